From an optimization exercise on the open Yosys and OpenROAD flow, aimed at small area; shortcuts taken in it are not production practice. RTL that was checked went through simulation tests only; none was proved equivalent to the original. The runs stand in the order in which they began. Some may have run side by side, so a run need not build on the results above it, and the first need not be the original design. The series may have gaps, and a smaller design here may also do less where the tests do not look. Function not checked in runs 4 to 6: the RTL went through the layout flow alone. No activity file was given, so power comes from the tool's default toggle rates.

**design.v**
```verilog
module es51922_core (
    input  wire        clk,
    input  wire        rst,
    input  wire        in_valid,
    input  wire [7:0]  in_len,
    input  wire [95:0] in_pkt,
    output reg         out_valid,
    output reg         out_err,
    output reg  [2:0]  out_err_code,
    output reg  [3:0]  out_err_lane,
    output reg  [3:0]  out_mode,
    output reg  [4:0]  out_unit,
    output reg  [4:0]  out_disp_unit,
    output reg  [1:0]  out_cur_kind,
    output reg  [1:0]  out_peak,
    output reg  [1:0]  out_op,
    output reg         out_rel,
    output reg         out_hold,
    output reg         out_batt,
    output reg         out_val_present,
    output reg  [17:0] out_mant,
    output reg  [2:0]  out_disp_prec,
    output reg  [5:0]  out_val_exp,
    output reg         out_label_valid,
    output reg  [3:0]  out_label
);
    localparam [3:0] MODE_VOLT = 4'd0, MODE_CURR = 4'd1, MODE_RES  = 4'd2,
                     MODE_CONT = 4'd3, MODE_DIOD = 4'd4, MODE_FREQ = 4'd5,
                     MODE_CAP  = 4'd6, MODE_TEMP = 4'd7, MODE_ADP  = 4'd8,
                     MODE_DUTY = 4'd9;
    localparam [4:0] U_NONE = 5'd0,  U_V   = 5'd1,  U_MV  = 5'd2,  U_A   = 5'd3,
                     U_MA   = 5'd4,  U_UA  = 5'd5,  U_OHM = 5'd6,  U_KOHM= 5'd7,
                     U_MOHM = 5'd8,  U_HZ  = 5'd9,  U_KHZ = 5'd10, U_MHZ = 5'd11,
                     U_F    = 5'd12, U_NF  = 5'd13, U_UF  = 5'd14, U_MF  = 5'd15,
                     U_PCT  = 5'd16, U_DEG = 5'd17;
    localparam [2:0] E_NONE = 3'd0, E_MALFORMED = 3'd1, E_FUNC = 3'd2, E_RANGE = 3'd3,
                     E_TEMPLATE = 3'd4, E_CONFLICT = 3'd5, E_DIGIT = 3'd6;
    wire [6:0] c_range = in_pkt[6:0];
    wire [6:0] c_dig4  = in_pkt[14:8];
    wire [6:0] c_dig3  = in_pkt[22:16];
    wire [6:0] c_dig2  = in_pkt[30:24];
    wire [6:0] c_dig1  = in_pkt[38:32];
    wire [6:0] c_dig0  = in_pkt[46:40];
    wire [6:0] c_func  = in_pkt[54:48];
    wire [6:0] c_stat  = in_pkt[62:56];
    wire [6:0] c_opt1  = in_pkt[70:64];
    wire [6:0] c_opt2  = in_pkt[78:72];
    wire [6:0] c_opt3  = in_pkt[86:80];
    wire [6:0] c_opt4  = in_pkt[94:88];
    wire len_bad = (in_len != 8'd12);
    reg       fn_valid;
    reg [3:0] fn_mode;
    reg       fn_null;
    reg [3:0] fn_tbl;
    reg [4:0] fn_unit;
    always @(*) begin
        fn_valid = 1'b1;
        fn_null  = 1'b0;
        fn_mode  = 4'd0;
        fn_tbl   = 4'd0;
        fn_unit  = U_NONE;
        case (c_func)
            7'h3B: begin fn_mode = MODE_VOLT; fn_tbl = 4'd0;  fn_unit = U_V;   end
            7'h3D: begin fn_mode = MODE_CURR; fn_tbl = 4'd1;  fn_unit = U_A;   end
            7'h3F: begin fn_mode = MODE_CURR; fn_tbl = 4'd2;  fn_unit = U_A;   end
            7'h30: begin fn_mode = MODE_CURR; fn_tbl = 4'd3;  fn_unit = U_A;   end
            7'h39: begin fn_mode = MODE_CURR; fn_tbl = 4'd4;  fn_unit = U_A;   end
            7'h33: begin fn_mode = MODE_RES;  fn_tbl = 4'd5;  fn_unit = U_OHM; end
            7'h35: begin fn_mode = MODE_CONT; fn_tbl = 4'd6;  fn_unit = U_OHM; end
            7'h31: begin fn_mode = MODE_DIOD; fn_tbl = 4'd7;  fn_unit = U_V;   end
            7'h32: begin fn_mode = MODE_FREQ; fn_tbl = 4'd8;  fn_unit = U_HZ;  end
            7'h36: begin fn_mode = MODE_CAP;  fn_tbl = 4'd9;  fn_unit = U_F;   end
            7'h34: begin fn_mode = MODE_TEMP; fn_null = 1'b1; fn_unit = U_DEG; end
            7'h3E: begin fn_mode = MODE_ADP;  fn_tbl = 4'd10; fn_unit = U_NONE; end
            default: fn_valid = 1'b0;
        endcase
    end
    reg              rg_valid;
    reg              rg_label;
    reg signed [4:0] rg_exp;
    reg        [2:0] rg_prec;
    reg        [4:0] rg_unit;
    reg        [3:0] rg_lab;
    always @(*) begin
        rg_valid = 1'b1;
        rg_label = 1'b0;
        rg_exp   = 5'sd0;
        rg_prec  = 3'd0;
        rg_unit  = U_NONE;
        rg_lab   = 4'd0;
        case ({fn_tbl, c_range})
            {4'd0, 7'h30}: begin rg_exp =  5'sd0; rg_prec = 3'd4; rg_unit = U_V;    end
            {4'd0, 7'h31}: begin rg_exp =  5'sd0; rg_prec = 3'd3; rg_unit = U_V;    end
            {4'd0, 7'h32}: begin rg_exp =  5'sd0; rg_prec = 3'd2; rg_unit = U_V;    end
            {4'd0, 7'h33}: begin rg_exp =  5'sd0; rg_prec = 3'd1; rg_unit = U_V;    end
            {4'd0, 7'h34}: begin rg_exp = -5'sd3; rg_prec = 3'd2; rg_unit = U_MV;   end
            {4'd1, 7'h30}: begin rg_exp = -5'sd6; rg_prec = 3'd2; rg_unit = U_UA;   end
            {4'd1, 7'h31}: begin rg_exp = -5'sd6; rg_prec = 3'd1; rg_unit = U_UA;   end
            {4'd2, 7'h30}: begin rg_exp = -5'sd3; rg_prec = 3'd3; rg_unit = U_MA;   end
            {4'd2, 7'h31}: begin rg_exp = -5'sd3; rg_prec = 3'd2; rg_unit = U_MA;   end
            {4'd3, 7'h30}: begin rg_exp =  5'sd0; rg_prec = 3'd3; rg_unit = U_A;    end
            {4'd4, 7'h30}: begin rg_label = 1'b1; rg_lab = 4'd0; end
            {4'd5, 7'h30}: begin rg_exp =  5'sd0; rg_prec = 3'd2; rg_unit = U_OHM;  end
            {4'd5, 7'h31}: begin rg_exp =  5'sd3; rg_prec = 3'd4; rg_unit = U_KOHM; end
            {4'd5, 7'h32}: begin rg_exp =  5'sd3; rg_prec = 3'd3; rg_unit = U_KOHM; end
            {4'd5, 7'h33}: begin rg_exp =  5'sd3; rg_prec = 3'd2; rg_unit = U_KOHM; end
            {4'd5, 7'h34}: begin rg_exp =  5'sd6; rg_prec = 3'd4; rg_unit = U_MOHM; end
            {4'd5, 7'h35}: begin rg_exp =  5'sd6; rg_prec = 3'd3; rg_unit = U_MOHM; end
            {4'd5, 7'h36}: begin rg_exp =  5'sd6; rg_prec = 3'd2; rg_unit = U_MOHM; end
            {4'd6, 7'h30}: begin rg_exp =  5'sd0; rg_prec = 3'd2; rg_unit = U_OHM;  end
            {4'd7, 7'h30}: begin rg_exp =  5'sd0; rg_prec = 3'd4; rg_unit = U_V;    end
            {4'd8, 7'h30}: begin rg_exp =  5'sd0; rg_prec = 3'd2; rg_unit = U_HZ;   end
            {4'd8, 7'h31}: begin rg_exp =  5'sd0; rg_prec = 3'd1; rg_unit = U_HZ;   end
            {4'd8, 7'h32}: begin rg_exp =  5'sd3; rg_prec = 3'd3; rg_unit = U_KHZ;  end
            {4'd8, 7'h33}: begin rg_exp =  5'sd3; rg_prec = 3'd2; rg_unit = U_KHZ;  end
            {4'd8, 7'h34}: begin rg_exp =  5'sd3; rg_prec = 3'd1; rg_unit = U_KHZ;  end
            {4'd8, 7'h35}: begin rg_exp =  5'sd6; rg_prec = 3'd3; rg_unit = U_MHZ;  end
            {4'd8, 7'h36}: begin rg_exp =  5'sd6; rg_prec = 3'd2; rg_unit = U_MHZ;  end
            {4'd8, 7'h37}: begin rg_exp =  5'sd6; rg_prec = 3'd1; rg_unit = U_MHZ;  end
            {4'd9, 7'h30}: begin rg_exp = -5'sd9; rg_prec = 3'd3; rg_unit = U_NF;   end
            {4'd9, 7'h31}: begin rg_exp = -5'sd9; rg_prec = 3'd2; rg_unit = U_NF;   end
            {4'd9, 7'h32}: begin rg_exp = -5'sd6; rg_prec = 3'd4; rg_unit = U_UF;   end
            {4'd9, 7'h33}: begin rg_exp = -5'sd6; rg_prec = 3'd3; rg_unit = U_UF;   end
            {4'd9, 7'h34}: begin rg_exp = -5'sd6; rg_prec = 3'd2; rg_unit = U_UF;   end
            {4'd9, 7'h35}: begin rg_exp = -5'sd3; rg_prec = 3'd4; rg_unit = U_MF;   end
            {4'd9, 7'h36}: begin rg_exp = -5'sd3; rg_prec = 3'd3; rg_unit = U_MF;   end
            {4'd9, 7'h37}: begin rg_exp = -5'sd3; rg_prec = 3'd2; rg_unit = U_MF;   end
            {4'd10, 7'h30}: begin rg_label = 1'b1; rg_lab = 4'd0; end
            {4'd10, 7'h31}: begin rg_label = 1'b1; rg_lab = 4'd1; end
            {4'd10, 7'h32}: begin rg_label = 1'b1; rg_lab = 4'd2; end
            {4'd10, 7'h33}: begin rg_label = 1'b1; rg_lab = 4'd3; end
            default: rg_valid = 1'b0;
        endcase
    end
    wire range_bad = !fn_null && !rg_valid;
    wire tm_stat = (c_stat[6:4] != 3'b011);
    wire tm_opt1 = (c_opt1[6:4] != 3'b011);
    wire tm_opt2 = (c_opt2[6:4] != 3'b011) || c_opt2[0];
    wire tm_opt3 = (c_opt3[6:4] != 3'b011);
    wire tm_opt4 = (c_opt4[6:3] != 4'b0110);
    wire f_judge = c_stat[3];
    wire f_sign  = c_stat[2];
    wire f_batt  = c_stat[1];
    wire f_ol    = c_stat[0];
    wire f_max   = c_opt1[3];
    wire f_min   = c_opt1[2];
    wire f_rel   = c_opt1[1];
    wire f_ul    = c_opt2[3];
    wire f_dc    = c_opt3[3];
    wire f_ac    = c_opt3[2];
    wire f_vahz  = c_opt3[0];
    wire f_vbar  = c_opt4[2];
    wire f_hold  = c_opt4[1];
    wire conflict = f_ac && f_dc;
    wire dg4_ok = (c_dig4[6:4] == 3'b011) && (c_dig4[3:0] <= 4'd9);
    wire dg3_ok = (c_dig3[6:4] == 3'b011) && (c_dig3[3:0] <= 4'd9);
    wire dg2_ok = (c_dig2[6:4] == 3'b011) && (c_dig2[3:0] <= 4'd9);
    wire dg1_ok = (c_dig1[6:4] == 3'b011) && (c_dig1[3:0] <= 4'd9);
    wire dg0_ok = (c_dig0[6:4] == 3'b011) && (c_dig0[3:0] <= 4'd9);
    reg       err;
    reg [2:0] err_code;
    reg [3:0] err_lane;
    always @(*) begin
        err      = 1'b1;
        err_code = E_NONE;
        err_lane = 4'd0;
        if (len_bad)        begin err_code = E_MALFORMED; err_lane = 4'd15; end
        else if (!fn_valid) begin err_code = E_FUNC;      err_lane = 4'd6;  end
        else if (range_bad) begin err_code = E_RANGE;     err_lane = 4'd0;  end
        else if (tm_stat)   begin err_code = E_TEMPLATE;  err_lane = 4'd7;  end
        else if (tm_opt1)   begin err_code = E_TEMPLATE;  err_lane = 4'd8;  end
        else if (tm_opt2)   begin err_code = E_TEMPLATE;  err_lane = 4'd9;  end
        else if (tm_opt3)   begin err_code = E_TEMPLATE;  err_lane = 4'd10; end
        else if (tm_opt4)   begin err_code = E_TEMPLATE;  err_lane = 4'd11; end
        else if (conflict)  begin err_code = E_CONFLICT;  err_lane = 4'd10; end
        else if (!dg4_ok)   begin err_code = E_DIGIT;     err_lane = 4'd1;  end
        else if (!dg3_ok)   begin err_code = E_DIGIT;     err_lane = 4'd2;  end
        else if (!dg2_ok)   begin err_code = E_DIGIT;     err_lane = 4'd3;  end
        else if (!dg1_ok)   begin err_code = E_DIGIT;     err_lane = 4'd4;  end
        else if (!dg0_ok)   begin err_code = E_DIGIT;     err_lane = 4'd5;  end
        else                err = 1'b0;
    end
    wire [1:0] cur_kind = f_dc ? 2'd1 : (f_ac ? 2'd2 : 2'd0);
    wire [1:0] op       = f_ul ? 2'd1 : (f_ol ? 2'd2 : 2'd0);
    wire [1:0] peak     = f_max ? 2'd1 : (f_min ? 2'd2 : 2'd0);
    reg              eff_label;
    reg signed [4:0] eff_exp;
    reg        [2:0] eff_prec;
    reg        [4:0] eff_unit;
    reg        [3:0] eff_mode;
    reg        [4:0] mode_unit;
    always @(*) begin
        eff_mode  = fn_mode;
        mode_unit = fn_unit;
        eff_label = rg_label;
        eff_exp   = rg_exp;
        eff_prec  = rg_prec;
        eff_unit  = rg_unit;
        if (f_vahz && !f_judge) begin
            eff_mode  = MODE_FREQ;
            mode_unit = U_HZ;
            eff_label = 1'b0;
            eff_exp   = 5'sd0;
            eff_prec  = 3'd1;
            eff_unit  = U_HZ;
        end else if ((f_vahz || fn_mode == MODE_FREQ) && f_judge) begin
            eff_mode  = MODE_DUTY;
            mode_unit = U_PCT;
            eff_label = 1'b0;
            eff_exp   = 5'sd0;
            eff_prec  = 3'd1;
            eff_unit  = U_PCT;
        end
        if (eff_mode == MODE_TEMP) begin
            eff_label = 1'b0;
            eff_exp   = 5'sd0;
            eff_prec  = f_vbar ? 3'd1 : 3'd2;
            eff_unit  = U_DEG;
        end
    end
    wire [16:0] magnitude = c_dig4[3:0] * 17'd10000 + c_dig3[3:0] * 17'd1000
                          + c_dig2[3:0] * 17'd100   + c_dig1[3:0] * 17'd10
                          + {13'd0, c_dig0[3:0]};
    wire [17:0] signed_mag = f_sign ? -{1'b0, magnitude} : {1'b0, magnitude};
    wire        val_present = !eff_label && (op == 2'd0);
    wire signed [5:0] val_exp = $signed({eff_exp[4], eff_exp}) - $signed({3'b000, eff_prec});
    always @(posedge clk) begin
        if (rst) begin
            out_valid       <= 1'b0;
            out_err         <= 1'b0;
            out_err_code    <= 3'd0;
            out_err_lane    <= 4'd0;
            out_mode        <= 4'd0;
            out_unit        <= 5'd0;
            out_disp_unit   <= 5'd0;
            out_cur_kind    <= 2'd0;
            out_peak        <= 2'd0;
            out_op          <= 2'd0;
            out_rel         <= 1'b0;
            out_hold        <= 1'b0;
            out_batt        <= 1'b0;
            out_val_present <= 1'b0;
            out_mant        <= 18'd0;
            out_disp_prec   <= 3'd0;
            out_val_exp     <= 6'd0;
            out_label_valid <= 1'b0;
            out_label       <= 4'd0;
        end else begin
            out_valid <= in_valid;
            if (in_valid) begin
                out_err      <= err;
                out_err_code <= err_code;
                out_err_lane <= err_lane;
                if (err) begin
                    out_mode        <= 4'd0;
                    out_unit        <= 5'd0;
                    out_disp_unit   <= 5'd0;
                    out_cur_kind    <= 2'd0;
                    out_peak        <= 2'd0;
                    out_op          <= 2'd0;
                    out_rel         <= 1'b0;
                    out_hold        <= 1'b0;
                    out_batt        <= 1'b0;
                    out_val_present <= 1'b0;
                    out_mant        <= 18'd0;
                    out_disp_prec   <= 3'd0;
                    out_val_exp     <= 6'd0;
                    out_label_valid <= 1'b0;
                    out_label       <= 4'd0;
                end else begin
                    out_mode        <= eff_mode;
                    out_unit        <= mode_unit;
                    out_disp_unit   <= eff_label ? U_NONE : eff_unit;
                    out_cur_kind    <= cur_kind;
                    out_peak        <= peak;
                    out_op          <= op;
                    out_rel         <= f_rel;
                    out_hold        <= f_hold;
                    out_batt        <= f_batt;
                    out_val_present <= val_present;
                    out_mant        <= val_present ? signed_mag : 18'd0;
                    out_disp_prec   <= val_present ? eff_prec : 3'd0;
                    out_val_exp     <= val_present ? val_exp : 6'd0;
                    out_label_valid <= eff_label;
                    out_label       <= eff_label ? rg_lab : 4'd0;
                end
            end
        end
    end
endmodule
```
**run.sh**
```bash
#!/bin/bash
# synth_recipe.tcl (not shown) runs the flow's synth.tcl, then flattens the netlist and writes it again
# the make line also repeats each setting of config.mk as NAME=value (left out here)
make -C /OpenROAD-flow-scripts/flow DESIGN_CONFIG=/design/flow/config.mk WORK_HOME=/design/flow/orfs CLKGATE_MAP_FILE= SYNTH_SCRIPT=/design/flow/synth_recipe.tcl finish
```
**config.mk**
```make
export PLATFORM = sky130hd
export DESIGN_NAME = es51922_core
export DESIGN_NICKNAME = es51922_core
export VERILOG_FILES = /design/flow/design.v
export SDC_FILE = /design/flow/constraint.sdc
export NUM_CORES = 4
export LEC_CHECK = 0
export CAP_MARGIN = 20
export CORE_MARGIN = 2
export CORE_UTILIZATION = 40
export SLEW_MARGIN = 20
```
**constraint.sdc**
```tcl
create_clock -name core_clock -period 8.0 [get_ports {clk}]
set_input_delay 1.6000 -clock core_clock [delete_from_list [all_inputs] [get_ports {clk}]]
set_output_delay 1.6000 -clock core_clock [all_outputs]
set_load 0.01 [all_outputs]
```
==> results.yml, run 1 <==
pwr:
  peakVddDrop_uv: 176.4
  powerDensity_nw_per_um2: 226.6
  p_leak_uw: 0.003662
worst_setup_path:
  cp.required_ps: 8220
  r2r_start: "out_err_lane[0]"
  crit_end: "out_mant[16]"
  critPathLaunch: "in_pkt[17]"
  crit_fanout: 7
  reg2reg_slack_ps: 7160
  cp.arrival_ps: 7520
  timing.rr.end: "out_err_lane[0]"
  start_kind: "input pin"
  rr_worst_depth: 2
  crit_path_end_kind: "flip-flop"
  crit_type: "input pin to flip-flop"
die:
  start_util_pct: 40.36
  fp.dieArea_um2: 19090
  die_x_um: 138.2
  die_y_um: 138.2
  ios: 172
  rows: 49
  core_um2: 17840
yosys:
  netlist_instances: 909
  synth_common_cells: "80 x nand2_1, 78 x ha_1, 77 x nor2_1, 75 x inv_1, 64 x a21oi_1"
  synth_area_leader_cell: "dfxtp_1"
  synth_area_leaders: "dfxtp_1 18%, ha_1 14%, fa_1 7.8%"
  ys_seq_elements: 63
  synth_area_per_cell_um2: 7.922
  synth_top_area_share_pct: 17.52
  yosys_warnings: 1
  yosysMostFrequentCell: "nand2_1"
  synth_flop_cell: "dfxtp_1"
  seq_area_frac_synth_pct: 17.52
  syn_area_um2: 7201
  synth_edf_count: 0
  ys_types: 92
  async_flop_share_pct: 0
global_routing:
  grt_use_total_pct: 21.44
  grt_pass1_wl_um: 34090
  grt_pass1_vias: 6689
  grt_max_degree: 55
  antenna_found_initial: 0
  overflow: 0
cts:
  cts_buffers: 9
  worst_skew_pair.late_latency_ps: 330
  clock_path_buffers: 2
  cts_sinks: 63
  clkTransAtPathRegs_ps: 60
  cts_tree: "done"
  cts-hold-fix-buffers: 0
  cts_post_setup_buffers_inserted: 0
  clock-root-buffer: "clkbuf_16"
  cts_resized: 0
  htreeDepth: 3
status:
  status: "finished clean"
run:
  max_cap_viol_count: 0
drt:
  routed_wl_um: 20930
  routed_via_density: 5.498
  avgRoutedWirePerCell_um: 16.48
  firstDrtPassIters: 5
  ant_nets: 0
  routed-via-count: 6983
  drc: 0
  drt-initial-drc-count: 451
timing:
  totalNegativeSetupSlack_ps: 0
  fin_crit_sh_pct: 91.32
  final-setup-viol-count: 0
  setup_ws_ps: 694.6
  slew_headroom_pct: 37.50
  fin_crit_ps: 7305
  tightest_slew_ps: 934.0
  rsz0062_at_grt: "no"
  clock.fmax_ghz: 0.1369
  drv_slew: 0
  finalHoldViolations: 0
  skew_ps: 0
layout:
  antenna_cells: 0
  fill_cells: 1753
  area_growth_pct: 27.02
  nets: 1249
  drive_above_1_share_pct: 5.668
placed_design:
  port_buffers: 152
  gp_congestion: 0.9392
  place_ws_ps: 347.8
  hpwl_um: 16810
hold_path:
  hold_class: "flip-flop to flip-flop"
metrics by stage:
step	cell area, um^2	hold WS, ps	utilization [%]	total power, uW	instances
6_report	9146	441.9	51.27	2072	1270
5_1_grt	9146	470.7	51.27	2260	1270
4_1_cts	9146	447.0	51.27	2081	1270
3_5_place_dp	8815	437.6	49.41	1636	1254
3_3_place_gp	8815	427.7	49.41	1630	1254
2_1_floorplan	7204	462.3	-	1350	910
layout by cell type, fill, tap and decap left out, drive strengths merged, types with 12 or more instances in the layout:
cell           Yosys  final
nor2              78     78
nand3             21     21
nand2             81     81
nor3              31     31
xor2              12     12
dfxtp             63     63
nor2b             22     22
nor4              14     14
xnor2             29     29
nand2b            12     12
o21ai             49     49
clkdlybuf4s50      0    151
fa                28     28
a21oi             65     65
inv               75     76
ha                78     78
a22oi             26     26
area by class of cell:
| cell class | count | area (um^2) | area share [%] |
|---|---|---|---|
| Clock buffer | 10 | 239.0 | 2.613 |
| Timing Repair Buffer | 160 | 1577 | 17.24 |
| Clock inverter | 6 | 92.59 | 1.012 |
| Multi-Input combinational cell | 726 | 5405 | 59.10 |
| Sequential cell | 63 | 1261 | 13.79 |
| Tap cell | 229 | 286.5 | 3.133 |
| Inverter | 76 | 285.3 | 3.119 |
per-layer routing:
layer	vias up	GRT usage (%)	wire length [um]
li1	3501	-	-
met2	178	39.27	10670
met1	3287	27.30	9366
met3	17	2.632	702
met4	0	3.867	197
met5	-	0	0
state kept, by name (all words and copies together) (netlist names), 2 cells and up:
signal and flops:
out_cur_kind 2, out_disp_prec 3, out_disp_unit 5, out_err_code 3, out_err_lane 4, out_label 2
out_mant 18, out_mode 4, out_op 2, out_peak 2, out_unit 5, out_val_exp 6
how the worst min path moves through the flow:
stage                             from      endpoint  slack [ps]  cells after the start
after global placement     out_unit[2]   out_unit[2]         430                      2
after CTS                  out_unit[2]   out_unit[2]         450                      2
after detailed placement   out_mode[1]   out_mode[1]         440                      2
after global routing      out_mant[14]  out_mant[14]         470                      2
final                      out_unit[2]   out_unit[2]         440                      2
after floorplan            out_mode[1]   out_mode[1]         460                      2
power by group:
part | total [uW] | internal (uW) | switching (uW)
logic | 1320 | 544 | 777
clock network | 434 | 283 | 151
registers | 317 | 316 | 1.18
kinds of logic after synthesis:
family                     count (synthesis)  share of synthesized area, %
muxes                                      3                        0.4518
and+or+nand+nor                          332                         24.73
DFF                                       63                         17.52
AOI/OAI and AO/OA                        242                         23.44
xor gates and xnor gates                  41                         4.987
buffers and inverters                    121                         7.489
other                                      1                       0.05208
adders and majority gates                106                         21.34
worst max-delay path: stages:
cell	delay, ps
clkdlybuf4s50_1	550
fa_1	690
inv_1	80
fa_1	500
inv_1	40
ha_1	320
a21o_1	170
a21oi_1	210
inv_1	60
a21oi_1	150
o21ai_0	110
xor2_1	170
ha_1	300
ha_1	300
ha_1	410
inv_1	110
and3_1	180
a2111oi_0	430
nand3_1	250
or2_2	320
o41ai_1	320
xnor2_1	170
o21ai_1	70
==> run 2: changes to the inputs <==
==> design.v (replaced) <==
module es51922_core (
    input  wire        clk,
    input  wire        rst,
    input  wire        in_valid,
    input  wire [7:0]  in_len,
    input  wire [95:0] in_pkt,
    output reg         out_valid,
    output wire        out_err,
    output wire [2:0]  out_err_code,
    output wire [3:0]  out_err_lane,
    output wire [3:0]  out_mode,
    output wire [4:0]  out_unit,
    output wire [4:0]  out_disp_unit,
    output wire [1:0]  out_cur_kind,
    output wire [1:0]  out_peak,
    output wire [1:0]  out_op,
    output wire        out_rel,
    output wire        out_hold,
    output wire        out_batt,
    output wire        out_val_present,
    output wire [17:0] out_mant,
    output wire [2:0]  out_disp_prec,
    output wire [5:0]  out_val_exp,
    output wire        out_label_valid,
    output wire [3:0]  out_label
);
    wire [6:0] c_range = in_pkt[6:0];
    wire [6:0] c_dig4  = in_pkt[14:8];
    wire [6:0] c_dig3  = in_pkt[22:16];
    wire [6:0] c_dig2  = in_pkt[30:24];
    wire [6:0] c_dig1  = in_pkt[38:32];
    wire [6:0] c_dig0  = in_pkt[46:40];
    wire [6:0] c_func  = in_pkt[54:48];
    wire [6:0] c_stat  = in_pkt[62:56];
    wire [6:0] c_opt1  = in_pkt[70:64];
    wire [6:0] c_opt2  = in_pkt[78:72];
    wire [6:0] c_opt3  = in_pkt[86:80];
    wire [6:0] c_opt4  = in_pkt[94:88];
    localparam [3:0] F_VOLT = 4'hB, F_UA = 4'hD, F_MA = 4'hF, F_22A = 4'h0,
                     F_MAN  = 4'h9, F_RES = 4'h3, F_CONT = 4'h5, F_DIOD = 4'h1,
                     F_FREQ = 4'h2, F_CAP = 4'h6, F_TEMP = 4'h4, F_ADP = 4'hE,
                     F_DUTY = 4'h8, F_MISC = 4'h7, F_ETPL = 4'hC, F_EDIG = 4'hA;
    localparam [6:0] S_NONE = {F_MISC, 3'd0}, S_MALF = {F_MISC, 3'd1},
                     S_FUNC = {F_MISC, 3'd2}, S_RNG  = {F_MISC, 3'd3},
                     S_CONF = {F_MISC, 3'd4};
    wire [3:0] fn = c_func[3:0];
    wire [2:0] rg = c_range[2:0];
    wire len_ok = (in_len == 8'd12);
    wire fn_ok  = (c_func[6:4] == 3'b011) &&
                  !(fn == 4'h7 || fn == 4'h8 || fn == 4'hA || fn == 4'hC);
    reg  rg_in;
    always @(*) begin
        case (fn)
            F_VOLT:                     rg_in = (rg <= 3'd4);
            F_UA, F_MA:                 rg_in = (rg <= 3'd1);
            F_22A, F_MAN, F_CONT, F_DIOD: rg_in = (rg == 3'd0);
            F_RES:                      rg_in = (rg <= 3'd6);
            F_ADP:                      rg_in = (rg <= 3'd3);
            default:                    rg_in = 1'b1;
        endcase
    end
    wire rg_ok = (fn == F_TEMP) || ((c_range[6:3] == 4'b0110) && rg_in);
    wire tm_stat = (c_stat[6:4] != 3'b011);
    wire tm_opt1 = (c_opt1[6:4] != 3'b011);
    wire tm_opt2 = (c_opt2[6:4] != 3'b011) || c_opt2[0];
    wire tm_opt3 = (c_opt3[6:4] != 3'b011);
    wire tm_opt4 = (c_opt4[6:3] != 4'b0110);
    wire f_judge = c_stat[3];
    wire f_sign  = c_stat[2];
    wire f_ol    = c_stat[0];
    wire f_ul    = c_opt2[3];
    wire f_dc    = c_opt3[3];
    wire f_ac    = c_opt3[2];
    wire f_vahz  = c_opt3[0];
    wire f_vbar  = c_opt4[2];
    wire conflict = f_ac && f_dc;
    wire dg4_bad = (c_dig4[6:4] != 3'b011) || (c_dig4[3] && (c_dig4[2] || c_dig4[1]));
    wire dg3_bad = (c_dig3[6:4] != 3'b011) || (c_dig3[3] && (c_dig3[2] || c_dig3[1]));
    wire dg2_bad = (c_dig2[6:4] != 3'b011) || (c_dig2[3] && (c_dig2[2] || c_dig2[1]));
    wire dg1_bad = (c_dig1[6:4] != 3'b011) || (c_dig1[3] && (c_dig1[2] || c_dig1[1]));
    wire dg0_bad = (c_dig0[6:4] != 3'b011) || (c_dig0[3] && (c_dig0[2] || c_dig0[1]));
    reg [6:0] code;
    reg       ok;
    always @(*) begin
        ok = 1'b0;
        if (!len_ok)       code = S_MALF;
        else if (!fn_ok)   code = S_FUNC;
        else if (!rg_ok)   code = S_RNG;
        else if (tm_stat)  code = {F_ETPL, 3'd7};
        else if (tm_opt1)  code = {F_ETPL, 3'd0};
        else if (tm_opt2)  code = {F_ETPL, 3'd1};
        else if (tm_opt3)  code = {F_ETPL, 3'd2};
        else if (tm_opt4)  code = {F_ETPL, 3'd3};
        else if (conflict) code = S_CONF;
        else if (dg4_bad)  code = {F_EDIG, 3'd1};
        else if (dg3_bad)  code = {F_EDIG, 3'd2};
        else if (dg2_bad)  code = {F_EDIG, 3'd3};
        else if (dg1_bad)  code = {F_EDIG, 3'd4};
        else if (dg0_bad)  code = {F_EDIG, 3'd5};
        else begin
            ok = 1'b1;
            if (f_vahz && !f_judge)                      code = {F_FREQ, 3'd1};
            else if ((f_vahz || fn == F_FREQ) && f_judge) code = {F_DUTY, 3'd1};
            else if (fn == F_TEMP)                       code = {F_TEMP, 1'b0, !f_vbar, f_vbar};
            else                                         code = {fn, rg};
        end
    end
    wire label_n = (fn == F_MAN || fn == F_ADP) && !f_vahz;
    wire op_n    = f_ul || f_ol;
    wire vp_n    = ok && !label_n && !op_n;
    wire [3:0] d4 = c_dig4[3:0], d3 = c_dig3[3:0], d2 = c_dig2[3:0],
               d1 = c_dig1[3:0], d0 = c_dig0[3:0];
    wire s = f_sign;
    wire [17:0] mant_n;
    wire r1_3_1 = (~d1[0] & d1[2]) | (d1[0] & ~d1[2]);
    wire r1_4_2 = (~d1[0] & d1[1]) | (d1[0] & ~d1[1] & d1[2]) | (d1[1] & ~d1[2]) | (d1[3]);
    wire r1_5_3 = (~d1[0] & d1[2]) | (~d1[1] & d1[2]);
    wire r1_6_4 = (d1[0] & d1[1] & d1[2]) | (d1[3]);
    wire r2_5_5 = (~d2[0] & d2[3]) | (d2[0] & ~d2[3]);
    wire r2_6_6 = (~d2[0] & d2[1]) | (d2[0] & ~d2[1] & ~d2[3]);
    wire r2_7_7 = (~d2[0] & d2[1] & ~d2[2]) | (d2[0] & d2[2]) | (d2[0] & d2[3]) | (~d2[1] & d2[2]);
    wire r2_8_8 = (d2[0] & d2[1] & ~d2[2]) | (~d2[1] & d2[2]) | (d2[3]);
    wire r2_9_9 = (d2[1] & d2[2]) | (d2[3]);
    wire r3_5_10 = (~d3[0] & d3[2]) | (d3[0] & ~d3[2]);
    wire r3_6_11 = (~d3[0] & d3[1]) | (~d3[0] & d3[3]) | (d3[0] & ~d3[1] & ~d3[2] & ~d3[3]) | (d3[1] & d3[2]);
    wire r3_7_12 = (d3[0] & ~d3[1] & ~d3[3]) | (~d3[1] & d3[2]) | (d3[1] & ~d3[2]);
    wire r3_8_13 = (d3[0]) | (d3[1]) | (d3[2]) | (d3[3]);
    wire r3_9_14 = (d3[0]) | (d3[1]) | (d3[2]) | (d3[3]);
    wire r3_10_15 = (~d3[0] & d3[1]) | (~d3[0] & d3[2]) | (~d3[0] & d3[3]);
    wire r3_11_16 = (~d3[0] & ~d3[1] & d3[2]) | (~d3[0] & d3[3]) | (d3[0] & d3[1]);
    wire r3_12_17 = (~d3[0] & d3[3]) | (d3[0] & d3[2]) | (d3[1] & d3[2]);
    wire r3_13_18 = (d3[0] & d3[3]);
    wire r4_9_19 = (~d4[0] & d4[1]) | (d4[0] & ~d4[1]);
    wire r4_10_20 = (~d4[0] & ~d4[1] & d4[2]) | (d4[0] & ~d4[2]) | (d4[1] & ~d4[2]);
    wire r4_11_21 = (~d4[0] & d4[1]) | (~d4[0] & d4[2]) | (d4[3]);
    wire r4_12_22 = (~d4[0] & ~d4[1] & d4[2]) | (d4[0] & d4[1]) | (d4[3]);
    wire r4_13_23 = (~d4[0] & d4[1] & d4[2]) | (~d4[0] & d4[3]) | (d4[0] & ~d4[2] & ~d4[3]);
    wire r4_14_24 = (~d4[0] & d4[1]) | (d4[0] & ~d4[1] & d4[2]) | (d4[0] & d4[3]) | (d4[1] & ~d4[2]);
    wire r4_15_25 = (~d4[0] & d4[2]) | (~d4[1] & d4[2]);
    wire r4_16_26 = (d4[0] & d4[1] & d4[2]) | (d4[3]);
    wire hs27, hc28;
  es51922_ha uhs27 (.a((d0[1])), .b(d1[0]), .s(hs27), .co(hc28));
    wire fs29, fc30;
  es51922_fa ufs29 (.a((d0[2])), .b((d1[1])), .c(d2[0]), .s(fs29), .co(fc30));
    wire hs31, hc32;
  es51922_ha uhs31 (.a(hc28), .b(fs29), .s(hs31), .co(hc32));
    wire fs33, fc34;
  es51922_fa ufs33 (.a((d0[3])), .b((d2[1])), .c(d3[0]), .s(fs33), .co(fc34));
    wire fs35, fc36;
  es51922_fa ufs35 (.a(r1_3_1), .b(fc30), .c(fs33), .s(fs35), .co(fc36));
    wire hs37, hc38;
  es51922_ha uhs37 (.a(hc32), .b(fs35), .s(hs37), .co(hc38));
    wire fs39, fc40;
  es51922_fa ufs39 (.a((d2[2])), .b((d3[1])), .c(d4[0]), .s(fs39), .co(fc40));
    wire fs41, fc42;
  es51922_fa ufs41 (.a(r1_4_2), .b(fc34), .c(fs39), .s(fs41), .co(fc42));
    wire fs43, fc44;
  es51922_fa ufs43 (.a(fc36), .b(fs41), .c(hc38), .s(fs43), .co(fc44));
    wire fs45, fc46;
  es51922_fa ufs45 (.a((d4[1])), .b(r1_5_3), .c(r2_5_5), .s(fs45), .co(fc46));
    wire fs47, fc48;
  es51922_fa ufs47 (.a(r3_5_10), .b(fc40), .c(fs45), .s(fs47), .co(fc48));
    wire fs49, fc50;
  es51922_fa ufs49 (.a(fc42), .b(fs47), .c(fc44), .s(fs49), .co(fc50));
    wire fs51, fc52;
  es51922_fa ufs51 (.a((d4[2])), .b(r1_6_4), .c(r2_6_6), .s(fs51), .co(fc52));
    wire fs53, fc54;
  es51922_fa ufs53 (.a(r3_6_11), .b(fc46), .c(fs51), .s(fs53), .co(fc54));
    wire fs55, fc56;
  es51922_fa ufs55 (.a(fc48), .b(fs53), .c(fc50), .s(fs55), .co(fc56));
    wire fs57, fc58;
  es51922_fa ufs57 (.a((d4[3])), .b(r2_7_7), .c(r3_7_12), .s(fs57), .co(fc58));
    wire fs59, fc60;
  es51922_fa ufs59 (.a(fc52), .b(fs57), .c(fc54), .s(fs59), .co(fc60));
    wire hs61, hc62;
  es51922_ha uhs61 (.a(fs59), .b(fc56), .s(hs61), .co(hc62));
    wire fs63, fc64;
  es51922_fa ufs63 (.a((d4[0])), .b(r2_8_8), .c(r3_8_13), .s(fs63), .co(fc64));
    wire fs65, fc66;
  es51922_fa ufs65 (.a(fc58), .b(fs63), .c(fc60), .s(fs65), .co(fc66));
    wire hs67, hc68;
  es51922_ha uhs67 (.a(fs65), .b(hc62), .s(hs67), .co(hc68));
    wire fs69, fc70;
  es51922_fa ufs69 (.a(r2_9_9), .b(r3_9_14), .c(r4_9_19), .s(fs69), .co(fc70));
    wire fs71, fc72;
  es51922_fa ufs71 (.a(fc64), .b(fs69), .c(fc66), .s(fs71), .co(fc72));
    wire hs73, hc74;
  es51922_ha uhs73 (.a(fs71), .b(hc68), .s(hs73), .co(hc74));
    wire fs75, fc76;
  es51922_fa ufs75 (.a(r3_10_15), .b(r4_10_20), .c(fc70), .s(fs75), .co(fc76));
    wire fs77, fc78;
  es51922_fa ufs77 (.a(fs75), .b(fc72), .c(hc74), .s(fs77), .co(fc78));
    wire fs79, fc80;
  es51922_fa ufs79 (.a(r3_11_16), .b(r4_11_21), .c(fc76), .s(fs79), .co(fc80));
    wire hs81, hc82;
  es51922_ha uhs81 (.a(fs79), .b(fc78), .s(hs81), .co(hc82));
    wire fs83, fc84;
  es51922_fa ufs83 (.a(r3_12_17), .b(r4_12_22), .c(fc80), .s(fs83), .co(fc84));
    wire hs85, hc86;
  es51922_ha uhs85 (.a(fs83), .b(hc82), .s(hs85), .co(hc86));
    wire fs87, fc88;
  es51922_fa ufs87 (.a(r3_13_18), .b(r4_13_23), .c(fc84), .s(fs87), .co(fc88));
    wire hs89, hc90;
  es51922_ha uhs89 (.a(fs87), .b(hc86), .s(hs89), .co(hc90));
    wire fs91, fc92;
  es51922_fa ufs91 (.a(r4_14_24), .b(fc88), .c(hc90), .s(fs91), .co(fc92));
    wire hs93, hc94;
  es51922_ha uhs93 (.a(r4_15_25), .b(fc92), .s(hs93), .co(hc94));
    wire hs95, hc96;
  es51922_ha uhs95 (.a(r4_16_26), .b(hc94), .s(hs95), .co(hc96));
    wire [16:0] mag = {hs95,hs93,fs91,hs89,hs85,hs81,fs77,hs73,hs67,hs61,fs55,fs49,fs43,hs37,hs31,hs27,d0[0]};
    wire [17:0] ng;
    assign ng[0] = 1'b0;
    genvar gi;
    generate for (gi = 1; gi < 18; gi = gi + 1) begin : g_neg
        assign ng[gi] = ng[gi-1] | (s & mag[gi-1]);
    end endgenerate
    assign mant_n = {1'b0, mag} ^ ng;
    reg  [6:0]  r_code;
    reg  [1:0]  r_cur, r_peak, r_op;
    reg         r_rel, r_hold, r_batt;
    reg  [17:0] r_mant;
    wire [1:0] cur_n  = f_dc ? 2'd1 : (f_ac ? 2'd2 : 2'd0);
    wire [1:0] peak_n = c_opt1[3] ? 2'd1 : (c_opt1[2] ? 2'd2 : 2'd0);
    wire [1:0] opv_n  = f_ul ? 2'd1 : (f_ol ? 2'd2 : 2'd0);
    always @(posedge clk) begin
        if (rst) begin
            out_valid <= 1'b0;
            r_code    <= S_NONE;
            r_cur     <= 2'd0;
            r_peak    <= 2'd0;
            r_op      <= 2'd0;
            r_rel     <= 1'b0;
            r_hold    <= 1'b0;
            r_batt    <= 1'b0;
            r_mant    <= 18'd0;
        end else begin
            out_valid <= in_valid;
            if (in_valid) begin
                r_code <= code;
                r_cur  <= ok ? cur_n  : 2'd0;
                r_peak <= ok ? peak_n : 2'd0;
                r_op   <= ok ? opv_n  : 2'd0;
                r_rel  <= ok & c_opt1[1];
                r_hold <= ok & c_opt4[1];
                r_batt <= ok & c_stat[1];
                r_mant <= vp_n ? mant_n : 18'd0;
            end
        end
    end
    assign out_cur_kind = r_cur;
    assign out_peak     = r_peak;
    assign out_op       = r_op;
    assign out_rel      = r_rel;
    assign out_hold     = r_hold;
    assign out_batt     = r_batt;
    assign out_mant     = r_mant;
    wire [2:0] e_prec;
    wire [5:0] e_vexp;
    wire       e_num;
    wire [1:0] e_lab;
    es51922_dec u_dec (
        .code(r_code), .err(out_err), .err_code(out_err_code), .err_lane(out_err_lane),
        .mode(out_mode), .unit(out_unit), .disp_unit(out_disp_unit),
        .label_valid(out_label_valid), .lab(e_lab), .num(e_num), .prec(e_prec), .vexp(e_vexp));
    assign out_val_present = e_num && (r_op == 2'd0);
    assign out_disp_prec   = out_val_present ? e_prec : 3'd0;
    assign out_val_exp     = out_val_present ? e_vexp : 6'd0;
    assign out_label       = {2'b00, e_lab};
endmodule
module es51922_fa(input a, input b, input c, output s, output co);
  assign s = a ^ b ^ c;
  assign co = (a & b) | (a & c) | (b & c);
endmodule
module es51922_ha(input a, input b, output s, output co);
  assign s = a ^ b;
  assign co = a & b;
endmodule
module es51922_dec (
    input  wire [6:0] code,
    output wire err,
    output wire [2:0] err_code,
    output wire [3:0] err_lane,
    output wire [3:0] mode,
    output wire [4:0] unit,
    output wire [4:0] disp_unit,
    output wire label_valid,
    output wire [1:0] lab,
    output wire num,
    output wire [2:0] prec,
    output wire [5:0] vexp
);
    assign err = (~code[3] & code[4] & ~code[5] & code[6]) | (code[2] & code[3] & code[5]) | (~code[3] & ~code[4] & code[5] & code[6]) | (code[1] & code[3] & code[5]) | (code[0] & code[3] & code[5] & ~code[6]);
    assign err_code[0] = (code[2] & code[3] & code[5]) | (code[0] & code[3] & code[5] & ~code[6]);
    assign err_code[1] = (~code[3] & code[4] & ~code[5] & code[6]) | (code[1] & code[3] & code[5]);
    assign err_code[2] = (~code[3] & code[4] & ~code[5] & code[6]) | (code[2] & code[3] & code[5]) | (~code[3] & ~code[4] & code[5] & code[6]);
    assign err_lane[0] = (code[0] & ~code[1] & code[3] & code[5] & ~code[6]) | (code[0] & ~code[3] & ~code[4] & code[5] & code[6]) | (code[0] & ~code[3] & code[4] & ~code[5] & code[6]);
    assign err_lane[1] = (code[0] & ~code[1] & code[3] & code[5] & ~code[6]) | (code[1] & ~code[4] & code[6]) | (code[2] & code[3] & code[5]) | (~code[0] & code[1] & code[3] & code[5]) | (code[1] & ~code[3] & ~code[5] & code[6]);
    assign err_lane[2] = (code[0] & ~code[1] & code[3] & code[5] & ~code[6]) | (code[2] & ~code[3] & code[6]) | (~code[0] & code[1] & code[3] & code[5]);
    assign err_lane[3] = (code[0] & ~code[1] & code[3] & code[5] & ~code[6]) | (~code[2] & ~code[3] & ~code[4] & code[5] & code[6]) | (code[2] & code[3] & code[5]);
    assign mode[0] = (code[3] & code[5] & code[6]) | (~code[3] & ~code[5] & ~code[6]) | (~code[4] & code[5] & ~code[6]) | (~code[4] & ~code[5] & code[6]);
    assign mode[1] = (~code[3] & code[5] & ~code[6]) | (code[3] & code[4] & ~code[5] & ~code[6]) | (~code[4] & code[5] & ~code[6]);
    assign mode[2] = (~code[3] & code[4] & ~code[6]) | (~code[3] & code[5] & ~code[6]) | (code[3] & ~code[4] & ~code[5] & ~code[6]);
    assign mode[3] = (~code[3] & code[4] & code[5] & code[6]) | (code[0] & ~code[4] & ~code[5]);
    assign unit[0] = (~code[3] & ~code[4] & ~code[6]) | (~code[0] & ~code[4] & ~code[5]) | (~code[3] & ~code[5] & ~code[6]) | (code[3] & code[6]);
    assign unit[1] = (~code[3] & ~code[4] & ~code[5] & ~code[6]) | (code[3] & code[5] & code[6]) | (code[3] & code[4] & ~code[5] & ~code[6]) | (code[3] & ~code[4] & code[6]) | (code[3] & ~code[4] & code[5]);
    assign unit[2] = (~code[3] & code[4] & code[5] & ~code[6]) | (code[3] & code[4] & ~code[5] & ~code[6]) | (code[3] & ~code[4] & code[5] & ~code[6]);
    assign unit[3] = (~code[3] & code[4] & ~code[6]);
    assign unit[4] = (code[0] & ~code[4] & ~code[5]) | (~code[3] & ~code[4] & code[5] & ~code[6]);
    assign disp_unit[0] = (~code[1] & ~code[2] & ~code[3] & ~code[6]) | (code[0] & code[2] & ~code[3] & ~code[6]) | (code[1] & ~code[2] & code[3] & ~code[5]) | (~code[0] & code[1] & code[2] & ~code[3]) | (code[3] & ~code[4] & code[5] & code[6]) | (code[0] & ~code[2] & code[3] & ~code[5]) | (~code[3] & ~code[4] & ~code[6]) | (~code[4] & ~code[5] & ~code[6]) | (~code[2] & code[3] & code[4] & ~code[5] & code[6]);
    assign disp_unit[1] = (code[2] & ~code[3] & ~code[6]) | (code[1] & ~code[3] & code[4] & ~code[6]) | (~code[2] & code[3] & code[4] & ~code[5] & ~code[6]) | (code[2] & code[3] & code[6]) | (code[3] & ~code[4] & code[5] & ~code[6]) | (~code[3] & ~code[4] & ~code[5] & ~code[6]);
    assign disp_unit[2] = (~code[3] & code[4] & code[5] & ~code[6]) | (code[3] & code[5] & code[6]) | (~code[2] & code[3] & code[4] & ~code[5] & ~code[6]) | (code[3] & ~code[4] & code[5]);
    assign disp_unit[3] = (~code[3] & code[4] & ~code[6]) | (code[2] & ~code[5] & ~code[6]);
    assign disp_unit[4] = (code[0] & ~code[4] & ~code[5]) | (~code[3] & ~code[4] & code[5] & ~code[6]);
    assign label_valid = (~code[0] & ~code[4] & ~code[5] & code[6]) | (~code[3] & code[4] & code[5] & code[6]);
    assign lab[0] = (code[0] & ~code[3] & code[4] & code[5] & code[6]);
    assign lab[1] = (code[1] & code[4] & code[5] & code[6]);
    assign num = (~code[3] & ~code[6]) | (code[3] & code[4] & ~code[5]) | (code[3] & code[5] & code[6]) | (~code[4] & ~code[6]) | (~code[3] & ~code[4] & ~code[5]);
    assign prec[0] = (~code[3] & ~code[4] & ~code[5]) | (code[0] & ~code[4] & ~code[6]) | (code[0] & code[1] & ~code[2] & ~code[3] & code[5] & ~code[6]) | (code[0] & ~code[1] & ~code[3] & ~code[5] & ~code[6]) | (~code[0] & code[1] & code[2] & code[5]) | (~code[0] & code[3] & code[4] & code[5] & code[6]) | (code[0] & code[3] & ~code[4]) | (code[0] & code[2] & ~code[5] & ~code[6]) | (~code[0] & ~code[1] & ~code[2] & ~code[3] & code[5] & ~code[6]) | (code[0] & code[3] & ~code[5] & code[6]) | (~code[1] & code[2] & ~code[3] & ~code[5] & ~code[6]) | (~code[0] & code[1] & ~code[2] & ~code[5] & ~code[6]);
    assign prec[1] = (~code[0] & code[1] & ~code[5] & ~code[6]) | (~code[0] & ~code[1] & ~code[2] & ~code[3] & ~code[6]) | (code[3] & code[4] & code[5] & code[6]) | (code[1] & code[2] & code[4] & code[5]) | (~code[0] & ~code[4] & code[5] & ~code[6]) | (code[1] & ~code[2] & ~code[5] & ~code[6]) | (code[0] & ~code[1] & code[2] & ~code[5] & ~code[6]) | (code[0] & ~code[2] & ~code[3] & code[4] & code[5] & ~code[6]) | (code[2] & code[3] & code[6]) | (~code[0] & code[1] & code[3] & code[6]) | (~code[0] & code[3] & code[5] & code[6]) | (~code[0] & code[2] & ~code[3] & code[5]) | (code[0] & ~code[1] & code[3] & ~code[5] & code[6]) | (~code[0] & ~code[2] & code[4] & ~code[5] & ~code[6]);
    assign prec[2] = (code[0] & ~code[1] & ~code[2] & code[3] & ~code[5] & ~code[6]) | (~code[0] & ~code[1] & code[2] & code[3] & ~code[5] & ~code[6]) | (~code[0] & code[1] & ~code[2] & ~code[3] & code[4] & code[5] & ~code[6]) | (code[0] & ~code[1] & code[2] & code[5]) | (~code[0] & ~code[1] & ~code[2] & code[4] & ~code[5] & code[6]) | (code[3] & ~code[4] & ~code[5] & ~code[6]);
    assign vexp[0] = (code[0] & ~code[5] & ~code[6]) | (code[2] & code[3] & code[6]) | (code[0] & ~code[3] & ~code[6]) | (~code[3] & ~code[4] & ~code[5]) | (code[0] & code[3] & code[6]);
    assign vexp[1] = (code[3] & code[4] & code[5] & code[6]) | (code[0] & ~code[4] & ~code[5]) | (code[1] & code[3] & code[6]) | (~code[4] & code[5] & ~code[6]) | (~code[1] & code[4] & ~code[5] & ~code[6]) | (code[2] & code[3] & code[6]) | (code[1] & ~code[3] & code[5] & ~code[6]);
    assign vexp[2] = (~code[3] & ~code[4] & ~code[5]) | (~code[1] & ~code[2] & ~code[5] & ~code[6]) | (code[1] & code[2] & ~code[5]) | (~code[2] & code[3] & code[4] & ~code[5] & code[6]) | (~code[4] & ~code[6]) | (~code[2] & ~code[3] & code[5] & ~code[6]);
    assign vexp[3] = (code[3] & code[4] & code[6]) | (~code[1] & ~code[2] & ~code[5] & ~code[6]) | (code[2] & ~code[3] & code[5] & ~code[6]) | (~code[4] & ~code[6]) | (code[3] & code[5] & code[6]) | (~code[3] & ~code[4] & ~code[5]);
    assign vexp[4] = (~code[3] & code[5] & ~code[6]) | (code[3] & code[4] & code[6]) | (~code[1] & ~code[2] & ~code[5] & ~code[6]) | (code[3] & ~code[4] & code[5]) | (~code[3] & ~code[4] & ~code[5]);
    assign vexp[5] = (~code[3] & code[5] & ~code[6]) | (code[3] & code[4] & code[6]) | (~code[1] & ~code[2] & ~code[5] & ~code[6]) | (code[3] & ~code[4] & code[5]) | (~code[3] & ~code[4] & ~code[5]);
endmodule
--- a/config.mk
+++ b/config.mk
@@ -9,3 +9,4 @@
 export CORE_MARGIN = 2
 export CORE_UTILIZATION = 40
 export SLEW_MARGIN = 20
+export SYNTH_HIERARCHICAL = 1
==> run 2 against run 1 <==
Against the previous run: global-route usage is 0.11 points higher; critical path depth shrank 4; power shrank 70%; sequential power decreased by 44%; highest routed layer unchanged; critical path type unchanged; cell count fell by 38%.
==> results.yml, run 2 <==
drt:
  drt-initial-drc-count: 150
  drc: 0
  ant_nets: 0
  firstDrtPassIters: 4
  routed_wl_um: 12170
  routed_via_density: 5.494
  avgRoutedWirePerCell_um: 15.44
  routed-via-count: 4329
yosys:
  synth_area_leader_cell: "dfxtp_1"
  synth_common_cells: "61 x nand2_1, 56 x o21ai_0, 45 x nor2_1, 35 x dfxtp_1"
  synth_compound_gate_area_share_pct: 27.18
  seq_area_frac_synth_pct: 17.35
  synth_area_leaders: "dfxtp_1 17%, fa_1 12%, o21ai_0 6.9%"
  async_flop_share_pct: 0
  synthAdderAreaFrac_pct: 17.48
  synthSimpleGateAreaFrac_pct: 26.59
  ys_seq_elements: 35
  synth_xor_area_share_pct: 4.338
  yosys_warnings: 7
  syn_area_um2: 4038
  synth_top_area_share_pct: 17.35
  synth_comb_area_leader: "compound AO/OA/AOI/OAI gates"
  synth_flop_cell: "dfxtp_1"
  ys_types: 74
  synth_edf_count: 0
  synth_area_per_cell_um2: 7.720
  yosysMostFrequentCell: "nand2_1"
  netlist_instances: 523
  synth.area.mux_share_pct: 0.7747
layout:
  max_flop_register: "r_mant"
  drive_above_1_share_pct: 4.122
  layoutNonFillerInstCount: 788
  reg_top3: "r_mant: 18 flops, r_code: 7 flops"
  nets: 803
  largest_reg_flops: 18
  layout_common_cells: "152 x clkdlybuf4s50_1, 61 x nand2_1, 56 x o21ai_0, 44 x nor2_1, 35 x dfxtp_1"
  final_cell_area_um2: 5713
  antenna_cells: 0
  final_common_cell: "clkdlybuf4s50_1"
  final_util_pct: 58.45
  fill_cells: 969
  area_growth_pct: 41.49
die:
  ios: 172
  die_y_um: 104.5
  start_util_pct: 41.31
  fp.dieArea_um2: 10910
  rows: 36
  core_um2: 9774
  die_x_um: 104.5
timing:
  finalHoldViolations: 0
  drv_slew: 0
  tightest_slew_ps: 991.0
  fin_crit_ps: 7071
  slew_headroom_pct: 33.84
  final-setup-viol-count: 0
  clock.fmax_ghz: 0.1414
  totalNegativeSetupSlack_ps: 0
  fin_crit_sh_pct: 88.39
  skew_ps: 0
  timing.hold.ws_ps: 457.4
  rsz0062_at_grt: "no"
worst_setup_path:
  critPathLaunch: "in_pkt[16]"
  start_kind: "input pin"
  cp.required_ps: 8160
  crit_fanout: 9
  cp.arrival_ps: 7230
  reg2reg_slack_ps: 6720
  crit_path_end_kind: "flip-flop"
  crit_type: "input pin to flip-flop"
  r2r_start: "r_code[4]"
cts:
  cts_resized: 0
  cts_buffers: 5
  cts_tree: "done"
  cts_sinks: 35
  clock_path_buffers: 2
  htreeDepth: 2
  worst_skew_pair.late_latency_ps: 270
  clkTransAtPathRegs_ps: 80
  cts-hold-fix-buffers: 0
  clock-root-buffer: "clkbuf_8"
  cts_post_setup_buffers_inserted: 0
global_routing:
  grt_pass1_vias: 4046
  grt_max_degree: 33
  grt_use_total_pct: 21.55
  grt_pass1_wl_um: 19640
  antenna_found_initial: 0
  overflow: 0
pwr:
  p_leak_uw: 0.002218
  peakVddDrop_uv: 68.47
  powerDensity_nw_per_um2: 109.0
placed_design:
  port_buffers: 152
  placed_cell_area_um2: 5590
  hpwl_um: 9790
  placed_cells: 780
  gp_congestion: 0.8709
hold_path:
  hold_class: "flip-flop to flip-flop"
  holdCritStartpoint: "r_mant[16]"
run:
  max_cap_viol_count: 0
status:
  status: "finished clean"
==> run 2: cell types whose count changed in the layout (fill, tap and decap cells not counted), moves of 23 or more <==
cell	change
nor2_1	-33
inv_1	-54
ha_1	-60
dfxtp_1	-28
a22oi_1	-23
a21oi_1	-40
xnor2_1	-26
==> run 2: stage by stage <==
step                      total power (uW)  setup slack [ps]
final                                622.7             928.9
after detailed placement             467.4             604.5
after CTS                            627.7             916.4
after floorplan                      359.5              1465
after global routing                 671.0             649.8
after global placement               463.1             649.3
==> run 2: cells by family after synthesis <==
group,count (synthesis)
simple gates,202
compound gates,165
buf+inv,55
fa+ha+maj,42
flops,35
xor+xnor,20
mux,3
other cells,1
==> run 2: power by group <==
group          switching [uW]  internal [uW]  total (uW)
clock                    66.2           92.8         159
combinational             145            142         287
sequential               2.46            175         177
total                     213            409         623
==> run 2: path summary, 6_finish.rpt <==
kind | endpoint | cells past startpoint
setup / recovery | r_mant[16] | 19
hold / removal | r_mant[16] | 2
setup reg to reg | r_code[4] | 1
hold reg to reg | r_mant[16] | 2
==> run 2: modules after synthesis (local to each module, per instance) <==
module | flops+latches | cells inside | area, um^2 | times used
es51922_core | 35 | 324 | 2471 | 1
es51922_dec | 0 | 164 | 948.4 | 1
es51922_fa | 0 | 1 | 20.02 | 24
es51922_ha | 0 | 1 | 12.51 | 11
==> run 2: final cells by class <==
| class | instances | area (um^2) | area share, % |
|---|---|---|---|
| Sequential cell | 35 | 700.7 | 12.26 |
| Inverter | 23 | 86.33 | 1.511 |
| Multi-Input combinational cell | 434 | 3103 | 54.31 |
| Clock buffer | 5 | 68.82 | 1.205 |
| Timing Repair Buffer | 155 | 1544 | 27.03 |
| Tap cell | 133 | 166.4 | 2.913 |
| Clock inverter | 3 | 43.79 | 0.7665 |
==> run 2: worst max-delay path, stage by stage <==
cell and delay (ps):
clkdlybuf4s50_1 660, fa_1 500, fa_1 450, ha_1 200, fa_1 380, fa_1 390, fa_1 370, ha_1 190
ha_1 180, ha_1 190, fa_1 360, ha_1 190, ha_1 180, ha_1 190, fa_1 370, ha_1 360
o31ai_4 240, xor2_1 160, o21ai_1 70
==> run 2: layer usage <==
metal	part of all wire [%]	GRT usage (%)	vias to the layer above
li1	-	-	2159
met1	48	31.55	1984
met2	46	34.83	180
met3	5.9	2.130	6
met4	0.50	3.378	0
met5	0	0	-
==> run 3: changes to the inputs <==
==> flow/run.sh (new file) <==
#!/bin/bash
# The standard layout (standard.sh) with small port buffers (buf_1) and a clock
# tree built without dummy loads. Full tool output goes to standard_flow.log
# here and to ORFS's own per-step logs under orfs/logs/.
set -euo pipefail
bash standard.sh \
  "BUFFER_PORTS_ARGS=-buffer_cell sky130_fd_sc_hd__buf_1" \
  "CTS_ARGS=-sink_clustering_enable -repair_clock_nets -dont_use_dummy_load" \
  finish > standard_flow.log 2>&1
==> standard.sh (new file) <==
#!/bin/bash
# synth_recipe.tcl (not shown) runs the flow's synth.tcl, then flattens the netlist and writes it again
# the make line also repeats each setting of config.mk as NAME=value (left out here)
make -C /OpenROAD-flow-scripts/flow DESIGN_CONFIG=/design/flow/config.mk WORK_HOME=/design/flow/orfs CLKGATE_MAP_FILE= SYNTH_SCRIPT=/design/flow/synth_recipe.tcl "${@:-finish}"
removed: run.sh
==> run 3 against run 2 <==
Against the previous run: still clean on timing, DRC and antenna; clock skew stayed put; fmax up 5.2%; clock-buffer cell count is the same; setup slack gained 350 ps; worst hold slack worse by 8.2 ps; synthesized area is the same.
==> results.yml, run 3 <==
worst_setup_path:
  cp_top_family: "adder cells"
  cp.arrival_ps: 6890
  start_kind: "input pin"
  crit_path_end_kind: "flip-flop"
  critPathSlowestCell: "fa_1"
  crit_fanout: 9
  worstPathCellList: "buf_1 > fa_1 > fa_1 > ha_1 > fa_1 > fa_1 > fa_1 > ha_1 > ha_1 > ha_1 > fa_1 > ha_1 > ha_1 > ha_1 > fa_1 > ha_1 > ha_1 > nor4_1 > o21ai_0"
  crit_type: "input pin to flip-flop"
  cp.required_ps: 8170
  max_stage_delay_ps: 490
  reg2reg_slack_ps: 6720
  cp_common_cell: "ha_1"
  critPathBufInv: 1
cts:
  cts_post_setup_buffers_inserted: 0
  clkTransAtPathRegs_ps: 70
  worst_skew_pair.late_latency_ps: 270
  cts_resized: 0
  cts-hold-fix-buffers: 0
  clock-root-buffer: "clkbuf_8"
  cts_tree: "done"
  htreeDepth: 2
  cts_buffers: 5
  clock_path_buffers: 2
  cts_sinks: 35
pwr:
  internal_power_uw: 340.1
  clock_power_share_pct: 21.1
  netSwitchingPower_uw: 201.0
  peakVddDrop_uv: 56.68
  pwr-share-seq_pct: 32.8
  swShare_pct: 37.15
  powerDensity_nw_per_um2: 114.7
  p_leak_uw: 0.001811
  power_frac_comb_pct: 46.1
drt:
  firstDrtPassIters: 5
  routed_via_density: 5.513
  routed_wl_um: 11580
  routed-via-count: 4328
  drc: 0
  ant_nets: 0
  avgRoutedWirePerCell_um: 14.75
  drt-initial-drc-count: 186
timing:
  clock.fmax_ghz: 0.1488
  skew_ps: 0
  final-setup-viol-count: 0
  fin_crit_ps: 6720
  drv_slew: 0
  finalHoldViolations: 0
  slew_headroom_pct: 34.17
  tightest_slew_ps: 986.2
  totalNegativeSetupSlack_ps: 0
  fin_crit_sh_pct: 84.00
  rsz0062_at_grt: "no"
yosys:
  syn_area_um2: 4038
  seq_area_frac_synth_pct: 17.35
  synth_area_leaders: "dfxtp_1 17%, fa_1 12%, o21ai_0 6.9%"
  ys_seq_elements: 35
  async_flop_share_pct: 0
  synth_area_leader_cell: "dfxtp_1"
  synth_top_area_share_pct: 17.35
  synth_edf_count: 0
  synth_area_per_cell_um2: 7.720
  yosys_warnings: 7
  yosysMostFrequentCell: "nand2_1"
  netlist_instances: 523
  ys_types: 74
  synth_common_cells: "61 x nand2_1, 56 x o21ai_0, 45 x nor2_1, 35 x dfxtp_1"
  synth_flop_cell: "dfxtp_1"
layout:
  largest_reg_flops: 18
  max_flop_register: "r_mant"
  final_common_cell: "buf_1"
  layout_common_cells: "152 x buf_1, 61 x nand2_1, 56 x o21ai_0, 44 x nor2_1, 35 x dfxtp_1"
  antenna_cells: 0
  nets: 803
  final_util_pct: 48.27
  layoutNonFillerInstCount: 785
  reg_top3: "r_mant: 18 flops, r_code: 7 flops"
  drive_above_1_share_pct: 3.681
  fill_cells: 1004
  area_growth_pct: 16.86
run:
  max_cap_viol_count: 0
die:
  ios: 172
  die_x_um: 104.5
  fp.dieArea_um2: 10910
  die_y_um: 104.5
  start_util_pct: 41.31
  core_um2: 9774
  rows: 36
status:
  status: "finished clean"
global_routing:
  antenna_found_initial: 0
  grt_pass1_vias: 3802
  met1_usage_pct: 30.57
  grt_pass1_wl_um: 18560
  overflow: 0
  grtUsageMet2_pct: 31.09
  grt_use_met3_pct: 2.318
  grt.busiest_layer: "met2"
  grt_use_total_pct: 20.28
  grt_max_degree: 33
placed_design:
  gp_congestion: 0.9065
  port_buffers: 152
  hpwl_um: 9243
  placed_cells: 780
hold_path:
  hold_class: "flip-flop to flip-flop"
[run 3: cell counts after synthesis]
No cell type changed its count.
[run 3: kinds of logic after synthesis]
| group | after synthesis | share of synthesized area, % |
|---|---|---|
| compound gates | 165 | 27.18 |
| xor+xnor | 20 | 4.338 |
| fa+ha+maj | 42 | 17.48 |
| buf+inv | 55 | 6.198 |
| flops | 35 | 17.35 |
| mux | 3 | 0.7747 |
| other cells | 1 | 0.09288 |
| simple gates | 202 | 26.59 |
[run 3: worst paths after layout]
check	start	to	cells past startpoint
max	in_pkt[16]	r_mant[17]	19
min reg2reg	r_mant[16]	r_mant[16]	2
max reg2reg	r_code[4]	r_code[4]	1
min	r_mant[16]	r_mant[16]	2
[run 3: cell type report]
type	count	area (um^2)	share of cell area (%)
Sequential cell	35	700.7	14.85
Inverter	23	86.33	1.830
Tap cell	133	166.4	3.527
Clock buffer	5	68.82	1.458
Timing Repair Buffer	155	593.1	12.57
Multi-Input combinational cell	434	3103	65.77
[run 3: power by group through the flow]
stage	Combinational, uW	Clock [uW]	Sequential [uW]
5_1_grt	285	124	177
3_5_place_dp	250	0	181
2_1_floorplan	180	0	179
6_report	250	114	177
4_1_cts	252	117	177
3_3_place_gp	245	0	181
[run 3: metal layers]
layer  share of wire (%)  vias to the layer above
met5                   0                        -
met4                0.53                        0
met3                 6.6                        4
met2                  44                      197
met1                  49                     1970
li1                    -                     2157
[run 3: tightest hold or removal path: stages, from the launching register on]
cell	delay (ps)
dfxtp_1	310
nand2_1	50
o21ai_1	50
[run 3: per-stage QoR]
stage	setup slack, ps	instance area (um^2)	hold WS (ps)	power [uW]
floorplan	1465	4041	420.2	359.5
global placement	1025	4639	437.1	426.3
detailed placement	937.6	4639	441.9	430.9
CTS	1263	4708	451.6	546.5
global route	1014	4718	481.5	586.6
finish	1280	4718	449.2	541.1
[run 3: per-module statistics from Yosys (local to each module, per instance)]
module / times used / area (um^2)
es51922_core: 1 / 2471
es51922_fa: 24 / 20.02
es51922_ha: 11 / 12.51
es51922_dec: 1 / 948.4
==> run 4: changes to the inputs <==
--- a/design.v
+++ b/design.v
@@ -39,7 +39,7 @@
     localparam [3:0] F_VOLT = 4'hB, F_UA = 4'hD, F_MA = 4'hF, F_22A = 4'h0,
                      F_MAN  = 4'h9, F_RES = 4'h3, F_CONT = 4'h5, F_DIOD = 4'h1,
                      F_FREQ = 4'h2, F_CAP = 4'h6, F_TEMP = 4'h4, F_ADP = 4'hE,
-                     F_DUTY = 4'h8, F_MISC = 4'h7, F_ETPL = 4'hC, F_EDIG = 4'hA;
+                     F_DUTY = 4'hC, F_MISC = 4'h7, F_ETPL = 4'h8, F_EDIG = 4'hA;
     localparam [6:0] S_NONE = {F_MISC, 3'd0}, S_MALF = {F_MISC, 3'd1},
                      S_FUNC = {F_MISC, 3'd2}, S_RNG  = {F_MISC, 3'd3},
                      S_CONF = {F_MISC, 3'd4};
@@ -290,39 +290,39 @@
     output wire [2:0] prec,
     output wire [5:0] vexp
 );
-    assign err = (~code[3] & code[4] & ~code[5] & code[6]) | (code[2] & code[3] & code[5]) | (~code[3] & ~code[4] & code[5] & code[6]) | (code[1] & code[3] & code[5]) | (code[0] & code[3] & code[5] & ~code[6]);
+    assign err = (~code[3] & ~code[5] & code[6]) | (code[2] & code[3] & code[5]) | (code[1] & code[3] & code[5]) | (code[0] & code[3] & code[5] & ~code[6]);
     assign err_code[0] = (code[2] & code[3] & code[5]) | (code[0] & code[3] & code[5] & ~code[6]);
     assign err_code[1] = (~code[3] & code[4] & ~code[5] & code[6]) | (code[1] & code[3] & code[5]);
-    assign err_code[2] = (~code[3] & code[4] & ~code[5] & code[6]) | (code[2] & code[3] & code[5]) | (~code[3] & ~code[4] & code[5] & code[6]);
-    assign err_lane[0] = (code[0] & ~code[1] & code[3] & code[5] & ~code[6]) | (code[0] & ~code[3] & ~code[4] & code[5] & code[6]) | (code[0] & ~code[3] & code[4] & ~code[5] & code[6]);
-    assign err_lane[1] = (code[0] & ~code[1] & code[3] & code[5] & ~code[6]) | (code[1] & ~code[4] & code[6]) | (code[2] & code[3] & code[5]) | (~code[0] & code[1] & code[3] & code[5]) | (code[1] & ~code[3] & ~code[5] & code[6]);
+    assign err_code[2] = (~code[3] & ~code[5] & code[6]) | (code[2] & code[3] & code[5]);
+    assign err_lane[0] = (code[0] & ~code[1] & code[3] & code[5] & ~code[6]) | (code[0] & ~code[3] & ~code[5] & code[6]);
+    assign err_lane[1] = (code[0] & ~code[1] & code[3] & code[5] & ~code[6]) | (code[2] & code[3] & code[5]) | (~code[0] & code[1] & code[3] & code[5]) | (code[1] & ~code[3] & ~code[5] & code[6]);
     assign err_lane[2] = (code[0] & ~code[1] & code[3] & code[5] & ~code[6]) | (code[2] & ~code[3] & code[6]) | (~code[0] & code[1] & code[3] & code[5]);
-    assign err_lane[3] = (code[0] & ~code[1] & code[3] & code[5] & ~code[6]) | (~code[2] & ~code[3] & ~code[4] & code[5] & code[6]) | (code[2] & code[3] & code[5]);
-    assign mode[0] = (code[3] & code[5] & code[6]) | (~code[3] & ~code[5] & ~code[6]) | (~code[4] & code[5] & ~code[6]) | (~code[4] & ~code[5] & code[6]);
-    assign mode[1] = (~code[3] & code[5] & ~code[6]) | (code[3] & code[4] & ~code[5] & ~code[6]) | (~code[4] & code[5] & ~code[6]);
-    assign mode[2] = (~code[3] & code[4] & ~code[6]) | (~code[3] & code[5] & ~code[6]) | (code[3] & ~code[4] & ~code[5] & ~code[6]);
-    assign mode[3] = (~code[3] & code[4] & code[5] & code[6]) | (code[0] & ~code[4] & ~code[5]);
-    assign unit[0] = (~code[3] & ~code[4] & ~code[6]) | (~code[0] & ~code[4] & ~code[5]) | (~code[3] & ~code[5] & ~code[6]) | (code[3] & code[6]);
+    assign err_lane[3] = (code[0] & ~code[1] & code[3] & code[5] & ~code[6]) | (code[2] & code[3] & code[5]) | (~code[2] & ~code[3] & ~code[4] & ~code[5] & code[6]);
+    assign mode[0] = (code[3] & code[5] & code[6]) | (code[3] & ~code[4] & code[6]) | (~code[3] & ~code[5] & ~code[6]) | (~code[4] & code[5]);
+    assign mode[1] = (code[3] & code[4] & ~code[5] & ~code[6]) | (~code[3] & code[5] & ~code[6]) | (~code[4] & code[5] & ~code[6]);
+    assign mode[2] = (~code[3] & code[5] & ~code[6]) | (~code[3] & code[4] & ~code[6]) | (code[3] & ~code[4] & ~code[5] & ~code[6]);
+    assign mode[3] = (~code[3] & code[5] & code[6]);
+    assign unit[0] = (~code[3] & ~code[4] & ~code[6]) | (~code[3] & ~code[5] & ~code[6]) | (code[3] & ~code[4] & ~code[5]) | (code[3] & code[6]);
     assign unit[1] = (~code[3] & ~code[4] & ~code[5] & ~code[6]) | (code[3] & code[5] & code[6]) | (code[3] & code[4] & ~code[5] & ~code[6]) | (code[3] & ~code[4] & code[6]) | (code[3] & ~code[4] & code[5]);
-    assign unit[2] = (~code[3] & code[4] & code[5] & ~code[6]) | (code[3] & code[4] & ~code[5] & ~code[6]) | (code[3] & ~code[4] & code[5] & ~code[6]);
+    assign unit[2] = (code[3] & code[4] & ~code[5] & ~code[6]) | (~code[3] & code[4] & code[5] & ~code[6]) | (code[3] & ~code[4] & code[5] & ~code[6]);
     assign unit[3] = (~code[3] & code[4] & ~code[6]);
-    assign unit[4] = (code[0] & ~code[4] & ~code[5]) | (~code[3] & ~code[4] & code[5] & ~code[6]);
+    assign unit[4] = (~code[3] & ~code[4] & code[5]);
     assign disp_unit[0] = (~code[1] & ~code[2] & ~code[3] & ~code[6]) | (code[0] & code[2] & ~code[3] & ~code[6]) | (code[1] & ~code[2] & code[3] & ~code[5]) | (~code[0] & code[1] & code[2] & ~code[3]) | (code[3] & ~code[4] & code[5] & code[6]) | (code[0] & ~code[2] & code[3] & ~code[5]) | (~code[3] & ~code[4] & ~code[6]) | (~code[4] & ~code[5] & ~code[6]) | (~code[2] & code[3] & code[4] & ~code[5] & code[6]);
     assign disp_unit[1] = (code[2] & ~code[3] & ~code[6]) | (code[1] & ~code[3] & code[4] & ~code[6]) | (~code[2] & code[3] & code[4] & ~code[5] & ~code[6]) | (code[2] & code[3] & code[6]) | (code[3] & ~code[4] & code[5] & ~code[6]) | (~code[3] & ~code[4] & ~code[5] & ~code[6]);
-    assign disp_unit[2] = (~code[3] & code[4] & code[5] & ~code[6]) | (code[3] & code[5] & code[6]) | (~code[2] & code[3] & code[4] & ~code[5] & ~code[6]) | (code[3] & ~code[4] & code[5]);
-    assign disp_unit[3] = (~code[3] & code[4] & ~code[6]) | (code[2] & ~code[5] & ~code[6]);
-    assign disp_unit[4] = (code[0] & ~code[4] & ~code[5]) | (~code[3] & ~code[4] & code[5] & ~code[6]);
-    assign label_valid = (~code[0] & ~code[4] & ~code[5] & code[6]) | (~code[3] & code[4] & code[5] & code[6]);
+    assign disp_unit[2] = (code[3] & code[5] & code[6]) | (~code[3] & code[4] & code[5] & ~code[6]) | (code[3] & ~code[4] & code[5]) | (~code[2] & code[3] & code[4] & ~code[5] & ~code[6]);
+    assign disp_unit[3] = (code[2] & ~code[5] & ~code[6]) | (~code[3] & code[4] & ~code[6]);
+    assign disp_unit[4] = (~code[3] & ~code[4] & code[5]);
+    assign label_valid = (~code[3] & code[4] & code[5] & code[6]) | (code[3] & ~code[4] & ~code[5] & code[6]);
     assign lab[0] = (code[0] & ~code[3] & code[4] & code[5] & code[6]);
-    assign lab[1] = (code[1] & code[4] & code[5] & code[6]);
-    assign num = (~code[3] & ~code[6]) | (code[3] & code[4] & ~code[5]) | (code[3] & code[5] & code[6]) | (~code[4] & ~code[6]) | (~code[3] & ~code[4] & ~code[5]);
-    assign prec[0] = (~code[3] & ~code[4] & ~code[5]) | (code[0] & ~code[4] & ~code[6]) | (code[0] & code[1] & ~code[2] & ~code[3] & code[5] & ~code[6]) | (code[0] & ~code[1] & ~code[3] & ~code[5] & ~code[6]) | (~code[0] & code[1] & code[2] & code[5]) | (~code[0] & code[3] & code[4] & code[5] & code[6]) | (code[0] & code[3] & ~code[4]) | (code[0] & code[2] & ~code[5] & ~code[6]) | (~code[0] & ~code[1] & ~code[2] & ~code[3] & code[5] & ~code[6]) | (code[0] & code[3] & ~code[5] & code[6]) | (~code[1] & code[2] & ~code[3] & ~code[5] & ~code[6]) | (~code[0] & code[1] & ~code[2] & ~code[5] & ~code[6]);
-    assign prec[1] = (~code[0] & code[1] & ~code[5] & ~code[6]) | (~code[0] & ~code[1] & ~code[2] & ~code[3] & ~code[6]) | (code[3] & code[4] & code[5] & code[6]) | (code[1] & code[2] & code[4] & code[5]) | (~code[0] & ~code[4] & code[5] & ~code[6]) | (code[1] & ~code[2] & ~code[5] & ~code[6]) | (code[0] & ~code[1] & code[2] & ~code[5] & ~code[6]) | (code[0] & ~code[2] & ~code[3] & code[4] & code[5] & ~code[6]) | (code[2] & code[3] & code[6]) | (~code[0] & code[1] & code[3] & code[6]) | (~code[0] & code[3] & code[5] & code[6]) | (~code[0] & code[2] & ~code[3] & code[5]) | (code[0] & ~code[1] & code[3] & ~code[5] & code[6]) | (~code[0] & ~code[2] & code[4] & ~code[5] & ~code[6]);
+    assign lab[1] = (code[1] & code[5] & code[6]);
+    assign num = (~code[3] & ~code[6]) | (code[3] & code[4] & ~code[5]) | (~code[4] & code[5]) | (code[3] & code[4] & code[6]) | (~code[5] & ~code[6]);
+    assign prec[0] = (code[0] & ~code[4] & code[5]) | (code[0] & code[2] & ~code[5] & ~code[6]) | (code[0] & code[3] & ~code[5] & code[6]) | (~code[0] & code[1] & ~code[2] & ~code[5] & ~code[6]) | (~code[3] & ~code[4] & ~code[5] & ~code[6]) | (~code[0] & code[1] & code[2] & code[5]) | (code[0] & ~code[1] & ~code[3] & ~code[5] & ~code[6]) | (~code[0] & code[3] & code[4] & code[5] & code[6]) | (~code[1] & code[2] & ~code[3] & ~code[5] & ~code[6]) | (code[0] & code[1] & ~code[2] & ~code[3] & code[5] & ~code[6]) | (~code[0] & ~code[1] & ~code[2] & ~code[3] & code[5] & ~code[6]);
+    assign prec[1] = (~code[0] & code[1] & ~code[5] & ~code[6]) | (~code[0] & ~code[4] & code[5]) | (~code[0] & ~code[1] & ~code[2] & ~code[3] & ~code[6]) | (code[1] & code[2] & code[5]) | (code[3] & code[4] & code[5] & code[6]) | (code[1] & ~code[2] & ~code[5] & ~code[6]) | (code[0] & ~code[1] & code[2] & ~code[5] & ~code[6]) | (code[0] & ~code[2] & ~code[3] & code[4] & code[5] & ~code[6]) | (code[2] & code[3] & code[6]) | (~code[0] & code[1] & code[3] & code[6]) | (~code[0] & code[2] & ~code[3] & code[5]) | (code[0] & ~code[1] & code[3] & ~code[5] & code[6]) | (~code[0] & ~code[2] & code[4] & ~code[5] & ~code[6]);
     assign prec[2] = (code[0] & ~code[1] & ~code[2] & code[3] & ~code[5] & ~code[6]) | (~code[0] & ~code[1] & code[2] & code[3] & ~code[5] & ~code[6]) | (~code[0] & code[1] & ~code[2] & ~code[3] & code[4] & code[5] & ~code[6]) | (code[0] & ~code[1] & code[2] & code[5]) | (~code[0] & ~code[1] & ~code[2] & code[4] & ~code[5] & code[6]) | (code[3] & ~code[4] & ~code[5] & ~code[6]);
-    assign vexp[0] = (code[0] & ~code[5] & ~code[6]) | (code[2] & code[3] & code[6]) | (code[0] & ~code[3] & ~code[6]) | (~code[3] & ~code[4] & ~code[5]) | (code[0] & code[3] & code[6]);
-    assign vexp[1] = (code[3] & code[4] & code[5] & code[6]) | (code[0] & ~code[4] & ~code[5]) | (code[1] & code[3] & code[6]) | (~code[4] & code[5] & ~code[6]) | (~code[1] & code[4] & ~code[5] & ~code[6]) | (code[2] & code[3] & code[6]) | (code[1] & ~code[3] & code[5] & ~code[6]);
-    assign vexp[2] = (~code[3] & ~code[4] & ~code[5]) | (~code[1] & ~code[2] & ~code[5] & ~code[6]) | (code[1] & code[2] & ~code[5]) | (~code[2] & code[3] & code[4] & ~code[5] & code[6]) | (~code[4] & ~code[6]) | (~code[2] & ~code[3] & code[5] & ~code[6]);
-    assign vexp[3] = (code[3] & code[4] & code[6]) | (~code[1] & ~code[2] & ~code[5] & ~code[6]) | (code[2] & ~code[3] & code[5] & ~code[6]) | (~code[4] & ~code[6]) | (code[3] & code[5] & code[6]) | (~code[3] & ~code[4] & ~code[5]);
-    assign vexp[4] = (~code[3] & code[5] & ~code[6]) | (code[3] & code[4] & code[6]) | (~code[1] & ~code[2] & ~code[5] & ~code[6]) | (code[3] & ~code[4] & code[5]) | (~code[3] & ~code[4] & ~code[5]);
-    assign vexp[5] = (~code[3] & code[5] & ~code[6]) | (code[3] & code[4] & code[6]) | (~code[1] & ~code[2] & ~code[5] & ~code[6]) | (code[3] & ~code[4] & code[5]) | (~code[3] & ~code[4] & ~code[5]);
+    assign vexp[0] = (~code[3] & ~code[4] & ~code[5] & ~code[6]) | (code[0] & code[3] & ~code[5]) | (code[0] & ~code[4] & code[5]) | (code[0] & code[3] & code[6]) | (code[2] & code[3] & code[6]) | (code[0] & ~code[3] & ~code[6]);
+    assign vexp[1] = (code[3] & code[4] & code[5] & code[6]) | (code[1] & code[3] & code[6]) | (~code[4] & code[5] & ~code[6]) | (~code[1] & code[4] & ~code[5] & ~code[6]) | (~code[3] & ~code[4] & code[5]) | (code[2] & code[3] & code[6]) | (code[1] & ~code[3] & code[5] & ~code[6]);
+    assign vexp[2] = (~code[1] & ~code[2] & ~code[5] & ~code[6]) | (code[1] & code[2] & ~code[5] & ~code[6]) | (~code[2] & code[3] & code[4] & ~code[5] & code[6]) | (~code[3] & ~code[4] & code[5]) | (~code[4] & ~code[6]) | (~code[2] & ~code[3] & code[5] & ~code[6]);
+    assign vexp[3] = (code[3] & code[4] & code[6]) | (~code[1] & ~code[2] & ~code[5] & ~code[6]) | (code[2] & ~code[3] & code[5]) | (~code[4] & code[5]);
+    assign vexp[4] = (code[3] & code[4] & code[6]) | (~code[3] & code[5] & ~code[6]) | (~code[1] & ~code[2] & ~code[5] & ~code[6]) | (~code[4] & code[5]);
+    assign vexp[5] = (code[3] & code[4] & code[6]) | (~code[3] & code[5] & ~code[6]) | (~code[1] & ~code[2] & ~code[5] & ~code[6]) | (~code[4] & code[5]);
 endmodule
==> flow/run.sh (replaced) <==
#!/bin/bash
# The standard layout (standard.sh) with three changes:
#  - synthesis runs the standard flow's own synthesis script, but its final ABC mapping
#    uses flow/area.abc (area-oriented, no ABC buffering or upsizing);
#  - ports are buffered with buf_1;
#  - the clock tree is built without dummy loads.
# Full tool output: standard_flow.log here, and ORFS's per-step logs in orfs/logs/.
set -euo pipefail
here=$(pwd)
{
  head -n 1 synth_recipe.tcl
  cat <<'T'
proc abc {args} {
  set i [lsearch -exact $args -script]
  if {$i >= 0} { lset args [expr {$i+1}] $::env(FLOW_ABC_SCRIPT) }
  yosys abc {*}$args
}
T
  tail -n +2 synth_recipe.tcl
} > synth_area.tcl
export FLOW_ABC_SCRIPT="$here/flow/area.abc"
bash standard.sh \
  "SYNTH_SCRIPT=$here/synth_area.tcl" \
  "BUFFER_PORTS_ARGS=-buffer_cell sky130_fd_sc_hd__buf_1" \
  "CTS_ARGS=-sink_clustering_enable -repair_clock_nets -dont_use_dummy_load -sink_clustering_size 40 -sink_clustering_max_diameter 200" \
  finish > standard_flow.log 2>&1
==> flow/area.abc (new file) <==
&get -n
&st
&dch -f
&nf -R 1000
&put
topo
stime -c
==> run 4 against run 3 <==
Against the previous run: still clean; register-to-register slack gained 160 ps; cell count decreased by 1.3%; worst hold slack worse by 2.5 ps; critical path depth rose by 1; flip-flop and latch count unchanged; largest cell class unchanged; highest routed layer unchanged.
==> results.yml, run 4 <==
status:
  status: "finished clean"
die:
  rows: 35
  fp.dieArea_um2: 10170
  die_y_um: 100.8
  start_util_pct: 40.98
  die_x_um: 100.8
  ios: 172
  core_um2: 9153
timing:
  rsz0062_at_grt: "no"
  slew_headroom_pct: 34.41
  clock.fmax_ghz: 0.1485
  drv_slew: 0
  skew_ps: 0
  finalHoldViolations: 0
  timing.hold.ws_ps: 446.7
  final-setup-viol-count: 0
  tightest_slew_ps: 977.8
  totalNegativeSetupSlack_ps: 0
  fin_crit_sh_pct: 84.18
  fin_crit_ps: 6735
worst_setup_path:
  critPathBufInv: 1
  start_kind: "input pin"
  cp.required_ps: 8150
  cp.arrival_ps: 6890
  crit_fanout: 7
  crit_path_end_kind: "flip-flop"
  worstPathCellList: "buf_1 > fa_1 > fa_1 > ha_1 > fa_1 > fa_1 > fa_1 > ha_1 > ha_1 > ha_1 > fa_1 > ha_1 > ha_1 > ha_1 > fa_1 > ha_1 > ha_1 > a21o_1 > a22oi_1 > nor2_1"
  crit_type: "input pin to flip-flop"
  critPathSlowestCell: "fa_1"
  cp_top_family: "adder cells"
  cp_common_cell: "ha_1"
  max_stage_delay_ps: 490
cts:
  cts_resized: 0
  htreeDepth: 2
  cts-hold-fix-buffers: 0
  cts_post_setup_buffers_inserted: 0
  clock_path_buffers: 2
  worst_skew_pair.late_latency_ps: 270
  cts_tree: "done"
  clock-root-buffer: "clkbuf_8"
  cts_buffers: 5
  clkTransAtPathRegs_ps: 60
  cts_sinks: 35
hold_path:
  hold_class: "flip-flop to flip-flop"
pwr:
  p_leak_uw: 0.001646
  powerDensity_nw_per_um2: 128.4
  peakVddDrop_uv: 81.05
global_routing:
  grt_max_degree: 37
  grt_pass1_wl_um: 18460
  overflow: 0
  antenna_found_initial: 0
  grt_pass1_vias: 4005
  grt_use_total_pct: 22.14
yosys:
  ys_types: 47
  yosys_warnings: 7
  synth_edf_count: 0
  netlist_instances: 505
  ys_seq_elements: 35
  synth_area_per_cell_um2: 7.428
  seq_area_frac_synth_pct: 18.68
  synth_area_leaders: "dfxtp_1 19%, fa_1 13%, nand2_1 7.2%"
  yosysMostFrequentCell: "nand2_1"
  synth_flop_cell: "dfxtp_1"
  synth_top_area_share_pct: 18.68
  syn_area_um2: 3751
  async_flop_share_pct: 0
  synth_common_cells: "72 x nand2_1, 66 x nor2_1, 35 x a21oi_1, 35 x dfxtp_1, 33 x o21ai_0"
  synth_area_leader_cell: "dfxtp_1"
drt:
  wl_met3_um: 733
  routed_via_density: 5.561
  firstDrtPassIters: 4
  routed_wl_um: 11200
  ant_nets: 0
  routed.top_layer: "met4"
  wl_met1_um: 4802
  dr_wl_met2_um: 5564
  avgRoutedWirePerCell_um: 14.45
  drc: 0
  routed-via-count: 4310
  drt-initial-drc-count: 112
layout:
  drive_above_1_share_pct: 1.506
  fill_cells: 935
  nets: 815
  area_growth_pct: 21.05
  largest_reg_flops: 18
  antenna_cells: 0
  reg_top3: "r_mant: 18 flops, r_code: 7 flops"
  final_common_cell: "buf_1"
  layout_common_cells: "152 x buf_1, 72 x nand2_1, 66 x nor2_1, 35 x a21oi_1, 35 x dfxtp_1"
  max_flop_register: "r_mant"
placed_design:
  gp_congestion: 0.9078
  port_buffers: 152
  hpwl_um: 8930
run:
  max_cap_viol_count: 0
-- run 4: cell types whose count changed after synthesis, sizes merged, moves of 12 or more --
cell	previous run	this run
inv	21	0
xor2	17	3
clkbuf	12	0
o21ai	58	33
nand3	7	32
nor2	45	66
a22oi	3	22
buf	20	4
-- run 4: worst min-delay path: stages (launching register included) --
cell and delay (ps):
dfxtp_1 310, nand2_1 50, nand2_1 40
-- run 4: per-layer routing --
layer / vias to the layer above / GRT usage, %
li1: 2166 / -
met1: 2010 / 28.10
met2: 125 / 39.74
met3: 9 / 4.022
met4: 0 / 3.477
met5: - / 0
-- run 4: area by class of cell --
class,instances,area (um^2),share of cell area (%)
sequential,35,700.7,15.43
multi-input combinational,457,2987,65.78
tap,111,138.9,3.059
timing repair buffer,157,608.1,13.39
inverter,10,37.54,0.8267
clock buffer,5,68.82,1.516
-- run 4: through the flow --
step | worst slack (ps) | utilization, % | instance area [um^2] | total power (uW) | instances
floorplan | 1412 | - | 3755 | 392.4 | 506
global placement | 987.9 | 48.86 | 4472 | 473.0 | 770
detailed placement | 952.8 | 48.86 | 4472 | 478.1 | 770
CTS | 1220 | 49.61 | 4541 | 591.3 | 775
global route | 978.7 | 49.61 | 4541 | 637.9 | 775
finish | 1265 | 49.61 | 4541 | 582.8 | 775
-- run 4: path summary, 6_finish.rpt --
| check | from | to | slack [ps] | depth (start not counted) |
|---|---|---|---|---|
| setup / recovery | in_pkt[16] | r_mant[17] | 1270 | 20 |
| hold reg to reg | r_peak[1] | r_peak[1] | 450 | 2 |
| hold / removal | r_peak[1] | r_peak[1] | 450 | 2 |
| setup reg to reg | r_code[2] | r_code[2] | 6880 | 2 |
-- run 4: where the power goes --
part           switching (uW)  total, uW  internal (uW)
clock network            55.3        111           56.0
logic                     162        293            130
registers                3.37        179            176
-- run 4: cells by family after synthesis --
kind of cell,after synthesis,share of synthesized area (%)
AOI/OAI and AO/OA,134,22.42
xor gates and xnor gates,13,3.035
adders and majority gates,42,18.81
buffers and inverters,14,1.801
DFF,35,18.68
other,1,0.09997
and+or+nand+nor,266,35.16
-- run 4: modules after synthesis (local to each module, per instance) --
module,copies in the design,area (um^2)
es51922_ha,11,12.51
es51922_fa,24,20.02
es51922_core,1,2381
es51922_dec,1,752.0
==> run 5: changes to the inputs <==
--- a/design.v
+++ b/design.v
@@ -112,103 +112,100 @@
                d1 = c_dig1[3:0], d0 = c_dig0[3:0];
     wire s = f_sign;
     wire [17:0] mant_n;
-    wire r1_3_1 = (~d1[0] & d1[2]) | (d1[0] & ~d1[2]);
-    wire r1_4_2 = (~d1[0] & d1[1]) | (d1[0] & ~d1[1] & d1[2]) | (d1[1] & ~d1[2]) | (d1[3]);
-    wire r1_5_3 = (~d1[0] & d1[2]) | (~d1[1] & d1[2]);
-    wire r1_6_4 = (d1[0] & d1[1] & d1[2]) | (d1[3]);
-    wire r2_5_5 = (~d2[0] & d2[3]) | (d2[0] & ~d2[3]);
-    wire r2_6_6 = (~d2[0] & d2[1]) | (d2[0] & ~d2[1] & ~d2[3]);
-    wire r2_7_7 = (~d2[0] & d2[1] & ~d2[2]) | (d2[0] & d2[2]) | (d2[0] & d2[3]) | (~d2[1] & d2[2]);
-    wire r2_8_8 = (d2[0] & d2[1] & ~d2[2]) | (~d2[1] & d2[2]) | (d2[3]);
-    wire r2_9_9 = (d2[1] & d2[2]) | (d2[3]);
-    wire r3_5_10 = (~d3[0] & d3[2]) | (d3[0] & ~d3[2]);
-    wire r3_6_11 = (~d3[0] & d3[1]) | (~d3[0] & d3[3]) | (d3[0] & ~d3[1] & ~d3[2] & ~d3[3]) | (d3[1] & d3[2]);
-    wire r3_7_12 = (d3[0] & ~d3[1] & ~d3[3]) | (~d3[1] & d3[2]) | (d3[1] & ~d3[2]);
-    wire r3_8_13 = (d3[0]) | (d3[1]) | (d3[2]) | (d3[3]);
-    wire r3_9_14 = (d3[0]) | (d3[1]) | (d3[2]) | (d3[3]);
-    wire r3_10_15 = (~d3[0] & d3[1]) | (~d3[0] & d3[2]) | (~d3[0] & d3[3]);
-    wire r3_11_16 = (~d3[0] & ~d3[1] & d3[2]) | (~d3[0] & d3[3]) | (d3[0] & d3[1]);
-    wire r3_12_17 = (~d3[0] & d3[3]) | (d3[0] & d3[2]) | (d3[1] & d3[2]);
-    wire r3_13_18 = (d3[0] & d3[3]);
-    wire r4_9_19 = (~d4[0] & d4[1]) | (d4[0] & ~d4[1]);
-    wire r4_10_20 = (~d4[0] & ~d4[1] & d4[2]) | (d4[0] & ~d4[2]) | (d4[1] & ~d4[2]);
-    wire r4_11_21 = (~d4[0] & d4[1]) | (~d4[0] & d4[2]) | (d4[3]);
-    wire r4_12_22 = (~d4[0] & ~d4[1] & d4[2]) | (d4[0] & d4[1]) | (d4[3]);
-    wire r4_13_23 = (~d4[0] & d4[1] & d4[2]) | (~d4[0] & d4[3]) | (d4[0] & ~d4[2] & ~d4[3]);
-    wire r4_14_24 = (~d4[0] & d4[1]) | (d4[0] & ~d4[1] & d4[2]) | (d4[0] & d4[3]) | (d4[1] & ~d4[2]);
-    wire r4_15_25 = (~d4[0] & d4[2]) | (~d4[1] & d4[2]);
-    wire r4_16_26 = (d4[0] & d4[1] & d4[2]) | (d4[3]);
-    wire hs27, hc28;
-  es51922_ha uhs27 (.a((d0[1])), .b(d1[0]), .s(hs27), .co(hc28));
-    wire fs29, fc30;
-  es51922_fa ufs29 (.a((d0[2])), .b((d1[1])), .c(d2[0]), .s(fs29), .co(fc30));
-    wire hs31, hc32;
-  es51922_ha uhs31 (.a(hc28), .b(fs29), .s(hs31), .co(hc32));
-    wire fs33, fc34;
-  es51922_fa ufs33 (.a((d0[3])), .b((d2[1])), .c(d3[0]), .s(fs33), .co(fc34));
-    wire fs35, fc36;
-  es51922_fa ufs35 (.a(r1_3_1), .b(fc30), .c(fs33), .s(fs35), .co(fc36));
-    wire hs37, hc38;
-  es51922_ha uhs37 (.a(hc32), .b(fs35), .s(hs37), .co(hc38));
-    wire fs39, fc40;
-  es51922_fa ufs39 (.a((d2[2])), .b((d3[1])), .c(d4[0]), .s(fs39), .co(fc40));
-    wire fs41, fc42;
-  es51922_fa ufs41 (.a(r1_4_2), .b(fc34), .c(fs39), .s(fs41), .co(fc42));
-    wire fs43, fc44;
-  es51922_fa ufs43 (.a(fc36), .b(fs41), .c(hc38), .s(fs43), .co(fc44));
-    wire fs45, fc46;
-  es51922_fa ufs45 (.a((d4[1])), .b(r1_5_3), .c(r2_5_5), .s(fs45), .co(fc46));
-    wire fs47, fc48;
-  es51922_fa ufs47 (.a(r3_5_10), .b(fc40), .c(fs45), .s(fs47), .co(fc48));
-    wire fs49, fc50;
-  es51922_fa ufs49 (.a(fc42), .b(fs47), .c(fc44), .s(fs49), .co(fc50));
-    wire fs51, fc52;
-  es51922_fa ufs51 (.a((d4[2])), .b(r1_6_4), .c(r2_6_6), .s(fs51), .co(fc52));
-    wire fs53, fc54;
-  es51922_fa ufs53 (.a(r3_6_11), .b(fc46), .c(fs51), .s(fs53), .co(fc54));
-    wire fs55, fc56;
-  es51922_fa ufs55 (.a(fc48), .b(fs53), .c(fc50), .s(fs55), .co(fc56));
-    wire fs57, fc58;
-  es51922_fa ufs57 (.a((d4[3])), .b(r2_7_7), .c(r3_7_12), .s(fs57), .co(fc58));
-    wire fs59, fc60;
-  es51922_fa ufs59 (.a(fc52), .b(fs57), .c(fc54), .s(fs59), .co(fc60));
-    wire hs61, hc62;
-  es51922_ha uhs61 (.a(fs59), .b(fc56), .s(hs61), .co(hc62));
-    wire fs63, fc64;
-  es51922_fa ufs63 (.a((d4[0])), .b(r2_8_8), .c(r3_8_13), .s(fs63), .co(fc64));
-    wire fs65, fc66;
-  es51922_fa ufs65 (.a(fc58), .b(fs63), .c(fc60), .s(fs65), .co(fc66));
-    wire hs67, hc68;
-  es51922_ha uhs67 (.a(fs65), .b(hc62), .s(hs67), .co(hc68));
-    wire fs69, fc70;
-  es51922_fa ufs69 (.a(r2_9_9), .b(r3_9_14), .c(r4_9_19), .s(fs69), .co(fc70));
-    wire fs71, fc72;
-  es51922_fa ufs71 (.a(fc64), .b(fs69), .c(fc66), .s(fs71), .co(fc72));
-    wire hs73, hc74;
-  es51922_ha uhs73 (.a(fs71), .b(hc68), .s(hs73), .co(hc74));
-    wire fs75, fc76;
-  es51922_fa ufs75 (.a(r3_10_15), .b(r4_10_20), .c(fc70), .s(fs75), .co(fc76));
-    wire fs77, fc78;
-  es51922_fa ufs77 (.a(fs75), .b(fc72), .c(hc74), .s(fs77), .co(fc78));
-    wire fs79, fc80;
-  es51922_fa ufs79 (.a(r3_11_16), .b(r4_11_21), .c(fc76), .s(fs79), .co(fc80));
-    wire hs81, hc82;
-  es51922_ha uhs81 (.a(fs79), .b(fc78), .s(hs81), .co(hc82));
-    wire fs83, fc84;
-  es51922_fa ufs83 (.a(r3_12_17), .b(r4_12_22), .c(fc80), .s(fs83), .co(fc84));
-    wire hs85, hc86;
-  es51922_ha uhs85 (.a(fs83), .b(hc82), .s(hs85), .co(hc86));
-    wire fs87, fc88;
-  es51922_fa ufs87 (.a(r3_13_18), .b(r4_13_23), .c(fc84), .s(fs87), .co(fc88));
-    wire hs89, hc90;
-  es51922_ha uhs89 (.a(fs87), .b(hc86), .s(hs89), .co(hc90));
-    wire fs91, fc92;
-  es51922_fa ufs91 (.a(r4_14_24), .b(fc88), .c(hc90), .s(fs91), .co(fc92));
-    wire hs93, hc94;
-  es51922_ha uhs93 (.a(r4_15_25), .b(fc92), .s(hs93), .co(hc94));
-    wire hs95, hc96;
-  es51922_ha uhs95 (.a(r4_16_26), .b(hc94), .s(hs95), .co(hc96));
-    wire [16:0] mag = {hs95,hs93,fs91,hs89,hs85,hs81,fs77,hs73,hs67,hs61,fs55,fs49,fs43,hs37,hs31,hs27,d0[0]};
+    wire x1 = d1[3] | d1[1];
+    wire x2 = d2[3] | d2[2];
+    wire r3_5_3 = (~d3[0] & d3[2]) | (d3[0] & ~d3[2]);
+    wire r3_6_4 = (~d3[0] & d3[1]) | (~d3[0] & d3[3]) | (d3[0] & ~d3[1] & ~d3[2] & ~d3[3]) | (d3[1] & d3[2]);
+    wire r3_7_5 = (d3[0] & ~d3[1] & ~d3[3]) | (~d3[1] & d3[2]) | (d3[1] & ~d3[2]);
+    wire r3_8_6 = (d3[0]) | (d3[1]) | (d3[2]) | (d3[3]);
+    wire r3_9_7 = (d3[0]) | (d3[1]) | (d3[2]) | (d3[3]);
+    wire r3_10_8 = (~d3[0] & d3[1]) | (~d3[0] & d3[2]) | (~d3[0] & d3[3]);
+    wire r3_11_9 = (~d3[0] & ~d3[1] & d3[2]) | (~d3[0] & d3[3]) | (d3[0] & d3[1]);
+    wire r3_12_10 = (~d3[0] & d3[3]) | (d3[0] & d3[2]) | (d3[1] & d3[2]);
+    wire r3_13_11 = (d3[0] & d3[3]);
+    wire x12 = d4[3] | d4[1];
+    wire x13 = d4[3] | d4[2];
+    wire hs14, hc15;
+  es51922_ha uhs14 (.a(d0[1]), .b(d1[0]), .s(hs14), .co(hc15));
+    wire fs16, fc17;
+  es51922_fa ufs16 (.a(d0[2]), .b(d1[1]), .c(d2[0]), .s(fs16), .co(fc17));
+    wire hs18, hc19;
+  es51922_ha uhs18 (.a(hc15), .b(fs16), .s(hs18), .co(hc19));
+    wire fs20, fc21;
+  es51922_fa ufs20 (.a(d0[3]), .b(d1[2]), .c(d1[0]), .s(fs20), .co(fc21));
+    wire fs22, fc23;
+  es51922_fa ufs22 (.a(d2[1]), .b((d3[0])), .c(fc17), .s(fs22), .co(fc23));
+    wire fs24, fc25;
+  es51922_fa ufs24 (.a(fs20), .b(hc19), .c(fs22), .s(fs24), .co(fc25));
+    wire fs26, fc27;
+  es51922_fa ufs26 (.a(d2[2]), .b((d3[1])), .c(d4[0]), .s(fs26), .co(fc27));
+    wire fs28, fc29;
+  es51922_fa ufs28 (.a(x1), .b(fc21), .c(fs26), .s(fs28), .co(fc29));
+    wire fs30, fc31;
+  es51922_fa ufs30 (.a(fc23), .b(fs28), .c(fc25), .s(fs30), .co(fc31));
+    wire fs32, fc33;
+  es51922_fa ufs32 (.a(d1[2]), .b(d2[3]), .c(d2[0]), .s(fs32), .co(fc33));
+    wire fs34, fc35;
+  es51922_fa ufs34 (.a(d4[1]), .b(r3_5_3), .c(fc27), .s(fs34), .co(fc35));
+    wire fs36, fc37;
+  es51922_fa ufs36 (.a(fs32), .b(fc29), .c(fs34), .s(fs36), .co(fc37));
+    wire hs38, hc39;
+  es51922_ha uhs38 (.a(fs36), .b(fc31), .s(hs38), .co(hc39));
+    wire fs40, fc41;
+  es51922_fa ufs40 (.a(d1[3]), .b(d2[1]), .c(d2[0]), .s(fs40), .co(fc41));
+    wire fs42, fc43;
+  es51922_fa ufs42 (.a(d4[2]), .b(r3_6_4), .c(fc33), .s(fs42), .co(fc43));
+    wire fs44, fc45;
+  es51922_fa ufs44 (.a(fs40), .b(fc35), .c(fs42), .s(fs44), .co(fc45));
+    wire fs46, fc47;
+  es51922_fa ufs46 (.a(fc37), .b(fs44), .c(hc39), .s(fs46), .co(fc47));
+    wire fs48, fc49;
+  es51922_fa ufs48 (.a(d2[2]), .b(d2[1]), .c(d4[3]), .s(fs48), .co(fc49));
+    wire fs50, fc51;
+  es51922_fa ufs50 (.a(r3_7_5), .b(fc41), .c(fs48), .s(fs50), .co(fc51));
+    wire fs52, fc53;
+  es51922_fa ufs52 (.a(fc43), .b(fs50), .c(fc45), .s(fs52), .co(fc53));
+    wire hs54, hc55;
+  es51922_ha uhs54 (.a(fs52), .b(fc47), .s(hs54), .co(hc55));
+    wire fs56, fc57;
+  es51922_fa ufs56 (.a(d4[0]), .b(x2), .c(r3_8_6), .s(fs56), .co(fc57));
+    wire fs58, fc59;
+  es51922_fa ufs58 (.a(fc49), .b(fs56), .c(fc51), .s(fs58), .co(fc59));
+    wire fs60, fc61;
+  es51922_fa ufs60 (.a(fs58), .b(fc53), .c(hc55), .s(fs60), .co(fc61));
+    wire fs62, fc63;
+  es51922_fa ufs62 (.a(d2[3]), .b(d4[1]), .c(d4[0]), .s(fs62), .co(fc63));
+    wire fs64, fc65;
+  es51922_fa ufs64 (.a(r3_9_7), .b(fs62), .c(fc57), .s(fs64), .co(fc65));
+    wire fs66, fc67;
+  es51922_fa ufs66 (.a(fs64), .b(fc59), .c(fc61), .s(fs66), .co(fc67));
+    wire fs68, fc69;
+  es51922_fa ufs68 (.a(d4[2]), .b(d4[1]), .c(d4[0]), .s(fs68), .co(fc69));
+    wire fs70, fc71;
+  es51922_fa ufs70 (.a(r3_10_8), .b(fc63), .c(fs68), .s(fs70), .co(fc71));
+    wire fs72, fc73;
+  es51922_fa ufs72 (.a(fs70), .b(fc65), .c(fc67), .s(fs72), .co(fc73));
+    wire fs74, fc75;
+  es51922_fa ufs74 (.a(d4[2]), .b(x12), .c(r3_11_9), .s(fs74), .co(fc75));
+    wire fs76, fc77;
+  es51922_fa ufs76 (.a(fc69), .b(fs74), .c(fc71), .s(fs76), .co(fc77));
+    wire hs78, hc79;
+  es51922_ha uhs78 (.a(fs76), .b(fc73), .s(hs78), .co(hc79));
+    wire fs80, fc81;
+  es51922_fa ufs80 (.a(x13), .b(r3_12_10), .c(fc75), .s(fs80), .co(fc81));
+    wire fs82, fc83;
+  es51922_fa ufs82 (.a(fs80), .b(fc77), .c(hc79), .s(fs82), .co(fc83));
+    wire fs84, fc85;
+  es51922_fa ufs84 (.a(d4[3]), .b(d4[0]), .c(r3_13_11), .s(fs84), .co(fc85));
+    wire fs86, fc87;
+  es51922_fa ufs86 (.a(fs84), .b(fc81), .c(fc83), .s(fs86), .co(fc87));
+    wire fs88, fc89;
+  es51922_fa ufs88 (.a(d4[1]), .b(fc85), .c(fc87), .s(fs88), .co(fc89));
+    wire hs90, hc91;
+  es51922_ha uhs90 (.a(d4[2]), .b(fc89), .s(hs90), .co(hc91));
+    wire hs92, hc93;
+  es51922_ha uhs92 (.a(d4[3]), .b(hc91), .s(hs92), .co(hc93));
+    wire [16:0] mag = {hs92,hs90,fs88,fs86,fs82,hs78,fs72,fs66,fs60,hs54,fs46,hs38,fs30,fs24,hs18,hs14,d0[0]};
     wire [17:0] ng;
     assign ng[0] = 1'b0;
     genvar gi;
--- a/flow/run.sh
+++ b/flow/run.sh
@@ -3,7 +3,7 @@
 #  - synthesis runs the standard flow's own synthesis script, but its final ABC mapping
 #    uses flow/area.abc (area-oriented, no ABC buffering or upsizing);
 #  - ports are buffered with buf_1;
-#  - the clock tree is built without dummy loads.
+#  - the clock tree is built from clkbuf_4 cells, without dummy loads.
 # Full tool output: standard_flow.log here, and ORFS's per-step logs in orfs/logs/.
 set -euo pipefail
 here=$(pwd)
@@ -22,5 +22,5 @@
 bash standard.sh \
   "SYNTH_SCRIPT=$here/synth_area.tcl" \
   "BUFFER_PORTS_ARGS=-buffer_cell sky130_fd_sc_hd__buf_1" \
-  "CTS_ARGS=-sink_clustering_enable -repair_clock_nets -dont_use_dummy_load -sink_clustering_size 40 -sink_clustering_max_diameter 200" \
+  "CTS_ARGS=-sink_clustering_enable -repair_clock_nets -dont_use_dummy_load -buf_list sky130_fd_sc_hd__clkbuf_4 -root_buf sky130_fd_sc_hd__clkbuf_4 -sink_clustering_size 20" \
   finish > standard_flow.log 2>&1
==> run 5 against run 4 <==
Against the previous run: critical path type unchanged; register-to-register slack lost 200 ps; clock power fell by 27%; die area decreased by 0.80%; critical endpoint is now r_mant[16]; flip-flop and latch count unchanged; highest routed layer unchanged.
==> results.yml, run 5 <==
placed_design:
  port_buffers: 152
  placed_cell_area_um2: 4456
  place_ws_ps: 188.4
  gp_congestion: 0.9153
  hpwl_um: 8875
die:
  fp.dieArea_um2: 10090
  core_um2: 9109
  die_y_um: 100.4
  die_x_um: 100.4
  start_util_pct: 40.84
  ios: 172
  rows: 35
pwr:
  swShare_pct: 39.38
  p_leak_uw: 0.001563
  power_frac_comb_pct: 54.3
  clock_power_share_pct: 14.1
  peakVddDrop_uv: 61.70
  internal_power_uw: 349.4
  finalPower_uw: 576.4
  powerDensity_nw_per_um2: 128.3
  netSwitchingPower_uw: 227.0
  pwr-share-seq_pct: 31.6
yosys:
  synth_common_cells: "79 x nand2_1, 55 x nor2_1, 35 x dfxtp_1, 33 x fa_1, 33 x o21ai_0"
  synth_area_leaders: "dfxtp_1 19%, fa_1 18%, nand2_1 8.0%"
  yosys_warnings: 7
  async_flop_share_pct: 0
  ys_seq_elements: 35
  synth_edf_count: 0
  netlist_instances: 489
  ys_types: 44
  syn_area_um2: 3720
  yosysMostFrequentCell: "nand2_1"
  synth_flop_cell: "dfxtp_1"
  synth_area_per_cell_um2: 7.607
  synth_top_area_share_pct: 18.84
  seq_area_frac_synth_pct: 18.84
  synth_area_leader_cell: "dfxtp_1"
layout:
  multi_input_area_um2: 2970
  antenna_cells: 0
  area_growth_pct: 20.79
  nets: 800
  largest_reg_flops: 18
  fill_cells: 960
  max_flop_register: "r_mant"
  drive_above_1_share_pct: 1.846
  layout_common_cells: "152 x buf_1, 79 x nand2_1, 55 x nor2_1, 35 x dfxtp_1"
  final_cell_area_um2: 4493
  reg_top3: "r_mant: 18 flops, r_code: 7 flops"
  seqCellArea_um2: 700.7
  final_common_cell: "buf_1"
worst_setup_path:
  r2r_start: "r_code[5]"
  reg2reg_slack_ps: 6680
  cp_top_family: "adder cells"
  cp.required_ps: 8210
  crit_cells: 20
  cp_common_cell: "fa_1"
  crit_path_end_kind: "flip-flop"
  critPathSlowestCell: "fa_1"
  crit_fanout: 3
  cp.arrival_ps: 7670
  crit_end: "r_mant[16]"
  crit_type: "input pin to flip-flop"
  timing.rr.end: "r_code[5]"
  critPathLaunch: "in_pkt[42]"
  worstPathCellList: "buf_1 > fa_1 > fa_1 > fa_1 > fa_1 > ha_1 > fa_1 > ha_1 > fa_1 > fa_1 > fa_1 > ha_1 > fa_1 > fa_1 > fa_1 > or3_1 > o21ai_0 > xnor2_1 > a22oi_1 > nor2_1"
  critPathBufInv: 1
  start_kind: "input pin"
  max_stage_delay_ps: 480
  rr_worst_depth: 2
timing:
  timing.hold.ws_ps: 467.5
  tightest_slew_ps: 980.4
  clock.fmax_ghz: 0.1340
  totalNegativeSetupSlack_ps: 0
  fin_crit_sh_pct: 93.26
  final-setup-viol-count: 0
  drv_slew: 0
  setup_ws_ps: 538.9
  finalHoldViolations: 0
  skew_ps: 0
  fin_crit_ps: 7461
  rsz0062_at_grt: "no"
  slew_headroom_pct: 34.55
drt:
  drc: 0
  routed-via-count: 4200
  avgRoutedWirePerCell_um: 14.33
  routed_via_density: 5.519
  ant_nets: 0
  routed_wl_um: 10910
  drt-initial-drc-count: 212
  firstDrtPassIters: 5
cts:
  cts_tree: "done"
  clock_path_buffers: 2
  cts_sinks: 35
  cts_post_setup_buffers_inserted: 0
  worst_skew_pair.late_latency_ps: 340
  clkTransAtPathRegs_ps: 110
  cts_resized: 0
  htreeDepth: 2
  clock-root-buffer: "clkbuf_4"
  cts_buffers: 5
  cts-hold-fix-buffers: 0
global_routing:
  grt_pass1_wl_um: 17820
  grt_use_total_pct: 21.29
  grt_pass1_vias: 3939
  antenna_found_initial: 0
  grt_max_degree: 38
  overflow: 0
run:
  max_cap_viol_count: 0
hold_path:
  hold_class: "flip-flop to flip-flop"
status:
  status: "finished clean"
==> run 5: cell types whose count changed after synthesis, moves of 3 or more <==
cell,previous run,this run
xnor2_1,10,13
ha_1,18,8
a21o_1,8,3
nand4_1,6,11
clkinv_1,10,6
nand2_1,72,79
a22oi_1,22,15
nor2_1,66,55
a21oi_1,35,32
fa_1,24,33
==> run 5: logic make-up after synthesis <==
group / Yosys count / share of synthesized area [%]
AO/OA/AOI/OAI: 116 / 19.07
buffers and inverters: 10 / 1.413
other: 1 / 0.1008
XOR/XNOR: 15 / 3.532
flip-flops: 35 / 18.84
AND/OR/NAND/NOR: 271 / 36.60
adder cells (fa/ha/maj): 41 / 20.45
==> run 5: per-stage QoR <==
step / cells / utilization (%)
CTS: 761 / 49.33
detailed placement: 756 / 48.91
global route: 761 / 49.33
global placement: 756 / 48.91
floorplan: 490 / -
finish: 761 / 49.33
==> run 5: metal layers <==
| layer | wire, um | part of all wire [%] | global-route usage (%) |
|---|---|---|---|
| met1 | 4775 | 44 | 27.65 |
| met2 | 5286 | 48 | 36.76 |
| met3 | 594 | 5.4 | 1.811 |
| met4 | 252 | 2.3 | 8.114 |
| met5 | 0 | 0 | 0 |
==> run 5: power by group through the flow <==
stage,clock [uW],sequential (uW),combinational [uW]
after floorplan,0,184,233
after global placement,0,186,310
after detailed placement,0,186,316
after CTS,84.6,182,316
after global routing,92.6,183,358
final,81.1,182,313
==> run 5: how the worst min path moves through the flow <==
| stage | startpoint | end | slack [ps] | cells after the start |
|---|---|---|---|---|
| after floorplan | r_batt | r_batt | 480 | 2 |
| after global placement | r_batt | r_batt | 450 | 2 |
| after detailed placement | r_rel | r_rel | 450 | 2 |
| after CTS | r_rel | r_rel | 470 | 2 |
| after global routing | r_batt | r_batt | 490 | 2 |
| final | r_rel | r_rel | 470 | 2 |
==> run 5: layout make-up <==
type / instances / area share [%]
clock buffer: 5 / 0.8354
timing repair buffer: 159 / 13.87
multi-input combinational: 445 / 66.11
sequential: 35 / 15.59
tap: 111 / 3.091
inverter: 6 / 0.5013
==> run 5: modules after synthesis, one instance, submodules excluded <==
module        times used  cells  flip-flops and latches  cell area (um^2)
es51922_dec            1    139                       0             752.0
es51922_fa            33      1                       0             20.02
es51922_core           1    310                      35              2220
es51922_ha             7      1                       0             12.51
==> run 5: worst min-delay path: cells and delay by family (launching register included) <==
kind | cells | cell delay (ps)
flip-flops | 1 | 330
AND/OR/NAND/NOR | 1 | 60
AO/OA/AOI/OAI | 1 | 50
==> run 6: changes to the inputs <==
--- a/flow/run.sh
+++ b/flow/run.sh
@@ -1,7 +1,8 @@
 #!/bin/bash
 # The standard layout (standard.sh) with three changes:
 #  - synthesis runs the standard flow's own synthesis script, but its final ABC mapping
-#    uses flow/area.abc (area-oriented, no ABC buffering or upsizing);
+#    uses flow/area.abc (area-oriented: &deepsyn restructuring for up to 150 s
+#    per module, then area-recovering mapping; no ABC buffering or upsizing);
 #  - ports are buffered with buf_1;
 #  - the clock tree is built from clkbuf_4 cells, without dummy loads.
 # Full tool output: standard_flow.log here, and ORFS's per-step logs in orfs/logs/.
==> flow/area.abc (replaced) <==
&get -n
&st
&deepsyn -T 150 -J 2000
&dch -f
&nf -R 1000 -p
&put
topo
stime -c
==> run 6 against run 5 <==
Against the previous run: still clean on timing, DRC and antenna; global-route usage up 0.20 points; non-clock buffer count down 2; fmax up 1.7%; power down 6.5%; via count down 15%; die area down 11%; sequential power down 3%.
==> results.yml, run 6 <==
die:
  fp.dieArea_um2: 8972
  rows: 33
  die_y_um: 94.72
  core_um2: 8093
  start_util_pct: 40.68
  die_x_um: 94.72
  ios: 172
drt:
  wl_met1_um: 4055
  ant_nets: 0
  avgRoutedWirePerCell_um: 14.99
  drt-initial-drc-count: 110
  dr_wl_met2_um: 4796
  routed_via_density: 5.494
  wl_met3_um: 869
  routed.top_layer: "met4"
  routed_wl_um: 9745
  routed-via-count: 3571
  firstDrtPassIters: 4
  drc: 0
yosys:
  yosysMostFrequentCell: "nand2_1"
  synth_area_per_cell_um2: 8.528
  ys_seq_elements: 35
  netlist_instances: 386
  synth_edf_count: 0
  ys_types: 44
  yosys_warnings: 7
  synth_area_leaders: "dfxtp_1 21%, fa_1 20%, nand2_1 4.3%"
  synth_common_cells: "38 x nand2_1, 35 x dfxtp_1, 33 x fa_1, 31 x nor2_1, 28 x o21ai_0"
  synth_flop_cell: "dfxtp_1"
  synth_area_leader_cell: "dfxtp_1"
  synth_top_area_share_pct: 21.28
  seq_area_frac_synth_pct: 21.28
  syn_area_um2: 3292
  async_flop_share_pct: 0
worst_setup_path:
  start_kind: "input pin"
  cp.arrival_ps: 7560
  crit_type: "input pin to flip-flop"
  crit_path_end_kind: "flip-flop"
  r2r_start: "r_code[5]"
  reg2reg_slack_ps: 6930
  timing.rr.end: "r_code[5]"
  rr_worst_depth: 2
  crit_fanout: 3
  cp.required_ps: 8220
pwr:
  peakVddDrop_uv: 124.7
  internal_power_uw: 335.0
  powerDensity_nw_per_um2: 133.0
  p_leak_uw: 0.001421
  netSwitchingPower_uw: 204.0
  swShare_pct: 37.85
  clock_power_share_pct: 15.0
  pwr-share-seq_pct: 32.7
  power_frac_comb_pct: 52.4
timing:
  drv_slew: 0
  rsz0062_at_grt: "no"
  final-setup-viol-count: 0
  tightest_slew_ps: 938.7
  totalNegativeSetupSlack_ps: 0
  skew_ps: 0
  fin_crit_sh_pct: 91.68
  slew_headroom_pct: 35.80
  clock.fmax_ghz: 0.1363
  fin_crit_ps: 7335
  finalHoldViolations: 0
placed_design:
  gp_congestion: 0.8931
  placed_cell_area_um2: 4014
  hpwl_um: 7967
  port_buffers: 152
layout:
  final_cell_area_um2: 4051
  antenna_cells: 0
  multi_input_area_um2: 2536
  fill_cells: 839
  area_growth_pct: 23.07
  nets: 695
  largest_reg_flops: 18
  max_flop_register: "r_mant"
  reg_top3: "r_mant: 18 flops, r_code: 7 flops"
  final_common_cell: "buf_1"
  seqCellArea_um2: 700.7
  final_util_pct: 50.06
  drive_above_1_share_pct: 2.202
  layout_common_cells: "152 x buf_1, 38 x nand2_1, 35 x dfxtp_1, 33 x fa_1, 30 x nor2_1"
cts:
  clkTransAtPathRegs_ps: 90
  cts_buffers: 5
  cts_sinks: 35
  clock_path_buffers: 2
  cts_resized: 0
  clock-root-buffer: "clkbuf_4"
  cts-hold-fix-buffers: 0
  worst_skew_pair.late_latency_ps: 310
  cts_post_setup_buffers_inserted: 0
  htreeDepth: 2
  cts_tree: "done"
hold_path:
  hold_class: "flip-flop to flip-flop"
  holdPathEnd: "r_mant[16]"
  holdPathStages: 1
  holdCritStartpoint: "r_mant[16]"
global_routing:
  grt_use_total_pct: 21.48
  overflow: 0
  grt_max_degree: 31
  grt_pass1_wl_um: 15500
  antenna_found_initial: 0
  grt_pass1_vias: 3329
status:
  status: "finished clean"
run:
  max_cap_viol_count: 0
[run 6: power by group through the flow]
| stage | clock, uW | combinational [uW] | sequential, uW |
|---|---|---|---|
| after global routing | 92.5 | 325 | 176 |
| after global placement | 0 | 279 | 180 |
| after detailed placement | 0 | 286 | 180 |
| after floorplan | 0 | 206 | 180 |
| final | 80.7 | 282 | 176 |
| after CTS | 87.4 | 288 | 176 |
[run 6: worst max path at each step]
stage,startpoint,cells after the start,end
3_3_place_gp,in_pkt[42],21,r_mant[16]
5_1_grt,in_pkt[17],20,r_mant[16]
6_report,in_pkt[42],21,r_mant[16]
4_1_cts,in_pkt[42],21,r_mant[16]
2_1_floorplan,in_pkt[42],20,r_mant[16]
3_5_place_dp,in_pkt[42],21,r_mant[16]
[run 6: modules after synthesis, one instance, submodules excluded]
| module | area (um^2) | cells inside |
|---|---|---|
| es51922_dec | 565.5 | 99 |
| es51922_fa | 20.02 | 1 |
| es51922_core | 1978 | 247 |
| es51922_ha | 12.51 | 1 |
[run 6: logic make-up after synthesis]
| group | synth area share, % |
|---|---|
| xor+xnor | 1.862 |
| fa+ha+maj | 23.11 |
| other cells | 0.1139 |
| mux | 0.3421 |
| compound gates | 25.28 |
| flops | 21.28 |
| simple gates | 25.96 |
| buf+inv | 2.053 |
[run 6: layout make-up]
type                    count  area share (%)
multi-input cells         338           62.60
flip-flops and latches     35           17.29
repair buffers            157           15.01
well taps                 105           3.243
clock buffers               5          0.9265
inverters                  10          0.9265
[run 6: stage by stage]
step,setup WS [ps],std cells,power [uW],hold slack [ps]
floorplan,642.4,387,385.6,482.7
global placement,358.6,645,458.8,440.8
detailed placement,316.7,645,466.6,438.8
CTS,656.1,650,551.4,471.1
global route,453.9,650,594.0,491.5
finish,665.3,650,539.0,464.6
[run 6: worst max-delay path: stages]
cell     delay, ps
buf_1          100
fa_1           430
fa_1           470
fa_1           390
fa_1           370
ha_1           200
fa_1           360
ha_1           200
fa_1           370
fa_1           390
fa_1           370
ha_1           210
fa_1           380
fa_1           390
fa_1           470
a21o_1         200
a21o_1         210
a21o_1         180
nand2_1         60
a31oi_1         50
a21o_1         160
[run 6: per-layer routing]
metal | track usage, % | vias up
li1 | - | 1759
met1 | 27.73 | 1654
met2 | 38.06 | 156
met3 | 4.709 | 2
met4 | 2.295 | 0
met5 | 0 | -
==> run 7: changes to the inputs <==
--- a/design.v
+++ b/design.v
@@ -40,9 +40,10 @@
                      F_MAN  = 4'h9, F_RES = 4'h3, F_CONT = 4'h5, F_DIOD = 4'h1,
                      F_FREQ = 4'h2, F_CAP = 4'h6, F_TEMP = 4'h4, F_ADP = 4'hE,
                      F_DUTY = 4'hC, F_MISC = 4'h7, F_ETPL = 4'h8, F_EDIG = 4'hA;
-    localparam [6:0] S_NONE = {F_MISC, 3'd0}, S_MALF = {F_MISC, 3'd1},
-                     S_FUNC = {F_MISC, 3'd2}, S_RNG  = {F_MISC, 3'd3},
-                     S_CONF = {F_MISC, 3'd4};
+    localparam [6:0] S_NONE = 7'h38, S_MALF = 7'h39, S_FUNC = 7'h3A,
+                     S_RNG  = 7'h3B, S_CONF = 7'h3C,
+                     S_T7 = 7'h47, S_T8 = 7'h40, S_T9 = 7'h41, S_T10 = 7'h42, S_T11 = 7'h43,
+                     S_D1 = 7'h51, S_D2 = 7'h52, S_D3 = 7'h53, S_D4 = 7'h54, S_D5 = 7'h55;
     wire [3:0] fn = c_func[3:0];
     wire [2:0] rg = c_range[2:0];
     wire len_ok = (in_len == 8'd12);
@@ -86,17 +87,17 @@
         if (!len_ok)       code = S_MALF;
         else if (!fn_ok)   code = S_FUNC;
         else if (!rg_ok)   code = S_RNG;
-        else if (tm_stat)  code = {F_ETPL, 3'd7};
-        else if (tm_opt1)  code = {F_ETPL, 3'd0};
-        else if (tm_opt2)  code = {F_ETPL, 3'd1};
-        else if (tm_opt3)  code = {F_ETPL, 3'd2};
-        else if (tm_opt4)  code = {F_ETPL, 3'd3};
+        else if (tm_stat)  code = S_T7;
+        else if (tm_opt1)  code = S_T8;
+        else if (tm_opt2)  code = S_T9;
+        else if (tm_opt3)  code = S_T10;
+        else if (tm_opt4)  code = S_T11;
         else if (conflict) code = S_CONF;
-        else if (dg4_bad)  code = {F_EDIG, 3'd1};
-        else if (dg3_bad)  code = {F_EDIG, 3'd2};
-        else if (dg2_bad)  code = {F_EDIG, 3'd3};
-        else if (dg1_bad)  code = {F_EDIG, 3'd4};
-        else if (dg0_bad)  code = {F_EDIG, 3'd5};
+        else if (dg4_bad)  code = S_D1;
+        else if (dg3_bad)  code = S_D2;
+        else if (dg2_bad)  code = S_D3;
+        else if (dg1_bad)  code = S_D4;
+        else if (dg0_bad)  code = S_D5;
         else begin
             ok = 1'b1;
             if (f_vahz && !f_judge)                      code = {F_FREQ, 3'd1};
@@ -203,9 +204,8 @@
   es51922_fa ufs88 (.a(d4[1]), .b(fc85), .c(fc87), .s(fs88), .co(fc89));
     wire hs90, hc91;
   es51922_ha uhs90 (.a(d4[2]), .b(fc89), .s(hs90), .co(hc91));
-    wire hs92, hc93;
-  es51922_ha uhs92 (.a(d4[3]), .b(hc91), .s(hs92), .co(hc93));
-    wire [16:0] mag = {hs92,hs90,fs88,fs86,fs82,hs78,fs72,fs66,fs60,hs54,fs46,hs38,fs30,fs24,hs18,hs14,d0[0]};
+    wire tp92 = d4[3] ^ hc91;
+    wire [16:0] mag = {tp92,hs90,fs88,fs86,fs82,hs78,fs72,fs66,fs60,hs54,fs46,hs38,fs30,fs24,hs18,hs14,d0[0]};
     wire [17:0] ng;
     assign ng[0] = 1'b0;
     genvar gi;
@@ -213,7 +213,7 @@
         assign ng[gi] = ng[gi-1] | (s & mag[gi-1]);
     end endgenerate
     assign mant_n = {1'b0, mag} ^ ng;
-    reg  [6:0]  r_code;
+    reg  [6:0]  r_code;      
     reg  [1:0]  r_cur, r_peak, r_op;
     reg         r_rel, r_hold, r_batt;
     reg  [17:0] r_mant;
@@ -223,7 +223,7 @@
     always @(posedge clk) begin
         if (rst) begin
             out_valid <= 1'b0;
-            r_code    <= S_NONE;
+            r_code    <= 7'd0;
             r_cur     <= 2'd0;
             r_peak    <= 2'd0;
             r_op      <= 2'd0;
@@ -234,7 +234,7 @@
         end else begin
             out_valid <= in_valid;
             if (in_valid) begin
-                r_code <= code;
+                r_code <= code ^ S_NONE;
                 r_cur  <= ok ? cur_n  : 2'd0;
                 r_peak <= ok ? peak_n : 2'd0;
                 r_op   <= ok ? opv_n  : 2'd0;
@@ -287,39 +287,39 @@
     output wire [2:0] prec,
     output wire [5:0] vexp
 );
-    assign err = (~code[3] & ~code[5] & code[6]) | (code[2] & code[3] & code[5]) | (code[1] & code[3] & code[5]) | (code[0] & code[3] & code[5] & ~code[6]);
-    assign err_code[0] = (code[2] & code[3] & code[5]) | (code[0] & code[3] & code[5] & ~code[6]);
-    assign err_code[1] = (~code[3] & code[4] & ~code[5] & code[6]) | (code[1] & code[3] & code[5]);
-    assign err_code[2] = (~code[3] & ~code[5] & code[6]) | (code[2] & code[3] & code[5]);
-    assign err_lane[0] = (code[0] & ~code[1] & code[3] & code[5] & ~code[6]) | (code[0] & ~code[3] & ~code[5] & code[6]);
-    assign err_lane[1] = (code[0] & ~code[1] & code[3] & code[5] & ~code[6]) | (code[2] & code[3] & code[5]) | (~code[0] & code[1] & code[3] & code[5]) | (code[1] & ~code[3] & ~code[5] & code[6]);
-    assign err_lane[2] = (code[0] & ~code[1] & code[3] & code[5] & ~code[6]) | (code[2] & ~code[3] & code[6]) | (~code[0] & code[1] & code[3] & code[5]);
-    assign err_lane[3] = (code[0] & ~code[1] & code[3] & code[5] & ~code[6]) | (code[2] & code[3] & code[5]) | (~code[2] & ~code[3] & ~code[4] & ~code[5] & code[6]);
-    assign mode[0] = (code[3] & code[5] & code[6]) | (code[3] & ~code[4] & code[6]) | (~code[3] & ~code[5] & ~code[6]) | (~code[4] & code[5]);
-    assign mode[1] = (code[3] & code[4] & ~code[5] & ~code[6]) | (~code[3] & code[5] & ~code[6]) | (~code[4] & code[5] & ~code[6]);
-    assign mode[2] = (~code[3] & code[5] & ~code[6]) | (~code[3] & code[4] & ~code[6]) | (code[3] & ~code[4] & ~code[5] & ~code[6]);
-    assign mode[3] = (~code[3] & code[5] & code[6]);
-    assign unit[0] = (~code[3] & ~code[4] & ~code[6]) | (~code[3] & ~code[5] & ~code[6]) | (code[3] & ~code[4] & ~code[5]) | (code[3] & code[6]);
-    assign unit[1] = (~code[3] & ~code[4] & ~code[5] & ~code[6]) | (code[3] & code[5] & code[6]) | (code[3] & code[4] & ~code[5] & ~code[6]) | (code[3] & ~code[4] & code[6]) | (code[3] & ~code[4] & code[5]);
-    assign unit[2] = (code[3] & code[4] & ~code[5] & ~code[6]) | (~code[3] & code[4] & code[5] & ~code[6]) | (code[3] & ~code[4] & code[5] & ~code[6]);
-    assign unit[3] = (~code[3] & code[4] & ~code[6]);
-    assign unit[4] = (~code[3] & ~code[4] & code[5]);
-    assign disp_unit[0] = (~code[1] & ~code[2] & ~code[3] & ~code[6]) | (code[0] & code[2] & ~code[3] & ~code[6]) | (code[1] & ~code[2] & code[3] & ~code[5]) | (~code[0] & code[1] & code[2] & ~code[3]) | (code[3] & ~code[4] & code[5] & code[6]) | (code[0] & ~code[2] & code[3] & ~code[5]) | (~code[3] & ~code[4] & ~code[6]) | (~code[4] & ~code[5] & ~code[6]) | (~code[2] & code[3] & code[4] & ~code[5] & code[6]);
-    assign disp_unit[1] = (code[2] & ~code[3] & ~code[6]) | (code[1] & ~code[3] & code[4] & ~code[6]) | (~code[2] & code[3] & code[4] & ~code[5] & ~code[6]) | (code[2] & code[3] & code[6]) | (code[3] & ~code[4] & code[5] & ~code[6]) | (~code[3] & ~code[4] & ~code[5] & ~code[6]);
-    assign disp_unit[2] = (code[3] & code[5] & code[6]) | (~code[3] & code[4] & code[5] & ~code[6]) | (code[3] & ~code[4] & code[5]) | (~code[2] & code[3] & code[4] & ~code[5] & ~code[6]);
-    assign disp_unit[3] = (code[2] & ~code[5] & ~code[6]) | (~code[3] & code[4] & ~code[6]);
-    assign disp_unit[4] = (~code[3] & ~code[4] & code[5]);
+    assign err = (code[3] & code[5] & code[6]) | (code[1] & ~code[3] & ~code[5]) | (code[2] & ~code[3] & ~code[5]) | (code[0] & ~code[3] & ~code[5] & ~code[6]);
+    assign err_code[0] = (code[2] & ~code[3] & ~code[5]) | (code[0] & ~code[3] & ~code[5] & ~code[6]);
+    assign err_code[1] = (code[1] & ~code[3] & ~code[5]) | (code[3] & ~code[4] & code[5] & code[6]);
+    assign err_code[2] = (code[3] & code[5] & code[6]) | (code[2] & ~code[3] & ~code[5]);
+    assign err_lane[0] = (code[0] & ~code[1] & ~code[3] & ~code[5] & ~code[6]) | (code[0] & code[3] & code[5] & code[6]);
+    assign err_lane[1] = (code[0] & ~code[1] & ~code[3] & ~code[5] & ~code[6]) | (code[1] & code[3] & code[5] & code[6]) | (code[2] & ~code[3] & ~code[5]) | (~code[0] & code[1] & ~code[3] & ~code[5]);
+    assign err_lane[2] = (code[0] & ~code[1] & ~code[3] & ~code[5] & ~code[6]) | (~code[0] & code[1] & ~code[3] & ~code[5]) | (code[2] & code[3] & code[6]);
+    assign err_lane[3] = (code[0] & ~code[1] & ~code[3] & ~code[5] & ~code[6]) | (code[2] & ~code[3] & ~code[5]) | (~code[2] & code[3] & code[4] & code[5] & code[6]);
+    assign mode[0] = (code[3] & code[5] & ~code[6]) | (~code[3] & code[4] & code[6]) | (~code[3] & ~code[5] & code[6]) | (code[4] & ~code[5]);
+    assign mode[1] = (code[3] & ~code[5] & ~code[6]) | (code[4] & ~code[5] & ~code[6]) | (~code[3] & ~code[4] & code[5] & ~code[6]);
+    assign mode[2] = (code[3] & ~code[4] & ~code[6]) | (code[3] & ~code[5] & ~code[6]) | (~code[3] & code[4] & code[5] & ~code[6]);
+    assign mode[3] = (code[3] & ~code[5] & code[6]);
+    assign unit[0] = (code[4] & code[5] & ~code[6]) | (code[3] & code[5] & ~code[6]) | (code[3] & code[4] & ~code[6]) | (~code[3] & code[6]);
+    assign unit[1] = (code[3] & code[4] & code[5] & ~code[6]) | (~code[3] & code[4] & code[6]) | (~code[3] & ~code[5] & code[6]) | (~code[3] & code[4] & ~code[5]) | (~code[3] & ~code[4] & code[5] & ~code[6]);
+    assign unit[2] = (~code[3] & code[4] & ~code[5] & ~code[6]) | (code[3] & ~code[4] & ~code[5] & ~code[6]) | (~code[3] & ~code[4] & code[5] & ~code[6]);
+    assign unit[3] = (code[3] & ~code[4] & ~code[6]);
+    assign unit[4] = (code[3] & code[4] & ~code[5]);
+    assign disp_unit[0] = (~code[1] & ~code[2] & code[3] & ~code[6]) | (code[1] & code[2] & code[3] & ~code[6]) | (code[1] & ~code[2] & ~code[3] & code[5]) | (~code[3] & code[4] & ~code[5] & code[6]) | (code[0] & code[2] & code[3] & ~code[6]) | (code[0] & ~code[2] & ~code[3] & code[5]) | (code[4] & code[5] & ~code[6]) | (code[3] & code[4] & ~code[6]) | (~code[2] & ~code[3] & ~code[4] & code[5] & code[6]);
+    assign disp_unit[1] = (code[2] & code[3] & ~code[6]) | (code[1] & code[3] & ~code[4] & ~code[6]) | (~code[2] & ~code[3] & ~code[4] & code[5] & ~code[6]) | (code[2] & ~code[3] & code[6]) | (code[3] & code[4] & code[5] & ~code[6]) | (~code[3] & code[4] & ~code[5] & ~code[6]);
+    assign disp_unit[2] = (~code[3] & ~code[5] & code[6]) | (~code[2] & ~code[3] & ~code[4] & code[5] & ~code[6]) | (~code[3] & code[4] & ~code[5]) | (code[3] & ~code[4] & ~code[5] & ~code[6]);
+    assign disp_unit[3] = (code[3] & ~code[4] & ~code[6]) | (code[2] & code[5] & ~code[6]);
+    assign disp_unit[4] = (code[3] & code[4] & ~code[5]);
     assign label_valid = (~code[3] & code[4] & code[5] & code[6]) | (code[3] & ~code[4] & ~code[5] & code[6]);
-    assign lab[0] = (code[0] & ~code[3] & code[4] & code[5] & code[6]);
-    assign lab[1] = (code[1] & code[5] & code[6]);
-    assign num = (~code[3] & ~code[6]) | (code[3] & code[4] & ~code[5]) | (~code[4] & code[5]) | (code[3] & code[4] & code[6]) | (~code[5] & ~code[6]);
-    assign prec[0] = (code[0] & ~code[4] & code[5]) | (code[0] & code[2] & ~code[5] & ~code[6]) | (code[0] & code[3] & ~code[5] & code[6]) | (~code[0] & code[1] & ~code[2] & ~code[5] & ~code[6]) | (~code[3] & ~code[4] & ~code[5] & ~code[6]) | (~code[0] & code[1] & code[2] & code[5]) | (code[0] & ~code[1] & ~code[3] & ~code[5] & ~code[6]) | (~code[0] & code[3] & code[4] & code[5] & code[6]) | (~code[1] & code[2] & ~code[3] & ~code[5] & ~code[6]) | (code[0] & code[1] & ~code[2] & ~code[3] & code[5] & ~code[6]) | (~code[0] & ~code[1] & ~code[2] & ~code[3] & code[5] & ~code[6]);
-    assign prec[1] = (~code[0] & code[1] & ~code[5] & ~code[6]) | (~code[0] & ~code[4] & code[5]) | (~code[0] & ~code[1] & ~code[2] & ~code[3] & ~code[6]) | (code[1] & code[2] & code[5]) | (code[3] & code[4] & code[5] & code[6]) | (code[1] & ~code[2] & ~code[5] & ~code[6]) | (code[0] & ~code[1] & code[2] & ~code[5] & ~code[6]) | (code[0] & ~code[2] & ~code[3] & code[4] & code[5] & ~code[6]) | (code[2] & code[3] & code[6]) | (~code[0] & code[1] & code[3] & code[6]) | (~code[0] & code[2] & ~code[3] & code[5]) | (code[0] & ~code[1] & code[3] & ~code[5] & code[6]) | (~code[0] & ~code[2] & code[4] & ~code[5] & ~code[6]);
-    assign prec[2] = (code[0] & ~code[1] & ~code[2] & code[3] & ~code[5] & ~code[6]) | (~code[0] & ~code[1] & code[2] & code[3] & ~code[5] & ~code[6]) | (~code[0] & code[1] & ~code[2] & ~code[3] & code[4] & code[5] & ~code[6]) | (code[0] & ~code[1] & code[2] & code[5]) | (~code[0] & ~code[1] & ~code[2] & code[4] & ~code[5] & code[6]) | (code[3] & ~code[4] & ~code[5] & ~code[6]);
-    assign vexp[0] = (~code[3] & ~code[4] & ~code[5] & ~code[6]) | (code[0] & code[3] & ~code[5]) | (code[0] & ~code[4] & code[5]) | (code[0] & code[3] & code[6]) | (code[2] & code[3] & code[6]) | (code[0] & ~code[3] & ~code[6]);
-    assign vexp[1] = (code[3] & code[4] & code[5] & code[6]) | (code[1] & code[3] & code[6]) | (~code[4] & code[5] & ~code[6]) | (~code[1] & code[4] & ~code[5] & ~code[6]) | (~code[3] & ~code[4] & code[5]) | (code[2] & code[3] & code[6]) | (code[1] & ~code[3] & code[5] & ~code[6]);
-    assign vexp[2] = (~code[1] & ~code[2] & ~code[5] & ~code[6]) | (code[1] & code[2] & ~code[5] & ~code[6]) | (~code[2] & code[3] & code[4] & ~code[5] & code[6]) | (~code[3] & ~code[4] & code[5]) | (~code[4] & ~code[6]) | (~code[2] & ~code[3] & code[5] & ~code[6]);
-    assign vexp[3] = (code[3] & code[4] & code[6]) | (~code[1] & ~code[2] & ~code[5] & ~code[6]) | (code[2] & ~code[3] & code[5]) | (~code[4] & code[5]);
-    assign vexp[4] = (code[3] & code[4] & code[6]) | (~code[3] & code[5] & ~code[6]) | (~code[1] & ~code[2] & ~code[5] & ~code[6]) | (~code[4] & code[5]);
-    assign vexp[5] = (code[3] & code[4] & code[6]) | (~code[3] & code[5] & ~code[6]) | (~code[1] & ~code[2] & ~code[5] & ~code[6]) | (~code[4] & code[5]);
+    assign lab[0] = (code[0] & code[3] & ~code[4] & ~code[5] & code[6]);
+    assign lab[1] = (code[1] & ~code[5] & code[6]);
+    assign num = (code[3] & ~code[6]) | (~code[3] & ~code[4] & code[5]) | (code[4] & ~code[5]) | (~code[3] & ~code[5] & code[6]) | (code[5] & ~code[6]);
+    assign prec[0] = (code[0] & code[4] & ~code[5]) | (code[0] & code[2] & code[5] & ~code[6]) | (code[0] & ~code[3] & code[5] & code[6]) | (~code[0] & code[1] & ~code[2] & code[5] & ~code[6]) | (code[3] & code[4] & code[5] & ~code[6]) | (~code[0] & code[1] & code[2] & ~code[5]) | (code[0] & ~code[1] & code[3] & code[5] & ~code[6]) | (~code[0] & ~code[3] & ~code[4] & ~code[5] & code[6]) | (~code[1] & code[2] & code[3] & code[5] & ~code[6]) | (code[0] & code[1] & ~code[2] & code[3] & ~code[5] & ~code[6]) | (~code[0] & ~code[1] & ~code[2] & code[3] & ~code[5] & ~code[6]);
+    assign prec[1] = (code[1] & ~code[2] & code[5] & ~code[6]) | (~code[0] & code[1] & code[2]) | (~code[0] & code[4] & ~code[5]) | (~code[0] & ~code[1] & ~code[2] & code[3] & ~code[6]) | (~code[3] & ~code[4] & ~code[5] & code[6]) | (code[0] & ~code[1] & code[2] & code[5] & ~code[6]) | (code[0] & code[1] & code[3] & ~code[5] & ~code[6]) | (code[2] & ~code[3] & code[6]) | (~code[0] & code[2] & code[3] & ~code[5]) | (~code[0] & code[1] & ~code[3] & code[6]) | (code[0] & ~code[1] & ~code[3] & code[5] & code[6]) | (~code[0] & ~code[2] & ~code[4] & code[5] & ~code[6]) | (code[0] & ~code[2] & code[3] & ~code[4] & ~code[5] & ~code[6]);
+    assign prec[2] = (code[0] & ~code[1] & ~code[2] & ~code[3] & code[5] & ~code[6]) | (code[0] & ~code[1] & code[2] & ~code[5]) | (~code[3] & code[4] & code[5] & ~code[6]) | (~code[0] & ~code[1] & code[2] & ~code[3] & code[5] & ~code[6]) | (~code[0] & code[1] & ~code[2] & code[3] & ~code[4] & ~code[5] & ~code[6]) | (~code[0] & ~code[1] & ~code[2] & ~code[4] & code[5] & code[6]);
+    assign vexp[0] = (code[0] & code[4] & ~code[5]) | (code[3] & code[4] & code[5] & ~code[6]) | (code[0] & code[3] & ~code[6]) | (code[2] & ~code[3] & code[6]) | (code[0] & ~code[3] & code[5]) | (code[0] & ~code[3] & code[6]);
+    assign vexp[1] = (code[3] & code[4] & ~code[5]) | (code[2] & ~code[3] & code[6]) | (code[4] & ~code[5] & ~code[6]) | (code[1] & code[3] & ~code[5] & ~code[6]) | (~code[3] & ~code[4] & ~code[5] & code[6]) | (~code[1] & ~code[4] & code[5] & ~code[6]) | (code[1] & ~code[3] & code[6]);
+    assign vexp[2] = (code[3] & code[4] & ~code[5]) | (~code[2] & ~code[3] & ~code[4] & code[5] & code[6]) | (code[1] & code[2] & ~code[4] & code[5]) | (code[4] & ~code[6]) | (~code[2] & code[3] & ~code[5] & ~code[6]) | (~code[1] & ~code[2] & code[5] & ~code[6]);
+    assign vexp[3] = (code[2] & code[3] & ~code[5]) | (code[4] & ~code[5]) | (~code[3] & ~code[4] & code[6]) | (~code[1] & ~code[2] & code[5] & ~code[6]);
+    assign vexp[4] = (code[3] & ~code[5] & ~code[6]) | (code[4] & ~code[5]) | (~code[3] & ~code[4] & code[6]) | (~code[1] & ~code[2] & code[5] & ~code[6]);
+    assign vexp[5] = (code[3] & ~code[5] & ~code[6]) | (code[4] & ~code[5]) | (~code[3] & ~code[4] & code[6]) | (~code[1] & ~code[2] & code[5] & ~code[6]);
 endmodule
==> run 7 against run 6 <==
Against the previous run: still clean; register-to-register slack improved by 50 ps; core utilization fell by 0.077 points; clock-buffer cell count did not move; wire length fell by 4.7%; clock skew unchanged; global-route usage down 0.53 points; die area hardly changed; non-clock buffer count shrank 1; clock power decreased by 0.5%; cell count grew 0.77%; worst hold slack improved by 11 ps; largest power group unchanged; highest routed layer unchanged.
==> results.yml, run 7 <==
status:
  status: "finished clean"
global_routing:
  grt_pass1_vias: 3249
  grt_use_total_pct: 20.95
  grt_max_degree: 34
  overflow: 0
  antenna_found_initial: 0
  grt_pass1_wl_um: 15160
cts:
  clock-root-buffer: "clkbuf_4"
  cts_resized: 0
  clkTransAtPathRegs_ps: 120
  cts_tree: "done"
  cts_sinks: 35
  cts-hold-fix-buffers: 0
  clock_path_buffers: 2
  cts_buffers: 5
  cts_post_setup_buffers_inserted: 0
  worst_skew_pair.late_latency_ps: 310
  htreeDepth: 2
pwr:
  power_frac_comb_pct: 51.9
  peakVddDrop_uv: 65.63
  internal_power_uw: 334.0
  clock_power_share_pct: 15.1
  p_leak_uw: 0.001456
  swShare_pct: 37.30
  powerDensity_nw_per_um2: 131.7
  netSwitchingPower_uw: 198.7
  pwr-share-seq_pct: 33.1
layout:
  final_common_cell: "buf_1"
  fill_cells: 847
  area_growth_pct: 22.83
  antenna_cells: 0
  max_flop_register: "r_mant"
  layout_common_cells: "152 x buf_1, 43 x nand2_1, 37 x nor2_1, 35 x dfxtp_1"
  layoutNonFillerInstCount: 655
  drive_above_1_share_pct: 2.000
  reg_top3: "r_mant: 18 flops, r_code: 7 flops"
  largest_reg_flops: 18
  final_util_pct: 49.98
  nets: 699
die:
  ios: 172
  start_util_pct: 40.69
  die_y_um: 94.74
  core_um2: 8093
  fp.dieArea_um2: 8975
  rows: 33
  die_x_um: 94.74
timing:
  totalNegativeSetupSlack_ps: 0
  skew_ps: 0
  finalHoldViolations: 0
  fin_crit_ps: 7361
  clock.fmax_ghz: 0.1359
  tightest_slew_ps: 938.3
  drv_slew: 0
  rsz0062_at_grt: "no"
  slew_headroom_pct: 37.31
  fin_crit_sh_pct: 92.01
  final-setup-viol-count: 0
worst_setup_path:
  start_kind: "input pin"
  crit_type: "input pin to flip-flop"
  cp.required_ps: 8240
  rr_worst_depth: 2
  reg2reg_slack_ps: 6980
  crit_path_end_kind: "flip-flop"
  r2r_start: "r_code[5]"
  timing.rr.end: "r_code[5]"
  crit_fanout: 3
  cp.arrival_ps: 7610
yosys:
  synth_area_leader_cell: "dfxtp_1"
  async_flop_share_pct: 0
  synth_area_leaders: "dfxtp_1 21%, fa_1 20%, o21ai_0 5.0%"
  ys_seq_elements: 35
  synth_edf_count: 0
  yosys_warnings: 7
  synth_top_area_share_pct: 21.28
  ys_types: 47
  syn_area_um2: 3293
  netlist_instances: 392
  yosysMostFrequentCell: "nand2_1"
  synth_common_cells: "43 x nand2_1, 38 x nor2_1, 35 x dfxtp_1, 33 x fa_1, 33 x o21ai_0"
  synth_flop_cell: "dfxtp_1"
  seq_area_frac_synth_pct: 21.28
  synth_area_per_cell_um2: 8.401
drt:
  wl_met3_um: 606
  routed_wl_um: 9287
  routed-via-count: 3558
  drc: 0
  dr_wl_met2_um: 4540
  drt-initial-drc-count: 137
  routed.top_layer: "met4"
  firstDrtPassIters: 6
  wl_met1_um: 4019
  avgRoutedWirePerCell_um: 14.18
  ant_nets: 0
  routed_via_density: 5.432
hold_path:
  holdPathEnd: "r_peak[0]"
  holdCritStartpoint: "r_peak[0]"
  hold_class: "flip-flop to flip-flop"
  holdPathStages: 2
placed_design:
  placed_cells: 650
  port_buffers: 152
  hpwl_um: 7725
  gp_congestion: 0.9225
run:
  max_cap_viol_count: 0
## run 7: how the worst max path moves through the flow
| stage | start | end | slack, ps | cells past startpoint |
|---|---|---|---|---|
| global placement | in_pkt[42] | r_mant[16] | 310 | 19 |
| floorplan | in_pkt[42] | r_mant[16] | 640 | 18 |
| detailed placement | in_pkt[42] | r_mant[17] | 270 | 19 |
| global route | in_pkt[42] | r_mant[17] | 420 | 19 |
| CTS | in_pkt[16] | r_mant[17] | 660 | 20 |
| finish | in_pkt[42] | r_mant[17] | 640 | 19 |
## run 7: kinds of logic (layout without fill, tap and decap cells)
family,after synthesis,in the layout,share of synthesized area [%]
fa+ha+maj,40,40,22.72
buf+inv,12,169,1.824
compound gates,114,114,23.75
flops,35,35,21.28
xor+xnor,7,7,1.862
simple gates,183,183,28.46
other cells,1,2,0.1139
## run 7: cell type report
class	instances	area (um^2)	share of cell area (%)
multi-input combinational	346	2545	62.91
sequential	35	700.7	17.32
clock buffer	5	37.54	0.9279
inverter	8	30.03	0.7423
tap	105	131.4	3.248
timing repair buffer	156	600.6	14.85
## run 7: Yosys stat by module (local to each module, per instance)
| module | area [um^2] | cells | flip-flops and latches | copies in the design |
|---|---|---|---|---|
| es51922_ha | 12.51 | 1 | 0 | 6 |
| es51922_fa | 20.02 | 1 | 0 | 33 |
| es51922_dec | 580.6 | 114 | 0 | 1 |
| es51922_core | 1977 | 239 | 35 | 1 |
## run 7: stage by stage
stage	setup slack, ps	hold slack [ps]	power (uW)	area (um^2)
floorplan	640.6	483.4	388.3	3297
global placement	306.1	437.0	453.1	4008
detailed placement	271.4	452.6	458.6	4008
CTS	656.9	481.0	541.1	4045
global route	419.5	498.9	595.7	4045
finish	639.2	475.5	532.6	4045
## run 7: layer usage
metal,vias up,global-route usage [%]
met5,-,0
met4,0,4.469
met3,12,1.995
met2,155,37.12
met1,1639,27.74
li1,1752,-
## run 7: power groups by stage
stage	Clock [uW]	Sequential [uW]	Combinational (uW)
after floorplan	0	180	209
after global placement	0	180	273
after detailed placement	0	180	278
after CTS	84.8	176	280
after global routing	92.0	176	327
final	80.3	176	276
## run 7: worst max-delay path: stages
cell and delay [ps]:
buf_1 100, fa_1 450, fa_1 460, fa_1 390, fa_1 380, ha_1 200
fa_1 370, ha_1 200, fa_1 380, fa_1 390, fa_1 370, ha_1 200
fa_1 390, fa_1 400, fa_1 370, ha_1 330, a21o_1 200, a21o_1 200
a32o_1 240
==> run 8: changes to the inputs <==
--- a/flow/run.sh
+++ b/flow/run.sh
@@ -23,5 +23,5 @@
 bash standard.sh \
   "SYNTH_SCRIPT=$here/synth_area.tcl" \
   "BUFFER_PORTS_ARGS=-buffer_cell sky130_fd_sc_hd__buf_1" \
-  "CTS_ARGS=-sink_clustering_enable -repair_clock_nets -dont_use_dummy_load -buf_list sky130_fd_sc_hd__clkbuf_4 -root_buf sky130_fd_sc_hd__clkbuf_4 -sink_clustering_size 20" \
+  "CTS_ARGS=-sink_clustering_enable -repair_clock_nets -dont_use_dummy_load -buf_list sky130_fd_sc_hd__clkbuf_4 -root_buf sky130_fd_sc_hd__clkbuf_4 -sink_clustering_size 10 -sink_clustering_max_diameter 60" \
   finish > standard_flow.log 2>&1
==> flow/area.abc (replaced) <==
&get -n
&st
&syn2
&synch2
&dch -f
&nf -R 1000 -p
&st
&dch -f
&nf -R 1000 -p
&put
topo
stime -c
--- a/config.mk
+++ b/config.mk
@@ -5,8 +5,8 @@
 export SDC_FILE = /design/flow/constraint.sdc
 export NUM_CORES = 4
 export LEC_CHECK = 0
-export CAP_MARGIN = 20
+export CAP_MARGIN = 5
 export CORE_MARGIN = 2
 export CORE_UTILIZATION = 40
-export SLEW_MARGIN = 20
+export SLEW_MARGIN = 5
 export SYNTH_HIERARCHICAL = 1
==> run 8 against run 7 <==
Against the previous run: still clean; global-route usage is 1.3 points higher; clock-buffer cell count stayed put; wire length increased by 16%; die area increased by 10%; register-to-register slack got worse by 330 ps; combinational power up 7.2%; fmax is 1.2% lower; flip-flop and latch count stayed put; clock power grew 6.5%; critical path depth rose by 2; synthesized area rose by 11%.
==> results.yml, run 8 <==
worst_setup_path:
  crit_type: "input pin to flip-flop"
  crit_fanout: 3
  timing.rr.end: "r_code[5]"
  reg2reg_slack_ps: 6650
  crit_path_end_kind: "flip-flop"
  rr_worst_depth: 2
  critPathLaunch: "in_pkt[24]"
  cp.arrival_ps: 7670
  start_kind: "input pin"
  r2r_start: "r_code[5]"
  crit_end: "r_mant[16]"
  cp.required_ps: 8220
cts:
  clock-root-buffer: "clkbuf_4"
  clkTransAtPathRegs_ps: 110
  cts_sinks: 35
  worst_skew_pair.late_latency_ps: 320
  clock_path_buffers: 2
  htreeDepth: 2
  cts_buffers: 5
  cts_resized: 0
  cts-hold-fix-buffers: 0
  cts_tree: "done"
  cts_post_setup_buffers_inserted: 0
yosys:
  ys_types: 50
  yosysMostFrequentCell: "nor2_1"
  ys_seq_elements: 35
  seq_area_frac_synth_pct: 19.23
  async_flop_share_pct: 0
  yosys_warnings: 7
  syn_area_um2: 3643
  synth_flop_cell: "dfxtp_1"
  synth_edf_count: 0
  synth_common_cells: "65 x nor2_1, 53 x nand2_1, 37 x o21ai_0, 35 x dfxtp_1, 33 x fa_1"
  synth_area_per_cell_um2: 7.903
  synth_area_leader_cell: "dfxtp_1"
  netlist_instances: 461
  synth_area_leaders: "dfxtp_1 19%, fa_1 18%, nor2_1 6.7%"
  synth_top_area_share_pct: 19.23
layout:
  area_growth_pct: 21.09
  max_flop_register: "r_mant"
  final_util_pct: 50.34
  antenna_cells: 0
  drive_above_1_share_pct: 1.932
  nets: 770
  fill_cells: 939
  largest_reg_flops: 18
  reg_top3: "r_mant: 18 flops, r_code: 7 flops"
  final_common_cell: "buf_1"
  layout_common_cells: "152 x buf_1, 65 x nor2_1, 53 x nand2_1, 37 x o21ai_0, 35 x dfxtp_1"
die:
  ios: 172
  die_x_um: 99.44
  core_um2: 8763
  fp.dieArea_um2: 9888
  start_util_pct: 41.58
  die_y_um: 99.44
  rows: 34
timing:
  slew_headroom_pct: 13.78
  final-setup-viol-count: 0
  finalHoldViolations: 0
  rsz0062_at_grt: "no"
  fin_crit_ps: 7451
  clock.fmax_ghz: 0.1342
  fin_crit_sh_pct: 93.14
  drv_slew: 0
  totalNegativeSetupSlack_ps: 0
  setup_ws_ps: 548.6
  skew_ps: 0
  tightest_slew_ps: 1283
  timing.hold.ws_ps: 467.6
pwr:
  powerDensity_nw_per_um2: 126.5
  peakVddDrop_uv: 88.11
  p_leak_uw: 0.001490
global_routing:
  grt_max_degree: 36
  overflow: 0
  grt_use_total_pct: 22.29
  antenna_found_initial: 0
  grt_pass1_wl_um: 18270
  grt_pass1_vias: 3886
run:
  max_cap_viol_count: 0
drt:
  drt-initial-drc-count: 153
  routed-via-count: 4033
  drc: 0
  routed_via_density: 5.532
  ant_nets: 0
  routed_wl_um: 10750
  avgRoutedWirePerCell_um: 14.74
  firstDrtPassIters: 4
placed_design:
  port_buffers: 152
  gp_congestion: 0.8722
  place_ws_ps: 183.7
  hpwl_um: 8558
status:
  status: "finished clean"
hold_path:
  hold_class: "flip-flop to flip-flop"
[run 8: changes by cell type in the layout (fill, tap and decap cells not counted), moves of 10 or more]
| cell | change |
|---|---|
| a22o_1 | -13 |
| nand3_1 | -10 |
| nand2_1 | +10 |
| a22oi_1 | +29 |
| nor2_1 | +28 |
| a32o_1 | -13 |
[run 8: cell type report]
type / instances / area, um^2 / share of cell area, %
Sequential cell: 35 / 700.7 / 15.88
Tap cell: 108 / 135.1 / 3.063
Clock buffer: 5 / 37.54 / 0.8508
Multi-Input combinational cell: 414 / 2889 / 65.48
Timing Repair Buffer: 158 / 615.6 / 13.95
Inverter: 9 / 33.78 / 0.7657
[run 8: report_power, final]
part	internal [uW]	switching, uW
registers	175	1.58
logic	139	158
clock network	29.5	56.1
[run 8: worst min-delay path by stage]
| stage | from | endpoint | slack (ps) | depth (start not counted) |
|---|---|---|---|---|
| floorplan | r_mant[15] | r_mant[15] | 480 | 2 |
| global placement | r_mant[15] | r_mant[15] | 450 | 2 |
| detailed placement | r_mant[15] | r_mant[15] | 450 | 2 |
| CTS | r_mant[15] | r_mant[15] | 470 | 2 |
| global route | r_mant[15] | r_mant[15] | 510 | 2 |
| finish | r_mant[15] | r_mant[15] | 470 | 2 |
[run 8: modules after synthesis, one instance, submodules excluded]
module        area (um^2)  flops+latches  cells inside  copies in the design
es51922_ha          12.51              0             1                     6
es51922_fa          20.02              0             1                    33
es51922_dec         733.2              0           130                     1
es51922_core         2175             35           292                     1
[run 8: stage by stage]
stage | power (uW) | cell area [um^2] | cells
floorplan | 404.1 | 3647 | 462
global placement | 471.8 | 4374 | 724
detailed placement | 478.5 | 4374 | 724
CTS | 568.2 | 4412 | 729
global route | 616.3 | 4412 | 729
finish | 558.0 | 4412 | 729
[run 8: worst max-delay path: stages]
cell,delay (ps)
buf_1,140
fa_1,410
fa_1,460
fa_1,390
fa_1,380
ha_1,200
fa_1,370
ha_1,200
fa_1,390
fa_1,390
fa_1,370
ha_1,200
fa_1,380
fa_1,380
fa_1,370
ha_1,310
o21ai_0,240
nand3_1,130
nor2b_1,150
a22oi_1,140
nor2_1,60
[run 8: cells by family (layout without fill, tap and decap cells)]
logic type / count (synthesis) / in the layout / share of synthesized area (%)
buf+inv: 13 / 172 / 1.751
other cells: 1 / 2 / 0.1029
simple gates: 216 / 216 / 29.40
mux: 2 / 2 / 0.5495
flops: 35 / 35 / 19.23
xor+xnor: 15 / 15 / 3.606
fa+ha+maj: 40 / 40 / 20.54
compound gates: 139 / 139 / 24.83
[run 8: layer usage]
metal / global-route usage (%) / wire length (um)
met4: 4.004 / 80
met3: 3.373 / 599
met2: 39.76 / 5408
met1: 28.91 / 4659
met5: 0 / 0
==> run 9: changes to the inputs <==
--- a/design.v
+++ b/design.v
@@ -252,17 +252,12 @@
     assign out_hold     = r_hold;
     assign out_batt     = r_batt;
     assign out_mant     = r_mant;
-    wire [2:0] e_prec;
-    wire [5:0] e_vexp;
-    wire       e_num;
     wire [1:0] e_lab;
     es51922_dec u_dec (
-        .code(r_code), .err(out_err), .err_code(out_err_code), .err_lane(out_err_lane),
+        .code(r_code), .op(r_op), .err(out_err), .err_code(out_err_code), .err_lane(out_err_lane),
         .mode(out_mode), .unit(out_unit), .disp_unit(out_disp_unit),
-        .label_valid(out_label_valid), .lab(e_lab), .num(e_num), .prec(e_prec), .vexp(e_vexp));
-    assign out_val_present = e_num && (r_op == 2'd0);
-    assign out_disp_prec   = out_val_present ? e_prec : 3'd0;
-    assign out_val_exp     = out_val_present ? e_vexp : 6'd0;
+        .label_valid(out_label_valid), .lab(e_lab), .vp(out_val_present),
+        .prec(out_disp_prec), .vexp(out_val_exp));
     assign out_label       = {2'b00, e_lab};
 endmodule
 module es51922_fa(input a, input b, input c, output s, output co);
@@ -275,6 +270,7 @@
 endmodule
 module es51922_dec (
     input  wire [6:0] code,
+    input  wire [1:0] op,
     output wire err,
     output wire [2:0] err_code,
     output wire [3:0] err_lane,
@@ -283,10 +279,11 @@
     output wire [4:0] disp_unit,
     output wire label_valid,
     output wire [1:0] lab,
-    output wire num,
+    output wire vp,
     output wire [2:0] prec,
     output wire [5:0] vexp
 );
+    wire num; wire [2:0] prec_t; wire [5:0] vexp_t;
     assign err = (code[3] & code[5] & code[6]) | (code[1] & ~code[3] & ~code[5]) | (code[2] & ~code[3] & ~code[5]) | (code[0] & ~code[3] & ~code[5] & ~code[6]);
     assign err_code[0] = (code[2] & ~code[3] & ~code[5]) | (code[0] & ~code[3] & ~code[5] & ~code[6]);
     assign err_code[1] = (code[1] & ~code[3] & ~code[5]) | (code[3] & ~code[4] & code[5] & code[6]);
@@ -313,13 +310,16 @@
     assign lab[0] = (code[0] & code[3] & ~code[4] & ~code[5] & code[6]);
     assign lab[1] = (code[1] & ~code[5] & code[6]);
     assign num = (code[3] & ~code[6]) | (~code[3] & ~code[4] & code[5]) | (code[4] & ~code[5]) | (~code[3] & ~code[5] & code[6]) | (code[5] & ~code[6]);
-    assign prec[0] = (code[0] & code[4] & ~code[5]) | (code[0] & code[2] & code[5] & ~code[6]) | (code[0] & ~code[3] & code[5] & code[6]) | (~code[0] & code[1] & ~code[2] & code[5] & ~code[6]) | (code[3] & code[4] & code[5] & ~code[6]) | (~code[0] & code[1] & code[2] & ~code[5]) | (code[0] & ~code[1] & code[3] & code[5] & ~code[6]) | (~code[0] & ~code[3] & ~code[4] & ~code[5] & code[6]) | (~code[1] & code[2] & code[3] & code[5] & ~code[6]) | (code[0] & code[1] & ~code[2] & code[3] & ~code[5] & ~code[6]) | (~code[0] & ~code[1] & ~code[2] & code[3] & ~code[5] & ~code[6]);
-    assign prec[1] = (code[1] & ~code[2] & code[5] & ~code[6]) | (~code[0] & code[1] & code[2]) | (~code[0] & code[4] & ~code[5]) | (~code[0] & ~code[1] & ~code[2] & code[3] & ~code[6]) | (~code[3] & ~code[4] & ~code[5] & code[6]) | (code[0] & ~code[1] & code[2] & code[5] & ~code[6]) | (code[0] & code[1] & code[3] & ~code[5] & ~code[6]) | (code[2] & ~code[3] & code[6]) | (~code[0] & code[2] & code[3] & ~code[5]) | (~code[0] & code[1] & ~code[3] & code[6]) | (code[0] & ~code[1] & ~code[3] & code[5] & code[6]) | (~code[0] & ~code[2] & ~code[4] & code[5] & ~code[6]) | (code[0] & ~code[2] & code[3] & ~code[4] & ~code[5] & ~code[6]);
-    assign prec[2] = (code[0] & ~code[1] & ~code[2] & ~code[3] & code[5] & ~code[6]) | (code[0] & ~code[1] & code[2] & ~code[5]) | (~code[3] & code[4] & code[5] & ~code[6]) | (~code[0] & ~code[1] & code[2] & ~code[3] & code[5] & ~code[6]) | (~code[0] & code[1] & ~code[2] & code[3] & ~code[4] & ~code[5] & ~code[6]) | (~code[0] & ~code[1] & ~code[2] & ~code[4] & code[5] & code[6]);
-    assign vexp[0] = (code[0] & code[4] & ~code[5]) | (code[3] & code[4] & code[5] & ~code[6]) | (code[0] & code[3] & ~code[6]) | (code[2] & ~code[3] & code[6]) | (code[0] & ~code[3] & code[5]) | (code[0] & ~code[3] & code[6]);
-    assign vexp[1] = (code[3] & code[4] & ~code[5]) | (code[2] & ~code[3] & code[6]) | (code[4] & ~code[5] & ~code[6]) | (code[1] & code[3] & ~code[5] & ~code[6]) | (~code[3] & ~code[4] & ~code[5] & code[6]) | (~code[1] & ~code[4] & code[5] & ~code[6]) | (code[1] & ~code[3] & code[6]);
-    assign vexp[2] = (code[3] & code[4] & ~code[5]) | (~code[2] & ~code[3] & ~code[4] & code[5] & code[6]) | (code[1] & code[2] & ~code[4] & code[5]) | (code[4] & ~code[6]) | (~code[2] & code[3] & ~code[5] & ~code[6]) | (~code[1] & ~code[2] & code[5] & ~code[6]);
-    assign vexp[3] = (code[2] & code[3] & ~code[5]) | (code[4] & ~code[5]) | (~code[3] & ~code[4] & code[6]) | (~code[1] & ~code[2] & code[5] & ~code[6]);
-    assign vexp[4] = (code[3] & ~code[5] & ~code[6]) | (code[4] & ~code[5]) | (~code[3] & ~code[4] & code[6]) | (~code[1] & ~code[2] & code[5] & ~code[6]);
-    assign vexp[5] = (code[3] & ~code[5] & ~code[6]) | (code[4] & ~code[5]) | (~code[3] & ~code[4] & code[6]) | (~code[1] & ~code[2] & code[5] & ~code[6]);
+    assign prec_t[0] = (code[0] & code[4] & ~code[5]) | (code[0] & code[2] & code[5] & ~code[6]) | (code[0] & ~code[3] & code[5] & code[6]) | (~code[0] & code[1] & ~code[2] & code[5] & ~code[6]) | (code[3] & code[4] & code[5] & ~code[6]) | (~code[0] & code[1] & code[2] & ~code[5]) | (code[0] & ~code[1] & code[3] & code[5] & ~code[6]) | (~code[0] & ~code[3] & ~code[4] & ~code[5] & code[6]) | (~code[1] & code[2] & code[3] & code[5] & ~code[6]) | (code[0] & code[1] & ~code[2] & code[3] & ~code[5] & ~code[6]) | (~code[0] & ~code[1] & ~code[2] & code[3] & ~code[5] & ~code[6]);
+    assign prec_t[1] = (code[1] & ~code[2] & code[5] & ~code[6]) | (~code[0] & code[1] & code[2]) | (~code[0] & code[4] & ~code[5]) | (~code[0] & ~code[1] & ~code[2] & code[3] & ~code[6]) | (~code[3] & ~code[4] & ~code[5] & code[6]) | (code[0] & ~code[1] & code[2] & code[5] & ~code[6]) | (code[0] & code[1] & code[3] & ~code[5] & ~code[6]) | (code[2] & ~code[3] & code[6]) | (~code[0] & code[2] & code[3] & ~code[5]) | (~code[0] & code[1] & ~code[3] & code[6]) | (code[0] & ~code[1] & ~code[3] & code[5] & code[6]) | (~code[0] & ~code[2] & ~code[4] & code[5] & ~code[6]) | (code[0] & ~code[2] & code[3] & ~code[4] & ~code[5] & ~code[6]);
+    assign prec_t[2] = (code[0] & ~code[1] & ~code[2] & ~code[3] & code[5] & ~code[6]) | (code[0] & ~code[1] & code[2] & ~code[5]) | (~code[3] & code[4] & code[5] & ~code[6]) | (~code[0] & ~code[1] & code[2] & ~code[3] & code[5] & ~code[6]) | (~code[0] & code[1] & ~code[2] & code[3] & ~code[4] & ~code[5] & ~code[6]) | (~code[0] & ~code[1] & ~code[2] & ~code[4] & code[5] & code[6]);
+    assign vexp_t[0] = (code[0] & code[4] & ~code[5]) | (code[3] & code[4] & code[5] & ~code[6]) | (code[0] & code[3] & ~code[6]) | (code[2] & ~code[3] & code[6]) | (code[0] & ~code[3] & code[5]) | (code[0] & ~code[3] & code[6]);
+    assign vexp_t[1] = (code[3] & code[4] & ~code[5]) | (code[2] & ~code[3] & code[6]) | (code[4] & ~code[5] & ~code[6]) | (code[1] & code[3] & ~code[5] & ~code[6]) | (~code[3] & ~code[4] & ~code[5] & code[6]) | (~code[1] & ~code[4] & code[5] & ~code[6]) | (code[1] & ~code[3] & code[6]);
+    assign vexp_t[2] = (code[3] & code[4] & ~code[5]) | (~code[2] & ~code[3] & ~code[4] & code[5] & code[6]) | (code[1] & code[2] & ~code[4] & code[5]) | (code[4] & ~code[6]) | (~code[2] & code[3] & ~code[5] & ~code[6]) | (~code[1] & ~code[2] & code[5] & ~code[6]);
+    assign vexp_t[3] = (code[2] & code[3] & ~code[5]) | (code[4] & ~code[5]) | (~code[3] & ~code[4] & code[6]) | (~code[1] & ~code[2] & code[5] & ~code[6]);
+    assign vexp_t[4] = (code[3] & ~code[5] & ~code[6]) | (code[4] & ~code[5]) | (~code[3] & ~code[4] & code[6]) | (~code[1] & ~code[2] & code[5] & ~code[6]);
+    assign vexp_t[5] = (code[3] & ~code[5] & ~code[6]) | (code[4] & ~code[5]) | (~code[3] & ~code[4] & code[6]) | (~code[1] & ~code[2] & code[5] & ~code[6]);
+    assign vp   = num & (op == 2'd0);
+    assign prec = vp ? prec_t : 3'd0;
+    assign vexp = vp ? vexp_t : 6'd0;
 endmodule
==> flow/area.abc (replaced) <==
&get -n
&st
&deepsyn -T 150 -J 2000
&dch -f
&nf -R 1000 -p
&put
topo
stime -c
--- a/config.mk
+++ b/config.mk
@@ -5,8 +5,8 @@
 export SDC_FILE = /design/flow/constraint.sdc
 export NUM_CORES = 4
 export LEC_CHECK = 0
-export CAP_MARGIN = 5
+export CAP_MARGIN = 20
 export CORE_MARGIN = 2
 export CORE_UTILIZATION = 40
-export SLEW_MARGIN = 5
+export SLEW_MARGIN = 20
 export SYNTH_HIERARCHICAL = 1
==> run 9 against run 8 <==
Against the previous run: core utilization is 0.75 points higher; flip-flop and latch count unchanged; highest routed layer unchanged; largest power group unchanged; still clean on timing, DRC and antenna; die area shrank 11%.
==> results.yml, run 9 <==
yosys:
  synth_common_cells: "55 x nand2_1, 35 x dfxtp_1, 35 x nor2_1, 35 x o21ai_0, 33 x fa_1"
  synth_area_leaders: "dfxtp_1 22%, fa_1 20%, nand2_1 6.4%"
  seq_area_frac_synth_pct: 21.71
  synth_area_leader_cell: "dfxtp_1"
  ys_types: 45
  yosys_warnings: 7
  synth_flop_cell: "dfxtp_1"
  synth_area_per_cell_um2: 8.211
  yosysMostFrequentCell: "nand2_1"
  netlist_instances: 393
  syn_area_um2: 3227
  async_flop_share_pct: 0
  synth_top_area_share_pct: 21.71
  synth_edf_count: 0
  ys_seq_elements: 35
drt:
  drt-initial-drc-count: 149
  drc: 0
  avgRoutedWirePerCell_um: 14.04
  ant_nets: 0
  firstDrtPassIters: 5
  routed-via-count: 3517
  routed_wl_um: 9168
  routed_via_density: 5.386
cts:
  htreeDepth: 2
  clock_path_buffers: 2
  cts-hold-fix-buffers: 0
  cts_tree: "done"
  cts_post_setup_buffers_inserted: 0
  worst_skew_pair.late_latency_ps: 320
  cts_sinks: 35
  clock-root-buffer: "clkbuf_4"
  clkTransAtPathRegs_ps: 100
  cts_buffers: 5
  cts_resized: 0
pwr:
  p_leak_uw: 0.001464
  peakVddDrop_uv: 62.44
  powerDensity_nw_per_um2: 133.5
  finalPower_uw: 529.7
placed_design:
  placed_cells: 648
  hpwl_um: 7718
  gp_congestion: 0.9723
  port_buffers: 152
worst_setup_path:
  cp.required_ps: 8240
  crit_path_end_kind: "flip-flop"
  start_kind: "input pin"
  crit_fanout: 3
  crit_type: "input pin to flip-flop"
  cp.arrival_ps: 7560
run:
  max_cap_viol_count: 0
global_routing:
  grt_use_met3_pct: 2.648
  grt_pass1_vias: 3193
  grt.busiest_layer: "met2"
  grt_max_degree: 34
  overflow: 0
  grtUsageMet2_pct: 36.13
  grt_use_total_pct: 21.01
  antenna_found_initial: 0
  met1_usage_pct: 27.77
  grt_pass1_wl_um: 14920
die:
  fp.dieArea_um2: 8801
  die_x_um: 93.82
  rows: 32
  start_util_pct: 41.54
  die_y_um: 93.82
  core_um2: 7767
  ios: 172
timing:
  tightest_slew_ps: 1003
  finalHoldViolations: 0
  skew_ps: 0
  clock.fmax_ghz: 0.1366
  fin_crit_ps: 7322
  drv_slew: 0
  rsz0062_at_grt: "no"
  totalNegativeSetupSlack_ps: 0
  slew_headroom_pct: 31.41
  final-setup-viol-count: 0
  fin_crit_sh_pct: 91.52
layout:
  area_growth_pct: 22.99
  max_flop_register: "r_mant"
  fill_cells: 800
  layout_common_cells: "152 x buf_1, 55 x nand2_1, 35 x o21ai_0, 35 x dfxtp_1, 34 x nor2_1"
  final_common_cell: "buf_1"
  drive_above_1_share_pct: 1.815
  reg_top3: "r_mant: 18 flops, r_code: 7 flops"
  layoutNonFillerInstCount: 653
  final_util_pct: 51.10
  largest_reg_flops: 18
  nets: 700
  antenna_cells: 0
status:
  status: "finished clean"
hold_path:
  hold_class: "flip-flop to flip-flop"
run 9: Yosys stat by module, one instance, submodules excluded:
module / cells / cell area (um^2) / copies in the design
es51922_fa: 1 / 20.02 / 33
es51922_core: 250 / 1924 / 1
es51922_dec: 104 / 566.8 / 1
es51922_ha: 1 / 12.51 / 6
run 9: final cells by class:
| type | instances | area (um^2) | area share [%] |
|---|---|---|---|
| repair buffers | 156 | 600.6 | 15.13 |
| multi-input cells | 347 | 2472 | 62.29 |
| inverters | 8 | 30.03 | 0.7566 |
| flip-flops and latches | 35 | 700.7 | 17.65 |
| well taps | 102 | 127.6 | 3.216 |
| clock buffers | 5 | 37.54 | 0.9458 |
run 9: final timing paths:
check | endpoint | cells after the start | startpoint | slack [ps]
worst max-delay path | r_mant[16] | 20 | in_pkt[42] | 680
worst min-delay path | r_mant[10] | 2 | r_mant[10] | 440
worst max register to register | r_code[5] | 2 | r_code[5] | 7060
worst min register to register | r_mant[10] | 2 | r_mant[10] | 440
run 9: kinds of logic after synthesis:
logic type	share of synthesized area, %
buffers and inverters	1.861
XOR/XNOR	1.900
adder cells (fa/ha/maj)	23.19
other	0.1162
AO/OA/AOI/OAI	20.43
AND/OR/NAND/NOR	30.79
flip-flops	21.71
run 9: critical path, stage by stage:
cell,delay [ps]
buf_1,100
fa_1,440
fa_1,460
fa_1,390
fa_1,380
ha_1,200
fa_1,380
ha_1,200
fa_1,380
fa_1,390
fa_1,370
ha_1,200
fa_1,380
fa_1,390
fa_1,480
a21o_1,200
a21o_1,210
a21oi_1,150
nor2_1,70
a22o_1,200
run 9: through the flow:
stage	setup WS (ps)	cell area, um^2	hold slack, ps
floorplan	669.0	3231	462.3
global placement	348.0	3931	423.3
detailed placement	312.6	3931	429.6
CTS	689.1	3969	443.4
global route	393.5	3969	465.3
finish	678.5	3969	439.7
run 9: layer usage:
metal | routed length, um | vias to the layer above
met5 | 0 | -
met4 | 149 | 0
met3 | 602 | 12
met2 | 4338 | 150
met1 | 4077 | 1612
li1 | - | 1743
run 9: power breakdown:
part           internal (uW)  total (uW)  switching [uW]
Combinational            127         273             146
Sequential               175         176            1.26
Clock                   29.4        81.0            51.7
Total                    331         530             198
==> run 10: changes to the inputs <==
--- a/design.v
+++ b/design.v
@@ -118,94 +118,86 @@
     wire r3_5_3 = (~d3[0] & d3[2]) | (d3[0] & ~d3[2]);
     wire r3_6_4 = (~d3[0] & d3[1]) | (~d3[0] & d3[3]) | (d3[0] & ~d3[1] & ~d3[2] & ~d3[3]) | (d3[1] & d3[2]);
     wire r3_7_5 = (d3[0] & ~d3[1] & ~d3[3]) | (~d3[1] & d3[2]) | (d3[1] & ~d3[2]);
-    wire r3_8_6 = (d3[0]) | (d3[1]) | (d3[2]) | (d3[3]);
-    wire r3_9_7 = (d3[0]) | (d3[1]) | (d3[2]) | (d3[3]);
-    wire r3_10_8 = (~d3[0] & d3[1]) | (~d3[0] & d3[2]) | (~d3[0] & d3[3]);
-    wire r3_11_9 = (~d3[0] & ~d3[1] & d3[2]) | (~d3[0] & d3[3]) | (d3[0] & d3[1]);
-    wire r3_12_10 = (~d3[0] & d3[3]) | (d3[0] & d3[2]) | (d3[1] & d3[2]);
-    wire r3_13_11 = (d3[0] & d3[3]);
-    wire x12 = d4[3] | d4[1];
-    wire x13 = d4[3] | d4[2];
-    wire hs14, hc15;
-  es51922_ha uhs14 (.a(d0[1]), .b(d1[0]), .s(hs14), .co(hc15));
+    wire r3_8_6 = (~d3[0] & ~d3[1] & ~d3[2] & ~d3[3]);
+    wire r3_13_7 = (d3[2]) | (d3[3]);
+    wire hs8, hc9;
+  es51922_ha uhs8 (.a(d1[0]), .b(d0[1]), .s(hs8), .co(hc9));
+    wire fs10, fc11;
+  es51922_fa ufs10 (.a(d2[0]), .b(d1[1]), .c(d0[2]), .s(fs10), .co(fc11));
+    wire hs12, hc13;
+  es51922_ha uhs12 (.a(hc9), .b(fs10), .s(hs12), .co(hc13));
+    wire fs14, fc15;
+  es51922_fa ufs14 (.a(d2[1]), .b(d1[2]), .c(d1[0]), .s(fs14), .co(fc15));
     wire fs16, fc17;
-  es51922_fa ufs16 (.a(d0[2]), .b(d1[1]), .c(d2[0]), .s(fs16), .co(fc17));
-    wire hs18, hc19;
-  es51922_ha uhs18 (.a(hc15), .b(fs16), .s(hs18), .co(hc19));
+  es51922_fa ufs16 (.a(d0[3]), .b((d3[0])), .c(fc11), .s(fs16), .co(fc17));
+    wire fs18, fc19;
+  es51922_fa ufs18 (.a(fs14), .b(hc13), .c(fs16), .s(fs18), .co(fc19));
     wire fs20, fc21;
-  es51922_fa ufs20 (.a(d0[3]), .b(d1[2]), .c(d1[0]), .s(fs20), .co(fc21));
+  es51922_fa ufs20 (.a(d4[0]), .b(d2[2]), .c((d3[1])), .s(fs20), .co(fc21));
     wire fs22, fc23;
-  es51922_fa ufs22 (.a(d2[1]), .b((d3[0])), .c(fc17), .s(fs22), .co(fc23));
+  es51922_fa ufs22 (.a(x1), .b(fc15), .c(fs20), .s(fs22), .co(fc23));
     wire fs24, fc25;
-  es51922_fa ufs24 (.a(fs20), .b(hc19), .c(fs22), .s(fs24), .co(fc25));
+  es51922_fa ufs24 (.a(fc17), .b(fs22), .c(fc19), .s(fs24), .co(fc25));
     wire fs26, fc27;
-  es51922_fa ufs26 (.a(d2[2]), .b((d3[1])), .c(d4[0]), .s(fs26), .co(fc27));
+  es51922_fa ufs26 (.a(d4[1]), .b(d2[3]), .c(d2[0]), .s(fs26), .co(fc27));
     wire fs28, fc29;
-  es51922_fa ufs28 (.a(x1), .b(fc21), .c(fs26), .s(fs28), .co(fc29));
+  es51922_fa ufs28 (.a(d1[2]), .b(r3_5_3), .c(fc21), .s(fs28), .co(fc29));
     wire fs30, fc31;
-  es51922_fa ufs30 (.a(fc23), .b(fs28), .c(fc25), .s(fs30), .co(fc31));
-    wire fs32, fc33;
-  es51922_fa ufs32 (.a(d1[2]), .b(d2[3]), .c(d2[0]), .s(fs32), .co(fc33));
+  es51922_fa ufs30 (.a(fs26), .b(fc23), .c(fs28), .s(fs30), .co(fc31));
+    wire hs32, hc33;
+  es51922_ha uhs32 (.a(fs30), .b(fc25), .s(hs32), .co(hc33));
     wire fs34, fc35;
-  es51922_fa ufs34 (.a(d4[1]), .b(r3_5_3), .c(fc27), .s(fs34), .co(fc35));
+  es51922_fa ufs34 (.a(d4[2]), .b(d2[1]), .c(d2[0]), .s(fs34), .co(fc35));
     wire fs36, fc37;
-  es51922_fa ufs36 (.a(fs32), .b(fc29), .c(fs34), .s(fs36), .co(fc37));
-    wire hs38, hc39;
-  es51922_ha uhs38 (.a(fs36), .b(fc31), .s(hs38), .co(hc39));
+  es51922_fa ufs36 (.a(d1[3]), .b(r3_6_4), .c(fc27), .s(fs36), .co(fc37));
+    wire fs38, fc39;
+  es51922_fa ufs38 (.a(fs34), .b(fc29), .c(fs36), .s(fs38), .co(fc39));
     wire fs40, fc41;
-  es51922_fa ufs40 (.a(d1[3]), .b(d2[1]), .c(d2[0]), .s(fs40), .co(fc41));
+  es51922_fa ufs40 (.a(fc31), .b(fs38), .c(hc33), .s(fs40), .co(fc41));
     wire fs42, fc43;
-  es51922_fa ufs42 (.a(d4[2]), .b(r3_6_4), .c(fc33), .s(fs42), .co(fc43));
+  es51922_fa ufs42 (.a(d4[3]), .b(d2[2]), .c(d2[1]), .s(fs42), .co(fc43));
     wire fs44, fc45;
-  es51922_fa ufs44 (.a(fs40), .b(fc35), .c(fs42), .s(fs44), .co(fc45));
+  es51922_fa ufs44 (.a(r3_7_5), .b(fc35), .c(fs42), .s(fs44), .co(fc45));
     wire fs46, fc47;
-  es51922_fa ufs46 (.a(fc37), .b(fs44), .c(hc39), .s(fs46), .co(fc47));
-    wire fs48, fc49;
-  es51922_fa ufs48 (.a(d2[2]), .b(d2[1]), .c(d4[3]), .s(fs48), .co(fc49));
+  es51922_fa ufs46 (.a(fc37), .b(fs44), .c(fc39), .s(fs46), .co(fc47));
+    wire hs48, hc49;
+  es51922_ha uhs48 (.a(fs46), .b(fc41), .s(hs48), .co(hc49));
     wire fs50, fc51;
-  es51922_fa ufs50 (.a(r3_7_5), .b(fc41), .c(fs48), .s(fs50), .co(fc51));
+  es51922_fa ufs50 (.a(~d4[0]), .b(x2), .c(r3_8_6), .s(fs50), .co(fc51));
     wire fs52, fc53;
   es51922_fa ufs52 (.a(fc43), .b(fs50), .c(fc45), .s(fs52), .co(fc53));
-    wire hs54, hc55;
-  es51922_ha uhs54 (.a(fs52), .b(fc47), .s(hs54), .co(hc55));
+    wire fs54, fc55;
+  es51922_fa ufs54 (.a(fs52), .b(fc47), .c(hc49), .s(fs54), .co(fc55));
     wire fs56, fc57;
-  es51922_fa ufs56 (.a(d4[0]), .b(x2), .c(r3_8_6), .s(fs56), .co(fc57));
+  es51922_fa ufs56 (.a(~d4[1]), .b(d2[3]), .c(fc51), .s(fs56), .co(fc57));
     wire fs58, fc59;
-  es51922_fa ufs58 (.a(fc49), .b(fs56), .c(fc51), .s(fs58), .co(fc59));
+  es51922_fa ufs58 (.a(fs56), .b(fc53), .c(fc55), .s(fs58), .co(fc59));
     wire fs60, fc61;
-  es51922_fa ufs60 (.a(fs58), .b(fc53), .c(hc55), .s(fs60), .co(fc61));
-    wire fs62, fc63;
-  es51922_fa ufs62 (.a(d2[3]), .b(d4[1]), .c(d4[0]), .s(fs62), .co(fc63));
+  es51922_fa ufs60 (.a(~d4[2]), .b((d3[0])), .c(fc57), .s(fs60), .co(fc61));
+    wire hs62, hc63;
+  es51922_ha uhs62 (.a(fs60), .b(fc59), .s(hs62), .co(hc63));
     wire fs64, fc65;
-  es51922_fa ufs64 (.a(r3_9_7), .b(fs62), .c(fc57), .s(fs64), .co(fc65));
+  es51922_fa ufs64 (.a(~d4[3]), .b(d4[0]), .c((d3[1])), .s(fs64), .co(fc65));
     wire fs66, fc67;
-  es51922_fa ufs66 (.a(fs64), .b(fc59), .c(fc61), .s(fs66), .co(fc67));
+  es51922_fa ufs66 (.a(fs64), .b(fc61), .c(hc63), .s(fs66), .co(fc67));
     wire fs68, fc69;
-  es51922_fa ufs68 (.a(d4[2]), .b(d4[1]), .c(d4[0]), .s(fs68), .co(fc69));
-    wire fs70, fc71;
-  es51922_fa ufs70 (.a(r3_10_8), .b(fc63), .c(fs68), .s(fs70), .co(fc71));
+  es51922_fa ufs68 (.a(d4[1]), .b((~d3[2])), .c(fc65), .s(fs68), .co(fc69));
+    wire hs70, hc71;
+  es51922_ha uhs70 (.a(fs68), .b(fc67), .s(hs70), .co(hc71));
     wire fs72, fc73;
-  es51922_fa ufs72 (.a(fs70), .b(fc65), .c(fc67), .s(fs72), .co(fc73));
+  es51922_fa ufs72 (.a(d4[2]), .b(~d4[0]), .c(r3_13_7), .s(fs72), .co(fc73));
     wire fs74, fc75;
-  es51922_fa ufs74 (.a(d4[2]), .b(x12), .c(r3_11_9), .s(fs74), .co(fc75));
+  es51922_fa ufs74 (.a(fs72), .b(fc69), .c(hc71), .s(fs74), .co(fc75));
     wire fs76, fc77;
-  es51922_fa ufs76 (.a(fc69), .b(fs74), .c(fc71), .s(fs76), .co(fc77));
-    wire hs78, hc79;
-  es51922_ha uhs78 (.a(fs76), .b(fc73), .s(hs78), .co(hc79));
+  es51922_fa ufs76 (.a(d4[3]), .b(~d4[1]), .c(d4[0]), .s(fs76), .co(fc77));
+    wire fs78, fc79;
+  es51922_fa ufs78 (.a(fs76), .b(fc73), .c(fc75), .s(fs78), .co(fc79));
     wire fs80, fc81;
-  es51922_fa ufs80 (.a(x13), .b(r3_12_10), .c(fc75), .s(fs80), .co(fc81));
-    wire fs82, fc83;
-  es51922_fa ufs82 (.a(fs80), .b(fc77), .c(hc79), .s(fs82), .co(fc83));
-    wire fs84, fc85;
-  es51922_fa ufs84 (.a(d4[3]), .b(d4[0]), .c(r3_13_11), .s(fs84), .co(fc85));
-    wire fs86, fc87;
-  es51922_fa ufs86 (.a(fs84), .b(fc81), .c(fc83), .s(fs86), .co(fc87));
-    wire fs88, fc89;
-  es51922_fa ufs88 (.a(d4[1]), .b(fc85), .c(fc87), .s(fs88), .co(fc89));
-    wire hs90, hc91;
-  es51922_ha uhs90 (.a(d4[2]), .b(fc89), .s(hs90), .co(hc91));
-    wire tp92 = d4[3] ^ hc91;
-    wire [16:0] mag = {tp92,hs90,fs88,fs86,fs82,hs78,fs72,fs66,fs60,hs54,fs46,hs38,fs30,fs24,hs18,hs14,d0[0]};
+  es51922_fa ufs80 (.a(~d4[2]), .b(d4[1]), .c(fc77), .s(fs80), .co(fc81));
+    wire hs82, hc83;
+  es51922_ha uhs82 (.a(fs80), .b(fc79), .s(hs82), .co(hc83));
+    wire tp84 = ~d4[3] ^ d4[2] ^ fc81 ^ hc83;
+    wire [16:0] mag = {tp84,hs82,fs78,fs74,hs70,fs66,hs62,fs58,fs54,hs48,fs40,hs32,fs24,fs18,hs12,hs8,d0[0]};
     wire [17:0] ng;
     assign ng[0] = 1'b0;
     genvar gi;
==> flow/area.abc (replaced) <==
&get -n
&st
&deepsyn -T 150 -J 2000
&dch -f
&nf -R 1000 -p -C 32 -F 8
&put
topo
stime -c
==> run 10 against run 9 <==
Against the previous run: still clean on timing, DRC and antenna; sequential power is essentially flat; via count fell by 4.4%; combinational power is 4% lower; clock power increased by 1%; die area decreased by 3.0%; setup slack better by 150 ps; fmax up 2.1%; critical path type unchanged; highest routed layer unchanged.
==> results.yml, run 10 <==
layout:
  antenna_cells: 0
  drive_above_1_share_pct: 1.744
  reg_top3: "r_mant: 18 flops, r_code: 7 flops"
  final_common_cell: "buf_1"
  seqCellArea_um2: 700.7
  nets: 663
  final_util_pct: 50.52
  layout_common_cells: "152 x buf_1, 36 x nand2_1, 35 x dfxtp_1, 31 x nor2_1, 31 x fa_1"
  fill_cells: 787
  largest_reg_flops: 18
  area_growth_pct: 23.67
  multi_input_area_um2: 2364
  max_flop_register: "r_mant"
placed_design:
  gp_congestion: 0.8956
  place_ws_ps: 447.7
  hpwl_um: 7369
  port_buffers: 152
cts:
  clkTransAtPathRegs_ps: 110
  worst_skew_pair.late_latency_ps: 300
  cts_sinks: 35
  clock_path_buffers: 2
  htreeDepth: 2
  cts_post_setup_buffers_inserted: 0
  cts_buffers: 5
  cts-hold-fix-buffers: 0
  clock-root-buffer: "clkbuf_4"
  cts_resized: 0
  cts_tree: "done"
global_routing:
  grt.busiest_layer: "met2"
  grt_pass1_vias: 3317
  grt_pass1_wl_um: 15310
  grtUsageMet2_pct: 40.51
  met1_usage_pct: 26.33
  grt_use_met3_pct: 4.068
  grt_use_total_pct: 21.77
  antenna_found_initial: 0
  overflow: 0
  grt_max_degree: 34
worst_setup_path:
  cp.arrival_ps: 7400
  cp.required_ps: 8230
  timing.rr.end: "r_code[2]"
  crit_path_end_kind: "flip-flop"
  crit_type: "input pin to flip-flop"
  start_kind: "input pin"
  rr_worst_depth: 1
  crit_fanout: 3
  reg2reg_slack_ps: 7090
  r2r_start: "r_code[2]"
status:
  status: "finished clean"
die:
  ios: 172
  rows: 32
  die_y_um: 92.38
  core_um2: 7647
  start_util_pct: 40.85
  die_x_um: 92.38
  fp.dieArea_um2: 8533
drt:
  routed_wl_um: 9006
  drc: 0
  avgRoutedWirePerCell_um: 14.57
  routed_via_density: 5.440
  firstDrtPassIters: 5
  routed-via-count: 3362
  ant_nets: 0
  drt-initial-drc-count: 151
yosys:
  async_flop_share_pct: 0
  syn_area_um2: 3124
  netlist_instances: 360
  synth_common_cells: "36 x nand2_1, 35 x dfxtp_1, 32 x nor2_1, 31 x fa_1, 24 x o21ai_0"
  ys_seq_elements: 35
  seq_area_frac_synth_pct: 22.43
  synth_edf_count: 0
  synth_flop_cell: "dfxtp_1"
  ys_types: 44
  yosys_warnings: 7
  yosysMostFrequentCell: "nand2_1"
  synth_area_per_cell_um2: 8.678
  synth_area_leaders: "dfxtp_1 22%, fa_1 20%, a32o_1 4.8%"
  synth_top_area_share_pct: 22.43
  synth_area_leader_cell: "dfxtp_1"
timing:
  setup_ws_ps: 827.1
  skew_ps: 0
  finalHoldViolations: 0
  totalNegativeSetupSlack_ps: 0
  fin_crit_ps: 7173
  slew_headroom_pct: 46.48
  tightest_slew_ps: 800.2
  timing.hold.ws_ps: 471.9
  clock.fmax_ghz: 0.1394
  drv_slew: 0
  fin_crit_sh_pct: 89.66
  final-setup-viol-count: 0
  rsz0062_at_grt: "no"
pwr:
  peakVddDrop_uv: 121.3
  p_leak_uw: 0.001398
  finalPower_uw: 520.5
  powerDensity_nw_per_um2: 134.7
hold_path:
  hold_class: "flip-flop to flip-flop"
  holdPathEnd: "r_peak[1]"
  holdCritStartpoint: "r_peak[1]"
  holdPathStages: 1
run:
  max_cap_viol_count: 0
run 10: changes by cell type after synthesis, moves of 3 or more:
cell	before	now
nand4_1	9	1
nand2_1	55	36
clkinv_1	8	13
a32o_1	0	15
nor2_1	35	32
nor2b_1	13	9
xnor2_1	0	9
o21ai_0	35	24
and2_0	7	3
xor2_1	7	1
a22o_1	11	15
nand2b_1	17	10
run 10: worst max path at each step:
stage	startpoint	to	slack (ps)	cells past startpoint
floorplan	in_pkt[24]	r_mant[16]	840	18
global placement	in_pkt[24]	r_mant[16]	520	20
detailed placement	in_pkt[24]	r_mant[16]	450	20
CTS	in_pkt[24]	r_mant[16]	810	20
global route	in_pkt[24]	r_mant[16]	560	20
finish	in_pkt[24]	r_mant[16]	830	20
run 10: cell type report:
class                      count  area share (%)
inverter                      13           1.263
clock buffer                   5          0.9715
timing repair buffer         154           15.16
tap                          102           3.303
multi-input combinational    309           61.17
sequential                    35           18.13
run 10: power breakdown:
part | total, uW | internal [uW] | switching, uW
Sequential | 176 | 175 | 1.34
Combinational | 263 | 120 | 143
Clock | 81.8 | 29.4 | 52.4
run 10: per-stage QoR:
step / instances / area, um^2
final: 618 / 3864
after global routing: 618 / 3864
after CTS: 618 / 3864
after detailed placement: 613 / 3826
after global placement: 613 / 3819
after floorplan: 361 / 3128
run 10: routing by layer:
metal	up-vias	wire length [um]	share of wire (%)
met5	-	0	0
met4	0	80	0.89
li1	1656	-	-
met1	1581	3724	41
met3	10	590	6.6
met2	115	4611	51
run 10: logic make-up after synthesis:
kind of cell | Yosys count | share of synthesized area, %
buffers and inverters | 17 | 2.523
other | 1 | 0.1200
multiplexers | 1 | 0.3604
AO/OA/AOI/OAI | 115 | 26.19
AND/OR/NAND/NOR | 143 | 22.91
XOR/XNOR | 10 | 2.804
flip-flops | 35 | 22.43
adder cells (fa/ha/maj) | 38 | 22.67
run 10: worst max-delay path: stages:
cell and delay (ps):
buf_1 150, fa_1 450, fa_1 450, fa_1 390, fa_1 370, ha_1 200
fa_1 360, ha_1 200, fa_1 380, fa_1 370, ha_1 200, fa_1 360
ha_1 200, fa_1 380, fa_1 370, ha_1 200, xnor2_1 130, xnor2_1 280
nand3_1 120, a32o_1 260
run 10: Yosys stat by module, one instance, submodules excluded:
module	cells inside	times used	flip-flops and latches
es51922_core	218	1	35
es51922_ha	1	7	0
es51922_dec	104	1	0
es51922_fa	1	31	0
==> run 11: changes to the inputs <==
--- a/design.v
+++ b/design.v
@@ -41,7 +41,7 @@
                      F_FREQ = 4'h2, F_CAP = 4'h6, F_TEMP = 4'h4, F_ADP = 4'hE,
                      F_DUTY = 4'hC, F_MISC = 4'h7, F_ETPL = 4'h8, F_EDIG = 4'hA;
     localparam [6:0] S_NONE = 7'h38, S_MALF = 7'h39, S_FUNC = 7'h3A,
-                     S_RNG  = 7'h3B, S_CONF = 7'h3C,
+                     S_RNG  = 7'h3B, S_CONF = 7'h44,
                      S_T7 = 7'h47, S_T8 = 7'h40, S_T9 = 7'h41, S_T10 = 7'h42, S_T11 = 7'h43,
                      S_D1 = 7'h51, S_D2 = 7'h52, S_D3 = 7'h53, S_D4 = 7'h54, S_D5 = 7'h55;
     wire [3:0] fn = c_func[3:0];
@@ -276,17 +276,17 @@
     output wire [5:0] vexp
 );
     wire num; wire [2:0] prec_t; wire [5:0] vexp_t;
-    assign err = (code[3] & code[5] & code[6]) | (code[1] & ~code[3] & ~code[5]) | (code[2] & ~code[3] & ~code[5]) | (code[0] & ~code[3] & ~code[5] & ~code[6]);
-    assign err_code[0] = (code[2] & ~code[3] & ~code[5]) | (code[0] & ~code[3] & ~code[5] & ~code[6]);
+    assign err = (code[3] & code[5] & code[6]) | (code[1] & ~code[3] & ~code[5]) | (code[0] & ~code[3] & ~code[5] & ~code[6]);
+    assign err_code[0] = (~code[1] & code[2] & code[4]) | (code[0] & ~code[3] & ~code[5] & ~code[6]);
     assign err_code[1] = (code[1] & ~code[3] & ~code[5]) | (code[3] & ~code[4] & code[5] & code[6]);
-    assign err_code[2] = (code[3] & code[5] & code[6]) | (code[2] & ~code[3] & ~code[5]);
+    assign err_code[2] = (code[3] & code[5] & code[6]);
     assign err_lane[0] = (code[0] & ~code[1] & ~code[3] & ~code[5] & ~code[6]) | (code[0] & code[3] & code[5] & code[6]);
-    assign err_lane[1] = (code[0] & ~code[1] & ~code[3] & ~code[5] & ~code[6]) | (code[1] & code[3] & code[5] & code[6]) | (code[2] & ~code[3] & ~code[5]) | (~code[0] & code[1] & ~code[3] & ~code[5]);
-    assign err_lane[2] = (code[0] & ~code[1] & ~code[3] & ~code[5] & ~code[6]) | (~code[0] & code[1] & ~code[3] & ~code[5]) | (code[2] & code[3] & code[6]);
-    assign err_lane[3] = (code[0] & ~code[1] & ~code[3] & ~code[5] & ~code[6]) | (code[2] & ~code[3] & ~code[5]) | (~code[2] & code[3] & code[4] & code[5] & code[6]);
+    assign err_lane[1] = (code[2] & code[4]) | (code[0] & ~code[1] & ~code[3] & ~code[5] & ~code[6]) | (code[1] & code[3] & code[5] & code[6]) | (~code[0] & code[1] & ~code[3] & ~code[5]);
+    assign err_lane[2] = (code[0] & code[2] & code[4]) | (code[0] & ~code[1] & ~code[3] & ~code[5] & ~code[6]) | (code[2] & code[3] & ~code[4] & code[6]) | (~code[0] & code[1] & ~code[3] & ~code[5]);
+    assign err_lane[3] = (code[0] & ~code[1] & ~code[3] & ~code[5] & ~code[6]) | (~code[1] & code[2] & code[4]) | (~code[2] & code[3] & code[4] & code[5] & code[6]);
     assign mode[0] = (code[3] & code[5] & ~code[6]) | (~code[3] & code[4] & code[6]) | (~code[3] & ~code[5] & code[6]) | (code[4] & ~code[5]);
     assign mode[1] = (code[3] & ~code[5] & ~code[6]) | (code[4] & ~code[5] & ~code[6]) | (~code[3] & ~code[4] & code[5] & ~code[6]);
-    assign mode[2] = (code[3] & ~code[4] & ~code[6]) | (code[3] & ~code[5] & ~code[6]) | (~code[3] & code[4] & code[5] & ~code[6]);
+    assign mode[2] = (code[3] & ~code[5] & ~code[6]) | (~code[3] & code[4] & code[5] & ~code[6]) | (code[3] & ~code[4] & ~code[6]);
     assign mode[3] = (code[3] & ~code[5] & code[6]);
     assign unit[0] = (code[4] & code[5] & ~code[6]) | (code[3] & code[5] & ~code[6]) | (code[3] & code[4] & ~code[6]) | (~code[3] & code[6]);
     assign unit[1] = (code[3] & code[4] & code[5] & ~code[6]) | (~code[3] & code[4] & code[6]) | (~code[3] & ~code[5] & code[6]) | (~code[3] & code[4] & ~code[5]) | (~code[3] & ~code[4] & code[5] & ~code[6]);
@@ -294,21 +294,21 @@
     assign unit[3] = (code[3] & ~code[4] & ~code[6]);
     assign unit[4] = (code[3] & code[4] & ~code[5]);
     assign disp_unit[0] = (~code[1] & ~code[2] & code[3] & ~code[6]) | (code[1] & code[2] & code[3] & ~code[6]) | (code[1] & ~code[2] & ~code[3] & code[5]) | (~code[3] & code[4] & ~code[5] & code[6]) | (code[0] & code[2] & code[3] & ~code[6]) | (code[0] & ~code[2] & ~code[3] & code[5]) | (code[4] & code[5] & ~code[6]) | (code[3] & code[4] & ~code[6]) | (~code[2] & ~code[3] & ~code[4] & code[5] & code[6]);
-    assign disp_unit[1] = (code[2] & code[3] & ~code[6]) | (code[1] & code[3] & ~code[4] & ~code[6]) | (~code[2] & ~code[3] & ~code[4] & code[5] & ~code[6]) | (code[2] & ~code[3] & code[6]) | (code[3] & code[4] & code[5] & ~code[6]) | (~code[3] & code[4] & ~code[5] & ~code[6]);
+    assign disp_unit[1] = (code[1] & code[3] & ~code[4] & ~code[6]) | (code[3] & code[4] & code[5] & ~code[6]) | (code[2] & ~code[3] & code[6]) | (code[2] & code[3] & ~code[6]) | (~code[2] & ~code[3] & ~code[4] & code[5] & ~code[6]) | (~code[3] & code[4] & ~code[5] & ~code[6]);
     assign disp_unit[2] = (~code[3] & ~code[5] & code[6]) | (~code[2] & ~code[3] & ~code[4] & code[5] & ~code[6]) | (~code[3] & code[4] & ~code[5]) | (code[3] & ~code[4] & ~code[5] & ~code[6]);
-    assign disp_unit[3] = (code[3] & ~code[4] & ~code[6]) | (code[2] & code[5] & ~code[6]);
+    assign disp_unit[3] = (code[2] & ~code[6]) | (code[3] & ~code[4] & ~code[6]);
     assign disp_unit[4] = (code[3] & code[4] & ~code[5]);
     assign label_valid = (~code[3] & code[4] & code[5] & code[6]) | (code[3] & ~code[4] & ~code[5] & code[6]);
     assign lab[0] = (code[0] & code[3] & ~code[4] & ~code[5] & code[6]);
     assign lab[1] = (code[1] & ~code[5] & code[6]);
-    assign num = (code[3] & ~code[6]) | (~code[3] & ~code[4] & code[5]) | (code[4] & ~code[5]) | (~code[3] & ~code[5] & code[6]) | (code[5] & ~code[6]);
+    assign num = (code[5] & ~code[6]) | (code[3] & ~code[6]) | (code[4] & ~code[5]) | (~code[3] & ~code[4] & code[6]);
     assign prec_t[0] = (code[0] & code[4] & ~code[5]) | (code[0] & code[2] & code[5] & ~code[6]) | (code[0] & ~code[3] & code[5] & code[6]) | (~code[0] & code[1] & ~code[2] & code[5] & ~code[6]) | (code[3] & code[4] & code[5] & ~code[6]) | (~code[0] & code[1] & code[2] & ~code[5]) | (code[0] & ~code[1] & code[3] & code[5] & ~code[6]) | (~code[0] & ~code[3] & ~code[4] & ~code[5] & code[6]) | (~code[1] & code[2] & code[3] & code[5] & ~code[6]) | (code[0] & code[1] & ~code[2] & code[3] & ~code[5] & ~code[6]) | (~code[0] & ~code[1] & ~code[2] & code[3] & ~code[5] & ~code[6]);
-    assign prec_t[1] = (code[1] & ~code[2] & code[5] & ~code[6]) | (~code[0] & code[1] & code[2]) | (~code[0] & code[4] & ~code[5]) | (~code[0] & ~code[1] & ~code[2] & code[3] & ~code[6]) | (~code[3] & ~code[4] & ~code[5] & code[6]) | (code[0] & ~code[1] & code[2] & code[5] & ~code[6]) | (code[0] & code[1] & code[3] & ~code[5] & ~code[6]) | (code[2] & ~code[3] & code[6]) | (~code[0] & code[2] & code[3] & ~code[5]) | (~code[0] & code[1] & ~code[3] & code[6]) | (code[0] & ~code[1] & ~code[3] & code[5] & code[6]) | (~code[0] & ~code[2] & ~code[4] & code[5] & ~code[6]) | (code[0] & ~code[2] & code[3] & ~code[4] & ~code[5] & ~code[6]);
-    assign prec_t[2] = (code[0] & ~code[1] & ~code[2] & ~code[3] & code[5] & ~code[6]) | (code[0] & ~code[1] & code[2] & ~code[5]) | (~code[3] & code[4] & code[5] & ~code[6]) | (~code[0] & ~code[1] & code[2] & ~code[3] & code[5] & ~code[6]) | (~code[0] & code[1] & ~code[2] & code[3] & ~code[4] & ~code[5] & ~code[6]) | (~code[0] & ~code[1] & ~code[2] & ~code[4] & code[5] & code[6]);
+    assign prec_t[1] = (code[1] & ~code[2] & code[5] & ~code[6]) | (~code[0] & code[1] & code[2]) | (~code[0] & code[4] & ~code[5]) | (~code[0] & ~code[1] & ~code[2] & code[3] & ~code[6]) | (~code[3] & ~code[4] & ~code[5] & code[6]) | (code[0] & ~code[1] & code[2] & code[5] & ~code[6]) | (code[0] & code[1] & code[3] & ~code[5] & ~code[6]) | (code[2] & ~code[3] & code[6]) | (~code[0] & code[2] & ~code[5]) | (~code[0] & code[1] & ~code[3] & code[6]) | (code[0] & ~code[1] & ~code[3] & code[5] & code[6]) | (~code[0] & ~code[2] & ~code[4] & code[5] & ~code[6]) | (code[0] & ~code[2] & code[3] & ~code[4] & ~code[5] & ~code[6]);
+    assign prec_t[2] = (code[0] & ~code[1] & ~code[2] & ~code[3] & code[5] & ~code[6]) | (code[0] & ~code[1] & code[2] & ~code[5]) | (~code[3] & code[4] & code[5] & ~code[6]) | (~code[0] & code[1] & ~code[2] & code[3] & ~code[4] & ~code[5] & ~code[6]) | (~code[0] & ~code[1] & code[2] & ~code[3] & ~code[6]) | (~code[0] & ~code[1] & ~code[2] & ~code[4] & code[5] & code[6]);
     assign vexp_t[0] = (code[0] & code[4] & ~code[5]) | (code[3] & code[4] & code[5] & ~code[6]) | (code[0] & code[3] & ~code[6]) | (code[2] & ~code[3] & code[6]) | (code[0] & ~code[3] & code[5]) | (code[0] & ~code[3] & code[6]);
-    assign vexp_t[1] = (code[3] & code[4] & ~code[5]) | (code[2] & ~code[3] & code[6]) | (code[4] & ~code[5] & ~code[6]) | (code[1] & code[3] & ~code[5] & ~code[6]) | (~code[3] & ~code[4] & ~code[5] & code[6]) | (~code[1] & ~code[4] & code[5] & ~code[6]) | (code[1] & ~code[3] & code[6]);
+    assign vexp_t[1] = (~code[1] & code[2] & ~code[3]) | (code[3] & code[4] & ~code[5]) | (code[4] & ~code[5] & ~code[6]) | (code[1] & code[3] & ~code[5] & ~code[6]) | (~code[3] & ~code[4] & ~code[5] & code[6]) | (~code[1] & ~code[4] & code[5] & ~code[6]) | (code[1] & ~code[3] & code[6]);
     assign vexp_t[2] = (code[3] & code[4] & ~code[5]) | (~code[2] & ~code[3] & ~code[4] & code[5] & code[6]) | (code[1] & code[2] & ~code[4] & code[5]) | (code[4] & ~code[6]) | (~code[2] & code[3] & ~code[5] & ~code[6]) | (~code[1] & ~code[2] & code[5] & ~code[6]);
-    assign vexp_t[3] = (code[2] & code[3] & ~code[5]) | (code[4] & ~code[5]) | (~code[3] & ~code[4] & code[6]) | (~code[1] & ~code[2] & code[5] & ~code[6]);
+    assign vexp_t[3] = (code[4] & ~code[5]) | (code[2] & ~code[5]) | (~code[3] & ~code[4] & code[6]) | (~code[1] & ~code[2] & code[5] & ~code[6]);
     assign vexp_t[4] = (code[3] & ~code[5] & ~code[6]) | (code[4] & ~code[5]) | (~code[3] & ~code[4] & code[6]) | (~code[1] & ~code[2] & code[5] & ~code[6]);
     assign vexp_t[5] = (code[3] & ~code[5] & ~code[6]) | (code[4] & ~code[5]) | (~code[3] & ~code[4] & code[6]) | (~code[1] & ~code[2] & code[5] & ~code[6]);
     assign vp   = num & (op == 2'd0);
==> run 11 against run 10 <==
Against the previous run: synthesized cell count is 0.28% higher; first-iteration DRC count rose by 9.9%; cell count is 0.16% higher; combinational power about the same; clock-buffer cell count stayed put; worst hold slack improved by 3.7 ps; core utilization fell by 0.079 points; power about the same; flip-flop and latch count did not move; setup slack worse by 88 ps; critical path depth is 1 lower; sequential share of layout area grew 0.12 points; largest power group unchanged.
==> results.yml, run 11 <==
timing:
  rsz0062_at_grt: "no"
  fin_crit_ps: 7260
  drv_slew: 0
  totalNegativeSetupSlack_ps: 0
  finalHoldViolations: 0
  final-setup-viol-count: 0
  clock.fmax_ghz: 0.1377
  fin_crit_sh_pct: 90.75
  skew_ps: 0
  slew_headroom_pct: 36.80
  tightest_slew_ps: 938.1
global_routing:
  grt_pass1_vias: 3021
  grt_max_degree: 34
  grt_use_total_pct: 20.78
  overflow: 0
  grt_pass1_wl_um: 14490
  antenna_found_initial: 0
layout:
  layoutNonFillerInstCount: 619
  drive_above_1_share_pct: 1.741
  area_growth_pct: 23.47
  final_common_cell: "buf_1"
  final_cell_area_um2: 3837
  reg_top3: "r_mant: 18 flops, r_code: 7 flops"
  multi_input_area_um2: 2326
  largest_reg_flops: 18
  layout_common_cells: "152 x buf_1, 38 x nand2_1, 35 x dfxtp_1, 33 x nor2_1, 31 x fa_1"
  nets: 664
  seqCellArea_um2: 700.7
  antenna_cells: 0
  fill_cells: 789
  final_util_pct: 50.44
  max_flop_register: "r_mant"
worst_setup_path:
  cp.arrival_ps: 7480
  crit_fanout: 3
  crit_path_end_kind: "flip-flop"
  r2r_start: "r_code[3]"
  critPathLaunch: "in_pkt[24]"
  start_kind: "input pin"
  cp.required_ps: 8220
  crit_type: "input pin to flip-flop"
drt:
  drc: 0
  ant_nets: 0
  routed-via-count: 3311
  routed_wl_um: 8834
  firstDrtPassIters: 4
  drt-initial-drc-count: 166
  avgRoutedWirePerCell_um: 14.27
  routed_via_density: 5.349
die:
  die_y_um: 92.15
  start_util_pct: 40.86
  core_um2: 7607
  rows: 32
  ios: 172
  fp.dieArea_um2: 8491
  die_x_um: 92.15
cts:
  htreeDepth: 2
  worst_skew_pair.late_latency_ps: 320
  cts_buffers: 5
  clock_path_buffers: 2
  clock-root-buffer: "clkbuf_4"
  cts_tree: "done"
  cts_sinks: 35
  cts_resized: 0
  cts_post_setup_buffers_inserted: 0
  clkTransAtPathRegs_ps: 90
  cts-hold-fix-buffers: 0
yosys:
  synth_flop_cell: "dfxtp_1"
  ys_seq_elements: 35
  synth_top_area_share_pct: 22.54
  async_flop_share_pct: 0
  synth_edf_count: 0
  synth_common_cells: "38 x nand2_1, 35 x dfxtp_1, 35 x nor2_1, 31 x fa_1, 22 x nand3_1"
  ys_types: 43
  seq_area_frac_synth_pct: 22.54
  yosysMostFrequentCell: "nand2_1"
  yosys_warnings: 7
  syn_area_um2: 3108
  netlist_instances: 361
  synth_area_leader_cell: "dfxtp_1"
  synth_area_leaders: "dfxtp_1 23%, fa_1 20%, a22o_1 5.1%"
  synth_area_per_cell_um2: 8.609
hold_path:
  holdCritStartpoint: "r_peak[1]"
  hold_class: "flip-flop to flip-flop"
run:
  max_cap_viol_count: 0
placed_design:
  placed_cells: 614
  port_buffers: 152
  placed_cell_area_um2: 3800
  hpwl_um: 7181
  gp_congestion: 0.8763
pwr:
  powerDensity_nw_per_um2: 135.6
  peakVddDrop_uv: 61.60
  p_leak_uw: 0.001353
status:
  status: "finished clean"
## run 11: cell types whose count changed after synthesis, sizes merged, moves of 3 or more
cell and delta:
o21ai -5, nor2 +3, nand2b -4, clkinv +3
nand3 +4, and3 -3, a22o +3
## run 11: modules after synthesis, one instance, submodules excluded
module,copies in the design,cells inside
es51922_core,1,217
es51922_dec,1,106
es51922_fa,31,1
es51922_ha,7,1
## run 11: logic make-up after synthesis
family | share of synthesized area (%)
fa+ha+maj | 22.79
other cells | 0.1207
compound gates | 25.72
simple gates | 22.83
flops | 22.54
buf+inv | 2.899
xor+xnor | 3.100
## run 11: cell type report
type / count / area share, %
multi-input combinational: 307 / 60.61
sequential: 35 / 18.26
timing repair buffer: 154 / 15.26
tap: 102 / 3.326
inverter: 16 / 1.565
clock buffer: 5 / 0.9782
## run 11: metrics by stage
step	worst slack (ps)	power, uW	hold WS (ps)
after global routing	549.9	570.1	499.2
after detailed placement	346.7	443.9	453.9
after floorplan	841.4	369.0	510.5
final	739.6	520.4	475.6
after CTS	742.0	528.9	483.0
after global placement	447.2	437.9	448.6
## run 11: critical path: stages
cell	delay [ps]
buf_1	150
fa_1	460
fa_1	480
fa_1	390
fa_1	380
ha_1	200
fa_1	360
ha_1	200
fa_1	380
fa_1	380
ha_1	200
fa_1	360
ha_1	200
fa_1	380
fa_1	370
ha_1	340
a21o_1	200
a21o_1	200
a32o_1	250
## run 11: final timing paths
| check | end | slack [ps] | cells after the start |
|---|---|---|---|
| min | r_peak[1] | 480 | 1 |
| max | r_mant[17] | 740 | 19 |
| min reg2reg | r_peak[1] | 480 | 1 |
| max reg2reg | r_code[3] | 6940 | 1 |
## run 11: routing by layer
metal  share of wire, %  track usage (%)  routed length, um
met5                  0                0                  0
met1                 50            32.16               4402
met3                6.4            3.040                566
met4               0.97            4.353                 86
met2                 43            30.64               3779
## run 11: report_power, final
part | internal, uW | leakage, uW | switching [uW]
sequential | 175 | 0.000282 | 0.970
combinational | 119 | 0.00105 | 143
clock | 29.4 | 0.0000230 | 52.6
total | 323 | 0.00135 | 197
==> run 12: changes to the inputs <==
--- a/flow/run.sh
+++ b/flow/run.sh
@@ -4,7 +4,8 @@
 #    uses flow/area.abc (area-oriented: &deepsyn restructuring for up to 150 s
 #    per module, then area-recovering mapping; no ABC buffering or upsizing);
 #  - ports are buffered with buf_1;
-#  - the clock tree is built from clkbuf_4 cells, without dummy loads.
+#  - the clock tree (clkbuf_4 root, clkbuf_8 leaf buffers) is built without
+#    dummy loads.
 # Full tool output: standard_flow.log here, and ORFS's per-step logs in orfs/logs/.
 set -euo pipefail
 here=$(pwd)
@@ -23,5 +24,5 @@
 bash standard.sh \
   "SYNTH_SCRIPT=$here/synth_area.tcl" \
   "BUFFER_PORTS_ARGS=-buffer_cell sky130_fd_sc_hd__buf_1" \
-  "CTS_ARGS=-sink_clustering_enable -repair_clock_nets -dont_use_dummy_load -buf_list sky130_fd_sc_hd__clkbuf_4 -root_buf sky130_fd_sc_hd__clkbuf_4 -sink_clustering_size 10 -sink_clustering_max_diameter 60" \
+  "CTS_ARGS=-sink_clustering_enable -repair_clock_nets -dont_use_dummy_load -root_buf sky130_fd_sc_hd__clkbuf_4 -buf_list sky130_fd_sc_hd__clkbuf_8 -sink_clustering_buffer sky130_fd_sc_hd__clkbuf_8 -sink_clustering_size 10 -sink_clustering_max_diameter 60" \
   finish > standard_flow.log 2>&1
==> run 12 against run 11 <==
Against the previous run: largest cell class unchanged; critical endpoint unchanged; flip-flop and latch count did not move; wire length did not move; sequential share of layout area did not move; combinational power barely moved.
==> results.yml, run 12 <==
status:
  status: "finished clean"
yosys:
  netlist_instances: 361
  ys_seq_elements: 35
  synth_top_area_share_pct: 22.54
  synth_area_leader_cell: "dfxtp_1"
  seq_area_frac_synth_pct: 22.54
  synth_flop_cell: "dfxtp_1"
  synth_common_cells: "38 x nand2_1, 35 x dfxtp_1, 35 x nor2_1, 31 x fa_1, 22 x nand3_1"
  synth_area_per_cell_um2: 8.609
  syn_area_um2: 3108
  synth_edf_count: 0
  yosys_warnings: 7
  ys_types: 43
  async_flop_share_pct: 0
  yosysMostFrequentCell: "nand2_1"
  synth_area_leaders: "dfxtp_1 23%, fa_1 20%, a22o_1 5.1%"
layout:
  multi_input_area_um2: 2326
  nets: 664
  area_growth_pct: 23.47
  drive_above_1_share_pct: 1.741
  final_common_cell: "buf_1"
  antenna_cells: 0
  seqCellArea_um2: 700.7
  fill_cells: 789
  final_util_pct: 50.44
  largest_reg_flops: 18
  reg_top3: "r_mant: 18 flops, r_code: 7 flops"
  final_cell_area_um2: 3837
  layout_common_cells: "152 x buf_1, 38 x nand2_1, 35 x dfxtp_1, 33 x nor2_1, 31 x fa_1"
  max_flop_register: "r_mant"
worst_setup_path:
  critPathSlowestCell: "fa_1"
  cp.required_ps: 8220
  timing.rr.end: "r_code[3]"
  r2r_start: "r_code[3]"
  max_stage_delay_ps: 480
  cp.arrival_ps: 7480
  worstPathCellList: "buf_1 > fa_1 > fa_1 > fa_1 > fa_1 > ha_1 > fa_1 > ha_1 > fa_1 > fa_1 > ha_1 > fa_1 > ha_1 > fa_1 > fa_1 > ha_1 > a21o_1 > a21o_1 > a32o_1"
  reg2reg_slack_ps: 6940
  crit_type: "input pin to flip-flop"
  crit_path_end_kind: "flip-flop"
  rr_worst_depth: 1
  start_kind: "input pin"
  critPathLaunch: "in_pkt[24]"
  cp_common_cell: "fa_1"
  crit_fanout: 3
drt:
  firstDrtPassIters: 4
  drt-initial-drc-count: 166
  routed_wl_um: 8834
  avgRoutedWirePerCell_um: 14.27
  drc: 0
  routed_via_density: 5.349
  routed-via-count: 3311
  ant_nets: 0
cts:
  worst_skew_pair.late_latency_ps: 320
  clkTransAtPathRegs_ps: 90
  cts_resized: 0
  cts-hold-fix-buffers: 0
  clock-root-buffer: "clkbuf_4"
  htreeDepth: 2
  cts_buffers: 5
  cts_post_setup_buffers_inserted: 0
  cts_sinks: 35
  clock_path_buffers: 2
  cts_tree: "done"
hold_path:
  holdPathStages: 1
  holdPathEnd: "r_peak[1]"
  hold_class: "flip-flop to flip-flop"
  holdCritStartpoint: "r_peak[1]"
timing:
  totalNegativeSetupSlack_ps: 0
  skew_ps: 0
  slew_headroom_pct: 36.80
  fin_crit_sh_pct: 90.75
  fin_crit_ps: 7260
  tightest_slew_ps: 938.1
  drv_slew: 0
  finalHoldViolations: 0
  clock.fmax_ghz: 0.1377
  rsz0062_at_grt: "no"
  final-setup-viol-count: 0
global_routing:
  grt_pass1_wl_um: 14490
  antenna_found_initial: 0
  grt_use_total_pct: 20.78
  overflow: 0
  grt_max_degree: 34
  grt_pass1_vias: 3021
die:
  start_util_pct: 40.86
  ios: 172
  die_x_um: 92.15
  fp.dieArea_um2: 8491
  die_y_um: 92.15
  rows: 32
  core_um2: 7607
pwr:
  peakVddDrop_uv: 61.60
  powerDensity_nw_per_um2: 135.6
  p_leak_uw: 0.001353
placed_design:
  port_buffers: 152
  placed_cell_area_um2: 3800
  hpwl_um: 7181
  gp_congestion: 0.8763
run:
  max_cap_viol_count: 0
==> run 12: cell counts in the layout (fill, tap and decap cells not counted) <==
Identical to the previous run, type by type.
==> run 12: routing by layer <==
metal / vias up / share of wire (%) / global-route usage (%)
met5: - / 0 / 0
met4: 0 / 0.97 / 4.353
met3: 11 / 6.4 / 3.040
met2: 137 / 43 / 30.64
met1: 1498 / 50 / 32.16
li1: 1665 / - / -
==> run 12: per-module statistics from Yosys, one instance, submodules excluded <==
module	copies in the design	area (um^2)
es51922_fa	31	20.02
es51922_dec	1	554.3
es51922_ha	7	12.51
es51922_core	1	1846
==> run 12: final cells by class <==
type,count,area share [%]
timing repair buffer,154,15.26
clock buffer,5,0.9782
inverter,16,1.565
tap,102,3.326
sequential,35,18.26
multi-input combinational,307,60.61
==> run 12: logic make-up (layout without fill, tap and decap cells) <==
family,after synthesis,after routing,share of synthesized area [%]
adder cells (fa/ha/maj),38,38,22.79
flip-flops,35,35,22.54
AND/OR/NAND/NOR,145,145,22.83
AO/OA/AOI/OAI,111,111,25.72
other,1,2,0.1207
XOR/XNOR,11,11,3.100
buffers and inverters,20,175,2.899
==> run 12: worst max-delay path by stage <==
stage | end | cells after the start | slack (ps)
3_5_place_dp | r_mant[16] | 20 | 350
4_1_cts | r_mant[17] | 20 | 740
5_1_grt | r_mant[17] | 20 | 550
6_report | r_mant[17] | 19 | 740
2_1_floorplan | r_mant[16] | 18 | 840
3_3_place_gp | r_mant[16] | 20 | 450
==> run 12: metrics by stage <==
| stage | power, uW | std cells | setup slack [ps] | hold slack, ps |
|---|---|---|---|---|
| floorplan | 369.0 | 362 | 841.4 | 510.5 |
| global placement | 437.9 | 614 | 447.2 | 448.6 |
| detailed placement | 443.9 | 614 | 346.7 | 453.9 |
| CTS | 528.9 | 619 | 742.0 | 483.0 |
| global route | 570.1 | 619 | 549.9 | 499.2 |
| finish | 520.4 | 619 | 739.6 | 475.6 |
==> run 12: critical path: cells and delay by family <==
family	cells	cell delay, ps
AOI/OAI and AO/OA	3	650
buffers and inverters	1	150
adders and majority gates	15	5080
==> run 12: report_power, final <==
group          total [uW]  switching [uW]  leakage (uW)  internal, uW
Clock                82.0            52.6     0.0000230          29.4
Sequential            176           0.970      0.000282           175
Combinational         263             143       0.00105           119
==> run 13: changes to the inputs <==
--- a/flow/run.sh
+++ b/flow/run.sh
@@ -4,8 +4,7 @@
 #    uses flow/area.abc (area-oriented: &deepsyn restructuring for up to 150 s
 #    per module, then area-recovering mapping; no ABC buffering or upsizing);
 #  - ports are buffered with buf_1;
-#  - the clock tree (clkbuf_4 root, clkbuf_8 leaf buffers) is built without
-#    dummy loads.
+#  - the clock tree is built from clkbuf_4 cells, without dummy loads.
 # Full tool output: standard_flow.log here, and ORFS's per-step logs in orfs/logs/.
 set -euo pipefail
 here=$(pwd)
@@ -24,5 +23,5 @@
 bash standard.sh \
   "SYNTH_SCRIPT=$here/synth_area.tcl" \
   "BUFFER_PORTS_ARGS=-buffer_cell sky130_fd_sc_hd__buf_1" \
-  "CTS_ARGS=-sink_clustering_enable -repair_clock_nets -dont_use_dummy_load -root_buf sky130_fd_sc_hd__clkbuf_4 -buf_list sky130_fd_sc_hd__clkbuf_8 -sink_clustering_buffer sky130_fd_sc_hd__clkbuf_8 -sink_clustering_size 10 -sink_clustering_max_diameter 60" \
+  "CTS_ARGS=-sink_clustering_enable -repair_clock_nets -dont_use_dummy_load -buf_list sky130_fd_sc_hd__clkbuf_4 -root_buf sky130_fd_sc_hd__clkbuf_4 -sink_clustering_size 8 -sink_clustering_max_diameter 40" \
   finish > standard_flow.log 2>&1
==> run 13 against run 12 <==
Against the previous run: non-clock buffer count unchanged; synthesized cell count unchanged; critical path depth unchanged; highest routed layer unchanged; setup slack is the same; first-iteration DRC count unchanged; clock power barely moved; power did not move; synthesized area did not move.
==> results.yml, run 13 <==
pwr:
  peakVddDrop_uv: 61.60
  p_leak_uw: 0.001353
  powerDensity_nw_per_um2: 135.6
worst_setup_path:
  timing.rr.end: "r_code[3]"
  start_kind: "input pin"
  cp_common_cell: "fa_1"
  crit_end: "r_mant[17]"
  critPathSlowestCell: "fa_1"
  crit_path_end_kind: "flip-flop"
  max_stage_delay_ps: 480
  critPathLaunch: "in_pkt[24]"
  cp.required_ps: 8220
  cp_top_family: "adder cells"
  crit_type: "input pin to flip-flop"
  crit_fanout: 3
  r2r_start: "r_code[3]"
  critPathBufInv: 1
  worstPathCellList: "buf_1 > fa_1 > fa_1 > fa_1 > fa_1 > ha_1 > fa_1 > ha_1 > fa_1 > fa_1 > ha_1 > fa_1 > ha_1 > fa_1 > fa_1 > ha_1 > a21o_1 > a21o_1 > a32o_1"
  reg2reg_slack_ps: 6940
  cp.arrival_ps: 7480
  rr_worst_depth: 1
  crit_cells: 19
yosys:
  synth_flop_cell: "dfxtp_1"
  seq_area_frac_synth_pct: 22.54
  ys_types: 43
  synth_area_leaders: "dfxtp_1 23%, fa_1 20%, a22o_1 5.1%"
  yosys_warnings: 7
  synth_area_per_cell_um2: 8.609
  yosysMostFrequentCell: "nand2_1"
  synth_edf_count: 0
  synth_area_leader_cell: "dfxtp_1"
  async_flop_share_pct: 0
  syn_area_um2: 3108
  synth_top_area_share_pct: 22.54
  netlist_instances: 361
  ys_seq_elements: 35
  synth_common_cells: "38 x nand2_1, 35 x dfxtp_1, 35 x nor2_1, 31 x fa_1, 22 x nand3_1"
die:
  ios: 172
  rows: 32
  fp.dieArea_um2: 8491
  die_y_um: 92.15
  core_um2: 7607
  start_util_pct: 40.86
  die_x_um: 92.15
drt:
  routed-via-count: 3311
  drt-initial-drc-count: 166
  firstDrtPassIters: 4
  avgRoutedWirePerCell_um: 14.27
  drc: 0
  routed_via_density: 5.349
  routed_wl_um: 8834
  ant_nets: 0
hold_path:
  holdCritStartpoint: "r_peak[1]"
  hold_class: "flip-flop to flip-flop"
timing:
  fin_crit_sh_pct: 90.75
  finalHoldViolations: 0
  tightest_slew_ps: 938.1
  drv_slew: 0
  totalNegativeSetupSlack_ps: 0
  slew_headroom_pct: 36.80
  clock.fmax_ghz: 0.1377
  rsz0062_at_grt: "no"
  fin_crit_ps: 7260
  skew_ps: 0
  final-setup-viol-count: 0
  setup_ws_ps: 739.6
layout:
  layout_common_cells: "152 x buf_1, 38 x nand2_1, 35 x dfxtp_1, 33 x nor2_1, 31 x fa_1"
  largest_reg_flops: 18
  nets: 664
  fill_cells: 789
  area_growth_pct: 23.47
  final_common_cell: "buf_1"
  layoutNonFillerInstCount: 619
  reg_top3: "r_mant: 18 flops, r_code: 7 flops"
  max_flop_register: "r_mant"
  drive_above_1_share_pct: 1.741
  antenna_cells: 0
status:
  status: "finished clean"
cts:
  cts_sinks: 35
  htreeDepth: 2
  clkTransAtPathRegs_ps: 90
  cts_buffers: 5
  cts-hold-fix-buffers: 0
  cts_post_setup_buffers_inserted: 0
  clock_path_buffers: 2
  clock-root-buffer: "clkbuf_4"
  cts_tree: "done"
  worst_skew_pair.late_latency_ps: 320
  cts_resized: 0
global_routing:
  grt_pass1_vias: 3021
  grt_max_degree: 34
  grt_use_total_pct: 20.78
  overflow: 0
  grt_pass1_wl_um: 14490
  antenna_found_initial: 0
placed_design:
  port_buffers: 152
  placed_cells: 614
  place_ws_ps: 346.7
  hpwl_um: 7181
  gp_congestion: 0.8763
run:
  max_cap_viol_count: 0
## run 13: cell counts in the layout (fill, tap and decap cells not counted)
Identical to the previous run, type by type.
## run 13: cell type report
class / count / area (um^2) / share of cell area (%)
multi-input combinational: 307 / 2326 / 60.61
inverter: 16 / 60.06 / 1.565
timing repair buffer: 154 / 585.6 / 15.26
clock buffer: 5 / 37.54 / 0.9782
tap: 102 / 127.6 / 3.326
sequential: 35 / 700.7 / 18.26
## run 13: stage by stage
| step | utilization [%] | hold WS, ps | area (um^2) | power [uW] |
|---|---|---|---|---|
| 2_1_floorplan | - | 510.5 | 3112 | 369.0 |
| 6_report | 50.44 | 475.6 | 3837 | 520.4 |
| 4_1_cts | 50.44 | 483.0 | 3837 | 528.9 |
| 3_5_place_dp | 49.95 | 453.9 | 3800 | 443.9 |
| 3_3_place_gp | 49.92 | 448.6 | 3797 | 437.9 |
| 5_1_grt | 50.44 | 499.2 | 3837 | 570.1 |
## run 13: power by group
part           total [uW]  internal, uW  switching [uW]
combinational         263           119             143
clock                82.0          29.4            52.6
sequential            176           175           0.970
total                 520           323             197
## run 13: cell families after synthesis
kind of cell               count (synthesis)  share of synthesized area, %
xor gates and xnor gates                  11                         3.100
buffers and inverters                     20                         2.899
other                                      1                        0.1207
and+or+nand+nor                          145                         22.83
DFF                                       35                         22.54
adders and majority gates                 38                         22.79
AOI/OAI and AO/OA                        111                         25.72
## run 13: modules after synthesis, one instance, submodules excluded
module        cells  flip-flops and latches  copies in the design
es51922_core    217                      35                     1
es51922_dec     106                       0                     1
es51922_fa        1                       0                    31
es51922_ha        1                       0                     7
## run 13: worst min path at each step
stage	cells after the start	slack, ps	to
finish	1	480	r_peak[1]
global route	1	500	r_cur[1]
CTS	1	480	r_peak[1]
detailed placement	1	450	r_mant[11]
global placement	1	450	r_mant[4]
floorplan	1	510	r_mant[10]
## run 13: per-layer routing
metal	GRT usage [%]	wire, um	vias to the layer above
li1	-	-	1665
met1	32.16	4402	1498
met2	30.64	3779	137
met3	3.040	566	11
met4	4.353	86	0
met5	0	0	-

afterwards: timing with drivers on the ports:
Ports are ideal in the flow. The routed layouts listed here were re-timed in OpenROAD. Step 1 sets driving cells, clkbuf_16 on the clock port and buf_2 on the other inputs (assumed; they add their load-dependent delay and slew). Step 2 times the ports against the registers' clock, not the clock port: input delays grow and output delays shrink by t, the midpoint of the rising clock arrivals with the driver on. Slacks: no drivers / after step 1 / after step 2; pairs: no drivers / after step 1.
run	shift t [ns]	setup WS [ns]	hold WS [ns]	cell pins on the clock port's net
run 1	0.362	0.695 / 0.711 / 0.349	0.442 / 0.442 / 0.442	1
run 2	0.304	0.929 / 0.929 / 0.625	0.457 / 0.457 / 0.457	1
run 3	0.309	1.280 / 1.287 / 0.978	0.449 / 0.449 / 0.449	1
run 4	0.298	1.265 / 1.269 / 0.970	0.447 / 0.447 / 0.447	1
run 5	0.350	0.539 / 0.545 / 0.196	0.468 / 0.468 / 0.468	1
run 6	0.341	0.665 / 0.665 / 0.324	0.465 / 0.465 / 0.465	1
run 7	0.343	0.639 / 0.642 / 0.299	0.475 / 0.475 / 0.475	1
run 8	0.345	0.549 / 0.558 / 0.213	0.468 / 0.468 / 0.468	1
run 9	0.344	0.678 / 0.684 / 0.340	0.440 / 0.440 / 0.440	1
run 10	0.337	0.827 / 0.821 / 0.484	0.472 / 0.472 / 0.472	1
run 11	0.349	0.740 / 0.736 / 0.387	0.476 / 0.476 / 0.476	1
run 12	0.349	0.740 / 0.736 / 0.387	0.476 / 0.476 / 0.476	1
run 13	0.349	0.740 / 0.736 / 0.387	0.476 / 0.476 / 0.476	1
After both steps setup and hold are still met in every run listed.
